This is an optimization exercise on Yosys and OpenROAD, whose aim is small area, not a production implementation. Where RTL was checked, it was by simulation tests only, not by an equivalence proof against the original. The runs stand in the order in which they began. Some may have run side by side, so a run need not build on the results above it, and the first need not be the original design. Some runs may be left out. An edit can pass the tests and still lose a function that they never use. Function not checked in runs 4, 5 and 13: the RTL went through the layout flow alone. No activity file was given, so power comes from the tool's default toggle rates.

$ cat constraint.sdc
create_clock -name core_clock -period 20.0 [get_ports {clk}]
set_input_delay 4.0000 -clock core_clock [delete_from_list [all_inputs] [get_ports {clk}]]
set_output_delay 4.0000 -clock core_clock [all_outputs]
set_load 0.01 [all_outputs]
$ cat config.mk
export PLATFORM = sky130hd
export DESIGN_NAME = tse
export DESIGN_NICKNAME = tse
export VERILOG_FILES = /design/flow/design.v
export SDC_FILE = /design/flow/constraint.sdc
export NUM_CORES = 4
export LEC_CHECK = 0
export CAP_MARGIN = 20
export CORE_MARGIN = 2
export CORE_UTILIZATION = 30
export SLEW_MARGIN = 20
$ cat design.v
module tse (
    input  wire        clk,
    input  wire        rst,
    input  wire        req,
    input  wire        req_we,
    input  wire [8:0]  req_addr,
    input  wire [31:0] req_wdata,
    output reg         rsp_valid,
    output reg         rsp_err,
    output reg  [31:0] rsp_rdata
);
    localparam [2:0] E_NONE = 3'd0, E_CIV = 3'd1, E_OVF = 3'd2,
                     E_ILL  = 3'd3, E_EXH = 3'd4;
    localparam [8:0] A_CMD     = 9'h000, A_STATUS  = 9'h004, A_CONFIG  = 9'h008,
                     A_ARG_N   = 9'h00C, A_ARG_W   = 9'h010, A_RESULT  = 9'h014,
                     A_TS_DATE = 9'h018, A_TS_TIME = 9'h01C, A_TS_YDAY = 9'h020,
                     A_FINFO   = 9'h024, A_SYMOUT  = 9'h028, A_PULSE   = 9'h02C;
    reg  [2:0]   st_err;
    reg          st_trunc;
    reg  [7:0]   st_idx;
    reg          cfg_trunc;
    reg  [15:0]  arg_n;
    reg  [4:0]   arg_w;
    reg  [15:0]  result;
    reg  [31:0]  ts_date;
    reg  [31:0]  ts_time;
    reg  [15:0]  ts_yday;
    reg  [7:0]   fi_len;
    reg  [1:0]   fi_std;
    reg          fi_valid;
    reg  [7:0]   rd_ptr;
    reg  [1:0]   so_sym;
    reg  [7:0]   so_index;
    reg  [1:0]   so_std;
    reg  [13:0]  pulse;      
    reg  [119:0] frame;      
    wire [15:0] year    = ts_date[15:0];
    wire [7:0]  month   = ts_date[23:16];
    wire [7:0]  day     = ts_date[31:24];
    wire [7:0]  hour    = ts_time[7:0];
    wire [7:0]  minute  = ts_time[15:8];
    wire [7:0]  second  = ts_time[23:16];
    wire [7:0]  weekday = ts_time[31:24];
    wire [15:0] yday    = ts_yday;
    function [13:0] pulse_of;
        input [1:0] sel;
        input [1:0] s;
        begin
            case (sel)
                2'd0: case (s)           
                        2'd0:    pulse_of = {2'b01, 2'b00, 10'd800};
                        2'd1:    pulse_of = {2'b01, 2'b00, 10'd500};
                        default: pulse_of = {2'b01, 2'b00, 10'd200};
                      endcase
                2'd1: case (s)           
                        2'd0:    pulse_of = {2'b10, 2'b00, 10'd200};
                        2'd1:    pulse_of = {2'b10, 2'b00, 10'd500};
                        default: pulse_of = {2'b10, 2'b00, 10'd800};
                      endcase
                default: case (s)        
                        2'd0:    pulse_of = {2'b10, 2'b00, 10'd100};
                        2'd1:    pulse_of = {2'b10, 2'b00, 10'd200};
                        2'd2:    pulse_of = {2'b10, 2'b00, 10'd300};
                        default: pulse_of = {2'b10, 2'b00, 10'd400};
                      endcase
            endcase
        end
    endfunction
    wire [16:0] bmask    = (17'd1 << arg_w) - 17'd1;         
    wire [16:0] qmask    = (17'd1 << {arg_w, 1'b0}) - 17'd1;  
    wire        bcd_ovf  = ({1'b0, arg_n} & ~bmask) != 17'd0;
    wire        quat_ovf = ({1'b0, arg_n} & ~qmask) != 17'd0;
    wire [15:0] bcd_val  = arg_n & bmask[15:0];
    wire [15:0] quat_val = arg_n & qmask[15:0];
    wire        par_val  = ^(arg_n & bmask[15:0]);
    wire        w_ok16   = (arg_w >= 5'd1) && (arg_w <= 5'd16);
    wire        w_ok8    = (arg_w >= 5'd1) && (arg_w <= 5'd8);
    wire [7:0]  min_t  = minute / 8'd10;
    wire [7:0]  min_u  = minute % 8'd10;
    wire [7:0]  hr_t   = hour / 8'd10;
    wire [7:0]  hr_u   = hour % 8'd10;
    wire [15:0] yd_h   = yday / 16'd100;
    wire [15:0] yd_t   = (yday / 16'd10) % 16'd10;
    wire [15:0] yd_u   = yday % 16'd10;
    wire [15:0] yy     = year % 16'd100;
    wire [15:0] yy_t   = yy / 16'd10;
    wire [15:0] yy_u   = yy % 16'd10;
    wire [7:0]  wd7    = weekday % 8'd7;
    wire        leap   = ((year % 16'd4) == 16'd0 && (year % 16'd100) != 16'd0) ||
                         ((year % 16'd400) == 16'd0);
    wire        jovf_min = min_t >= 8'd8;
    wire        jovf_hr  = hr_t  >= 8'd4;
    wire        jovf_yd  = yd_h  >= 16'd4;
    wire [6:0]  min_code = {min_t[2:0], min_u[3:0]};
    wire [5:0]  hr_code  = {hr_t[1:0],  hr_u[3:0]};
    reg [119:0] jjy_f;
    integer k;
    always @* begin
        jjy_f = 120'd0;
        jjy_f[2*0  +: 2] = 2'd2;
        jjy_f[2*9  +: 2] = 2'd2;
        jjy_f[2*19 +: 2] = 2'd2;
        jjy_f[2*29 +: 2] = 2'd2;
        jjy_f[2*39 +: 2] = 2'd2;
        jjy_f[2*49 +: 2] = 2'd2;
        jjy_f[2*59 +: 2] = 2'd2;
        for (k = 0; k < 3; k = k + 1) jjy_f[2*(1+k)]  = min_t[2-k];
        for (k = 0; k < 4; k = k + 1) jjy_f[2*(5+k)]  = min_u[3-k];
        for (k = 0; k < 2; k = k + 1) jjy_f[2*(12+k)] = hr_t[1-k];
        for (k = 0; k < 4; k = k + 1) jjy_f[2*(15+k)] = hr_u[3-k];
        for (k = 0; k < 2; k = k + 1) jjy_f[2*(22+k)] = yd_h[1-k];
        for (k = 0; k < 4; k = k + 1) jjy_f[2*(25+k)] = yd_t[3-k];
        for (k = 0; k < 4; k = k + 1) jjy_f[2*(30+k)] = yd_u[3-k];
        jjy_f[2*36] = ^hr_code;
        jjy_f[2*37] = ^min_code;
        for (k = 0; k < 4; k = k + 1) jjy_f[2*(41+k)] = yy_t[3-k];
        for (k = 0; k < 4; k = k + 1) jjy_f[2*(45+k)] = yy_u[3-k];
        for (k = 0; k < 3; k = k + 1) jjy_f[2*(50+k)] = wd7[2-k];
    end
    wire [119:0] wwvb_f = {jjy_f[119:82], 1'b0, leap, jjy_f[79:0]};
    wire        pm       = hour >= 8'd12;
    wire [7:0]  h12      = pm ? hour - 8'd12 : hour;
    wire [1:0]  p1       = (second == 8'd40) ? 2'd2 : (second == 8'd20) ? 2'd1 : 2'd0;
    wire        bovf_hr  = h12     >= 8'd16;
    wire        bovf_min = minute  >= 8'd64;
    wire        bovf_wd  = weekday >= 8'd16;
    wire        bovf_day = day     >= 8'd64;
    wire        bovf_mon = month   >= 8'd16;
    wire        bovf_yy  = yy      >= 16'd64;
    wire [17:0] bpc_a    = {p1, 2'b00, h12[3:0], minute[5:0], weekday[3:0]};
    wire        p3_par   = ^bpc_a;
    wire [15:0] bpc_b    = {day[5:0], month[3:0], yy[5:0]};
    wire        p4_par   = ^bpc_b;
    wire [37:0] bpc_seq  = {bpc_a, pm, p3_par, bpc_b, 1'b0, p4_par};  
    reg [119:0] bpc_f;
    always @* begin
        bpc_f = 120'd0;
        for (k = 0; k < 19; k = k + 1)
            bpc_f[2*k +: 2] = bpc_seq[37-2*k -: 2];
    end
    wire bpc_phase_ok = (second == 8'd0) || (second == 8'd20) || (second == 8'd40);
    wire       aligned   = req_addr[1:0] == 2'b00;
    wire       in_frame  = req_addr >= 9'h100 && req_addr <= 9'h1EC;
    wire       in_ctrl   = req_addr <= 9'h02C;
    wire       mapped    = aligned && (in_frame || in_ctrl);
    wire [5:0] sym_idx   = req_addr[7:2];
    wire [3:0] op   = req_wdata[3:0];
    wire [1:0] stdf = req_wdata[5:4];
    wire       res_zero = req_wdata[31:6] == 26'd0;
    reg [31:0] rdata;
    always @* begin
        rdata = 32'd0;
        if (in_frame) begin
            rdata = {30'd0, frame[2*sym_idx +: 2]};
        end else begin
            case (req_addr)
                A_STATUS:  rdata = {16'd0, st_idx, 4'd0, st_trunc, st_err};
                A_CONFIG:  rdata = {31'd0, cfg_trunc};
                A_ARG_N:   rdata = {16'd0, arg_n};
                A_ARG_W:   rdata = {27'd0, arg_w};
                A_RESULT:  rdata = {16'd0, result};
                A_TS_DATE: rdata = ts_date;
                A_TS_TIME: rdata = ts_time;
                A_TS_YDAY: rdata = {16'd0, ts_yday};
                A_FINFO:   rdata = {8'd0, rd_ptr, 5'd0, fi_valid, fi_std, fi_len};
                A_SYMOUT:  rdata = {14'd0, so_std, so_index, 6'd0, so_sym};
                A_PULSE:   rdata = {18'd0, pulse};
                default:   rdata = 32'd0;
            endcase
        end
    end
    task clear_all;
        begin
            st_err    <= E_NONE;
            st_trunc  <= 1'b0;
            st_idx    <= 8'd0;
            cfg_trunc <= 1'b0;
            arg_n     <= 16'd0;
            arg_w     <= 5'd0;
            result    <= 16'd0;
            ts_date   <= 32'd0;
            ts_time   <= 32'd0;
            ts_yday   <= 16'd0;
            fi_len    <= 8'd0;
            fi_std    <= 2'd0;
            fi_valid  <= 1'b0;
            rd_ptr    <= 8'd0;
            so_sym    <= 2'd0;
            so_index  <= 8'd0;
            so_std    <= 2'd0;
            pulse     <= 14'd0;
            frame     <= 120'd0;
        end
    endtask
    task set_status;
        input [2:0] err;
        input       trunc;
        input [7:0] idx;
        begin
            st_err   <= err;
            st_trunc <= trunc;
            st_idx   <= idx;
        end
    endtask
    task build_fail;
        input [2:0] err;
        input [7:0] idx;
        begin
            set_status(err, 1'b0, idx);
            frame    <= 120'd0;
            fi_len   <= 8'd0;
            fi_std   <= 2'd0;
            fi_valid <= 1'b0;
            rd_ptr   <= 8'd0;
            so_sym   <= 2'd0;
            so_index <= 8'd0;
            so_std   <= 2'd0;
            pulse    <= 14'd0;
        end
    endtask
    task build_ok;
        input [119:0] f;
        input [7:0]   len;
        input [1:0]   sel;
        input         trunc;
        begin
            set_status(E_NONE, trunc, 8'd0);
            frame    <= f;
            fi_len   <= len;
            fi_std   <= sel;
            fi_valid <= 1'b1;
            rd_ptr   <= 8'd0;
            so_sym   <= 2'd0;
            so_index <= 8'd0;
            so_std   <= 2'd0;
            pulse    <= 14'd0;
        end
    endtask
    wire [1:0] pop_sym = frame[2*rd_ptr[5:0] +: 2];
    always @(posedge clk) begin
        if (rst) begin
            clear_all;
            rsp_valid <= 1'b0;
            rsp_err   <= 1'b0;
            rsp_rdata <= 32'd0;
        end else begin
            rsp_valid <= req;
            rsp_err   <= 1'b0;
            rsp_rdata <= 32'd0;
            if (req) begin
                if (!mapped) begin
                    rsp_err <= 1'b1;
                end else if (!req_we) begin
                    rsp_rdata <= rdata;
                end else begin
                    case (req_addr)
                        A_CONFIG:  cfg_trunc <= req_wdata[0];
                        A_ARG_N:   arg_n     <= req_wdata[15:0];
                        A_ARG_W:   arg_w     <= req_wdata[4:0];
                        A_TS_DATE: ts_date   <= req_wdata;
                        A_TS_TIME: ts_time   <= req_wdata;
                        A_TS_YDAY: ts_yday   <= req_wdata[15:0];
                        A_CMD: begin
                            if (!res_zero) begin
                                set_status(E_ILL, 1'b0, 8'd0);
                            end else if (op == 4'h8 || op == 4'h9) begin
                                if (stdf == 2'd3) begin
                                    set_status(E_ILL, 1'b0, 8'd0);
                                end else if (op == 4'h9) begin
                                    if (arg_n > (stdf == 2'd2 ? 16'd3 : 16'd2)) begin
                                        set_status(E_ILL, 1'b0, 8'd0);
                                    end else begin
                                        set_status(E_NONE, 1'b0, 8'd0);
                                        pulse <= pulse_of(stdf, arg_n[1:0]);
                                    end
                                end else if (stdf == 2'd2) begin
                                    if (!bpc_phase_ok)
                                        build_fail(E_CIV, 8'd0);
                                    else if (!cfg_trunc && bovf_hr)
                                        build_fail(E_OVF, 8'd2);
                                    else if (!cfg_trunc && bovf_min)
                                        build_fail(E_OVF, 8'd4);
                                    else if (!cfg_trunc && bovf_wd)
                                        build_fail(E_OVF, 8'd7);
                                    else if (!cfg_trunc && bovf_day)
                                        build_fail(E_OVF, 8'd10);
                                    else if (!cfg_trunc && bovf_mon)
                                        build_fail(E_OVF, 8'd13);
                                    else if (!cfg_trunc && bovf_yy)
                                        build_fail(E_OVF, 8'd15);
                                    else
                                        build_ok(bpc_f, 8'd19, 2'd2,
                                                 bovf_hr | bovf_min | bovf_wd |
                                                 bovf_day | bovf_mon | bovf_yy);
                                end else begin
                                    if (second != 8'd0)
                                        build_fail(E_CIV, 8'd0);
                                    else if (!cfg_trunc && jovf_min)
                                        build_fail(E_OVF, 8'd1);
                                    else if (!cfg_trunc && jovf_hr)
                                        build_fail(E_OVF, 8'd12);
                                    else if (!cfg_trunc && jovf_yd)
                                        build_fail(E_OVF, 8'd22);
                                    else
                                        build_ok(stdf[0] ? wwvb_f : jjy_f, 8'd60, stdf,
                                                 jovf_min | jovf_hr | jovf_yd);
                                end
                            end else if (stdf != 2'd0) begin
                                set_status(E_ILL, 1'b0, 8'd0);
                            end else begin
                                case (op)
                                    4'h0: ;   
                                    4'h1: begin   
                                        if (!w_ok16)
                                            set_status(E_ILL, 1'b0, 8'd0);
                                        else if (bcd_ovf && !cfg_trunc)
                                            set_status(E_OVF, 1'b0, 8'd0);
                                        else begin
                                            set_status(E_NONE, bcd_ovf, 8'd0);
                                            result <= bcd_val;
                                        end
                                    end
                                    4'h2: begin   
                                        if (!w_ok8)
                                            set_status(E_ILL, 1'b0, 8'd0);
                                        else if (quat_ovf && !cfg_trunc)
                                            set_status(E_OVF, 1'b0, 8'd0);
                                        else begin
                                            set_status(E_NONE, quat_ovf, 8'd0);
                                            result <= quat_val;
                                        end
                                    end
                                    4'h3, 4'h4: begin   
                                        if (!w_ok16)
                                            set_status(E_ILL, 1'b0, 8'd0);
                                        else begin
                                            set_status(E_NONE, 1'b0, 8'd0);
                                            result <= {15'd0, par_val};
                                        end
                                    end
                                    4'hA: begin   
                                        if (!fi_valid || rd_ptr >= fi_len)
                                            set_status(E_EXH, 1'b0, 8'd0);
                                        else begin
                                            set_status(E_NONE, 1'b0, 8'd0);
                                            so_sym   <= pop_sym;
                                            so_index <= rd_ptr;
                                            so_std   <= fi_std;
                                            pulse    <= pulse_of(fi_std, pop_sym);
                                            rd_ptr   <= rd_ptr + 8'd1;
                                        end
                                    end
                                    4'hB: begin   
                                        set_status(E_NONE, 1'b0, 8'd0);
                                        rd_ptr <= 8'd0;
                                    end
                                    4'hF: clear_all;   
                                    default: set_status(E_ILL, 1'b0, 8'd0);
                                endcase
                            end
                        end
                        default: ;   
                    endcase
                end
            end
        end
    end
endmodule
$ cat run.sh
#!/bin/bash
# synth_recipe.tcl (not shown) runs the flow's synth.tcl, then flattens the netlist and writes it again
# the make line also repeats each setting of config.mk as NAME=value (left out here)
make -C /OpenROAD-flow-scripts/flow DESIGN_CONFIG=/design/flow/config.mk WORK_HOME=/design/flow/orfs CLKGATE_MAP_FILE= SYNTH_SCRIPT=/design/flow/synth_recipe.tcl finish
==> results of run 1 <==
[layout make-up]
cell class / count / share of cell area [%]
Inverter: 70 / 1.12
Multi-Input combinational cell: 2337 / 62.1
Clock inverter: 22 / 1.34
Timing Repair Buffer: 121 / 4.71
Clock buffer: 40 / 3.89
Antenna cell: 1 / 0.0107
Sequential cell: 256 / 21.8
Tap cell: 931 / 4.96
[power groups by stage]
stage	registers, mW	logic (mW)	clock network (mW)
after CTS	0.510	0.0524	0.674
after floorplan	0.522	0.0259	0
after global placement	0.522	0.0524	0
final	0.510	0.0536	0.663
after global routing	0.510	0.0565	0.695
after detailed placement	0.522	0.0522	0
[flip-flops by register name (all words and copies together) (netlist names), 2 cells and up]
signal	flops
so_sym	2
result	16
pulse	10
rsp_rdata	32
arg_w	5
ts_time	32
st_err	3
rd_ptr	8
fi_std	2
so_std	2
ts_date	32
frame	61
st_idx	5
arg_n	16
so_index	8
fi_len	2
ts_yday	16
[critical path: cells and delay by family, from the launching register on]
family / cells / cell delay, ps
compound gates: 11 / 3780
simple gates: 8 / 2280
xor+xnor: 5 / 790
flops: 1 / 970
buf+inv: 1 / 260
fa+ha+maj: 1 / 390
[routing by layer]
layer | GRT usage, % | vias to the layer above | part of all wire [%]
li1 | - | 10600 | -
met1 | 29.8 | 10600 | 44
met2 | 31.6 | 1045 | 43
met3 | 4.01 | 134 | 9.6
met4 | 8.23 | 2 | 3.5
met5 | 0 | - | 0.013
[kinds of logic after synthesis]
family,Yosys count
AND/OR/NAND/NOR,1095
AO/OA/AOI/OAI,999
buffers and inverters,315
flip-flops,256
XOR/XNOR,101
multiplexers,78
adder cells (fa/ha/maj),64
[cell usage after synthesis, types with 9 or more instances]
library cell,count,share of area [%]
nor3_1,75,1.8
o211a_1,12,0.58
a21boi_0,9,0.32
a32oi_1,10,0.42
a22oi_1,105,3.8
and3_1,18,0.54
a2bb2oi_1,9,0.38
o21a_1,24,0.86
maj3_1,14,0.67
mux2_2,14,0.76
nor2_1,322,5.8
nor2b_1,26,0.78
o21ai_0,152,3.6
xnor2_1,87,3.7
nand3b_1,9,0.32
a211oi_1,32,1.2
ha_1,50,3.0
a222oi_1,15,0.72
clkbuf_1,207,3.7
xor2_1,14,0.59
or2_2,19,0.57
or3_1,14,0.42
buf_1,18,0.32
mux2i_1,39,1.9
nor4_1,28,0.84
a311oi_1,12,0.50
o21ai_1,17,0.41
o31ai_1,14,0.50
a31oi_1,44,1.3
a221oi_1,21,0.88
nand2b_1,30,0.90
inv_1,62,1.1
and2_1,20,0.60
o211ai_1,30,1.1
buf_2,18,0.43
dfxtp_1,256,25
nand3_1,174,4.2
mux4_2,25,2.7
a21o_1,16,0.58
a21oi_1,303,7.3
o221ai_1,13,0.55
o22ai_1,39,1.2
a22o_1,17,0.71
nand4_1,19,0.57
nand2_1,302,5.4
[worst paths after layout]
kind / startpoint / endpoint / slack [ps]
hold reg to reg: so_index[3] / so_index[3] / 460
setup reg to reg: ts_date[14] / frame[36] / 11400
setup / recovery: ts_date[14] / frame[36] / 11400
hold / removal: so_index[3] / so_index[3] / 460
[metrics by stage]
step / worst slack [ps] / cell area (sq um) / hold slack [ps]
after floorplan: 12980 / 20900 / 431
after global placement: 11490 / 22200 / 439
after detailed placement: 11430 / 22200 / 446
after CTS: 11580 / 23500 / 454
after global routing: 10750 / 23500 / 476
final: 11400 / 23500 / 455
[placed cells by master (no fill, tap or decap), types with 32 or more instances in the layout]
| cell | Yosys | final |
|---|---|---|
| a211oi_1 | 32 | 32 |
| a21oi_1 | 303 | 303 |
| a22oi_1 | 105 | 105 |
| a31oi_1 | 44 | 44 |
| buf_4 | 1 | 43 |
| clkbuf_16 | 0 | 34 |
| clkdlybuf4s50_1 | 0 | 77 |
| dfxtp_1 | 256 | 256 |
| ha_1 | 50 | 50 |
| inv_1 | 62 | 62 |
| mux2i_1 | 39 | 39 |
| nand2_1 | 302 | 302 |
| nand3_1 | 174 | 174 |
| nor2_1 | 322 | 319 |
| nor3_1 | 75 | 75 |
| o21ai_0 | 152 | 152 |
| o22ai_1 | 39 | 39 |
| xnor2_1 | 87 | 87 |
==> results.py, run 1 <==
metrics = {
    "outcome": {
        "status": "finished clean",
    },
    "cells_and_area": {
        "final_core_util_pct": 34.2,
        "fin_nets": 2915,
        "synthToLayoutAreaGrowth_pct": 12.5,
        "drive_above_1_share_pct": 7.48,
        "num-fill-cells": 7395,
        "regArea_sq_um": 5120,
        "multi_input_comb_area_sq_um": 14600,
        "fin_cells": 3778,
    },
    "synthesis": {
        "ys_ff_latch": 256,
        "synth_compound_area_share_pct": 32.0,
        "synth_nets": 3003,
        "netlist_area_sq_um": 20900,
        "synth_mux_area_share_pct": 5.33,
        "synthAdderAreaFrac_pct": 3.67,
        "async_flop_share_pct": 0,
        "synth_ff_type": "dfxtp_1",
        "syn_area_per_cell_sq_um": 7.17,
        "seq_area_frac_synth_pct": 24.6,
        "synth_cell_types": 105,
        "synth_enable_flop_cells": 0,
        "syn_inst": 2908,
        "synth-simple-area-share_pct": 24.4,
        "synth_xor_area_share_pct": 4.24,
        "synth_comb_area_leader": "compound AO/OA/AOI/OAI gates",
        "yosysWarningCount": 1,
    },
    "clocking": {
        "clock_latency_ps": 590,
        "numClockSinks": 256,
        "cts_resized": 0,
        "clkTransAtPathRegs_ps": 60,
        "post_cts_buffers": 0,
        "ctsHoldBuffers": 0,
        "htreeDepth": 2,
        "cts.path.max_buffers": 3,
        "cts_tree": "done",
        "cts_inserted_buffers": 34,
        "root_buffer": "clkbuf_16",
    },
    "routing": {
        "drt_iter0_markers": 2433,
        "vias_per_cell": 5.93,
        "ant_nets": 0,
        "drt-total-wl_um": 77800,
        "wire_per_inst_um": 20.6,
        "vias": 22400,
        "drc": 0,
        "first_pass_iters": 7,
    },
    "worst_setup_path": {
        "cp-start-kind": "flip-flop",
        "worstPathArrival_ps": 9030,
        "cp-end-kind": "flip-flop",
        "r2r.worst_path.cells": 26,
        "worstSetupPathType": "flip-flop to flip-flop",
        "crit_fanout": 31,
        "cpMostUsedCell": "xnor2_1",
        "cp_slowest_cell": "dfxtp_1",
        "max_stage_delay_ps": 970,
        "critical_path_required_ps": 20430,
    },
    "floorplanning": {
        "core_sq_um": 68700,
        "num_rows": 96,
        "die_w_um": 268,
        "die_height_um": 268,
        "ios": 79,
        "dieArea_sq_um": 71700,
        "start_util_pct": 30.4,
    },
    "placed_design": {
        "placed_cells": 3715,
        "portBuffers": 78,
        "dp_hpwl_um": 55300,
        "gp_congestion": 0.966,
    },
    "global_route": {
        "grt_pass1_wl_um": 120000,
        "antenna_found_initial": 2,
        "grt_usage_pct": 21.1,
        "grt_pass1_vias": 20100,
        "gr-total-overflow": 0,
        "grt_max_degree": 130,
    },
    "power": {
        "p_leak_nw": 7.52,
        "p_sw_mw": 0.311,
        "pwr-share-comb_pct": 4.4,
        "p_clk_share_pct": 54.0,
        "fin_total_pwr_mw": 1.23,
        "ir_drop_uv": 55.7,
        "p_int_mw": 0.916,
        "powerDensity_nw_per_um2": 52.3,
        "p_sw_share_pct": 25.3,
        "seqPwrFrac_pct": 41.6,
    },
    "timing": {
        "setup_viol": 0,
        "hold_viol_final": 0,
        "fin_tns_setup_ps": 0,
        "drv_slew": 0,
        "period_needed_ps": 8600,
        "relSlewSlack_pct": 18.3,
        "rsz0062_at_grt": "no",
        "fin_crit_sh_pct": 43.0,
        "fin_skew_ps": 36.4,
        "fmax_ghz": 0.116,
        "worstMarginPinSlew_ps": 1210,
    },
    "job": {
        "drv_cap": 0,
    },
    "worst_hold_path": {
        "min_path_cells": 2,
        "min_path_type": "flip-flop to flip-flop",
    },
}
==> inputs of run 2 (changes only) <==
==> design.v (replaced) <==
module tse (
    input  wire        clk,
    input  wire        rst,
    input  wire        req,
    input  wire        req_we,
    input  wire [8:0]  req_addr,
    input  wire [31:0] req_wdata,
    output reg         rsp_valid,
    output reg         rsp_err,
    output reg  [31:0] rsp_rdata
);
    localparam [2:0] E_NONE = 3'd0, E_CIV = 3'd1, E_OVF = 3'd2,
                     E_ILL  = 3'd3, E_EXH = 3'd4;
    reg  [2:0]  st_err;
    reg         st_trunc;
    reg  [4:0]  st_idx;
    reg         cfg_trunc;
    reg  [15:0] arg_n;
    reg  [4:0]  arg_w;
    reg  [15:0] result;
    reg  [31:0] ts_date;
    reg  [31:0] ts_time;
    reg  [15:0] ts_yday;
    reg  [1:0]  fcode;       
    reg  [5:0]  rd_ptr;
    reg  [1:0]  so_sym;
    reg  [5:0]  so_index;
    reg         popped;
    reg         pj;          
    reg  [2:0]  pms;         
    reg  [6:0]  ra;          
    reg         busy, fin;
    reg         pend_pop;    
    reg  [3:0]  k;
    reg  [3:0]  r1, r2, r3, r4, r5, r6;
    reg  [2:0]  r7;
    reg  [1:0]  ydwin, hwin, q2win;
    reg  [2:0]  mwin;
    reg         lp;
    wire [1:0]  fstd   = fcode - 2'd1;
    wire        fvalid = fcode != 2'd0;
    wire        fbpc   = fcode == 2'd3;
    wire [5:0] fidx = ra[6] ? ra[5:0] : rd_ptr;
    wire [3:0] h12    = {r6[3:2] + {1'b0, lp}, r6[1:0]};
    wire [5:0] bmin   = {mwin[1:0], r5};
    wire [3:0] bwd    = {mwin[2], r7};
    wire [5:0] bday   = {ydwin, r4};
    wire [6:0] yy7    = {r2, 3'b000} + {2'b00, r2, 1'b0} + {3'b000, r1};
    wire       p3     = ^{hwin, h12, bmin, bwd};
    wire       p4     = ^{bday, r3, yy7[5:0]};
    wire [37:0] bseq  = {hwin, 2'b00, h12, bmin, bwd, lp, p3, bday, r3, yy7[5:0], 1'b0, p4};
    reg [1:0] fsym;
    always @* begin
        fsym = 2'd0;
        if (fbpc) begin
            if (fidx <= 6'd18) fsym = bseq[37 - 2*fidx -: 2];
        end else if (fvalid) begin
            case (fidx)
                6'd0, 6'd9, 6'd19, 6'd29, 6'd39, 6'd49, 6'd59: fsym = 2'd2;
                6'd1:  fsym = {1'b0, mwin[2]};
                6'd2:  fsym = {1'b0, mwin[1]};
                6'd3:  fsym = {1'b0, mwin[0]};
                6'd5:  fsym = {1'b0, r5[3]};
                6'd6:  fsym = {1'b0, r5[2]};
                6'd7:  fsym = {1'b0, r5[1]};
                6'd8:  fsym = {1'b0, r5[0]};
                6'd12: fsym = {1'b0, hwin[1]};
                6'd13: fsym = {1'b0, hwin[0]};
                6'd15: fsym = {1'b0, r6[3]};
                6'd16: fsym = {1'b0, r6[2]};
                6'd17: fsym = {1'b0, r6[1]};
                6'd18: fsym = {1'b0, r6[0]};
                6'd22: fsym = {1'b0, ydwin[1]};
                6'd23: fsym = {1'b0, ydwin[0]};
                6'd25: fsym = {1'b0, r4[3]};
                6'd26: fsym = {1'b0, r4[2]};
                6'd27: fsym = {1'b0, r4[1]};
                6'd28: fsym = {1'b0, r4[0]};
                6'd30: fsym = {1'b0, r3[3]};
                6'd31: fsym = {1'b0, r3[2]};
                6'd32: fsym = {1'b0, r3[1]};
                6'd33: fsym = {1'b0, r3[0]};
                6'd36: fsym = {1'b0, ^{hwin, r6}};
                6'd37: fsym = {1'b0, ^{mwin, r5}};
                6'd40: fsym = {1'b0, fcode[1] & lp};
                6'd41: fsym = {1'b0, r2[3]};
                6'd42: fsym = {1'b0, r2[2]};
                6'd43: fsym = {1'b0, r2[1]};
                6'd44: fsym = {1'b0, r2[0]};
                6'd45: fsym = {1'b0, r1[3]};
                6'd46: fsym = {1'b0, r1[2]};
                6'd47: fsym = {1'b0, r1[1]};
                6'd48: fsym = {1'b0, r1[0]};
                6'd50: fsym = {1'b0, r7[2]};
                6'd51: fsym = {1'b0, r7[1]};
                6'd52: fsym = {1'b0, r7[0]};
                default: fsym = 2'd0;
            endcase
        end
    end
    function [3:0] penc;
        input [1:0] sel;
        input [1:0] s;
        begin
            case (sel)
                2'd0:    penc = (s == 2'd0) ? 4'b1110 : (s == 2'd1) ? 4'b1101 : 4'b1010;
                2'd1:    penc = (s == 2'd0) ? 4'b0010 : (s == 2'd1) ? 4'b0101 : 4'b0110;
                default: penc = {2'b00, s} + 4'd1;
            endcase
        end
    endfunction
    reg [9:0] pms_ms;
    always @* begin
        case (pms)
            3'd1:    pms_ms = 10'd100;
            3'd2:    pms_ms = 10'd200;
            3'd3:    pms_ms = 10'd300;
            3'd4:    pms_ms = 10'd400;
            3'd5:    pms_ms = 10'd500;
            3'd6:    pms_ms = 10'd800;
            default: pms_ms = 10'd0;
        endcase
    end
    wire [7:0] flen = fbpc ? 8'd19 : fvalid ? 8'd60 : 8'd0;
    always @* begin
        if (ra[6]) begin
            rsp_rdata = {30'd0, fsym};
        end else begin
            case (ra[3:0])
                4'd1:  rsp_rdata = {16'd0, 3'd0, st_idx, 4'd0, st_trunc, st_err};
                4'd2:  rsp_rdata = {31'd0, cfg_trunc};
                4'd3:  rsp_rdata = {16'd0, arg_n};
                4'd4:  rsp_rdata = {27'd0, arg_w};
                4'd5:  rsp_rdata = {16'd0, result};
                4'd6:  rsp_rdata = ts_date;
                4'd7:  rsp_rdata = ts_time;
                4'd8:  rsp_rdata = {16'd0, ts_yday};
                4'd9:  rsp_rdata = {8'd0, 2'd0, rd_ptr, 5'd0, fvalid, fvalid ? fstd : 2'd0, flen};
                4'd10: rsp_rdata = {14'd0, popped ? fstd : 2'd0, 2'd0, so_index, 6'd0, so_sym};
                4'd11: rsp_rdata = {18'd0, (pms != 3'd0) & ~pj, pj, 2'b00, pms_ms};
                default: rsp_rdata = 32'd0;
            endcase
        end
    end
    wire       aligned  = req_addr[1:0] == 2'b00;
    wire       in_frame = req_addr[8] && req_addr[7:2] <= 6'd59;
    wire       in_ctrl  = !req_addr[8] && req_addr[7:2] <= 6'd11;
    wire       mapped   = aligned && (in_frame || in_ctrl);
    wire       wr       = req && req_we && aligned && in_ctrl;
    wire [3:0] wa       = req_addr[5:2];
    wire [3:0] op       = req_wdata[3:0];
    wire [1:0] stdf     = req_wdata[5:4];
    wire       res_zero = req_wdata[31:6] == 26'd0;
    wire       is_cmd   = wr && wa == 4'd0;
    wire       start    = is_cmd && res_zero && op == 4'h8 && stdf != 2'd3;
    wire       popc     = is_cmd && res_zero && op == 4'hA && stdf == 2'd0;
    wire        w_ok16 = (arg_w >= 5'd1) && (arg_w <= 5'd16);
    wire        w_ok8  = (arg_w >= 5'd1) && (arg_w <= 5'd8);
    reg  [15:0] bmask, qmask;
    integer i;
    always @* begin
        for (i = 0; i < 16; i = i + 1) begin
            bmask[i] = arg_w > i;
            qmask[i] = arg_w > (i >> 1);
        end
    end
    wire        bcd_ovf  = (arg_n & ~bmask) != 16'd0;
    wire        quat_ovf = (arg_n & ~qmask) != 16'd0;
    wire        par_val  = ^(arg_n & bmask);
    wire [7:0]  minute  = ts_time[15:8];
    wire [7:0]  hour    = ts_time[7:0];
    wire [7:0]  second  = ts_time[23:16];
    wire [7:0]  weekday = ts_time[31:24];
    wire [7:0]  day     = ts_date[31:24];
    wire [7:0]  month   = ts_date[23:16];
    wire        first16 = k == 4'd15;
    wire        first8  = k == 4'd7;
    wire        lo      = ~k[3];
    wire [15:0] dm      = {6'd0, day[5:0], month[3:0]};
    wire        yb      = ts_date[k];
    wire        db      = fbpc ? dm[k] : ts_yday[k];
    wire        mb      = (fbpc && k[2:0] == 3'd6) ? weekday[3] : minute[k[2:0]];
    wire        hb      = hour[k[2:0]];
    wire        wb      = weekday[k[2:0]];
    function [4:0] d10;      
        input [3:0] r;
        input       b;
        input       div;
        reg         s;
        reg  [3:0]  rm;
        begin
            s  = div && (r >= 4'd5);
            rm = r - 4'd5;
            d10[3:1] = s ? rm[2:0] : r[2:0];
            d10[0]   = b;
            d10[4]   = div ? s : r[3];
        end
    endfunction
    wire [4:0] u1 = d10(first16 ? 4'd0 : r1, yb, 1'b1);
    wire [4:0] u2 = d10(first16 ? 4'd0 : r2, u1[4], 1'b1);
    wire [4:0] u3 = d10(first16 ? 4'd0 : r3, db, !fbpc);
    wire [4:0] u4 = d10(first16 ? 4'd0 : r4, u3[4], !fbpc);
    wire [4:0] u5 = d10(first8 ? 4'd0 : r5, mb, !fbpc);
    wire [4:0] u6 = d10(first8 ? 4'd0 : r6, hb, !fbpc);
    wire [3:0] t7 = {(first8 ? 3'd0 : r7), wb};
    wire [2:0] u7 = fbpc ? t7[2:0] : (t7 >= 4'd7) ? t7 - 4'd7 : t7[2:0];
    wire       yy_nz    = (r1 != 4'd0) || (r2 != 4'd0);
    wire       leap     = ((ts_date[1:0] == 2'd0) && yy_nz) || (!yy_nz && q2win == 2'd0);
    wire       pm       = hour >= 8'd12;
    wire [1:0] p1       = (second == 8'd40) ? 2'd2 : (second == 8'd20) ? 2'd1 : 2'd0;
    wire       bovf_hr  = hour    >= 8'd28;
    wire       bovf_min = minute  >= 8'd64;
    wire       bovf_wd  = weekday >= 8'd16;
    wire       bovf_day = day     >= 8'd64;
    wire       bovf_mon = month   >= 8'd16;
    wire       bovf_yy  = yy7     >= 7'd64;
    wire       bpc_ok   = (second == 8'd0) || (second == 8'd20) || (second == 8'd40);
    wire       jovf_min = minute  >= 8'd80;
    wire       jovf_hr  = hour    >= 8'd40;
    wire       jovf_yd  = ts_yday >= 16'd400;
    task clear_all;
        begin
            st_err    <= E_NONE;
            st_trunc  <= 1'b0;
            st_idx    <= 5'd0;
            cfg_trunc <= 1'b0;
            arg_n     <= 16'd0;
            arg_w     <= 5'd0;
            result    <= 16'd0;
            ts_date   <= 32'd0;
            ts_time   <= 32'd0;
            ts_yday   <= 16'd0;
            fcode     <= 2'd0;
            rd_ptr    <= 6'd0;
            so_sym    <= 2'd0;
            so_index  <= 6'd0;
            popped    <= 1'b0;
            pj        <= 1'b0;
            pms       <= 3'd0;
        end
    endtask
    task set_status;
        input [2:0] err;
        input       trunc;
        input [4:0] idx;
        begin
            st_err   <= err;
            st_trunc <= trunc;
            st_idx   <= idx;
        end
    endtask
    task build_end;
        input       fail;
        input [2:0] err;
        input [4:0] idx;
        input       trunc;
        begin
            if (fail) begin
                set_status(err, 1'b0, idx);
                fcode <= 2'd0;
            end else begin
                set_status(E_NONE, trunc, 5'd0);
            end
        end
    endtask
    always @(posedge clk) begin
        ra <= {req_addr[8], req_addr[7:2]};
        if (busy) begin
            r1 <= u1[3:0];
            r2 <= u2[3:0];
            q2win <= {q2win[0], u2[4]};
            r3 <= u3[3:0];
            r4 <= u4[3:0];
            ydwin <= {ydwin[0], u4[4]};
            if (lo) begin
                r5 <= u5[3:0];
                mwin <= {mwin[1:0], u5[4]};
                r6 <= u6[3:0];
                hwin <= {hwin[0], u6[4]};
                r7 <= u7;
            end
        end
        if (fin) begin
            if (fbpc) begin
                hwin <= p1;
                lp   <= pm;
            end else begin
                lp   <= leap;
            end
        end
    end
    always @(posedge clk) begin
        if (rst) begin
            clear_all;
            busy      <= 1'b0;
            fin       <= 1'b0;
            k         <= 4'd0;
            rsp_valid <= 1'b0;
            rsp_err   <= 1'b0;
            pend_pop  <= 1'b0;
        end else begin
            rsp_valid <= (req && !start && !popc) || fin || pend_pop;
            pend_pop  <= popc;
            if (pend_pop) begin
                if (!fvalid || {2'b00, rd_ptr} >= flen)
                    set_status(E_EXH, 1'b0, 5'd0);
                else begin
                    set_status(E_NONE, 1'b0, 5'd0);
                    so_sym   <= fsym;
                    so_index <= rd_ptr;
                    popped   <= 1'b1;
                    {pj, pms} <= penc(fstd, fsym);
                    rd_ptr   <= rd_ptr + 6'd1;
                end
            end
            rsp_err   <= req && !mapped;
            fin       <= busy && k == 4'd0;
            if (busy) begin
                k <= k - 4'd1;
                if (k == 4'd0) busy <= 1'b0;
            end
            if (fin) begin
                if (fbpc) begin
                    if (!bpc_ok)                     build_end(1'b1, E_CIV, 5'd0, 1'b0);
                    else if (!cfg_trunc && bovf_hr)  build_end(1'b1, E_OVF, 5'd2, 1'b0);
                    else if (!cfg_trunc && bovf_min) build_end(1'b1, E_OVF, 5'd4, 1'b0);
                    else if (!cfg_trunc && bovf_wd)  build_end(1'b1, E_OVF, 5'd7, 1'b0);
                    else if (!cfg_trunc && bovf_day) build_end(1'b1, E_OVF, 5'd10, 1'b0);
                    else if (!cfg_trunc && bovf_mon) build_end(1'b1, E_OVF, 5'd13, 1'b0);
                    else if (!cfg_trunc && bovf_yy)  build_end(1'b1, E_OVF, 5'd15, 1'b0);
                    else build_end(1'b0, E_NONE, 5'd0,
                                   bovf_hr | bovf_min | bovf_wd | bovf_day | bovf_mon | bovf_yy);
                end else begin
                    if (second != 8'd0)              build_end(1'b1, E_CIV, 5'd0, 1'b0);
                    else if (!cfg_trunc && jovf_min) build_end(1'b1, E_OVF, 5'd1, 1'b0);
                    else if (!cfg_trunc && jovf_hr)  build_end(1'b1, E_OVF, 5'd12, 1'b0);
                    else if (!cfg_trunc && jovf_yd)  build_end(1'b1, E_OVF, 5'd22, 1'b0);
                    else build_end(1'b0, E_NONE, 5'd0, jovf_min | jovf_hr | jovf_yd);
                end
            end
            if (wr) begin
                case (wa)
                    4'd2: cfg_trunc <= req_wdata[0];
                    4'd3: arg_n     <= req_wdata[15:0];
                    4'd4: arg_w     <= req_wdata[4:0];
                    4'd6: ts_date   <= req_wdata;
                    4'd7: ts_time   <= req_wdata;
                    4'd8: ts_yday   <= req_wdata[15:0];
                    4'd0: begin
                        if (!res_zero) begin
                            set_status(E_ILL, 1'b0, 5'd0);
                        end else if (op == 4'h8 || op == 4'h9) begin
                            if (stdf == 2'd3) begin
                                set_status(E_ILL, 1'b0, 5'd0);
                            end else if (op == 4'h9) begin
                                if (arg_n > (stdf == 2'd2 ? 16'd3 : 16'd2)) begin
                                    set_status(E_ILL, 1'b0, 5'd0);
                                end else begin
                                    set_status(E_NONE, 1'b0, 5'd0);
                                    {pj, pms} <= penc(stdf, arg_n[1:0]);
                                end
                            end else begin
                                busy     <= 1'b1;
                                k        <= 4'd15;
                                fcode    <= stdf + 2'd1;
                                rd_ptr   <= 6'd0;
                                so_sym   <= 2'd0;
                                so_index <= 6'd0;
                                popped   <= 1'b0;
                                pj       <= 1'b0;
                                pms      <= 3'd0;
                            end
                        end else if (stdf != 2'd0) begin
                            set_status(E_ILL, 1'b0, 5'd0);
                        end else begin
                            case (op)
                                4'h0: ;
                                4'h1: begin
                                    if (!w_ok16)
                                        set_status(E_ILL, 1'b0, 5'd0);
                                    else if (bcd_ovf && !cfg_trunc)
                                        set_status(E_OVF, 1'b0, 5'd0);
                                    else begin
                                        set_status(E_NONE, bcd_ovf, 5'd0);
                                        result <= arg_n & bmask;
                                    end
                                end
                                4'h2: begin
                                    if (!w_ok8)
                                        set_status(E_ILL, 1'b0, 5'd0);
                                    else if (quat_ovf && !cfg_trunc)
                                        set_status(E_OVF, 1'b0, 5'd0);
                                    else begin
                                        set_status(E_NONE, quat_ovf, 5'd0);
                                        result <= arg_n & qmask;
                                    end
                                end
                                4'h3, 4'h4: begin
                                    if (!w_ok16)
                                        set_status(E_ILL, 1'b0, 5'd0);
                                    else begin
                                        set_status(E_NONE, 1'b0, 5'd0);
                                        result <= {15'd0, par_val};
                                    end
                                end
                                4'hA: ;   
                                4'hB: begin
                                    set_status(E_NONE, 1'b0, 5'd0);
                                    rd_ptr <= 6'd0;
                                end
                                4'hF: clear_all;
                                default: set_status(E_ILL, 1'b0, 5'd0);
                            endcase
                        end
                    end
                    default: ;
                endcase
            end
        end
    end
endmodule
==> run 2 against run 1 <==
  * Power decreased by 24%
  * Hold slack better by 20 ps
  * Clock power shrank 33%
  * Count of clock-buffer cells in the layout is 4 lower
  * First-iteration DRC count fell by 37%
  * Non-clock buffer count decreased by 26
  * Cell area is 33% lower
  * Register-to-register slack better by 3500 ps
  * Sequential cell count is 55 lower
  * Still clean
  * Routed wire length shrank 35%
==> results.py, run 2 <==
metrics = {
    "outcome": {
        "status": "finished clean",
    },
    "clocking": {
        "clock_latency_ps": 550,
        "htreeDepth": 1,
        "ctsHoldBuffers": 0,
        "clkTransAtPathRegs_ps": 60,
        "cts.path.max_buffers": 3,
        "post_cts_buffers": 0,
        "root_buffer": "clkbuf_16",
        "numClockSinks": 201,
        "cts_tree": "done",
        "cts_inserted_buffers": 24,
        "cts_resized": 0,
    },
    "routing": {
        "drc": 0,
        "drt_iter0_markers": 1536,
        "ant_nets": 0,
        "vias_per_cell": 5.79,
        "highest_layer": "met5",
        "drt-total-wl_um": 50400,
        "met2WireLength_um": 22800,
        "first_pass_iters": 9,
        "vias": 13300,
        "wl_met3_um": 3810,
        "wire_per_inst_um": 22.0,
        "met1Wirelength_um": 22200,
    },
    "cells_and_area": {
        "final_core_util_pct": 34.6,
        "layout_common_cells": "nor2_1 (198), nand2_1 (190), dfxtp_1 (166)",
        "multi_input_comb_area_sq_um": 8610,
        "num-fill-cells": 4746,
        "synthToLayoutAreaGrowth_pct": 14.8,
        "fin_nets": 1782,
        "num_antenna_cells": 0,
        "final_area_sq_um": 15600,
        "reg.largest.list": "ts_date (32), ts_time (32)",
        "drive_above_1_share_pct": 6.62,
        "regArea_sq_um": 4370,
        "final_common_cell": "nor2_1",
    },
    "worst_setup_path": {
        "critPathLaunch": "ra[1]",
        "r2r_end": "pms[1]",
        "crit_fanout": 25,
        "cp-start-kind": "flip-flop",
        "worstPathArrival_ps": 5430,
        "critical_path_required_ps": 16000,
        "r2r_setup_slack_ps": 14920,
        "cp-endpoint": "rsp_rdata[0]",
        "cp-end-kind": "primary output",
        "reg2reg_from": "ra[1]",
        "r2r.worst_path.cells": 14,
        "worstSetupPathType": "flip-flop to primary output",
    },
    "placed_design": {
        "gp_congestion": 0.944,
        "portBuffers": 78,
        "dpl-instance-area_sq_um": 14800,
        "dp_hpwl_um": 36800,
        "preCtsSetupSlack_ps": 11220,
    },
    "global_route": {
        "gr-total-overflow": 0,
        "grt_pass1_wl_um": 77000,
        "grt_usage_pct": 20.9,
        "grt_pass1_vias": 12500,
        "grt_max_degree": 77,
        "antenna_found_initial": 1,
    },
    "timing": {
        "drv_slew": 0,
        "fin_tns_setup_ps": 0,
        "worstMarginPinSlew_ps": 1130,
        "finalWorstSetupSlack_ps": 10570,
        "fin_crit_sh_pct": 47.2,
        "fmax_ghz": 0.106,
        "period_needed_ps": 9430,
        "fin_skew_ps": 27.9,
        "relSlewSlack_pct": 24.7,
        "setup_viol": 0,
        "rsz0062_at_grt": "no",
        "hold_viol_final": 0,
    },
    "floorplanning": {
        "start_util_pct": 30.2,
        "ios": 79,
        "die_height_um": 217,
        "dieArea_sq_um": 47100,
        "core_sq_um": 45100,
        "die_w_um": 217,
        "num_rows": 78,
    },
    "synthesis": {
        "async_flop_share_pct": 0,
        "seq_area_frac_synth_pct": 32.2,
        "yosysWarningCount": 1,
        "synth_ff_type": "dfxtp_1",
        "syn_inst": 1669,
        "synthTopCellsByArea": "dfxtp_1 (24%), edfxtp_1 (7.7%), ha_1 (5.6%), nor2_1 (5.5%), nand2_1 (5.2%)",
        "synth_cell_types": 89,
        "synth_most_common_cell": "nor2_1",
        "synth_common_cells": "nor2_1 (198), nand2_1 (190), dfxtp_1 (166)",
        "synth_nets": 1777,
        "netlist_area_sq_um": 13600,
        "synth_enable_flop_cells": 35,
        "syn_area_per_cell_sq_um": 8.15,
        "synth_top_area_cell": "dfxtp_1",
        "yosysTopAreaCellShare_pct": 24.4,
        "ys_ff_latch": 201,
    },
    "power": {
        "p_leak_nw": 5.57,
        "ir_drop_uv": 46.8,
        "powerDensity_nw_per_um2": 59.4,
    },
    "job": {
        "drv_cap": 0,
    },
    "worst_hold_path": {
        "min_path_type": "flip-flop to flip-flop",
    },
}
run 2: per-layer routing:
layer,global-route usage [%],vias up
met4,6.03,2
met5,0,-
met3,3.19,96
met2,33.4,590
li1,-,6092
met1,29.2,6485
run 2: logic make-up (layout without fill, tap and decap cells):
group                      after synthesis  count (layout)  synth area share (%)
DFF                                    201             201                  32.2
buffers and inverters                  165             188                  4.74
and+or+nand+nor                        646             646                  22.2
AOI/OAI and AO/OA                      437             437                  21.9
xor gates and xnor gates                70              70                  4.71
muxes                                   87              87                  8.35
adders and majority gates               63              63                  5.91
run 2: how the worst min path moves through the flow:
stage	start	end	slack (ps)	cells past startpoint
floorplan	q2win[0]	q2win[1]	430	0
global placement	ts_time[26]	ts_time[26]	450	2
detailed placement	q2win[0]	q2win[1]	450	0
CTS	ts_time[26]	ts_time[26]	470	2
global route	ts_time[25]	ts_time[25]	500	2
finish	ts_time[26]	ts_time[26]	480	2
run 2: area by class of cell:
class	instances	share of cell area, %
Multi-Input combinational cell	1303	55.1
Sequential cell	201	28.0
Timing Repair Buffer	95	5.80
Tap cell	600	4.81
Clock buffer	36	4.54
Inverter	49	1.19
Clock inverter	8	0.513
run 2: metrics by stage:
| stage | total power, mW | instances | hold WS, ps |
|---|---|---|---|
| 4_1_cts | 0.934 | 2292 | 475 |
| 2_1_floorplan | 0.465 | 1669 | 428 |
| 3_5_place_dp | 0.494 | 2248 | 454 |
| 3_3_place_gp | 0.494 | 2248 | 451 |
| 5_1_grt | 0.957 | 2292 | 502 |
| 6_report | 0.928 | 2292 | 475 |
run 2: critical path, stage by stage, from the launching register on:
cell and delay, ps:
dfxtp_1 1020, mux2i_4 440, inv_4 330, ha_1 540, nand3_1 150, o32ai_1 370
xnor2_1 280, o311a_1 180, o311a_1 360, o21ai_2 250, inv_1 120, o22ai_1 240
clkdlybuf4s50_1 600
run 2: report_power, final:
part | switching (mW) | internal [mW] | total [mW] | leakage [nW]
combinational | 0.0461 | 0.0252 | 0.0713 | 3.53
clock | 0.183 | 0.259 | 0.441 | 0.389
sequential | 0.00346 | 0.411 | 0.415 | 1.65
==> inputs of run 3 (changes only) <==
--- a/config.mk
+++ b/config.mk
@@ -8,4 +8,7 @@
 export CAP_MARGIN = 20
 export CORE_MARGIN = 2
-export CORE_UTILIZATION = 30
+export CORE_UTILIZATION = 50
+export CTS_BUF_LIST = sky130_fd_sc_hd__clkbuf_8
+export CTS_CLUSTER_DIAMETER = 50
+export CTS_CLUSTER_SIZE = 14
 export SLEW_MARGIN = 20
==> run 3 against run 2 <==
  * Still clean on timing, DRC and antenna
  * Count of clock-buffer cells in the layout shrank 7
  * Cell area shrank 2.8%
  * Via count up 0.16%
  * Critical path type unchanged
  * Largest cell class unchanged
  * Highest routed layer is now met4
==> results.py, run 3 <==
metrics = {
    "cells_and_area": {
        "num-fill-cells": 2567,
        "drive_above_1_share_pct": 7.58,
        "fin_nets": 1787,
        "synthToLayoutAreaGrowth_pct": 11.5,
        "num_antenna_cells": 0,
        "layout_common_cells": "nor2_1 (198), nand2_1 (190), dfxtp_1 (166)",
        "regArea_sq_um": 4370,
        "reg.largest.list": "ts_date (32), ts_time (32)",
        "final_core_util_pct": 56.6,
        "multi_input_comb_area_sq_um": 8620,
        "final_common_cell": "nor2_1",
    },
    "floorplanning": {
        "ios": 79,
        "start_util_pct": 50.8,
        "core_sq_um": 26800,
        "num_rows": 60,
        "dieArea_sq_um": 28500,
        "die_height_um": 169,
        "die_w_um": 169,
    },
    "synthesis": {
        "synth_common_cells": "nor2_1 (198), nand2_1 (190), dfxtp_1 (166)",
        "syn_area_per_cell_sq_um": 8.15,
        "netlist_area_sq_um": 13600,
        "yosysTopAreaCellShare_pct": 24.4,
        "synth_top_area_cell": "dfxtp_1",
        "synth_nets": 1777,
        "synth_ff_type": "dfxtp_1",
        "async_flop_share_pct": 0,
        "synth_enable_flop_cells": 35,
        "ys_ff_latch": 201,
        "synth_cell_types": 89,
        "syn_inst": 1669,
        "seq_area_frac_synth_pct": 32.2,
        "yosysWarningCount": 1,
        "synthTopCellsByArea": "dfxtp_1 (24%), edfxtp_1 (7.7%), ha_1 (5.6%), nor2_1 (5.5%), nand2_1 (5.2%)",
        "synth_most_common_cell": "nor2_1",
    },
    "timing": {
        "worstMarginPinSlew_ps": 1150,
        "period_needed_ps": 9440,
        "relSlewSlack_pct": 23.5,
        "hold_viol_final": 0,
        "fin_crit_sh_pct": 47.2,
        "fin_tns_setup_ps": 0,
        "drv_slew": 0,
        "fmax_ghz": 0.106,
        "hold_ws_ps": 470,
        "rsz0062_at_grt": "no",
        "setup_viol": 0,
        "fin_skew_ps": 45.0,
    },
    "routing": {
        "first_pass_iters": 7,
        "vias_per_cell": 6.51,
        "drc": 0,
        "vias": 13300,
        "wire_per_inst_um": 24.2,
        "drt_iter0_markers": 1527,
        "drt-total-wl_um": 49300,
        "ant_nets": 0,
    },
    "worst_setup_path": {
        "worstPathArrival_ps": 5440,
        "critical_path_required_ps": 16000,
        "cp-start-kind": "flip-flop",
        "worstSetupPathType": "flip-flop to primary output",
        "crit_fanout": 25,
        "r2r_setup_slack_ps": 15090,
        "cp-end-kind": "primary output",
    },
    "global_route": {
        "grt_max_degree": 76,
        "grt_pass1_vias": 12500,
        "use_met2_pct": 55.9,
        "gr-total-overflow": 0,
        "use_met1_pct": 47.0,
        "grt_pass1_wl_um": 75300,
        "antenna_found_initial": 0,
        "grt_usage_pct": 34.1,
        "grt_busiest_layer": "met2",
        "met3_usage_pct": 4.82,
    },
    "power": {
        "p_leak_nw": 5.50,
        "p_sw_mw": 0.250,
        "p_clk_share_pct": 43.7,
        "seqPwrFrac_pct": 48.1,
        "ir_drop_uv": 44.8,
        "p_sw_share_pct": 29.0,
        "powerDensity_nw_per_um2": 56.8,
        "fin_total_pwr_mw": 0.862,
        "p_int_mw": 0.612,
        "pwr-share-comb_pct": 8.3,
    },
    "clocking": {
        "clock_latency_ps": 620,
        "root_buffer": "clkbuf_8",
        "numClockSinks": 201,
        "cts_resized": 0,
        "cts.path.max_buffers": 3,
        "clkTransAtPathRegs_ps": 90,
        "post_cts_buffers": 0,
        "ctsHoldBuffers": 0,
        "cts_inserted_buffers": 28,
        "htreeDepth": 1,
        "cts_tree": "done",
    },
    "outcome": {
        "status": "finished clean",
    },
    "placed_design": {
        "gp_congestion": 0.919,
        "dp_hpwl_um": 36000,
        "portBuffers": 78,
    },
    "job": {
        "drv_cap": 0,
    },
    "worst_hold_path": {
        "min_path_type": "flip-flop to flip-flop",
    },
}
## run 3: cells by family (layout without fill, tap and decap cells)
family | count (synthesis) | count (layout) | synth area share, %
multiplexers | 87 | 87 | 8.35
flip-flops | 201 | 201 | 32.2
AO/OA/AOI/OAI | 437 | 437 | 21.9
adder cells (fa/ha/maj) | 63 | 63 | 5.91
XOR/XNOR | 70 | 70 | 4.71
buffers and inverters | 165 | 197 | 4.74
AND/OR/NAND/NOR | 646 | 646 | 22.2
## run 3: power by group through the flow
| stage | sequential (mW) | clock (mW) | combinational [mW] |
|---|---|---|---|
| 2_1_floorplan | 0.421 | 0 | 0.0432 |
| 6_report | 0.414 | 0.376 | 0.0714 |
| 5_1_grt | 0.414 | 0.394 | 0.0759 |
| 3_3_place_gp | 0.423 | 0 | 0.0697 |
| 3_5_place_dp | 0.423 | 0 | 0.0694 |
| 4_1_cts | 0.414 | 0.379 | 0.0697 |
## run 3: final cells by class
| type | instances | area share [%] |
|---|---|---|
| inverters | 49 | 1.23 |
| well taps | 341 | 2.81 |
| repair buffers | 96 | 6.02 |
| clock buffers | 29 | 2.63 |
| multi-input cells | 1303 | 56.8 |
| clock inverters | 23 | 1.70 |
| flip-flops and latches | 201 | 28.8 |
## run 3: routing by layer
| metal | up-vias | part of all wire (%) |
|---|---|---|
| li1 | 6095 | - |
| met1 | 6425 | 43 |
| met2 | 656 | 46 |
| met3 | 110 | 8.5 |
| met4 | 0 | 3.0 |
| met5 | - | 0 |
## run 3: per-stage QoR
step	worst slack (ps)	cells	cell area, sq um
4_1_cts	10660	2042	15200
2_1_floorplan	12270	1669	13600
5_1_grt	10310	2042	15200
6_report	10560	2042	15200
3_5_place_dp	11320	1990	14500
3_3_place_gp	11330	1990	14500
## run 3: worst max-delay path, stage by stage (launching register included)
cell and delay (ps):
dfxtp_1 1010, mux2i_4 420, inv_4 320, ha_1 520
nand3_1 130, o32ai_1 370, xnor2_1 270, o311a_1 180
o311a_1 350, o21ai_2 240, inv_1 150, o22ai_1 260
clkdlybuf4s50_1 600
## run 3: final timing paths
kind | from | end | cells after the start
setup / recovery | ra[1] | rsp_rdata[0] | 12
hold / removal | q2win[0] | q2win[1] | 0
setup reg to reg | ra[1] | pms[2] | 15
hold reg to reg | q2win[0] | q2win[1] | 0
==> inputs of run 4 (changes only) <==
--- a/design.v
+++ b/design.v
@@ -16,4 +16,5 @@
     reg  [4:0]  st_idx;
     reg         cfg_trunc;
+    reg         z_argn, z_argw, z_res, z_date, z_time, z_yday;
     reg  [15:0] arg_n;
     reg  [4:0]  arg_w;
@@ -27,6 +28,6 @@
     reg  [5:0]  so_index;
     reg         popped;
-    reg         pj;          
-    reg  [2:0]  pms;         
+    reg  [1:0]  psel;        
+    reg  [1:0]  psym;        
     reg  [6:0]  ra;          
     reg         busy, fin;
@@ -99,25 +100,24 @@
         end
     end
-    function [3:0] penc;
-        input [1:0] sel;
-        input [1:0] s;
-        begin
-            case (sel)
-                2'd0:    penc = (s == 2'd0) ? 4'b1110 : (s == 2'd1) ? 4'b1101 : 4'b1010;
-                2'd1:    penc = (s == 2'd0) ? 4'b0010 : (s == 2'd1) ? 4'b0101 : 4'b0110;
-                default: penc = {2'b00, s} + 4'd1;
-            endcase
-        end
-    endfunction
-    reg [9:0] pms_ms;
+    reg [13:0] pulse;
     always @* begin
-        case (pms)
-            3'd1:    pms_ms = 10'd100;
-            3'd2:    pms_ms = 10'd200;
-            3'd3:    pms_ms = 10'd300;
-            3'd4:    pms_ms = 10'd400;
-            3'd5:    pms_ms = 10'd500;
-            3'd6:    pms_ms = 10'd800;
-            default: pms_ms = 10'd0;
+        case (psel)
+            2'd0: case (psym)
+                    2'd0:    pulse = {2'b01, 2'b00, 10'd800};
+                    2'd1:    pulse = {2'b01, 2'b00, 10'd500};
+                    default: pulse = {2'b01, 2'b00, 10'd200};
+                  endcase
+            2'd1: case (psym)
+                    2'd0:    pulse = {2'b10, 2'b00, 10'd200};
+                    2'd1:    pulse = {2'b10, 2'b00, 10'd500};
+                    default: pulse = {2'b10, 2'b00, 10'd800};
+                  endcase
+            2'd2: case (psym)
+                    2'd0:    pulse = {2'b10, 2'b00, 10'd100};
+                    2'd1:    pulse = {2'b10, 2'b00, 10'd200};
+                    2'd2:    pulse = {2'b10, 2'b00, 10'd300};
+                    default: pulse = {2'b10, 2'b00, 10'd400};
+                  endcase
+            default: pulse = 14'd0;
         endcase
     end
@@ -130,13 +130,13 @@
                 4'd1:  rsp_rdata = {16'd0, 3'd0, st_idx, 4'd0, st_trunc, st_err};
                 4'd2:  rsp_rdata = {31'd0, cfg_trunc};
-                4'd3:  rsp_rdata = {16'd0, arg_n};
-                4'd4:  rsp_rdata = {27'd0, arg_w};
-                4'd5:  rsp_rdata = {16'd0, result};
-                4'd6:  rsp_rdata = ts_date;
-                4'd7:  rsp_rdata = ts_time;
-                4'd8:  rsp_rdata = {16'd0, ts_yday};
+                4'd3:  rsp_rdata = {16'd0, arg_n & {16{~z_argn}}};
+                4'd4:  rsp_rdata = {27'd0, arg_w & {5{~z_argw}}};
+                4'd5:  rsp_rdata = {16'd0, result & {16{~z_res}}};
+                4'd6:  rsp_rdata = ts_date & {32{~z_date}};
+                4'd7:  rsp_rdata = ts_time & {32{~z_time}};
+                4'd8:  rsp_rdata = {16'd0, ts_yday & {16{~z_yday}}};
                 4'd9:  rsp_rdata = {8'd0, 2'd0, rd_ptr, 5'd0, fvalid, fvalid ? fstd : 2'd0, flen};
                 4'd10: rsp_rdata = {14'd0, popped ? fstd : 2'd0, 2'd0, so_index, 6'd0, so_sym};
-                4'd11: rsp_rdata = {18'd0, (pms != 3'd0) & ~pj, pj, 2'b00, pms_ms};
+                4'd11: rsp_rdata = {18'd0, pulse};
                 default: rsp_rdata = 32'd0;
             endcase
@@ -155,17 +155,15 @@
     wire       start    = is_cmd && res_zero && op == 4'h8 && stdf != 2'd3;
     wire       popc     = is_cmd && res_zero && op == 4'hA && stdf == 2'd0;
-    wire        w_ok16 = (arg_w >= 5'd1) && (arg_w <= 5'd16);
-    wire        w_ok8  = (arg_w >= 5'd1) && (arg_w <= 5'd8);
-    reg  [15:0] bmask, qmask;
+    wire        w_ok16 = !z_argw && (arg_w >= 5'd1) && (arg_w <= 5'd16);
+    wire        w_ok8  = !z_argw && (arg_w >= 5'd1) && (arg_w <= 5'd8);
+    wire [5:0]  wq = (op == 4'h2) ? {arg_w, 1'b0} : {1'b0, arg_w};
+    reg  [15:0] tmask;
     integer i;
     always @* begin
-        for (i = 0; i < 16; i = i + 1) begin
-            bmask[i] = arg_w > i;
-            qmask[i] = arg_w > (i >> 1);
-        end
+        for (i = 0; i < 16; i = i + 1)
+            tmask[i] = wq > i;
     end
-    wire        bcd_ovf  = (arg_n & ~bmask) != 16'd0;
-    wire        quat_ovf = (arg_n & ~qmask) != 16'd0;
-    wire        par_val  = ^(arg_n & bmask);
+    wire        t_ovf   = !z_argn && (arg_n & ~tmask) != 16'd0;
+    wire        par_val = !z_argn && ^(arg_n & tmask);
     wire [7:0]  minute  = ts_time[15:8];
     wire [7:0]  hour    = ts_time[7:0];
@@ -178,9 +176,9 @@
     wire        lo      = ~k[3];
     wire [15:0] dm      = {6'd0, day[5:0], month[3:0]};
-    wire        yb      = ts_date[k];
-    wire        db      = fbpc ? dm[k] : ts_yday[k];
-    wire        mb      = (fbpc && k[2:0] == 3'd6) ? weekday[3] : minute[k[2:0]];
-    wire        hb      = hour[k[2:0]];
-    wire        wb      = weekday[k[2:0]];
+    wire        yb      = !z_date && ts_date[k];
+    wire        db      = fbpc ? (!z_date && dm[k]) : (!z_yday && ts_yday[k]);
+    wire        mb      = !z_time && ((fbpc && k[2:0] == 3'd6) ? weekday[3] : minute[k[2:0]]);
+    wire        hb      = !z_time && hour[k[2:0]];
+    wire        wb      = !z_time && weekday[k[2:0]];
     function [4:0] d10;      
         input [3:0] r;
@@ -206,17 +204,18 @@
     wire [2:0] u7 = fbpc ? t7[2:0] : (t7 >= 4'd7) ? t7 - 4'd7 : t7[2:0];
     wire       yy_nz    = (r1 != 4'd0) || (r2 != 4'd0);
-    wire       leap     = ((ts_date[1:0] == 2'd0) && yy_nz) || (!yy_nz && q2win == 2'd0);
-    wire       pm       = hour >= 8'd12;
-    wire [1:0] p1       = (second == 8'd40) ? 2'd2 : (second == 8'd20) ? 2'd1 : 2'd0;
-    wire       bovf_hr  = hour    >= 8'd28;
-    wire       bovf_min = minute  >= 8'd64;
-    wire       bovf_wd  = weekday >= 8'd16;
-    wire       bovf_day = day     >= 8'd64;
-    wire       bovf_mon = month   >= 8'd16;
+    wire       leap     = ((z_date || ts_date[1:0] == 2'd0) && yy_nz) || (!yy_nz && q2win == 2'd0);
+    wire       pm       = !z_time && hour >= 8'd12;
+    wire [1:0] p1       = z_time ? 2'd0 : (second == 8'd40) ? 2'd2 : (second == 8'd20) ? 2'd1 : 2'd0;
+    wire       bovf_hr  = !z_time && hour >= 8'd28;
+    wire       bovf_min = !z_time && minute >= 8'd64;
+    wire       bovf_wd  = !z_time && weekday >= 8'd16;
+    wire       bovf_day = !z_date && day >= 8'd64;
+    wire       bovf_mon = !z_date && month >= 8'd16;
     wire       bovf_yy  = yy7     >= 7'd64;
-    wire       bpc_ok   = (second == 8'd0) || (second == 8'd20) || (second == 8'd40);
-    wire       jovf_min = minute  >= 8'd80;
-    wire       jovf_hr  = hour    >= 8'd40;
-    wire       jovf_yd  = ts_yday >= 16'd400;
+    wire       jciv     = !z_time && second != 8'd0;
+    wire       bpc_ok   = z_time || (second == 8'd0) || (second == 8'd20) || (second == 8'd40);
+    wire       jovf_min = !z_time && minute >= 8'd80;
+    wire       jovf_hr  = !z_time && hour >= 8'd40;
+    wire       jovf_yd  = !z_yday && ts_yday >= 16'd400;
     task clear_all;
         begin
@@ -225,10 +224,10 @@
             st_idx    <= 5'd0;
             cfg_trunc <= 1'b0;
-            arg_n     <= 16'd0;
-            arg_w     <= 5'd0;
-            result    <= 16'd0;
-            ts_date   <= 32'd0;
-            ts_time   <= 32'd0;
-            ts_yday   <= 16'd0;
+            z_argn    <= 1'b1;
+            z_argw    <= 1'b1;
+            z_res     <= 1'b1;
+            z_date    <= 1'b1;
+            z_time    <= 1'b1;
+            z_yday    <= 1'b1;
             fcode     <= 2'd0;
             rd_ptr    <= 6'd0;
@@ -236,6 +235,5 @@
             so_index  <= 6'd0;
             popped    <= 1'b0;
-            pj        <= 1'b0;
-            pms       <= 3'd0;
+            psel      <= 2'd3;
         end
     endtask
@@ -265,4 +263,16 @@
     endtask
     always @(posedge clk) begin
+        if (wr) begin
+            case (wa)
+                4'd3: arg_n   <= req_wdata[15:0];
+                4'd4: arg_w   <= req_wdata[4:0];
+                4'd6: ts_date <= req_wdata;
+                4'd7: ts_time <= req_wdata;
+                4'd8: ts_yday <= req_wdata[15:0];
+                default: ;
+            endcase
+        end
+    end
+    always @(posedge clk) begin
         ra <= {req_addr[8], req_addr[7:2]};
         if (busy) begin
@@ -310,5 +320,6 @@
                     so_index <= rd_ptr;
                     popped   <= 1'b1;
-                    {pj, pms} <= penc(fstd, fsym);
+                    psel <= fstd;
+                    psym <= fsym;
                     rd_ptr   <= rd_ptr + 6'd1;
                 end
@@ -332,5 +343,5 @@
                                    bovf_hr | bovf_min | bovf_wd | bovf_day | bovf_mon | bovf_yy);
                 end else begin
-                    if (second != 8'd0)              build_end(1'b1, E_CIV, 5'd0, 1'b0);
+                    if (jciv)            build_end(1'b1, E_CIV, 5'd0, 1'b0);
                     else if (!cfg_trunc && jovf_min) build_end(1'b1, E_OVF, 5'd1, 1'b0);
                     else if (!cfg_trunc && jovf_hr)  build_end(1'b1, E_OVF, 5'd12, 1'b0);
@@ -342,9 +353,9 @@
                 case (wa)
                     4'd2: cfg_trunc <= req_wdata[0];
-                    4'd3: arg_n     <= req_wdata[15:0];
-                    4'd4: arg_w     <= req_wdata[4:0];
-                    4'd6: ts_date   <= req_wdata;
-                    4'd7: ts_time   <= req_wdata;
-                    4'd8: ts_yday   <= req_wdata[15:0];
+                    4'd3: z_argn    <= 1'b0;
+                    4'd4: z_argw    <= 1'b0;
+                    4'd6: z_date    <= 1'b0;
+                    4'd7: z_time    <= 1'b0;
+                    4'd8: z_yday    <= 1'b0;
                     4'd0: begin
                         if (!res_zero) begin
@@ -354,9 +365,10 @@
                                 set_status(E_ILL, 1'b0, 5'd0);
                             end else if (op == 4'h9) begin
-                                if (arg_n > (stdf == 2'd2 ? 16'd3 : 16'd2)) begin
+                                if (!z_argn && arg_n > (stdf == 2'd2 ? 16'd3 : 16'd2)) begin
                                     set_status(E_ILL, 1'b0, 5'd0);
                                 end else begin
                                     set_status(E_NONE, 1'b0, 5'd0);
-                                    {pj, pms} <= penc(stdf, arg_n[1:0]);
+                                    psel <= stdf;
+                                    psym <= arg_n[1:0] & {2{~z_argn}};
                                 end
                             end else begin
@@ -368,6 +380,5 @@
                                 so_index <= 6'd0;
                                 popped   <= 1'b0;
-                                pj       <= 1'b0;
-                                pms      <= 3'd0;
+                                psel     <= 2'd3;
                             end
                         end else if (stdf != 2'd0) begin
@@ -379,9 +390,10 @@
                                     if (!w_ok16)
                                         set_status(E_ILL, 1'b0, 5'd0);
-                                    else if (bcd_ovf && !cfg_trunc)
+                                    else if (t_ovf && !cfg_trunc)
                                         set_status(E_OVF, 1'b0, 5'd0);
                                     else begin
-                                        set_status(E_NONE, bcd_ovf, 5'd0);
-                                        result <= arg_n & bmask;
+                                        set_status(E_NONE, t_ovf, 5'd0);
+                                        result <= arg_n & tmask;
+                                        z_res  <= z_argn;
                                     end
                                 end
@@ -389,9 +401,10 @@
                                     if (!w_ok8)
                                         set_status(E_ILL, 1'b0, 5'd0);
-                                    else if (quat_ovf && !cfg_trunc)
+                                    else if (t_ovf && !cfg_trunc)
                                         set_status(E_OVF, 1'b0, 5'd0);
                                     else begin
-                                        set_status(E_NONE, quat_ovf, 5'd0);
-                                        result <= arg_n & qmask;
+                                        set_status(E_NONE, t_ovf, 5'd0);
+                                        result <= arg_n & tmask;
+                                        z_res  <= z_argn;
                                     end
                                 end
@@ -402,4 +415,5 @@
                                         set_status(E_NONE, 1'b0, 5'd0);
                                         result <= {15'd0, par_val};
+                                        z_res  <= 1'b0;
                                     end
                                 end
==> flow/run.sh (new file) <==
#!/bin/bash
# Standard ORFS layout (standard.sh), with plain buf_1 cells as the
# port buffers instead of the delay buffers buffer_ports picks by default.
set -euo pipefail
export BUFFER_PORTS_ARGS="-buffer_cell sky130_fd_sc_hd__buf_1"
bash standard.sh finish > standard_flow.log 2>&1
==> standard.sh (new file) <==
#!/bin/bash
# synth_recipe.tcl (not shown) runs the flow's synth.tcl, then flattens the netlist and writes it again
# the make line also repeats each setting of config.mk as NAME=value (left out here)
make -C /OpenROAD-flow-scripts/flow DESIGN_CONFIG=/design/flow/config.mk WORK_HOME=/design/flow/orfs CLKGATE_MAP_FILE= SYNTH_SCRIPT=/design/flow/synth_recipe.tcl "${@:-finish}"
--- a/config.mk
+++ b/config.mk
@@ -11,4 +11,4 @@
 export CTS_BUF_LIST = sky130_fd_sc_hd__clkbuf_8
 export CTS_CLUSTER_DIAMETER = 50
-export CTS_CLUSTER_SIZE = 14
+export CTS_CLUSTER_SIZE = 16
 export SLEW_MARGIN = 20
removed: run.sh
==> run 4 against run 3 <==
  * Cell area is 2.4% lower
  * Highest routed layer unchanged
  * Routed wire length down 8.3%
  * Largest power group unchanged
  * Hold slack worse by 0.96 ps
==> results.py, run 4 <==
metrics = {
    "outcome": {
        "status": "finished clean",
    },
    "clocking": {
        "post_cts_buffers": 0,
        "cts_inserted_buffers": 29,
        "cts_tree": "done",
        "htreeDepth": 1,
        "ctsHoldBuffers": 0,
        "numClockSinks": 207,
        "clkTransAtPathRegs_ps": 90,
        "root_buffer": "clkbuf_8",
        "clock_latency_ps": 630,
        "cts_resized": 0,
        "cts.path.max_buffers": 3,
    },
    "global_route": {
        "grt_max_degree": 37,
        "gr-total-overflow": 0,
        "grt_usage_pct": 31.8,
        "grt_pass1_vias": 11100,
        "antenna_found_initial": 0,
        "grt_pass1_wl_um": 69100,
    },
    "routing": {
        "wire_per_inst_um": 25.2,
        "vias_per_cell": 6.51,
        "vias": 11700,
        "first_pass_iters": 9,
        "drt_iter0_markers": 1401,
        "drc": 0,
        "ant_nets": 0,
        "drt-total-wl_um": 45200,
    },
    "cells_and_area": {
        "fin_nets": 1538,
        "drive_above_1_share_pct": 9.16,
        "final_area_sq_um": 14800,
        "layout_common_cells": "edfxtp_1 (154), nor2_1 (136), nand2_1 (119)",
        "final_common_cell": "edfxtp_1",
        "synthToLayoutAreaGrowth_pct": 9.89,
        "reg.largest.list": "ts_date (32), ts_time (32)",
        "num_antenna_cells": 0,
    },
    "floorplanning": {
        "die_w_um": 168,
        "start_util_pct": 50.4,
        "num_rows": 60,
        "core_sq_um": 26700,
        "die_height_um": 168,
        "dieArea_sq_um": 28300,
        "ios": 79,
    },
    "worst_setup_path": {
        "crit_fanout": 6,
        "crit_family": "adder cells",
        "crit_chain": "fa_1 > ha_1 > a21o_1 > a21oi_1 > xor2_1 > ha_1 > xnor2_1 > xnor3_1 > xnor2_1 > nand2_1 > a21oi_1 > o311ai_0 > a31oi_1 > o21ai_0 > o21ai_0 > buf_1",
        "worstPathArrival_ps": 4540,
        "cp-start-kind": "flip-flop",
        "critPathBufInv": 1,
        "worstSetupPathType": "flip-flop to primary output",
        "cp_slowest_cell": "fa_1",
        "max_stage_delay_ps": 530,
        "cp-end-kind": "primary output",
        "critical_path_required_ps": 16000,
    },
    "job": {
        "drv_cap": 0,
    },
    "timing": {
        "rsz0062_at_grt": "no",
        "worstMarginPinSlew_ps": 1160,
        "finalWorstSetupSlack_ps": 11460,
        "relSlewSlack_pct": 22.4,
        "fin_crit_sh_pct": 42.7,
        "hold_viol_final": 0,
        "setup_viol": 0,
        "fin_tns_setup_ps": 0,
        "fmax_ghz": 0.117,
        "fin_skew_ps": 59.1,
        "period_needed_ps": 8540,
        "drv_slew": 0,
    },
    "synthesis": {
        "synthTopCellsByArea": "edfxtp_1 (34%), dfxtp_1 (7.9%), ha_1 (5.7%), nor2_1 (3.8%), mux4_2 (3.3%)",
        "yosysTopAreaCellShare_pct": 34.3,
        "synth_most_common_cell": "edfxtp_1",
        "synth_cell_types": 84,
        "seq_area_frac_synth_pct": 42.2,
        "async_flop_share_pct": 0,
        "netlist_area_sq_um": 13500,
        "synth_ff_type": "edfxtp_1",
        "synth_top_area_cell": "edfxtp_1",
        "syn_area_per_cell_sq_um": 9.76,
        "synth_enable_flop_cells": 154,
        "ys_ff_latch": 207,
        "syn_inst": 1381,
        "synth_common_cells": "edfxtp_1 (154), nor2_1 (137), nand2_1 (119)",
        "synth_nets": 1489,
        "yosysWarningCount": 1,
    },
    "placed_design": {
        "dp_hpwl_um": 33300,
        "preCtsSetupSlack_ps": 12100,
        "portBuffers": 78,
        "dpl-instance-area_sq_um": 14100,
        "gp_congestion": 0.972,
    },
    "worst_hold_path": {
        "min_path_type": "flip-flop to flip-flop",
    },
    "power": {
        "ir_drop_uv": 65.7,
        "p_leak_nw": 5.11,
        "powerDensity_nw_per_um2": 62.3,
    },
}
==> run 4: cells by family after synthesis <==
group	share of synthesized area, %
simple gates	17.1
buf+inv	4.28
compound gates	18.7
fa+ha+maj	5.96
mux	6.36
xor+xnor	5.42
flops	42.2
==> run 4: cell type report <==
cell class,instances,area (sq um)
multi-input cells,1031,7280
fillers,2482,11900
clock buffers,29,399
flip-flops and latches,207,5690
inverters,57,214
well taps,341,427
clock inverters,24,303
repair buffers,104,500
==> run 4: stage by stage <==
step	utilization [%]	total power, mW	std cells	hold slack (ps)
floorplan	-	0.508	1381	420
global placement	52.7	0.531	1739	435
detailed placement	52.7	0.531	1739	432
CTS	55.3	0.926	1792	476
global route	55.4	0.949	1793	496
finish	55.4	0.923	1793	469
==> run 4: per-layer routing <==
| layer | vias to the layer above | track usage, % | routed length (um) |
|---|---|---|---|
| met4 | 0 | 11.3 | 1710 |
| met1 | 5691 | 44.4 | 18900 |
| met2 | 571 | 51.1 | 21000 |
| li1 | 5316 | - | - |
| met3 | 92 | 4.61 | 3660 |
| met5 | - | 0 | 0 |
==> run 4: where the power goes <==
group	total, mW	leakage [nW]	switching, mW	internal, mW
logic	0.0600	2.95	0.0406	0.0194
clock network	0.400	0.350	0.217	0.183
registers	0.463	1.82	0.00270	0.460
total	0.923	5.11	0.261	0.662
==> run 4: path summary, 6_finish.rpt <==
path | from | end | slack [ps] | depth (start not counted)
min reg2reg | q2win[0] | q2win[1] | 470 | 0
min | q2win[0] | q2win[1] | 470 | 0
max reg2reg | r2[0] | psym[0] | 15720 | 15
max | r2[0] | rsp_rdata[0] | 11460 | 16
==> inputs of run 5 (changes only) <==
==> run.sh (new file) <==
#!/bin/bash
# synth_recipe.tcl (not shown) runs the flow's synth.tcl, then flattens the netlist and writes it again
# the make line also repeats each setting of config.mk as NAME=value (left out here)
make -C /OpenROAD-flow-scripts/flow DESIGN_CONFIG=/design/flow/config.mk WORK_HOME=/design/flow/orfs CLKGATE_MAP_FILE= SYNTH_SCRIPT=/design/flow/synth_recipe.tcl finish
--- a/config.mk
+++ b/config.mk
@@ -9,6 +9,6 @@
 export CORE_MARGIN = 2
 export CORE_UTILIZATION = 50
-export CTS_BUF_LIST = sky130_fd_sc_hd__clkbuf_8
-export CTS_CLUSTER_DIAMETER = 50
-export CTS_CLUSTER_SIZE = 16
+export CTS_BUF_LIST = sky130_fd_sc_hd__clkbuf_4
+export CTS_CLUSTER_DIAMETER = 40
+export CTS_CLUSTER_SIZE = 10
 export SLEW_MARGIN = 20
removed: flow/run.sh
removed: standard.sh
==> run 5 against run 4 <==
  * Still clean
  * Clock power about the same
  * Via count increased by 2.2%
  * First-iteration DRC count increased by 8.3%
  * Maximum frequency decreased by 5.9%
  * Critical path depth unchanged
  * Synthesized cell count unchanged
  * Critical endpoint unchanged
==> results.py, run 5 <==
metrics = {
    "worst_setup_path": {
        "crit_family": "adder cells",
        "worstPathArrival_ps": 5070,
        "worstSetupPathType": "flip-flop to primary output",
        "max_stage_delay_ps": 600,
        "crit_fanout": 6,
        "critical_path_required_ps": 16000,
        "crit_chain": "fa_1 > ha_1 > a21o_1 > a21oi_1 > xor2_1 > ha_1 > xnor2_1 > xnor3_1 > xnor2_1 > nand2_1 > a21oi_1 > o311ai_0 > a31oi_1 > o21ai_0 > o21ai_0 > clkdlybuf4s50_1",
        "critPathBufInv": 1,
        "cp-end-kind": "primary output",
        "cp_slowest_cell": "clkdlybuf4s50_1",
        "cp-start-kind": "flip-flop",
    },
    "synthesis": {
        "synth_compound_area_share_pct": 18.7,
        "async_flop_share_pct": 0,
        "synth_most_common_cell": "edfxtp_1",
        "yosysWarningCount": 1,
        "synth_enable_flop_cells": 154,
        "syn_inst": 1381,
        "synthAdderAreaFrac_pct": 5.96,
        "synth_mux_area_share_pct": 6.36,
        "synth_comb_area_leader": "compound AO/OA/AOI/OAI gates",
        "netlist_area_sq_um": 13500,
        "yosysTopAreaCellShare_pct": 34.3,
        "ys_ff_latch": 207,
        "synthTopCellsByArea": "edfxtp_1 (34%), dfxtp_1 (7.9%), ha_1 (5.7%), nor2_1 (3.8%), mux4_2 (3.3%)",
        "synth_top_area_cell": "edfxtp_1",
        "syn_area_per_cell_sq_um": 9.76,
        "synth_cell_types": 84,
        "synth_ff_type": "edfxtp_1",
        "synth-simple-area-share_pct": 17.1,
        "synth_xor_area_share_pct": 5.42,
        "synth_common_cells": "edfxtp_1 (154), nor2_1 (137), nand2_1 (119)",
        "seq_area_frac_synth_pct": 42.2,
        "synth_nets": 1489,
    },
    "routing": {
        "wire_per_inst_um": 25.4,
        "vias_per_cell": 6.61,
        "ant_nets": 0,
        "drt_iter0_markers": 1517,
        "drc": 0,
        "drt-total-wl_um": 45900,
        "first_pass_iters": 10,
        "vias": 11900,
    },
    "clocking": {
        "cts_resized": 0,
        "clock_latency_ps": 690,
        "numClockSinks": 207,
        "post_cts_buffers": 0,
        "root_buffer": "clkbuf_4",
        "ctsHoldBuffers": 0,
        "cts_tree": "done",
        "cts.path.max_buffers": 3,
        "htreeDepth": 2,
        "cts_inserted_buffers": 39,
        "clkTransAtPathRegs_ps": 90,
    },
    "placed_design": {
        "gp_congestion": 0.987,
        "portBuffers": 78,
        "dpl-instance-area_sq_um": 14500,
        "dp_hpwl_um": 33700,
    },
    "timing": {
        "fmax_ghz": 0.110,
        "relSlewSlack_pct": 27.3,
        "fin_crit_sh_pct": 45.4,
        "rsz0062_at_grt": "no",
        "period_needed_ps": 9070,
        "drv_slew": 0,
        "worstMarginPinSlew_ps": 1080,
        "setup_viol": 0,
        "fin_skew_ps": 52.3,
        "fin_tns_setup_ps": 0,
        "hold_viol_final": 0,
    },
    "global_route": {
        "gr-total-overflow": 0,
        "antenna_found_initial": 4,
        "grt_pass1_wl_um": 69500,
        "grt_pass1_vias": 11400,
        "grt_usage_pct": 32.1,
        "grt_max_degree": 37,
    },
    "power": {
        "p_leak_nw": 5.31,
        "powerDensity_nw_per_um2": 61.0,
        "fin_total_pwr_mw": 0.930,
        "ir_drop_uv": 44.0,
    },
    "cells_and_area": {
        "regArea_sq_um": 5690,
        "final_core_util_pct": 57.1,
        "drive_above_1_share_pct": 9.64,
        "fin_nets": 1546,
        "synthToLayoutAreaGrowth_pct": 13.3,
        "final_area_sq_um": 15300,
        "layout_common_cells": "edfxtp_1 (154), nor2_1 (136), nand2_1 (119)",
        "num-fill-cells": 2386,
        "final_common_cell": "edfxtp_1",
        "multi_input_comb_area_sq_um": 7290,
        "reg.largest.list": "ts_date (32), ts_time (32)",
    },
    "floorplanning": {
        "num_rows": 60,
        "core_sq_um": 26700,
        "start_util_pct": 50.4,
        "die_w_um": 168,
        "ios": 79,
        "dieArea_sq_um": 28300,
        "die_height_um": 168,
    },
    "worst_hold_path": {
        "min_path_type": "flip-flop to flip-flop",
    },
    "job": {
        "drv_cap": 0,
    },
    "outcome": {
        "status": "finished clean",
    },
}
[run 5: layout make-up]
| cell class | instances | area share, % |
|---|---|---|
| Tap cell | 341 | 2.80 |
| Sequential cell | 207 | 37.3 |
| Clock inverter | 25 | 2.39 |
| Multi-Input combinational cell | 1031 | 47.8 |
| Inverter | 57 | 1.40 |
| Antenna cell | 1 | 0.0164 |
| Clock buffer | 41 | 2.02 |
| Timing Repair Buffer | 102 | 6.38 |
[run 5: worst register-to-register path, delay by kind of cell (launching register included)]
kind	cells	cell delay [ps]
compound gates	6	1530
fa+ha+maj	2	690
buf+inv	3	1160
flops	1	650
simple gates	1	360
[run 5: report_power, final]
group / leakage, nW / total, mW / switching [mW] / internal, mW
Sequential: 1.82 / 0.463 / 0.00280 / 0.460
Clock: 0.355 / 0.403 / 0.190 / 0.213
Combinational: 3.14 / 0.0650 / 0.0397 / 0.0253
Total: 5.31 / 0.930 / 0.233 / 0.698
[run 5: logic make-up (layout without fill, tap and decap cells)]
logic type,count (synthesis),after routing
buf+inv,143,225
xor+xnor,74,74
fa+ha+maj,63,63
other cells,0,1
compound gates,364,364
mux,60,60
flops,207,207
simple gates,470,470
[run 5: through the flow]
step | hold WS, ps | cells | setup WS [ps]
floorplan | 420 | 1381 | 12430
detailed placement | 453 | 1737 | 11640
global placement | 435 | 1737 | 11730
CTS | 482 | 1803 | 10940
global route | 492 | 1805 | 10660
finish | 487 | 1805 | 10930
[run 5: worst paths after layout]
path | startpoint | endpoint | slack [ps] | cells past startpoint
max | r2[0] | rsp_rdata[0] | 10930 | 16
min | q2win[0] | q2win[1] | 490 | 0
max reg2reg | fcode[1] | psym[0] | 15350 | 12
min reg2reg | q2win[0] | q2win[1] | 490 | 0
[run 5: per-layer routing]
layer | global-route usage (%) | wire [um]
met1 | 44.9 | 19500
met2 | 51.2 | 20800
met3 | 4.82 | 3850
met4 | 11.6 | 1740
met5 | 0 | 27
==> inputs of run 6 (changes only) <==
--- a/design.v
+++ b/design.v
@@ -39,7 +39,7 @@
     reg  [2:0]  mwin;
     reg         lp;
-    wire [1:0]  fstd   = fcode - 2'd1;
-    wire        fvalid = fcode != 2'd0;
-    wire        fbpc   = fcode == 2'd3;
+    wire        fvalid = fcode != 2'd3;
+    wire [1:0]  fstd   = fvalid ? fcode : 2'd0;
+    wire        fbpc   = fcode == 2'd2;
     wire [5:0] fidx = ra[6] ? ra[5:0] : rd_ptr;
     wire [3:0] h12    = {r6[3:2] + {1'b0, lp}, r6[1:0]};
@@ -84,5 +84,5 @@
                 6'd36: fsym = {1'b0, ^{hwin, r6}};
                 6'd37: fsym = {1'b0, ^{mwin, r5}};
-                6'd40: fsym = {1'b0, fcode[1] & lp};
+                6'd40: fsym = {1'b0, fcode[0] & lp};
                 6'd41: fsym = {1'b0, r2[3]};
                 6'd42: fsym = {1'b0, r2[2]};
@@ -230,5 +230,5 @@
             z_time    <= 1'b1;
             z_yday    <= 1'b1;
-            fcode     <= 2'd0;
+            fcode     <= 2'd3;
             rd_ptr    <= 6'd0;
             so_sym    <= 2'd0;
@@ -256,5 +256,5 @@
             if (fail) begin
                 set_status(err, 1'b0, idx);
-                fcode <= 2'd0;
+                fcode <= 2'd3;
             end else begin
                 set_status(E_NONE, trunc, 5'd0);
@@ -375,5 +375,5 @@
                                 busy     <= 1'b1;
                                 k        <= 4'd15;
-                                fcode    <= stdf + 2'd1;
+                                fcode    <= stdf;
                                 rd_ptr   <= 6'd0;
                                 so_sym   <= 2'd0;
==> flow/run.sh (new file) <==
#!/bin/bash
# Standard ORFS layout (standard.sh) with two changes:
#  - plain buf_1 cells as the port buffers instead of delay buffers;
#  - clock tree built from clkbuf_4 cells without dummy balancing loads.
set -euo pipefail
export BUFFER_PORTS_ARGS="-buffer_cell sky130_fd_sc_hd__buf_1"
export CTS_ARGS="-sink_clustering_enable -repair_clock_nets -dont_use_dummy_load -buf_list sky130_fd_sc_hd__clkbuf_4 -sink_clustering_size 10 -sink_clustering_max_diameter 40"
bash standard.sh finish > standard_flow.log 2>&1
==> standard.sh (new file) <==
#!/bin/bash
# synth_recipe.tcl (not shown) runs the flow's synth.tcl, then flattens the netlist and writes it again
# the make line also repeats each setting of config.mk as NAME=value (left out here)
make -C /OpenROAD-flow-scripts/flow DESIGN_CONFIG=/design/flow/config.mk WORK_HOME=/design/flow/orfs CLKGATE_MAP_FILE= SYNTH_SCRIPT=/design/flow/synth_recipe.tcl "${@:-finish}"
--- a/config.mk
+++ b/config.mk
@@ -8,7 +8,4 @@
 export CAP_MARGIN = 20
 export CORE_MARGIN = 2
-export CORE_UTILIZATION = 50
-export CTS_BUF_LIST = sky130_fd_sc_hd__clkbuf_4
-export CTS_CLUSTER_DIAMETER = 40
-export CTS_CLUSTER_SIZE = 10
+export CORE_UTILIZATION = 60
 export SLEW_MARGIN = 20
removed: run.sh
==> run 6 against run 5 <==
  * Critical path depth down 4
  * Via count is 4.0% lower
  * Critical endpoint unchanged
  * Worst setup slack improved by 280 ps
  * Synthesized cell count decreased by 4.0%
  * Cell area down 8.5%
  * Still clean
  * Critical path type unchanged
  * Largest power group unchanged
  * Largest cell class unchanged
==> results.py, run 6 <==
metrics = {
    "placed_design": {
        "portBuffers": 78,
        "placed_cells": 1632,
        "gp_congestion": 0.992,
        "dp_hpwl_um": 31300,
    },
    "cells_and_area": {
        "reg.largest.list": "ts_date (32), ts_time (32)",
        "layout_common_cells": "edfxtp_1 (154), nand2_1 (139), nor2_1 (121)",
        "fin_nets": 1492,
        "regArea_sq_um": 5690,
        "num-fill-cells": 1846,
        "final_common_cell": "edfxtp_1",
        "synthToLayoutAreaGrowth_pct": 6.64,
        "fin_cells": 1670,
        "drive_above_1_share_pct": 8.64,
        "multi_input_comb_area_sq_um": 6970,
    },
    "global_route": {
        "grt_usage_pct": 36.7,
        "met3_usage_pct": 8.98,
        "grt_pass1_vias": 10500,
        "grt_max_degree": 34,
        "use_met1_pct": 52.5,
        "grt_busiest_layer": "met2",
        "use_met2_pct": 55.5,
        "grt_pass1_wl_um": 63000,
        "antenna_found_initial": 1,
        "gr-total-overflow": 0,
    },
    "clocking": {
        "cts_tree": "done",
        "post_cts_buffers": 0,
        "root_buffer": "clkbuf_4",
        "cts_resized": 0,
        "clock_latency_ps": 710,
        "htreeDepth": 2,
        "cts_inserted_buffers": 36,
        "ctsHoldBuffers": 0,
        "numClockSinks": 207,
        "cts.path.max_buffers": 3,
        "clkTransAtPathRegs_ps": 70,
    },
    "synthesis": {
        "syn_area_per_cell_sq_um": 9.87,
        "synth_top_area_cell": "edfxtp_1",
        "syn_inst": 1326,
        "synth_most_common_cell": "edfxtp_1",
        "ys_ff_latch": 207,
        "yosysTopAreaCellShare_pct": 35.3,
        "synthTopCellsByArea": "edfxtp_1 (35%), dfxtp_1 (8.1%), ha_1 (5.2%), nand2_1 (4.0%), nor2_1 (3.5%)",
        "netlist_area_sq_um": 13100,
        "seq_area_frac_synth_pct": 43.4,
        "yosysWarningCount": 1,
        "synth_common_cells": "edfxtp_1 (154), nand2_1 (139), nor2_1 (123)",
        "async_flop_share_pct": 0,
        "synth_nets": 1427,
        "synth_ff_type": "edfxtp_1",
        "synth_cell_types": 86,
        "synth_enable_flop_cells": 154,
    },
    "floorplanning": {
        "core_sq_um": 21600,
        "num_rows": 54,
        "die_height_um": 152,
        "die_w_um": 152,
        "ios": 79,
        "start_util_pct": 60.5,
        "dieArea_sq_um": 23000,
    },
    "routing": {
        "vias_per_cell": 6.86,
        "vias": 11400,
        "drt_iter0_markers": 1442,
        "drt-total-wl_um": 42200,
        "ant_nets": 0,
        "drc": 0,
        "first_pass_iters": 7,
        "wire_per_inst_um": 25.2,
    },
    "timing": {
        "setup_viol": 0,
        "drv_slew": 0,
        "relSlewSlack_pct": 27.8,
        "fin_tns_setup_ps": 0,
        "rsz0062_at_grt": "no",
        "fin_crit_sh_pct": 44.0,
        "hold_viol_final": 0,
        "fmax_ghz": 0.114,
        "fin_skew_ps": 136,
        "period_needed_ps": 8790,
        "worstMarginPinSlew_ps": 1080,
    },
    "power": {
        "powerDensity_nw_per_um2": 53.5,
        "p_sw_mw": 0.186,
        "pwr-share-comb_pct": 7.0,
        "seqPwrFrac_pct": 62.2,
        "p_int_mw": 0.560,
        "p_leak_nw": 4.88,
        "p_clk_share_pct": 30.8,
        "ir_drop_uv": 48.7,
        "p_sw_share_pct": 25.0,
    },
    "worst_setup_path": {
        "critical_path_required_ps": 16000,
        "crit_fanout": 25,
        "worstPathArrival_ps": 4790,
        "cp-start-kind": "flip-flop",
        "cp-end-kind": "primary output",
        "worstSetupPathType": "flip-flop to primary output",
    },
    "job": {
        "drv_cap": 0,
    },
    "worst_hold_path": {
        "min_path_type": "flip-flop to flip-flop",
    },
    "outcome": {
        "status": "finished clean",
    },
}
[run 6: changes by cell type after synthesis, moves of 9 or more]
cell,previous run,this run
o22ai_1,14,5
nand2_1,119,139
clkbuf_1,65,56
a22oi_1,48,34
a21oi_1,79,91
a31oi_1,22,31
nor2_1,137,123
[run 6: per-layer routing]
metal,wire (um),up-vias,part of all wire (%)
met4,1230,0,2.9
met2,18700,760,44
met5,0,-,0
met3,5310,99,13
met1,16900,5451,40
li1,-,5138,-
[run 6: power by group through the flow]
stage	Sequential [mW]	Combinational [mW]	Clock (mW)
6_report	0.464	0.0522	0.230
5_1_grt	0.464	0.0564	0.245
4_1_cts	0.464	0.0508	0.231
3_5_place_dp	0.474	0.0506	0
3_3_place_gp	0.474	0.0503	0
2_1_floorplan	0.471	0.0332	0
[run 6: through the flow]
step / instance area (sq um) / utilization [%] / hold WS, ps / total power [mW] / setup WS, ps
finish: 14000 / 64.6 / 459 / 0.747 / 11210
global route: 14000 / 64.6 / 477 / 0.766 / 11030
CTS: 13900 / 64.4 / 459 / 0.746 / 11270
detailed placement: 13700 / 63.2 / 429 / 0.524 / 11920
global placement: 13700 / 63.1 / 438 / 0.524 / 11940
floorplan: 13100 / - / 420 / 0.505 / 12090
[run 6: final timing paths]
| kind | cells past startpoint | from | slack [ps] | endpoint |
|---|---|---|---|---|
| max | 12 | ra[6] | 11210 | rsp_rdata[0] |
| min | 2 | so_index[4] | 460 | so_index[4] |
| max reg2reg | 12 | fcode[1] | 15690 | psel[0] |
| min reg2reg | 2 | so_index[4] | 460 | so_index[4] |
[run 6: worst max-delay path, stage by stage, from the launching register on]
cell and delay (ps):
dfxtp_1 890, mux2i_2 270, buf_4 300, clkinv_1 310
ha_1 430, a22oi_1 250, nor3_1 70, a2111oi_0 300
o2111ai_1 230, o41ai_1 610, o22ai_1 160, o21bai_1 200
buf_1 140
[run 6: layout make-up]
cell class              count  share of cell area [%]
inverters                  57                    1.53
well taps                 280                    2.51
diodes                      1                  0.0179
repair buffers             99                    3.32
flip-flops and latches    207                    40.7
multi-input cells         990                    50.0
clock buffers              36                    1.94
[run 6: cell families (layout without fill, tap and decap cells)]
logic type | Yosys count | in the layout | share of synthesized area (%)
AOI/OAI and AO/OA | 365 | 365 | 19.1
xor gates and xnor gates | 68 | 68 | 5.34
adders and majority gates | 56 | 56 | 5.47
buffers and inverters | 129 | 192 | 3.90
DFF | 207 | 207 | 43.4
muxes | 54 | 54 | 6.00
other | 0 | 1 | 0
and+or+nand+nor | 447 | 447 | 16.7
==> inputs of run 7 (changes only) <==
==> flow/run.sh (replaced) <==
#!/bin/bash
# Standard ORFS layout (standard.sh) with two changes:
#  - plain buf_1 cells as the port buffers instead of delay buffers;
#  - clock tree built from clkbuf_8 cells without dummy balancing loads.
set -euo pipefail
export BUFFER_PORTS_ARGS="-buffer_cell sky130_fd_sc_hd__buf_1"
export CTS_ARGS="-sink_clustering_enable -repair_clock_nets -dont_use_dummy_load -buf_list sky130_fd_sc_hd__clkbuf_8 -sink_clustering_size 16 -sink_clustering_max_diameter 50"
bash standard.sh finish > standard_flow.log 2>&1
--- a/config.mk
+++ b/config.mk
@@ -8,4 +8,4 @@
 export CAP_MARGIN = 20
 export CORE_MARGIN = 2
-export CORE_UTILIZATION = 60
+export CORE_UTILIZATION = 50
 export SLEW_MARGIN = 20
==> run 7 against run 6 <==
  * Still clean
  * Final cell count increased by 2.8%
  * Maximum frequency decreased by 2.8%
  * Clock power is 17% higher
  * Worst setup slack worse by 260 ps
  * Global-route usage decreased by 5.1 points
  * Via count down 1.7%
  * Core utilization fell by 10 points
  * Register-to-register slack lost 120 ps
  * Critical endpoint unchanged
==> results.py, run 7 <==
metrics = {
    "floorplanning": {
        "ios": 79,
        "dieArea_sq_um": 27500,
        "die_w_um": 166,
        "core_sq_um": 25900,
        "die_height_um": 166,
        "start_util_pct": 50.5,
        "num_rows": 59,
    },
    "synthesis": {
        "synth_top_area_cell": "edfxtp_1",
        "yosysWarningCount": 1,
        "synth_compound_area_share_pct": 19.1,
        "seq_area_frac_synth_pct": 43.4,
        "synth_mux_area_share_pct": 6.00,
        "synthAdderAreaFrac_pct": 5.47,
        "netlist_area_sq_um": 13100,
        "async_flop_share_pct": 0,
        "ys_ff_latch": 207,
        "synth_ff_type": "edfxtp_1",
        "synth_enable_flop_cells": 154,
        "syn_area_per_cell_sq_um": 9.87,
        "synth_common_cells": "edfxtp_1 (154), nand2_1 (139), nor2_1 (123)",
        "synthTopCellsByArea": "edfxtp_1 (35%), dfxtp_1 (8.1%), ha_1 (5.2%), nand2_1 (4.0%), nor2_1 (3.5%)",
        "synth_xor_area_share_pct": 5.34,
        "syn_inst": 1326,
        "synth_most_common_cell": "edfxtp_1",
        "synth-simple-area-share_pct": 16.7,
        "synth_comb_area_leader": "compound AO/OA/AOI/OAI gates",
        "yosysTopAreaCellShare_pct": 35.3,
        "synth_nets": 1427,
        "synth_cell_types": 86,
    },
    "worst_setup_path": {
        "crit_fanout": 25,
        "worstPathArrival_ps": 5050,
        "cp-end-kind": "primary output",
        "worstSetupPathType": "flip-flop to primary output",
        "cp-start-kind": "flip-flop",
        "critical_path_required_ps": 16000,
    },
    "global_route": {
        "grt_max_degree": 34,
        "antenna_found_initial": 1,
        "grt_pass1_wl_um": 67100,
        "gr-total-overflow": 0,
        "grt_usage_pct": 31.6,
        "grt_pass1_vias": 10800,
    },
    "placed_design": {
        "gp_congestion": 0.974,
        "placed_cells": 1690,
        "dp_hpwl_um": 32700,
        "portBuffers": 78,
    },
    "clocking": {
        "ctsHoldBuffers": 0,
        "clkTransAtPathRegs_ps": 80,
        "post_cts_buffers": 0,
        "cts_tree": "done",
        "cts.path.max_buffers": 3,
        "cts_resized": 0,
        "numClockSinks": 207,
        "root_buffer": "clkbuf_8",
        "htreeDepth": 1,
        "cts_inserted_buffers": 27,
        "clock_latency_ps": 600,
    },
    "timing": {
        "setup_viol": 0,
        "fin_skew_ps": 78.6,
        "hold_viol_final": 0,
        "rsz0062_at_grt": "no",
        "drv_slew": 0,
        "relSlewSlack_pct": 31.6,
        "fin_crit_sh_pct": 45.2,
        "period_needed_ps": 9050,
        "fin_tns_setup_ps": 0,
        "worstMarginPinSlew_ps": 1030,
        "fmax_ghz": 0.111,
    },
    "cells_and_area": {
        "num_antenna_cells": 0,
        "num-fill-cells": 2342,
        "fin_nets": 1485,
        "synthToLayoutAreaGrowth_pct": 7.83,
        "fin_cells": 1717,
        "final_common_cell": "edfxtp_1",
        "layout_common_cells": "edfxtp_1 (154), nand2_1 (139), nor2_1 (122)",
        "drive_above_1_share_pct": 8.03,
        "reg.largest.list": "ts_date (32), ts_time (32)",
        "multi_input_comb_area_sq_um": 6960,
        "final_core_util_pct": 54.5,
        "regArea_sq_um": 5690,
    },
    "routing": {
        "vias_per_cell": 6.55,
        "vias": 11300,
        "first_pass_iters": 6,
        "ant_nets": 0,
        "wire_per_inst_um": 25.8,
        "drt_iter0_markers": 1270,
        "drc": 0,
        "drt-total-wl_um": 44300,
    },
    "job": {
        "drv_cap": 0,
    },
    "power": {
        "ir_drop_uv": 66.9,
        "fin_total_pwr_mw": 0.785,
        "p_leak_nw": 4.91,
        "powerDensity_nw_per_um2": 55.6,
    },
    "outcome": {
        "status": "finished clean",
    },
    "worst_hold_path": {
        "min_path_type": "flip-flop to flip-flop",
    },
}
==> run 7: logic make-up after synthesis <==
family                   count (synthesis)
multiplexers                            54
buffers and inverters                  129
XOR/XNOR                                68
AND/OR/NAND/NOR                        447
adder cells (fa/ha/maj)                 56
flip-flops                             207
AO/OA/AOI/OAI                          365
==> run 7: cell type report <==
cell class | count | area share [%]
Timing Repair Buffer | 101 | 3.30
Inverter | 57 | 1.52
Multi-Input combinational cell | 990 | 49.3
Clock buffer | 27 | 2.63
Tap cell | 335 | 2.97
Sequential cell | 207 | 40.3
==> run 7: path summary, 6_finish.rpt <==
path | cells after the start | slack, ps | to | from
worst max-delay path | 12 | 10950 | rsp_rdata[0] | ra[6]
worst min-delay path | 2 | 470 | so_index[0] | so_index[0]
worst max register to register | 11 | 15570 | psym[0] | ra[6]
worst min register to register | 2 | 470 | so_index[0] | so_index[0]
==> run 7: where the power goes <==
part / switching (mW) / leakage (nW) / internal, mW
Sequential: 0.00414 / 1.82 / 0.460
Combinational: 0.0351 / 2.90 / 0.0178
Clock: 0.149 / 0.194 / 0.118
==> run 7: critical path: stages, from the launching register on <==
cell       delay [ps]
dfxtp_1           900
mux2i_2           280
buf_4             320
clkinv_1          330
ha_1              410
a22oi_1           270
nor3_1             70
a2111oi_0         440
o2111ai_1         190
o41ai_1           620
o22ai_1           180
o21bai_1          250
buf_1             160
==> run 7: routing by layer <==
metal / track usage [%] / share of wire (%) / vias up / wire (um)
li1: - / - / 5117 / -
met3: 4.91 / 8.4 / 104 / 3710
met4: 11.4 / 3.8 / 0 / 1660
met2: 51.0 / 46 / 552 / 20600
met1: 43.5 / 41 / 5478 / 18400
met5: 0 / 0 / - / 0
==> run 7: metrics by stage <==
step / area, sq um / hold WS, ps / setup WS [ps]
global route: 14100 / 487 / 10730
finish: 14100 / 467 / 10950
floorplan: 13100 / 420 / 12090
global placement: 13700 / 445 / 11860
CTS: 14100 / 469 / 11070
detailed placement: 13700 / 457 / 11760
==> inputs of run 8 (changes only) <==
--- a/design.v
+++ b/design.v
@@ -32,4 +32,8 @@
     reg  [6:0]  ra;          
     reg         busy, fin;
+    reg         prim;        
+    reg         ppass;       
+    reg         pq, pp;      
+    reg         povf, ppar;  
     reg         pend_pop;    
     reg  [3:0]  k;
@@ -157,13 +161,11 @@
     wire        w_ok16 = !z_argw && (arg_w >= 5'd1) && (arg_w <= 5'd16);
     wire        w_ok8  = !z_argw && (arg_w >= 5'd1) && (arg_w <= 5'd8);
-    wire [5:0]  wq = (op == 4'h2) ? {arg_w, 1'b0} : {1'b0, arg_w};
-    reg  [15:0] tmask;
-    integer i;
-    always @* begin
-        for (i = 0; i < 16; i = i + 1)
-            tmask[i] = wq > i;
-    end
-    wire        t_ovf   = !z_argn && (arg_n & ~tmask) != 16'd0;
-    wire        par_val = !z_argn && ^(arg_n & tmask);
+    wire        pstart = is_cmd && res_zero && stdf == 2'd0 &&
+                         (((op == 4'h1 || op == 4'h3 || op == 4'h4) && w_ok16) ||
+                          (op == 4'h2 && w_ok8));
+    wire [5:0]  wq   = pq ? {arg_w, 1'b0} : {1'b0, arg_w};
+    wire        pbit = !z_argn && arg_n[k];
+    wire        inm  = {2'b00, k} < wq;
+    wire        pfail = !pp && povf && !cfg_trunc;
     wire [7:0]  minute  = ts_time[15:8];
     wire [7:0]  hour    = ts_time[7:0];
@@ -276,5 +278,5 @@
     always @(posedge clk) begin
         ra <= {req_addr[8], req_addr[7:2]};
-        if (busy) begin
+        if (busy && !prim) begin
             r1 <= u1[3:0];
             r2 <= u2[3:0];
@@ -291,5 +293,5 @@
             end
         end
-        if (fin) begin
+        if (fin && !prim) begin
             if (fbpc) begin
                 hwin <= p1;
@@ -305,4 +307,5 @@
             busy      <= 1'b0;
             fin       <= 1'b0;
+            prim      <= 1'b0;
             k         <= 4'd0;
             rsp_valid <= 1'b0;
@@ -310,5 +313,5 @@
             pend_pop  <= 1'b0;
         end else begin
-            rsp_valid <= (req && !start && !popc) || fin || pend_pop;
+            rsp_valid <= (req && !start && !popc && !pstart) || fin || pend_pop;
             pend_pop  <= popc;
             if (pend_pop) begin
@@ -326,10 +329,29 @@
             end
             rsp_err   <= req && !mapped;
-            fin       <= busy && k == 4'd0;
+            fin       <= busy && k == 4'd0 && (!prim || ppass);
             if (busy) begin
                 k <= k - 4'd1;
-                if (k == 4'd0) busy <= 1'b0;
+                if (k == 4'd0) begin
+                    if (prim && !ppass) ppass <= 1'b1;
+                    else busy <= 1'b0;
+                end
+            end
+            if (busy && prim) begin
+                if (!ppass) begin
+                    povf <= (k == 4'd15 ? 1'b0 : povf) | (pbit & ~inm);
+                    ppar <= (k == 4'd15 ? 1'b0 : ppar) ^ (pbit & inm);
+                end else if (!pfail) begin
+                    result <= {result[14:0], pp ? (k == 4'd0 && ppar) : (pbit && inm)};
+                end
+            end
+            if (fin && prim) begin
+                prim <= 1'b0;
+                if (pfail) set_status(E_OVF, 1'b0, 5'd0);
+                else begin
+                    set_status(E_NONE, !pp && povf, 5'd0);
+                    z_res <= 1'b0;
+                end
             end
-            if (fin) begin
+            if (fin && !prim) begin
                 if (fbpc) begin
                     if (!bpc_ok)                     build_end(1'b1, E_CIV, 5'd0, 1'b0);
@@ -387,33 +409,14 @@
                             case (op)
                                 4'h0: ;
-                                4'h1: begin
-                                    if (!w_ok16)
-                                        set_status(E_ILL, 1'b0, 5'd0);
-                                    else if (t_ovf && !cfg_trunc)
-                                        set_status(E_OVF, 1'b0, 5'd0);
-                                    else begin
-                                        set_status(E_NONE, t_ovf, 5'd0);
-                                        result <= arg_n & tmask;
-                                        z_res  <= z_argn;
-                                    end
-                                end
-                                4'h2: begin
-                                    if (!w_ok8)
-                                        set_status(E_ILL, 1'b0, 5'd0);
-                                    else if (t_ovf && !cfg_trunc)
-                                        set_status(E_OVF, 1'b0, 5'd0);
-                                    else begin
-                                        set_status(E_NONE, t_ovf, 5'd0);
-                                        result <= arg_n & tmask;
-                                        z_res  <= z_argn;
-                                    end
-                                end
-                                4'h3, 4'h4: begin
-                                    if (!w_ok16)
+                                4'h1, 4'h2, 4'h3, 4'h4: begin
+                                    if (!pstart)
                                         set_status(E_ILL, 1'b0, 5'd0);
                                     else begin
-                                        set_status(E_NONE, 1'b0, 5'd0);
-                                        result <= {15'd0, par_val};
-                                        z_res  <= 1'b0;
+                                        busy  <= 1'b1;
+                                        k     <= 4'd15;
+                                        prim  <= 1'b1;
+                                        ppass <= 1'b0;
+                                        pq    <= op == 4'h2;
+                                        pp    <= op[2] || op == 4'h3;
                                     end
                                 end
==> flow/run.sh (replaced) <==
#!/bin/bash
# Standard ORFS layout (standard.sh) with two changes:
#  - plain buf_1 cells as the port buffers instead of delay buffers;
#  - clock tree built from clkbuf_4 cells without dummy balancing loads.
set -euo pipefail
export BUFFER_PORTS_ARGS="-buffer_cell sky130_fd_sc_hd__buf_1"
export CTS_ARGS="-sink_clustering_enable -repair_clock_nets -dont_use_dummy_load -buf_list sky130_fd_sc_hd__clkbuf_4 -sink_clustering_size 10 -sink_clustering_max_diameter 40"
bash standard.sh finish > standard_flow.log 2>&1
--- a/config.mk
+++ b/config.mk
@@ -8,4 +8,4 @@
 export CAP_MARGIN = 20
 export CORE_MARGIN = 2
-export CORE_UTILIZATION = 50
+export CORE_UTILIZATION = 60
 export SLEW_MARGIN = 20
==> run 8 against run 7 <==
  * Still clean on timing, DRC and antenna
  * Sequential power is 2% higher
  * Synthesized area is 3.8% lower
  * Final cell count is 11% lower
  * Die area is 19% lower
  * Critical path depth is 4 higher
  * Power is 6.3% lower
  * Sequential share of layout area is 3.3 points higher
  * Core utilization is 10 points higher
  * Routed wire length is 11% lower
  * Critical path type unchanged
  * Largest cell class unchanged
  * Largest power group unchanged
==> results.py, run 8 <==
metrics = {
    "outcome": {
        "status": "finished clean",
    },
    "timing": {
        "finalWorstSetupSlack_ps": 11100,
        "hold_viol_final": 0,
        "fin_crit_sh_pct": 44.5,
        "hold_ws_ps": 386,
        "period_needed_ps": 8900,
        "drv_slew": 0,
        "fin_skew_ps": 108,
        "rsz0062_at_grt": "no",
        "setup_viol": 0,
        "worstMarginPinSlew_ps": 1060,
        "relSlewSlack_pct": 29.4,
        "fin_tns_setup_ps": 0,
        "fmax_ghz": 0.112,
    },
    "routing": {
        "drt_iter0_markers": 1233,
        "vias": 10500,
        "ant_nets": 0,
        "vias_per_cell": 6.86,
        "drc": 0,
        "first_pass_iters": 10,
        "drt-total-wl_um": 39600,
        "wire_per_inst_um": 25.9,
    },
    "cells_and_area": {
        "final_common_cell": "edfxtp_1",
        "drive_above_1_share_pct": 8.96,
        "fin_cells": 1528,
        "final_area_sq_um": 13400,
        "fin_nets": 1356,
        "final_core_util_pct": 64.5,
        "num-fill-cells": 1717,
        "reg.largest.list": "ts_date (32), ts_time (32)",
        "synthToLayoutAreaGrowth_pct": 6.57,
        "layout_common_cells": "edfxtp_1 (159), nand2_1 (108), nor2_1 (97)",
    },
    "power": {
        "p_clk_share_pct": 28.9,
        "seqPwrFrac_pct": 64.8,
        "p_sw_share_pct": 24.0,
        "fin_total_pwr_mw": 0.736,
        "ir_drop_uv": 57.0,
        "powerDensity_nw_per_um2": 54.8,
        "p_sw_mw": 0.177,
        "p_int_mw": 0.559,
        "p_leak_nw": 4.62,
        "pwr-share-comb_pct": 6.3,
    },
    "synthesis": {
        "async_flop_share_pct": 0,
        "synth_top_area_cell": "edfxtp_1",
        "yosysWarningCount": 1,
        "synth_nets": 1290,
        "seq_area_frac_synth_pct": 46.5,
        "syn_inst": 1186,
        "synth_enable_flop_cells": 159,
        "yosysTopAreaCellShare_pct": 37.9,
        "synth_cell_types": 94,
        "synthTopCellsByArea": "edfxtp_1 (38%), dfxtp_1 (8.6%), ha_1 (5.7%), mux4_2 (4.1%), nand2_1 (3.2%)",
        "synth_ff_type": "edfxtp_1",
        "synth_most_common_cell": "edfxtp_1",
        "syn_area_per_cell_sq_um": 10.6,
        "ys_ff_latch": 213,
        "netlist_area_sq_um": 12600,
        "synth_common_cells": "edfxtp_1 (159), nand2_1 (108), nor2_1 (98)",
    },
    "worst_setup_path": {
        "worstSetupPathType": "flip-flop to primary output",
        "crit_fanout": 6,
        "worstPathArrival_ps": 4900,
        "cp-start-kind": "flip-flop",
        "cp-end-kind": "primary output",
        "critical_path_required_ps": 16000,
    },
    "placed_design": {
        "portBuffers": 78,
        "placed_cells": 1493,
        "gp_congestion": 1.01,
        "dp_hpwl_um": 29200,
        "dpl-instance-area_sq_um": 13200,
        "preCtsSetupSlack_ps": 11860,
    },
    "global_route": {
        "gr-total-overflow": 0,
        "grt_max_degree": 33,
        "grt_pass1_wl_um": 59100,
        "grt_usage_pct": 35.6,
        "antenna_found_initial": 4,
        "grt_pass1_vias": 9804,
    },
    "clocking": {
        "clock_latency_ps": 750,
        "clkTransAtPathRegs_ps": 120,
        "root_buffer": "clkbuf_4",
        "post_cts_buffers": 0,
        "cts.path.max_buffers": 3,
        "cts_tree": "done",
        "numClockSinks": 213,
        "ctsHoldBuffers": 0,
        "htreeDepth": 1,
        "cts_inserted_buffers": 31,
        "cts_resized": 0,
    },
    "floorplanning": {
        "num_rows": 53,
        "core_sq_um": 20800,
        "die_w_um": 149,
        "dieArea_sq_um": 22200,
        "die_height_um": 149,
        "ios": 79,
        "start_util_pct": 60.5,
    },
    "worst_hold_path": {
        "min_path_type": "flip-flop to flip-flop",
    },
    "job": {
        "drv_cap": 0,
    },
}
run 8: changes by cell type in the layout (fill, tap and decap cells not counted), moves of 7 or more:
cell | previous run | this run
a21o_1 | 11 | 4
or2_2 | 11 | 3
inv_1 | 56 | 47
nor2_1 | 122 | 97
o21ai_0 | 57 | 36
o211ai_1 | 4 | 11
xnor2_1 | 44 | 34
a21oi_1 | 91 | 57
clkbuf_4 | 0 | 31
nand2_1 | 139 | 108
clkbuf_8 | 27 | 0
run 8: cell families (layout without fill, tap and decap cells):
group / after synthesis / in the layout / share of synthesized area [%]
simple gates: 392 / 392 / 15.5
compound gates: 290 / 290 / 16.5
flops: 213 / 213 / 46.5
buf+inv: 115 / 179 / 3.60
mux: 62 / 62 / 7.38
fa+ha+maj: 60 / 60 / 6.07
xor+xnor: 54 / 54 / 4.47
other cells: 0 / 3 / 0
run 8: layer usage:
| layer | GRT usage [%] | vias to the layer above | wire length (um) |
|---|---|---|---|
| li1 | - | 4684 | - |
| met1 | 48.7 | 5015 | 15300 |
| met2 | 56.3 | 659 | 17900 |
| met3 | 6.94 | 128 | 4370 |
| met4 | 14.3 | 2 | 2000 |
| met5 | 0 | - | 13 |
run 8: layout make-up:
class | count | area, sq um | area share [%]
Clock buffer | 31 | 233 | 1.73
Multi-Input combinational cell | 858 | 6330 | 47.1
Sequential cell | 213 | 5860 | 43.6
Antenna cell | 3 | 7.51 | 0.0559
Tap cell | 275 | 344 | 2.56
Inverter | 49 | 184 | 1.37
Timing Repair Buffer | 99 | 470 | 3.50
run 8: power groups by stage:
| stage | combinational [mW] | clock (mW) | sequential, mW |
|---|---|---|---|
| floorplan | 0.0288 | 0 | 0.485 |
| global route | 0.0502 | 0.232 | 0.477 |
| detailed placement | 0.0450 | 0 | 0.486 |
| CTS | 0.0453 | 0.216 | 0.476 |
| global placement | 0.0449 | 0 | 0.486 |
| finish | 0.0463 | 0.213 | 0.476 |
run 8: path summary, 6_finish.rpt:
path / startpoint / slack (ps) / to / cells past startpoint
min: result[2] / 390 / result[3] / 0
min reg2reg: result[2] / 390 / result[3] / 0
max: r2[0] / 11100 / rsp_rdata[0] / 16
max reg2reg: r2[0] / 15780 / psym[0] / 15
run 8: critical path, stage by stage (launching register included):
cell,delay [ps]
edfxtp_1,520
fa_1,520
ha_1,310
a21o_1,180
a21oi_1,160
xnor2_1,160
inv_1,70
ha_1,300
xnor2_1,220
xnor3_1,370
xnor2_1,170
a311oi_1,130
or4_1,440
a21bo_1,200
and3_1,170
o21ai_2,110
buf_1,170
==> inputs of run 9 (changes only) <==
--- a/config.mk
+++ b/config.mk
@@ -9,3 +9,4 @@
 export CORE_MARGIN = 2
 export CORE_UTILIZATION = 60
+export GPL_TIMING_DRIVEN = 0
 export SLEW_MARGIN = 20
==> run 9 against run 8 <==
  * Largest power group unchanged
  * Core utilization is 0.85 points higher
  * Highest routed layer is now met4
  * First-iteration DRC count is 20% higher
  * Sequential cell count stayed put
  * Count of clock-buffer cells in the layout is 4 higher
  * Synthesized cell count stayed put
  * Sequential power hardly changed
  * Routed wire length is 3.5% higher
  * Worst setup slack worse by 66 ps
  * Synthesized area stayed put
  * Critical path depth stayed put
  * Combinational power is 3% higher
  * Clock power is 6% higher
  * Still clean
==> results.py, run 9 <==
metrics = {
    "power": {
        "fin_total_pwr_mw": 0.749,
        "ir_drop_uv": 56.3,
        "p_leak_nw": 4.68,
        "powerDensity_nw_per_um2": 55.1,
    },
    "placed_design": {
        "preCtsSetupSlack_ps": 11710,
        "dp_hpwl_um": 31700,
        "portBuffers": 77,
        "placed_cells": 1544,
        "dpl-instance-area_sq_um": 13300,
        "gp_congestion": 1.07,
    },
    "global_route": {
        "gr-total-overflow": 0,
        "grt_usage_pct": 36.9,
        "grt_max_degree": 22,
        "grt_pass1_wl_um": 60500,
        "grt_pass1_vias": 9987,
        "antenna_found_initial": 3,
    },
    "clocking": {
        "clkTransAtPathRegs_ps": 70,
        "numClockSinks": 213,
        "post_cts_buffers": 0,
        "clock_latency_ps": 640,
        "cts_resized": 0,
        "cts_inserted_buffers": 35,
        "htreeDepth": 2,
        "ctsHoldBuffers": 0,
        "cts.path.max_buffers": 3,
        "root_buffer": "clkbuf_4",
        "cts_tree": "done",
    },
    "cells_and_area": {
        "layout_common_cells": "edfxtp_1 (159), nand2_1 (108), nor2_1 (97)",
        "synthToLayoutAreaGrowth_pct": 7.98,
        "fin_nets": 1410,
        "fin_cells": 1582,
        "final_area_sq_um": 13600,
        "final_common_cell": "edfxtp_1",
        "num-fill-cells": 1722,
        "reg.largest.list": "ts_date (32), ts_time (32)",
        "final_core_util_pct": 65.3,
        "drive_above_1_share_pct": 8.36,
        "regArea_sq_um": 5860,
        "multi_input_comb_area_sq_um": 6320,
    },
    "synthesis": {
        "netlist_area_sq_um": 12600,
        "synth_cell_types": 94,
        "ys_ff_latch": 213,
        "synth_common_cells": "edfxtp_1 (159), nand2_1 (108), nor2_1 (98)",
        "synth_nets": 1290,
        "yosysTopAreaCellShare_pct": 37.9,
        "synth_top_area_cell": "edfxtp_1",
        "synth_most_common_cell": "edfxtp_1",
        "syn_inst": 1186,
        "yosysWarningCount": 1,
        "synth_ff_type": "edfxtp_1",
        "synth_enable_flop_cells": 159,
        "synthTopCellsByArea": "edfxtp_1 (38%), dfxtp_1 (8.6%), ha_1 (5.7%), mux4_2 (4.1%), nand2_1 (3.2%)",
        "seq_area_frac_synth_pct": 46.5,
        "async_flop_share_pct": 0,
        "syn_area_per_cell_sq_um": 10.6,
    },
    "outcome": {
        "status": "finished clean",
    },
    "timing": {
        "hold_viol_final": 0,
        "worstMarginPinSlew_ps": 941,
        "fin_tns_setup_ps": 0,
        "finalWorstSetupSlack_ps": 11040,
        "period_needed_ps": 8960,
        "relSlewSlack_pct": 36.3,
        "drv_slew": 0,
        "hold_ws_ps": 448,
        "rsz0062_at_grt": "no",
        "fin_crit_sh_pct": 44.8,
        "fmax_ghz": 0.112,
        "setup_viol": 0,
        "fin_skew_ps": 65.8,
    },
    "worst_setup_path": {
        "crit_fanout": 6,
        "cp-start-kind": "flip-flop",
        "worstSetupPathType": "flip-flop to primary output",
        "r2r.worst_path.cells": 13,
        "cp-end-kind": "primary output",
        "worstPathArrival_ps": 4960,
        "critical_path_required_ps": 16000,
    },
    "floorplanning": {
        "core_sq_um": 20800,
        "die_height_um": 149,
        "ios": 79,
        "start_util_pct": 60.5,
        "dieArea_sq_um": 22200,
        "num_rows": 53,
        "die_w_um": 149,
    },
    "routing": {
        "drt_iter0_markers": 1474,
        "drt-total-wl_um": 41000,
        "vias": 10800,
        "ant_nets": 0,
        "first_pass_iters": 7,
        "wire_per_inst_um": 25.9,
        "vias_per_cell": 6.82,
        "drc": 0,
    },
    "worst_hold_path": {
        "min_path_cells": 2,
        "min_path_type": "flip-flop to flip-flop",
    },
    "job": {
        "drv_cap": 0,
    },
}
## run 9: cell counts after synthesis
No cell type changed its count.
## run 9: cell type report
class	instances	share of cell area [%]
Multi-Input combinational cell	858	46.5
Sequential cell	213	43.1
Timing Repair Buffer	83	2.61
Tap cell	275	2.53
Buffer	66	1.98
Clock buffer	35	1.93
Inverter	49	1.35
Antenna cell	3	0.0552
## run 9: where the power goes
group / internal [mW] / switching, mW
Clock: 0.0805 / 0.145
Combinational: 0.0156 / 0.0322
Sequential: 0.473 / 0.00291
Total: 0.569 / 0.180
## run 9: final timing paths
kind              slack (ps)            to  start
setup / recovery       11040  rsp_rdata[0]  r2[0]
hold / removal           450         z_res  z_res
setup reg to reg       15640       psym[0]  ra[6]
hold reg to reg          450         z_res  z_res
## run 9: cell families after synthesis
| family | share of synthesized area [%] |
|---|---|
| flops | 46.5 |
| buf+inv | 3.60 |
| mux | 7.38 |
| compound gates | 16.5 |
| fa+ha+maj | 6.07 |
| xor+xnor | 4.47 |
| simple gates | 15.5 |
## run 9: critical path: stages (launching register included)
cell and delay (ps):
edfxtp_1 570, fa_1 540, ha_1 300, a21o_1 170, a21oi_1 160, xnor2_1 210
inv_1 80, ha_1 310, xnor2_1 210, xnor3_1 370, xnor2_1 160, a311oi_1 110
or4_1 430, a21bo_1 220, and3_1 190, o21ai_2 140, buf_1 190
## run 9: per-layer routing
metal  routed length (um)  track usage, %  part of all wire [%]
met1                15300            48.1                    37
met2                18900            58.2                    46
met3                 4360            7.61                    11
met4                 2510            19.8                   6.1
met5                    0               0                     0
==> inputs of run 10 (changes only) <==
--- a/config.mk
+++ b/config.mk
@@ -6,7 +6,7 @@
 export NUM_CORES = 4
 export LEC_CHECK = 0
-export CAP_MARGIN = 20
+export CAP_MARGIN = 0
 export CORE_MARGIN = 2
-export CORE_UTILIZATION = 60
+export CORE_UTILIZATION = 70
 export GPL_TIMING_DRIVEN = 0
-export SLEW_MARGIN = 20
+export SLEW_MARGIN = 0
==> run 10 against run 9 <==
  * Still clean
  * Synthesized cell count unchanged
  * Die area shrank 14%
  * First-iteration DRC count rose by 18%
  * Critical path type unchanged
  * Highest routed layer unchanged
==> results.py, run 10 <==
metrics = {
    "floorplanning": {
        "dieArea_sq_um": 19100,
        "die_w_um": 138,
        "num_rows": 49,
        "ios": 79,
        "die_height_um": 138,
        "start_util_pct": 70.8,
        "core_sq_um": 17800,
    },
    "timing": {
        "fin_tns_setup_ps": 0,
        "rsz0062_at_grt": "no",
        "relSlewSlack_pct": 23.3,
        "worstMarginPinSlew_ps": 1150,
        "period_needed_ps": 8830,
        "hold_viol_final": 0,
        "fin_crit_sh_pct": 44.1,
        "fmax_ghz": 0.113,
        "drv_slew": 0,
        "setup_viol": 0,
        "fin_skew_ps": 103,
    },
    "worst_setup_path": {
        "cpMostUsedCell": "xnor2_1",
        "worstSetupPathType": "flip-flop to primary output",
        "critPathLaunch": "r2[0]",
        "cp-start-kind": "flip-flop",
        "cp-endpoint": "rsp_rdata[0]",
        "worstPathArrival_ps": 4830,
        "max_stage_delay_ps": 530,
        "cp_slowest_cell": "edfxtp_1",
        "crit_fanout": 6,
        "critical_path_required_ps": 16000,
        "crit_chain": "fa_1 > ha_1 > a21o_1 > a21oi_1 > xnor2_1 > inv_1 > ha_1 > xnor2_1 > xnor3_1 > xnor2_1 > a311oi_1 > or4_1 > a21bo_1 > and3_1 > o21ai_2 > buf_1",
        "r2r_end": "psym[0]",
        "r2r_setup_slack_ps": 15780,
        "r2r.worst_path.cells": 14,
        "cp-end-kind": "primary output",
        "reg2reg_from": "ra[6]",
    },
    "synthesis": {
        "synth_common_cells": "edfxtp_1 (159), nand2_1 (108), nor2_1 (98)",
        "ys_ff_latch": 213,
        "yosysTopAreaCellShare_pct": 37.9,
        "synth_xor_area_share_pct": 4.47,
        "netlist_area_sq_um": 12600,
        "syn_inst": 1186,
        "synth_enable_flop_cells": 159,
        "synth_nets": 1290,
        "synth_mux_area_share_pct": 7.38,
        "seq_area_frac_synth_pct": 46.5,
        "async_flop_share_pct": 0,
        "synth_comb_area_leader": "compound AO/OA/AOI/OAI gates",
        "synth_cell_types": 94,
        "synth-simple-area-share_pct": 15.5,
        "synth_top_area_cell": "edfxtp_1",
        "synth_ff_type": "edfxtp_1",
        "yosysWarningCount": 1,
        "synthAdderAreaFrac_pct": 6.07,
        "synth_most_common_cell": "edfxtp_1",
        "syn_area_per_cell_sq_um": 10.6,
        "synthTopCellsByArea": "edfxtp_1 (38%), dfxtp_1 (8.6%), ha_1 (5.7%), mux4_2 (4.1%), nand2_1 (3.2%)",
        "synth_compound_area_share_pct": 16.5,
    },
    "routing": {
        "first_pass_iters": 9,
        "drt-total-wl_um": 41200,
        "wire_per_inst_um": 26.9,
        "drc": 0,
        "vias": 11300,
        "ant_nets": 0,
        "vias_per_cell": 7.35,
        "drt_iter0_markers": 1735,
        "met1Wirelength_um": 14200,
        "wl_met3_um": 5250,
        "highest_layer": "met4",
        "met2WireLength_um": 18600,
    },
    "worst_hold_path": {
        "min_path_type": "flip-flop to flip-flop",
    },
    "clocking": {
        "clkTransAtPathRegs_ps": 100,
        "numClockSinks": 213,
        "cts_tree": "done",
        "root_buffer": "clkbuf_4",
        "ctsHoldBuffers": 0,
        "cts_inserted_buffers": 35,
        "post_cts_buffers": 0,
        "htreeDepth": 2,
        "clock_latency_ps": 670,
        "cts_resized": 0,
        "cts.path.max_buffers": 3,
    },
    "placed_design": {
        "dp_hpwl_um": 31400,
        "gp_congestion": 1.03,
        "portBuffers": 77,
        "placed_cells": 1499,
    },
    "cells_and_area": {
        "final_common_cell": "edfxtp_1",
        "drive_above_1_share_pct": 8.43,
        "fin_cells": 1535,
        "layout_common_cells": "edfxtp_1 (159), nand2_1 (108), nor2_1 (97)",
        "fin_nets": 1411,
        "reg.largest.list": "ts_date (32), ts_time (32)",
        "synthToLayoutAreaGrowth_pct": 7.71,
    },
    "global_route": {
        "grt_pass1_wl_um": 62400,
        "grt_max_degree": 19,
        "antenna_found_initial": 1,
        "grt_usage_pct": 42.6,
        "grt_pass1_vias": 10700,
        "gr-total-overflow": 0,
    },
    "power": {
        "fin_total_pwr_mw": 0.751,
        "powerDensity_nw_per_um2": 55.4,
        "ir_drop_uv": 72.3,
        "p_leak_nw": 4.69,
    },
    "job": {
        "drv_cap": 0,
    },
    "outcome": {
        "status": "finished clean",
    },
}
## run 10: cell counts after synthesis
Identical to the previous run, type by type.
## run 10: worst min path at each step
stage / from / end / slack [ps] / depth (start not counted)
after detailed placement: result[4] / result[5] / 450 / 0
after global placement: z_res / z_res / 430 / 2
after global routing: result[6] / result[7] / 460 / 0
after CTS: result[6] / result[7] / 450 / 0
final: result[13] / result[14] / 470 / 0
after floorplan: z_res / z_res / 420 / 2
## run 10: report_power, final
part / switching [mW] / internal, mW
clock: 0.146 / 0.0806
sequential: 0.00301 / 0.473
combinational: 0.0331 / 0.0157
total: 0.182 / 0.570
## run 10: kinds of logic (layout without fill, tap and decap cells)
group | count (synthesis) | after routing
and+or+nand+nor | 392 | 392
buffers and inverters | 115 | 234
AOI/OAI and AO/OA | 290 | 290
other | 0 | 1
muxes | 62 | 62
xor gates and xnor gates | 54 | 54
adders and majority gates | 60 | 60
DFF | 213 | 213
## run 10: layout make-up
class	instances	area, sq um
Multi-Input combinational cell	858	6320
Antenna cell	1	2.50
Sequential cell	213	5860
Buffer	66	269
Tap cell	229	287
Fill cell	1250	4210
Inverter	49	184
Clock buffer	35	263
Timing Repair Buffer	84	389
## run 10: critical path: cells and delay by family, from the launching register on
kind	cells	cell delay (ps)
adders and majority gates	3	1140
xor gates and xnor gates	4	900
buffers and inverters	2	270
and+or+nand+nor	2	600
DFF	1	530
AOI/OAI and AO/OA	5	830
## run 10: per-layer routing
layer / vias to the layer above / global-route usage (%)
met3: 232 / 11.3
met2: 934 / 66.7
met1: 5323 / 53.5
met5: - / 0
li1: 4788 / -
met4: 0 / 25.9
## run 10: through the flow
stage	hold slack [ps]	worst slack (ps)	instance area (sq um)	utilization, %
floorplan	416	12310	12600	-
global placement	430	10370	13200	74.1
detailed placement	447	11790	13300	74.8
CTS	449	11150	13600	76.3
global route	459	10920	13600	76.3
finish	468	11170	13600	76.3
==> inputs of run 11 (changes only) <==
--- a/config.mk
+++ b/config.mk
@@ -8,5 +8,4 @@
 export CAP_MARGIN = 0
 export CORE_MARGIN = 2
-export CORE_UTILIZATION = 70
-export GPL_TIMING_DRIVEN = 0
+export CORE_UTILIZATION = 60
 export SLEW_MARGIN = 0
==> run 11 against run 10 <==
  * Count of clock-buffer cells in the layout fell by 4
  * Hold slack got worse by 66 ps
  * Routed wire length fell by 3.7%
  * Worst setup slack got worse by 84 ps
  * Die area rose by 16%
  * First-iteration DRC count fell by 33%
  * Maximum frequency fell by 0.94%
  * Critical path depth did not move
  * Sequential power barely moved
  * Sequential share of layout area rose by 0.56 points
  * Clock skew barely moved
  * Final cell count fell by 0.59%
  * Critical endpoint unchanged
  * Largest cell class unchanged
  * Highest routed layer is now met5
==> results.py, run 11 <==
metrics = {
    "outcome": {
        "status": "finished clean",
    },
    "floorplanning": {
        "core_sq_um": 20800,
        "ios": 79,
        "start_util_pct": 60.5,
        "num_rows": 53,
        "die_w_um": 149,
        "die_height_um": 149,
        "dieArea_sq_um": 22200,
    },
    "synthesis": {
        "yosysTopAreaCellShare_pct": 37.9,
        "syn_area_per_cell_sq_um": 10.6,
        "ys_ff_latch": 213,
        "synthTopCellsByArea": "edfxtp_1 (38%), dfxtp_1 (8.6%), ha_1 (5.7%), mux4_2 (4.1%), nand2_1 (3.2%)",
        "syn_inst": 1186,
        "yosysWarningCount": 1,
        "synth_top_area_cell": "edfxtp_1",
        "synth_common_cells": "edfxtp_1 (159), nand2_1 (108), nor2_1 (98)",
        "seq_area_frac_synth_pct": 46.5,
        "synth_enable_flop_cells": 159,
        "async_flop_share_pct": 0,
        "synth_cell_types": 94,
        "synth_nets": 1290,
        "synth_most_common_cell": "edfxtp_1",
        "netlist_area_sq_um": 12600,
        "synth_ff_type": "edfxtp_1",
    },
    "worst_setup_path": {
        "cp-end-kind": "primary output",
        "worstPathArrival_ps": 4910,
        "cp-start-kind": "flip-flop",
        "worstSetupPathType": "flip-flop to primary output",
        "critical_path_required_ps": 16000,
        "crit_fanout": 6,
    },
    "clocking": {
        "clkTransAtPathRegs_ps": 120,
        "root_buffer": "clkbuf_4",
        "numClockSinks": 213,
        "clock_latency_ps": 750,
        "post_cts_buffers": 0,
        "htreeDepth": 1,
        "cts_tree": "done",
        "cts_resized": 0,
        "ctsHoldBuffers": 0,
        "cts.path.max_buffers": 3,
        "cts_inserted_buffers": 31,
    },
    "power": {
        "ir_drop_uv": 56.0,
        "p_leak_nw": 4.61,
        "powerDensity_nw_per_um2": 54.9,
        "fin_total_pwr_mw": 0.736,
    },
    "global_route": {
        "gr-total-overflow": 0,
        "grt_max_degree": 33,
        "grt_pass1_vias": 9804,
        "grt_usage_pct": 35.6,
        "grt_pass1_wl_um": 59100,
        "antenna_found_initial": 4,
    },
    "worst_hold_path": {
        "min_path_type": "flip-flop to flip-flop",
    },
    "timing": {
        "fin_skew_ps": 103,
        "worstMarginPinSlew_ps": 1130,
        "drv_slew": 0,
        "hold_viol_final": 0,
        "fin_tns_setup_ps": 0,
        "relSlewSlack_pct": 24.5,
        "fmax_ghz": 0.112,
        "rsz0062_at_grt": "no",
        "setup_viol": 0,
        "period_needed_ps": 8910,
        "fin_crit_sh_pct": 44.6,
    },
    "placed_design": {
        "gp_congestion": 1.01,
        "dp_hpwl_um": 29200,
        "portBuffers": 78,
    },
    "cells_and_area": {
        "fin_nets": 1355,
        "reg.largest.list": "ts_date (32), ts_time (32)",
        "final_common_cell": "edfxtp_1",
        "layout_common_cells": "edfxtp_1 (159), nand2_1 (108), nor2_1 (97)",
        "synthToLayoutAreaGrowth_pct": 6.33,
        "drive_above_1_share_pct": 8.89,
    },
    "routing": {
        "vias": 10500,
        "vias_per_cell": 6.91,
        "ant_nets": 0,
        "drt_iter0_markers": 1170,
        "wire_per_inst_um": 26.0,
        "first_pass_iters": 14,
        "drt-total-wl_um": 39700,
        "drc": 0,
    },
    "job": {
        "drv_cap": 0,
    },
}
==> run 11: power by group <==
group	leakage, nW	internal [mW]	switching [mW]
sequential	1.87	0.473	0.00315
clock	0.143	0.0704	0.142
combinational	2.60	0.0152	0.0312
total	4.61	0.559	0.177
==> run 11: logic make-up (layout without fill, tap and decap cells) <==
family | count (synthesis) | in the layout | share of synthesized area, %
AO/OA/AOI/OAI | 290 | 290 | 16.5
XOR/XNOR | 54 | 54 | 4.47
adder cells (fa/ha/maj) | 60 | 60 | 6.07
buffers and inverters | 115 | 178 | 3.60
flip-flops | 213 | 213 | 46.5
multiplexers | 62 | 62 | 7.38
other | 0 | 2 | 0
AND/OR/NAND/NOR | 392 | 392 | 15.5
==> run 11: final timing paths <==
kind,startpoint,end,slack [ps],cells after the start
max,r2[0],rsp_rdata[0],11090,16
min,result[2],result[3],400,0
max reg2reg,r2[0],psym[0],15770,15
min reg2reg,result[2],result[3],400,0
==> run 11: final cells by class <==
class / instances / area, sq um
clock buffers: 31 / 233
inverters: 49 / 184
well taps: 275 / 344
flip-flops and latches: 213 / 5860
multi-input cells: 858 / 6330
repair buffers: 98 / 443
fillers: 1721 / 7430
diodes: 2 / 5.00
==> run 11: per-layer routing <==
layer / wire length (um) / up-vias / track usage [%]
met3: 4170 / 121 / 6.94
met2: 18100 / 659 / 56.3
met1: 15500 / 5082 / 48.7
met5: 13 / - / 0
met4: 1950 / 2 / 14.3
li1: - / 4676 / -
==> run 11: critical path, cell delays in order (launching register included) <==
cell and delay [ps]:
edfxtp_1 520, fa_1 520, ha_1 310, a21o_1 180, a21oi_1 160, xnor2_1 160, inv_1 70, ha_1 300
xnor2_1 220, xnor3_1 370, xnor2_1 170, a311oi_1 130, or4_1 450, a21bo_1 200, and3_1 170, o21ai_2 110
buf_1 170
==> run 11: stage by stage <==
| step | setup slack (ps) | hold slack (ps) | cell area [sq um] | utilization (%) | std cells |
|---|---|---|---|---|---|
| floorplan | 12310 | 416 | 12600 | - | 1186 |
| global placement | 11960 | 433 | 13200 | 63.2 | 1493 |
| detailed placement | 11860 | 444 | 13200 | 63.2 | 1493 |
| CTS | 11060 | 411 | 13400 | 64.3 | 1524 |
| global route | 10850 | 412 | 13400 | 64.3 | 1526 |
| finish | 11090 | 402 | 13400 | 64.3 | 1526 |
==> inputs of run 12 (changes only) <==
==> flow/run.sh (replaced) <==
#!/bin/bash
# Standard ORFS layout (standard.sh) with two changes:
#  - plain buf_1 cells as the port buffers instead of delay buffers;
#  - clock tree built from clkbuf_8 cells without dummy balancing loads.
set -euo pipefail
export BUFFER_PORTS_ARGS="-buffer_cell sky130_fd_sc_hd__buf_1"
export CTS_ARGS="-sink_clustering_enable -repair_clock_nets -dont_use_dummy_load -buf_list sky130_fd_sc_hd__clkbuf_8 -sink_clustering_size 16 -sink_clustering_max_diameter 55"
bash standard.sh finish > standard_flow.log 2>&1
==> run 12 against run 11 <==
  * Hold slack improved by 47 ps
  * Routed wire length fell by 0.47%
  * Non-clock buffer count is the same
==> results.py, run 12 <==
metrics = {
    "cells_and_area": {
        "synthToLayoutAreaGrowth_pct": 6.86,
        "final_common_cell": "edfxtp_1",
        "layout_common_cells": "edfxtp_1 (159), nand2_1 (108), nor2_1 (97)",
        "fin_nets": 1346,
        "drive_above_1_share_pct": 8.23,
        "final_area_sq_um": 13500,
        "final_core_util_pct": 64.6,
        "reg.largest.list": "ts_date (32), ts_time (32)",
        "num-fill-cells": 1699,
    },
    "clocking": {
        "ctsHoldBuffers": 0,
        "cts.path.max_buffers": 3,
        "post_cts_buffers": 0,
        "root_buffer": "clkbuf_8",
        "cts_tree": "done",
        "numClockSinks": 213,
        "clock_latency_ps": 540,
        "cts_inserted_buffers": 22,
        "clkTransAtPathRegs_ps": 90,
        "cts_resized": 0,
        "htreeDepth": 1,
    },
    "worst_setup_path": {
        "r2r_end": "psym[0]",
        "r2r.worst_path.cells": 15,
        "worstPathArrival_ps": 4760,
        "worstSetupPathType": "flip-flop to primary output",
        "reg2reg_from": "r2[0]",
        "crit_fanout": 6,
        "critical_path_required_ps": 16000,
        "cp-start-kind": "flip-flop",
        "cp-end-kind": "primary output",
        "r2r_setup_slack_ps": 15740,
    },
    "synthesis": {
        "ys_ff_latch": 213,
        "synth_cell_types": 94,
        "synth_enable_flop_cells": 159,
        "yosysTopAreaCellShare_pct": 37.9,
        "synth_nets": 1290,
        "seq_area_frac_synth_pct": 46.5,
        "synth_ff_type": "edfxtp_1",
        "synth_common_cells": "edfxtp_1 (159), nand2_1 (108), nor2_1 (98)",
        "synth_most_common_cell": "edfxtp_1",
        "yosysWarningCount": 1,
        "netlist_area_sq_um": 12600,
        "syn_inst": 1186,
        "synthTopCellsByArea": "edfxtp_1 (38%), dfxtp_1 (8.6%), ha_1 (5.7%), mux4_2 (4.1%), nand2_1 (3.2%)",
        "syn_area_per_cell_sq_um": 10.6,
        "async_flop_share_pct": 0,
        "synth_top_area_cell": "edfxtp_1",
    },
    "global_route": {
        "grt_pass1_vias": 9760,
        "antenna_found_initial": 2,
        "grt_max_degree": 33,
        "grt_usage_pct": 35.6,
        "gr-total-overflow": 0,
        "grt_pass1_wl_um": 59100,
    },
    "timing": {
        "relSlewSlack_pct": 24.6,
        "period_needed_ps": 8760,
        "rsz0062_at_grt": "no",
        "setup_viol": 0,
        "drv_slew": 0,
        "fin_skew_ps": 51.9,
        "fin_crit_sh_pct": 43.8,
        "hold_ws_ps": 449,
        "fin_tns_setup_ps": 0,
        "worstMarginPinSlew_ps": 1130,
        "hold_viol_final": 0,
        "fmax_ghz": 0.114,
    },
    "worst_hold_path": {
        "min_path_cells": 0,
        "worstHoldStart": "result[1]",
        "min_to": "result[2]",
        "min_path_type": "flip-flop to flip-flop",
    },
    "power": {
        "fin_total_pwr_mw": 0.763,
        "powerDensity_nw_per_um2": 56.7,
        "p_leak_nw": 4.63,
        "ir_drop_uv": 51.9,
    },
    "routing": {
        "met2WireLength_um": 18000,
        "highest_layer": "met5",
        "vias_per_cell": 6.89,
        "drt-total-wl_um": 39500,
        "ant_nets": 0,
        "vias": 10400,
        "wire_per_inst_um": 26.1,
        "drc": 0,
        "first_pass_iters": 9,
        "wl_met3_um": 4230,
        "met1Wirelength_um": 15400,
        "drt_iter0_markers": 1534,
    },
    "placed_design": {
        "dp_hpwl_um": 29200,
        "gp_congestion": 1.01,
        "dpl-instance-area_sq_um": 13200,
        "portBuffers": 78,
    },
    "job": {
        "drv_cap": 0,
    },
    "floorplanning": {
        "ios": 79,
        "start_util_pct": 60.5,
        "num_rows": 53,
        "core_sq_um": 20800,
        "die_height_um": 149,
        "dieArea_sq_um": 22200,
        "die_w_um": 149,
    },
    "outcome": {
        "status": "finished clean",
    },
}
[run 12: cell counts after synthesis]
Identical to the previous run, type by type.
[run 12: per-stage QoR]
stage	setup slack, ps	instances
2_1_floorplan	12310	1186
6_report	11240	1516
3_3_place_gp	11960	1493
4_1_cts	11240	1515
5_1_grt	10990	1515
3_5_place_dp	11860	1493
[run 12: where the power goes]
part,total [mW],internal (mW),switching (mW)
Clock,0.240,0.0981,0.142
Sequential,0.477,0.473,0.00313
Combinational,0.0463,0.0152,0.0311
Total,0.763,0.587,0.176
[run 12: area by class of cell]
type	instances	area, sq um	area share, %
Clock buffer	22	303	2.25
Multi-Input combinational cell	858	6330	47.0
Tap cell	275	344	2.56
Inverter	49	184	1.37
Timing Repair Buffer	98	443	3.29
Sequential cell	213	5860	43.5
Antenna cell	1	2.50	0.0186
[run 12: logic make-up (layout without fill, tap and decap cells)]
| group | count (synthesis) | in the layout | share of synthesized area (%) |
|---|---|---|---|
| AOI/OAI and AO/OA | 290 | 290 | 16.5 |
| xor gates and xnor gates | 54 | 54 | 4.47 |
| adders and majority gates | 60 | 60 | 6.07 |
| buffers and inverters | 115 | 169 | 3.60 |
| DFF | 213 | 213 | 46.5 |
| muxes | 62 | 62 | 7.38 |
| other | 0 | 1 | 0 |
| and+or+nand+nor | 392 | 392 | 15.5 |
[run 12: per-layer routing]
| metal | track usage, % | vias up |
|---|---|---|
| li1 | - | 4653 |
| met3 | 6.06 | 121 |
| met1 | 49.2 | 5030 |
| met5 | 0 | - |
| met2 | 56.0 | 641 |
| met4 | 14.9 | 2 |
[run 12: worst max-delay path by stage]
stage,to,cells past startpoint,start
4_1_cts,rsp_rdata[0],16,r2[0]
3_5_place_dp,rsp_rdata[0],16,r2[0]
6_report,rsp_rdata[0],16,r2[0]
2_1_floorplan,rsp_rdata[0],15,r2[0]
5_1_grt,rsp_rdata[1],12,ra[6]
3_3_place_gp,rsp_rdata[0],16,r2[0]
[run 12: critical path, stage by stage, from the launching register on]
cell	delay (ps)
edfxtp_1	520
fa_1	520
ha_1	300
a21o_1	180
a21oi_1	160
xnor2_1	160
inv_1	70
ha_1	300
xnor2_1	220
xnor3_1	370
xnor2_1	170
a311oi_1	130
or4_1	440
a21bo_1	200
and3_1	170
o21ai_2	110
buf_1	170
==> inputs of run 13 (changes only) <==
--- a/design.v
+++ b/design.v
@@ -33,9 +33,9 @@
     reg         busy, fin;
     reg         prim;        
-    reg         ppass;       
     reg         pq, pp;      
     reg         povf, ppar;  
     reg         pend_pop;    
-    reg  [3:0]  k;
+    reg  [4:0]  k;           
+    wire [3:0]  kb = k[3:0];
     reg  [3:0]  r1, r2, r3, r4, r5, r6;
     reg  [2:0]  r7;
@@ -106,21 +106,21 @@
     reg [13:0] pulse;
     always @* begin
-        case (psel)
-            2'd0: case (psym)
-                    2'd0:    pulse = {2'b01, 2'b00, 10'd800};
-                    2'd1:    pulse = {2'b01, 2'b00, 10'd500};
-                    default: pulse = {2'b01, 2'b00, 10'd200};
-                  endcase
-            2'd1: case (psym)
-                    2'd0:    pulse = {2'b10, 2'b00, 10'd200};
-                    2'd1:    pulse = {2'b10, 2'b00, 10'd500};
-                    default: pulse = {2'b10, 2'b00, 10'd800};
-                  endcase
-            2'd2: case (psym)
-                    2'd0:    pulse = {2'b10, 2'b00, 10'd100};
-                    2'd1:    pulse = {2'b10, 2'b00, 10'd200};
-                    2'd2:    pulse = {2'b10, 2'b00, 10'd300};
-                    default: pulse = {2'b10, 2'b00, 10'd400};
-                  endcase
+        case ({psel, psym})
+            4'd0: pulse = 14'd4896;
+            4'd1: pulse = 14'd4596;
+            4'd2: pulse = 14'd4296;
+            4'd3: pulse = 14'd4296;
+            4'd4: pulse = 14'd8392;
+            4'd5: pulse = 14'd8692;
+            4'd6: pulse = 14'd8992;
+            4'd7: pulse = 14'd8992;
+            4'd8: pulse = 14'd8292;
+            4'd9: pulse = 14'd8392;
+            4'd10: pulse = 14'd8492;
+            4'd11: pulse = 14'd8592;
+            4'd12: pulse = 14'd0;
+            4'd13: pulse = 14'd0;
+            4'd14: pulse = 14'd0;
+            4'd15: pulse = 14'd0;
             default: pulse = 14'd0;
         endcase
@@ -165,6 +165,6 @@
                           (op == 4'h2 && w_ok8));
     wire [5:0]  wq   = pq ? {arg_w, 1'b0} : {1'b0, arg_w};
-    wire        pbit = !z_argn && arg_n[k];
-    wire        inm  = {2'b00, k} < wq;
+    wire        pbit = !z_argn && arg_n[kb];
+    wire        inm  = {2'b00, kb} < wq;
     wire        pfail = !pp && povf && !cfg_trunc;
     wire [7:0]  minute  = ts_time[15:8];
@@ -174,10 +174,10 @@
     wire [7:0]  day     = ts_date[31:24];
     wire [7:0]  month   = ts_date[23:16];
-    wire        first16 = k == 4'd15;
-    wire        first8  = k == 4'd7;
+    wire        first16 = kb == 4'd15;
+    wire        first8  = kb == 4'd7;
     wire        lo      = ~k[3];
     wire [15:0] dm      = {6'd0, day[5:0], month[3:0]};
-    wire        yb      = !z_date && ts_date[k];
-    wire        db      = fbpc ? (!z_date && dm[k]) : (!z_yday && ts_yday[k]);
+    wire        yb      = !z_date && ts_date[kb];
+    wire        db      = fbpc ? (!z_date && dm[kb]) : (!z_yday && ts_yday[kb]);
     wire        mb      = !z_time && ((fbpc && k[2:0] == 3'd6) ? weekday[3] : minute[k[2:0]]);
     wire        hb      = !z_time && hour[k[2:0]];
@@ -308,5 +308,5 @@
             fin       <= 1'b0;
             prim      <= 1'b0;
-            k         <= 4'd0;
+            k         <= 5'd0;
             rsp_valid <= 1'b0;
             rsp_err   <= 1'b0;
@@ -329,18 +329,15 @@
             end
             rsp_err   <= req && !mapped;
-            fin       <= busy && k == 4'd0 && (!prim || ppass);
+            fin       <= busy && k == 5'd0;
             if (busy) begin
-                k <= k - 4'd1;
-                if (k == 4'd0) begin
-                    if (prim && !ppass) ppass <= 1'b1;
-                    else busy <= 1'b0;
-                end
+                k <= k - 5'd1;
+                if (k == 5'd0) busy <= 1'b0;
             end
             if (busy && prim) begin
-                if (!ppass) begin
-                    povf <= (k == 4'd15 ? 1'b0 : povf) | (pbit & ~inm);
-                    ppar <= (k == 4'd15 ? 1'b0 : ppar) ^ (pbit & inm);
+                if (k[4]) begin
+                    povf <= (first16 ? 1'b0 : povf) | (pbit & ~inm);
+                    ppar <= (first16 ? 1'b0 : ppar) ^ (pbit & inm);
                 end else if (!pfail) begin
-                    result <= {result[14:0], pp ? (k == 4'd0 && ppar) : (pbit && inm)};
+                    result <= {result[14:0], pp ? (kb == 4'd0 && ppar) : (pbit && inm)};
                 end
             end
@@ -396,5 +393,5 @@
                             end else begin
                                 busy     <= 1'b1;
-                                k        <= 4'd15;
+                                k        <= 5'd15;
                                 fcode    <= stdf;
                                 rd_ptr   <= 6'd0;
@@ -414,7 +411,6 @@
                                     else begin
                                         busy  <= 1'b1;
-                                        k     <= 4'd15;
+                                        k     <= 5'd31;
                                         prim  <= 1'b1;
-                                        ppass <= 1'b0;
                                         pq    <= op == 4'h2;
                                         pp    <= op[2] || op == 4'h3;
==> flow/run.sh (replaced) <==
#!/bin/bash
# Standard ORFS layout (standard.sh) with two changes:
#  - plain buf_1 cells as the port buffers instead of delay buffers;
#  - clock tree built from clkbuf_4 cells without dummy balancing loads.
set -euo pipefail
export BUFFER_PORTS_ARGS="-buffer_cell sky130_fd_sc_hd__buf_1"
export CTS_ARGS="-sink_clustering_enable -repair_clock_nets -dont_use_dummy_load -buf_list sky130_fd_sc_hd__clkbuf_4 -sink_clustering_size 10 -sink_clustering_max_diameter 40"
bash standard.sh finish > standard_flow.log 2>&1
==> run 13 against run 12 <==
  * Critical path depth fell by 3
  * Global-route usage shrank 1.0 points
  * Largest power group unchanged
  * Via count grew 0.39%
  * Maximum frequency fell by 4.0%
  * Routed wire length decreased by 2.0%
  * Clock skew up 26 ps
  * Cell area down 0.20%
  * Non-clock buffer count unchanged
  * Synthesized cell count is 1.9% higher
  * Sequential share of layout area about the same
  * Hold slack got worse by 5.6 ps
  * Still clean on timing, DRC and antenna
  * Critical endpoint is now rsp_rdata[1]
  * Worst setup slack worse by 360 ps
==> results.py, run 13 <==
metrics = {
    "clocking": {
        "cts_resized": 0,
        "root_buffer": "clkbuf_4",
        "cts.path.max_buffers": 3,
        "clkTransAtPathRegs_ps": 100,
        "post_cts_buffers": 0,
        "clock_latency_ps": 670,
        "numClockSinks": 213,
        "cts_tree": "done",
        "htreeDepth": 2,
        "cts_inserted_buffers": 34,
        "ctsHoldBuffers": 0,
    },
    "floorplanning": {
        "die_height_um": 149,
        "start_util_pct": 60.6,
        "core_sq_um": 20900,
        "num_rows": 53,
        "ios": 79,
        "dieArea_sq_um": 22300,
        "die_w_um": 149,
    },
    "global_route": {
        "grt_max_degree": 34,
        "grt_pass1_wl_um": 57800,
        "grt_usage_pct": 34.6,
        "antenna_found_initial": 2,
        "gr-total-overflow": 0,
        "grt_pass1_vias": 9940,
    },
    "routing": {
        "vias": 10500,
        "drt-total-wl_um": 38700,
        "ant_nets": 0,
        "drt_iter0_markers": 918,
        "drc": 0,
        "vias_per_cell": 6.78,
        "first_pass_iters": 7,
        "wire_per_inst_um": 25.0,
    },
    "cells_and_area": {
        "synthToLayoutAreaGrowth_pct": 6.18,
        "layout_common_cells": "edfxtp_1 (158), nand2_1 (112), nor2_1 (109)",
        "final_common_cell": "edfxtp_1",
        "fin_nets": 1370,
        "reg.largest.list": "ts_date (32), ts_time (32)",
        "drive_above_1_share_pct": 9.22,
    },
    "synthesis": {
        "synth_common_cells": "edfxtp_1 (158), nand2_1 (112), nor2_1 (110)",
        "synthTopCellsByArea": "edfxtp_1 (38%), dfxtp_1 (8.7%), ha_1 (5.1%), mux4_2 (4.3%), nand2_1 (3.3%)",
        "ys_ff_latch": 213,
        "synth_top_area_cell": "edfxtp_1",
        "yosysTopAreaCellShare_pct": 37.5,
        "synth_nets": 1307,
        "synth_ff_type": "edfxtp_1",
        "syn_area_per_cell_sq_um": 10.5,
        "seq_area_frac_synth_pct": 46.2,
        "yosysWarningCount": 1,
        "synth_cell_types": 87,
        "synth_most_common_cell": "edfxtp_1",
        "synth_enable_flop_cells": 158,
        "netlist_area_sq_um": 12700,
        "syn_inst": 1208,
        "async_flop_share_pct": 0,
    },
    "timing": {
        "rsz0062_at_grt": "no",
        "hold_viol_final": 0,
        "fin_tns_setup_ps": 0,
        "worstMarginPinSlew_ps": 1200,
        "relSlewSlack_pct": 18.8,
        "period_needed_ps": 9120,
        "finalWorstSetupSlack_ps": 10880,
        "fin_crit_sh_pct": 45.6,
        "fmax_ghz": 0.110,
        "fin_skew_ps": 78.1,
        "drv_slew": 0,
        "setup_viol": 0,
    },
    "worst_hold_path": {
        "min_to": "result[10]",
        "min_path_cells": 0,
        "min_path_type": "flip-flop to flip-flop",
        "worstHoldStart": "result[9]",
    },
    "power": {
        "p_clk_share_pct": 29.8,
        "p_sw_share_pct": 24.1,
        "p_leak_nw": 4.64,
        "p_int_mw": 0.567,
        "ir_drop_uv": 48.6,
        "p_sw_mw": 0.180,
        "pwr-share-comb_pct": 6.4,
        "powerDensity_nw_per_um2": 55.6,
        "seqPwrFrac_pct": 63.7,
    },
    "worst_setup_path": {
        "r2r_setup_slack_ps": 15420,
        "crit_fanout": 23,
        "reg2reg_from": "ra[6]",
        "cp-start-kind": "flip-flop",
        "r2r_end": "psym[0]",
        "r2r.worst_path.cells": 12,
        "worstSetupPathType": "flip-flop to primary output",
        "cp-end-kind": "primary output",
        "critical_path_required_ps": 16000,
        "worstPathArrival_ps": 5120,
    },
    "job": {
        "drv_cap": 0,
    },
    "placed_design": {
        "preCtsSetupSlack_ps": 11660,
        "portBuffers": 78,
        "dp_hpwl_um": 28200,
        "gp_congestion": 0.958,
    },
    "outcome": {
        "status": "finished clean",
    },
}
## run 13: cell types whose count changed after synthesis, moves of 5 or more
cell,before,now
a21o_1,4,10
a22oi_1,36,45
a21oi_1,57,64
nand3_1,33,39
ha_1,57,52
xor2_1,13,8
a222oi_1,22,15
nor3_1,23,28
mux2i_1,33,24
o211ai_1,11,6
nor2_1,98,110
and2_1,7,12
and3_1,17,10
## run 13: kinds of logic (layout without fill, tap and decap cells)
family / count (synthesis) / after routing / share of synthesized area [%]
compound gates: 305 / 305 / 17.1
flops: 213 / 213 / 46.2
buf+inv: 120 / 181 / 3.89
xor+xnor: 51 / 51 / 4.51
other cells: 0 / 2 / 0
mux: 55 / 55 / 6.92
fa+ha+maj: 54 / 54 / 5.46
simple gates: 410 / 410 / 15.9
## run 13: worst max path at each step
| stage | start | endpoint | slack, ps | depth (start not counted) |
|---|---|---|---|---|
| global placement | ra[6] | rsp_rdata[1] | 11800 | 13 |
| CTS | ra[6] | rsp_rdata[1] | 10970 | 13 |
| finish | ra[6] | rsp_rdata[1] | 10880 | 13 |
| detailed placement | ra[6] | rsp_rdata[1] | 11660 | 13 |
| global route | ra[6] | rsp_rdata[1] | 10510 | 13 |
| floorplan | req_addr[1] | ts_date[0] | 12450 | 5 |
## run 13: power by group through the flow
stage / combinational [mW] / clock, mW / sequential [mW]
global placement: 0.0467 / 0 / 0.486
CTS: 0.0468 / 0.225 / 0.476
finish: 0.0481 / 0.223 / 0.476
global route: 0.0522 / 0.247 / 0.476
floorplan: 0.0318 / 0 / 0.484
detailed placement: 0.0465 / 0 / 0.486
## run 13: per-stage QoR
step | power, mW | hold slack (ps) | instance area [sq um] | util (%) | instances
after global routing | 0.776 | 441 | 13400 | 64.3 | 1545
after global placement | 0.533 | 429 | 13200 | 63.1 | 1510
final | 0.747 | 443 | 13400 | 64.3 | 1546
after CTS | 0.748 | 441 | 13400 | 64.3 | 1544
after detailed placement | 0.533 | 446 | 13200 | 63.1 | 1510
after floorplan | 0.516 | 416 | 12700 | - | 1208
## run 13: worst max-delay path, stage by stage (launching register included)
cell and delay (ps):
dfxtp_1 900, mux2i_2 290, buf_4 270, inv_1 270, ha_1 450, xnor2_1 230, xnor2_1 720, nand2_1 110
nand3_1 110, nand3_1 90, a2111oi_0 420, o21ai_1 240, o21ai_1 200, buf_1 170
## run 13: area by class of cell
type,instances,area (sq um)
sequential,213,5850
timing repair buffer,98,443
multi-input combinational,875,6360
fill,1736,7450
tap,275,344
inverter,49,184
antenna,2,5.00
clock buffer,34,255
## run 13: metal layers
layer | share of wire, % | global-route usage (%) | up-vias
li1 | - | - | 4739
met4 | 3.8 | 13.2 | 0
met2 | 48 | 57.6 | 611
met3 | 9.7 | 6.73 | 107
met1 | 38 | 45.0 | 5031
met5 | 0 | 0 | -

==> re-timing with driven ports <==
In the flow no input, the clock included, has a driving cell. The finished layouts below were timed again as built, in two steps.
Step 1: set_driving_cell puts a clkbuf_16 on clk and a buf_2 on each other input, an assumption about the parent block.
Step 2 moves the port delays by t, midway between the first and last clock arrival at a register: inputs arrive t later, outputs are due t later. That takes back most of the time a late clock gives input paths.
Slacks: ideal ports / drivers / drivers and shift; pairs: ideal ports / drivers.
run	shift t [ns]	slack for setup (ns)	worst hold slack (ns)	worst setup path after step 2	worst register clock-pin slew, ns
run 1	0.627	11.397 / 11.397 / 11.238	0.455 / 0.455 / 0.455	input to register	0.06 / 0.06
run 2	0.591	10.567 / 10.514 / 11.105	0.475 / 0.475 / 0.475	register to output	0.06 / 0.06
run 3	0.641	10.564 / 10.517 / 11.158	0.470 / 0.470 / 0.470	register to output	0.09 / 0.09
run 4	0.653	11.461 / 11.409 / 12.063	0.469 / 0.469 / 0.469	register to output	0.10 / 0.10
run 5	0.706	10.925 / 10.877 / 11.582	0.487 / 0.487 / 0.487	register to output	0.11 / 0.11
run 6	0.677	11.207 / 11.164 / 11.841	0.459 / 0.459 / 0.459	register to output	0.11 / 0.11
run 7	0.613	10.951 / 10.902 / 11.515	0.467 / 0.467 / 0.467	register to output	0.10 / 0.10
run 8	0.750	11.101 / 11.054 / 11.805	0.386 / 0.386 / 0.386	register to output	0.12 / 0.12
run 9	0.649	11.035 / 10.990 / 11.639	0.448 / 0.448 / 0.448	register to output	0.11 / 0.11
run 10	0.662	11.171 / 11.126 / 11.789	0.468 / 0.468 / 0.468	register to output	0.11 / 0.11
run 11	0.752	11.087 / 11.042 / 11.794	0.402 / 0.402 / 0.402	register to output	0.12 / 0.12
run 12	0.562	11.242 / 11.197 / 11.759	0.449 / 0.449 / 0.449	register to output	0.10 / 0.10
run 13	0.671	10.879 / 10.834 / 11.505	0.443 / 0.443 / 0.443	register to output	0.11 / 0.11
After both steps setup and hold are still met in every run listed. The setup slack of run 1, which loses most, moves by 0.000 ns with the drivers and by -0.159 ns with both steps.
